This is an optimization exercise on Yosys and OpenROAD, whose aim is a short achievable clock period and few clock cycles, not a production implementation. RTL that was checked went through simulation tests only; none was proved equivalent to the original. Runs are listed by start time; runs that overlapped did not see each other's results, and the first one shown may already differ from the original design. Some runs may be left out. An edit can pass the tests and still lose a function that they never use. Only the layout flow was run in runs 3, 9, 16 and 17; the RTL was not checked for function there. The clock cells of runs 7 to 9 and 11 to 17 come from the design's own scripts or RTL, not from TritonCTS. The clock input has no modelled driver; a real chip could not lean on it and would need a root buffer or a full tree. Power figures rest on the tool's default switching activity, not on a simulated workload.

<file path="design/flow/run.sh">
#!/bin/bash
# synth_recipe.tcl (not shown) runs the flow's synth.tcl, then flattens the netlist and writes it again
# the make line also repeats each setting of config.mk as NAME=value (left out here)
make -C /OpenROAD-flow-scripts/flow DESIGN_CONFIG=/design/flow/config.mk WORK_HOME=/design/flow/orfs CLKGATE_MAP_FILE= SYNTH_SCRIPT=/design/flow/synth_recipe.tcl finish
</file>
<file path="design/flow/config.mk">
export PLATFORM = sky130hd
export DESIGN_NAME = pcf2127_rrc
export DESIGN_NICKNAME = pcf2127_rrc
export VERILOG_FILES = /design/flow/design.v
export SDC_FILE = /design/flow/constraint.sdc
export NUM_CORES = 4
export LEC_CHECK = 0
export CAP_MARGIN = 20
export CORE_MARGIN = 2
export CORE_UTILIZATION = 40
export PLACE_DENSITY = 0.6
export SLEW_MARGIN = 20
</file>
<file path="design/flow/constraint.sdc">
create_clock -name core_clock -period 14.0 [get_ports {clk}]
set_input_delay 2.8000 -clock core_clock [delete_from_list [all_inputs] [get_ports {clk}]]
set_output_delay 2.8000 -clock core_clock [all_outputs]
set_load 0.01 [all_outputs]
</file>
<file path="design/flow/design.v">
module pcf2127_rrc (
    input  wire        clk,
    input  wire        rst,           
    input  wire        cmd_valid,
    input  wire [55:0] cmd_word,
    output reg         busy,
    output reg         done,
    output reg  [2:0]  status,
    output reg         bus_init,
    output reg  [7:0]  bus_selid,
    output reg         sel,
    output wire        xfer_req,
    output reg         xfer_rd,
    output reg  [7:0]  xfer_txd,
    input  wire        xfer_ack,
    input  wire        xfer_err,
    input  wire [7:0]  xfer_rxd,
    output reg         diag_valid,
    output reg  [4:0]  diag_idx,
    output wire [7:0]  diag_val,
    output reg  [7:0]  t_second,
    output reg  [7:0]  t_minute,
    output reg  [7:0]  t_hour,
    output reg  [7:0]  t_day,
    output reg  [7:0]  t_weekday,
    output reg  [7:0]  t_month,
    output reg  [7:0]  t_year
);
    localparam [4:0] ALM_CTL_IDX  = 5'h01;
    localparam [4:0] PWR_CTL_IDX  = 5'h02;
    localparam [7:0] PWR_MASK     = 8'hE0;
    localparam [7:0] TSOFF_MASK   = 8'h40;
    localparam [7:0] CLKOUT_LP    = 8'h07;
    localparam [7:0] OTPR_MASK    = 8'h20;
    localparam [7:0] WDT_CLR_MASK = 8'hC3;
    localparam [7:0] WDT_SET_1HZ  = 8'h42;
    localparam [7:0] WDT_SET_60TH = 8'h43;
    localparam [7:0] WDT_CTL_OFF  = 8'h03;
    localparam [7:0] ALARM_OFF    = 8'h80;
    localparam [6:0] OTP_WAIT     = 7'd99;    
    localparam [2:0] ST_OK        = 3'd0;
    localparam [2:0] ST_ILLEGAL   = 3'd1;
    localparam [2:0] ST_NOT_INIT  = 3'd2;
    localparam [2:0] ST_RANGE     = 3'd3;
    localparam [2:0] ST_TRANSPORT = 3'd4;
    localparam [3:0] OP_INIT     = 4'h0;
    localparam [3:0] OP_RESET    = 4'h1;
    localparam [3:0] OP_OTP      = 4'h2;
    localparam [3:0] OP_LOWPWR   = 4'h3;
    localparam [3:0] OP_DUMP     = 4'h4;
    localparam [3:0] OP_SETTIME  = 4'h5;
    localparam [3:0] OP_READTIME = 4'h6;
    localparam [3:0] OP_ENALM    = 4'h7;
    localparam [3:0] OP_SETALM   = 4'h8;
    localparam [3:0] OP_CLRAF    = 4'h9;
    localparam [3:0] OP_DISALM   = 4'hA;
    localparam [3:0] OP_ENCDT    = 4'hB;
    localparam [3:0] OP_SETCDT   = 4'hC;
    localparam [3:0] OP_CLRCDTF  = 4'hD;
    localparam [3:0] OP_DISCDT   = 4'hE;
    localparam [2:0] K_END  = 3'd0;
    localparam [2:0] K_RD   = 3'd1;
    localparam [2:0] K_WR   = 3'd2;
    localparam [2:0] K_DIAG = 3'd3;
    localparam [2:0] K_FIN  = 3'd4;
    localparam [2:0] S_IDLE = 3'd0;
    localparam [2:0] S_CHK  = 3'd1;    
    localparam [2:0] S_XFER = 3'd2;    
    localparam [2:0] S_GAP  = 3'd3;    
    localparam [2:0] S_DIAG = 3'd4;    
    localparam [2:0] S_FIN  = 3'd5;    
    function [7:0] to_bcd;
        input [6:0] n;
        reg [6:0] t;
        begin
            t = n / 7'd10;
            to_bcd = {t[3:0], 4'd0} | {1'b0, n - t * 7'd10};
        end
    endfunction
    function [7:0] from_bcd;
        input [7:0] b;
        begin
            from_bcd = b[7:4] * 8'd10 + {4'd0, b[3:0]};
        end
    endfunction
    function [7:0] default_image;
        input [4:0] i;
        begin
            case (i)
                5'h06: default_image = 8'h01;    
                5'h07: default_image = 8'h06;    
                5'h08: default_image = 8'h01;    
                5'h0A: default_image = 8'h80;    
                5'h0B: default_image = 8'h80;    
                5'h0C: default_image = 8'h80;    
                5'h0D: default_image = 8'h80;    
                5'h0E: default_image = 8'h80;    
                5'h0F: default_image = 8'h07;    
                5'h10: default_image = 8'h03;    
                5'h12: default_image = 8'h40;    
                5'h16: default_image = 8'h01;
                5'h17: default_image = 8'h01;
                5'h19: default_image = 8'h08;    
                default: default_image = 8'h00;
            endcase
        end
    endfunction
    function [13:0] desc;
        input [3:0] o;
        input [2:0] s;
        reg [2:0] kd;
        reg [4:0] ix;
        reg [4:0] ln;
        reg       wt;
        begin
            kd = K_END; ix = 5'h00; ln = 5'd0; wt = 1'b0;
            case (o)
                OP_RESET:
                    if (s == 3'd0) begin kd = K_WR; ix = 5'h00; ln = 5'd25; end
                OP_OTP:
                    case (s)
                        3'd0: begin kd = K_RD; ix = 5'h0F; end
                        3'd1: begin kd = K_WR; ix = 5'h0F; end
                        3'd2: begin kd = K_RD; ix = 5'h0F; wt = 1'b1; end
                        3'd3: begin kd = K_WR; ix = 5'h0F; end
                        default: ;
                    endcase
                OP_LOWPWR:
                    case (s)
                        3'd0: begin kd = K_RD; ix = PWR_CTL_IDX; end
                        3'd1: begin kd = K_RD; ix = 5'h12;       end
                        3'd2: begin kd = K_WR; ix = 5'h0F;       end
                        3'd3: begin kd = K_WR; ix = PWR_CTL_IDX; end
                        3'd4: begin kd = K_WR; ix = 5'h12;       end
                        default: ;
                    endcase
                OP_DUMP:
                    case (s)
                        3'd0: begin kd = K_RD; ix = 5'h00; ln = 5'd25; end
                        3'd1: kd = K_DIAG;
                        default: ;
                    endcase
                OP_SETTIME:
                    if (s == 3'd0) begin kd = K_WR; ix = 5'h03; ln = 5'd6; end
                OP_READTIME:
                    case (s)
                        3'd0: begin kd = K_RD; ix = 5'h03; ln = 5'd6; end
                        3'd1: kd = K_FIN;
                        default: ;
                    endcase
                OP_ENALM, OP_CLRAF, OP_ENCDT, OP_CLRCDTF:
                    case (s)
                        3'd0: begin kd = K_RD; ix = ALM_CTL_IDX; end
                        3'd1: begin kd = K_WR; ix = ALM_CTL_IDX; end
                        default: ;
                    endcase
                OP_SETALM, OP_DISALM:
                    case (s)
                        3'd0: begin kd = K_RD; ix = ALM_CTL_IDX;              end
                        3'd1: begin kd = K_WR; ix = ALM_CTL_IDX;              end
                        3'd2: begin kd = K_WR; ix = 5'h0A;       ln = 5'd4;   end
                        default: ;
                    endcase
                OP_SETCDT:
                    case (s)
                        3'd0: begin kd = K_RD; ix = ALM_CTL_IDX;              end
                        3'd1: begin kd = K_WR; ix = ALM_CTL_IDX;              end
                        3'd2: begin kd = K_RD; ix = 5'h10;                    end
                        3'd3: begin kd = K_WR; ix = 5'h10;       ln = 5'd1;   end
                        default: ;
                    endcase
                OP_DISCDT:
                    case (s)
                        3'd0: begin kd = K_RD; ix = ALM_CTL_IDX;              end
                        3'd1: begin kd = K_WR; ix = ALM_CTL_IDX;              end
                        3'd2: begin kd = K_WR; ix = 5'h10;       ln = 5'd1;   end
                        default: ;
                    endcase
                default: ;
            endcase
            desc = {kd, ix, ln, wt};
        end
    endfunction
    reg  [55:0] cw_q;         
    reg  [7:0]  rxd_q;        
    reg         rd_q;         
    reg         f1, f2;       
    always @(posedge clk) begin
        cw_q  <= cmd_word;
        rxd_q <= xfer_rxd;
    end
    wire [7:0] c_opc = cw_q[55:48];
    wire c_illegal = (c_opc > 8'h0E);
    wire c_init    = (c_opc == 8'h00);
    reg  c_rbad;
    always @(*) begin
        case (c_opc)
            8'h05: c_rbad = !((cw_q[47:40] <= 8'd99) && (cw_q[39:32] <= 8'd12) &&
                              (cw_q[31:24] <= 8'd31) && (cw_q[23:16] <= 8'd23) &&
                              (cw_q[15:8] <= 8'd59) && (cw_q[7:0] <= 8'd59));
            8'h08: c_rbad = !((cw_q[31:24] <= 8'd59) && (cw_q[23:16] <= 8'd59) &&
                              (cw_q[15:8] <= 8'd23) && (cw_q[7:0] <= 8'd31));
            8'h0C: c_rbad = (cw_q[15:0] > 16'd15359);
            default: c_rbad = 1'b0;
        endcase
    end
    wire [13:0] c_d0    = desc(c_opc[3:0], 3'd0);
    wire [7:0]  c_addr0 = {(c_d0[13:11] == K_RD), 2'b01, c_d0[10:6]};
    reg        pd_illegal, pd_init, pd_rbad;
    reg [7:0]  pd_addr0;
    always @(posedge clk) begin
        pd_illegal <= c_illegal;
        pd_init    <= c_init;
        pd_rbad    <= c_rbad;
        pd_addr0   <= c_addr0;
    end
    reg  [2:0]  st;
    reg  [2:0]  step;
    reg  [4:0]  kn;           
    reg         lastb;        
    reg  [6:0]  wcnt;
    reg         inited;
    reg  [55:0] ir;
    reg  [7:0]  rxb [0:24];   
    wire [3:0]  opc = ir[51:48];
    wire [47:0] A   = ir[47:0];
    assign xfer_req = sel;
    assign diag_val = rxb[0];
    wire [13:0] cd = desc(opc, step);
    wire [13:0] nd = desc(opc, step + 3'd1);
    wire [2:0]  cd_kind = cd[13:11];
    wire [7:0]  cd_addr = {(cd_kind == K_RD), 2'b01, cd[10:6]};
    wire [4:0]  cd_lenm1 = cd[5:1];
    wire [2:0]  nd_kind = nd[13:11];
    wire        nd_wait = nd[0];
    reg [15:0] dv_rem;
    reg [15:0] dv_div;
    reg [7:0]  dv_bit;
    reg [7:0]  dv_q;
    wire       dv_ge = (dv_rem >= dv_div);
    always @(posedge clk) begin
        if (st == S_IDLE || st == S_CHK) begin
            dv_rem <= cw_q[15:0];
            dv_div <= 16'd7680;         
            dv_bit <= 8'h80;
            dv_q   <= 8'h00;
        end else begin
            if (dv_ge) begin
                dv_rem <= dv_rem - dv_div;
                dv_q   <= dv_q | dv_bit;
            end
            dv_div <= dv_div >> 1;
            dv_bit <= dv_bit >> 1;
        end
    end
    wire [15:0] period = A[15:0];
    wire        per_small = (period <= 16'd60);
    wire [7:0]  ticks = per_small ? period[7:0] : dv_q;
    wire [7:0]  srcb  = per_small ? WDT_SET_1HZ : WDT_SET_60TH;
    wire [7:0] rb  = rxb[24];
    wire [7:0] rbp = rxb[23];
    reg [7:0] wdata;
    always @(*) begin
        wdata = 8'h00;
        case (opc)
            OP_RESET:
                wdata = default_image(kn);
            OP_OTP:
                if (step == 3'd1) wdata = rb | OTPR_MASK;
                else              wdata = rb & ~OTPR_MASK;
            OP_LOWPWR:
                case (step)
                    3'd2:    wdata = CLKOUT_LP;
                    3'd3:    wdata = rbp | PWR_MASK;
                    default: wdata = rb | TSOFF_MASK;
                endcase
            OP_SETTIME:
                case (kn)
                    5'd0:    wdata = to_bcd(A[6:0]);
                    5'd1:    wdata = to_bcd(A[14:8]);
                    5'd2:    wdata = to_bcd(A[22:16]);
                    5'd3:    wdata = to_bcd(A[30:24]);
                    5'd4:    wdata = 8'h00;
                    5'd5:    wdata = to_bcd(A[38:32]);
                    default: wdata = to_bcd(A[46:40]);
                endcase
            OP_ENALM:
                wdata = rb | 8'h02;
            OP_SETALM:
                if (step == 3'd1) wdata = rb | 8'h02;
                else
                    case (kn)
                        5'd0:    wdata = to_bcd(A[30:24]) & 8'h7F;
                        5'd1:    wdata = to_bcd(A[22:16]) & 8'h7F;
                        5'd2:    wdata = to_bcd(A[14:8])  & 8'h7F;
                        5'd3:    wdata = to_bcd(A[6:0])   & 8'h7F;
                        default: wdata = ALARM_OFF;
                    endcase
            OP_CLRAF:
                wdata = rb & ~8'h10;
            OP_DISALM:
                if (step == 3'd1) wdata = rb & ~8'h02;
                else              wdata = ALARM_OFF;
            OP_ENCDT:
                wdata = rb | 8'h01;
            OP_SETCDT:
                if (step == 3'd1)    wdata = rb | 8'h01;
                else if (kn == 5'd0) wdata = (rb & ~WDT_CLR_MASK) | srcb;
                else                 wdata = ticks;
            OP_CLRCDTF:
                wdata = rb & ~8'h08;
            OP_DISCDT:
                if (step == 3'd1)    wdata = rb & ~8'h01;
                else if (kn == 5'd0) wdata = WDT_CTL_OFF;
                else                 wdata = 8'h00;
            default: ;
        endcase
    end
    integer i;
    always @(posedge clk) begin
        if (rd_q || diag_valid) begin
            for (i = 0; i < 24; i = i + 1)
                rxb[i] <= rxb[i + 1];
            rxb[24] <= rxd_q;
        end
    end
    wire pd_fresh = f1 & f2;
    wire chk      = (st == S_CHK);
    wire a_ill    = chk ? c_illegal : pd_illegal;
    wire a_init   = chk ? c_init    : pd_init;
    wire a_rbad   = chk ? c_rbad    : pd_rbad;
    wire [7:0] a_addr0 = chk ? c_addr0 : pd_addr0;
    always @(posedge clk) begin
        if (st == S_IDLE || st == S_CHK)
            ir <= cw_q;
    end
    always @(posedge clk) begin
        if (rst) begin
            st         <= S_IDLE;
            busy       <= 1'b0;
            done       <= 1'b0;
            status     <= ST_OK;
            sel        <= 1'b0;
            diag_valid <= 1'b0;
            bus_init   <= 1'b0;
            inited     <= 1'b0;
            f1         <= 1'b0;
            f2         <= 1'b0;
            rd_q       <= 1'b0;
        end else begin
            done     <= 1'b0;
            bus_init <= 1'b0;
            f1       <= cmd_valid & busy;
            f2       <= f1;
            rd_q     <= sel & xfer_rd & xfer_ack;
            case (st)
                S_IDLE, S_CHK: begin
                    diag_valid <= 1'b0;
                    if (chk || (cmd_valid && pd_fresh)) begin
                        if (a_ill) begin
                            status <= ST_ILLEGAL;
                            done   <= 1'b1;
                            busy   <= 1'b0;
                            st     <= S_IDLE;
                        end else if (a_init) begin
                            bus_selid <= cw_q[7:0];
                            bus_init  <= 1'b1;
                            inited    <= 1'b1;
                            status    <= ST_OK;
                            done      <= 1'b1;
                            busy      <= 1'b0;
                            st        <= S_IDLE;
                        end else if (!inited) begin
                            status <= ST_NOT_INIT;
                            done   <= 1'b1;
                            busy   <= 1'b0;
                            st     <= S_IDLE;
                        end else if (a_rbad) begin
                            status <= ST_RANGE;
                            done   <= 1'b1;
                            busy   <= 1'b0;
                            st     <= S_IDLE;
                        end else begin
                            busy     <= 1'b1;
                            sel      <= 1'b1;
                            xfer_txd <= a_addr0;
                            xfer_rd  <= 1'b0;
                            kn       <= 5'd0;
                            lastb    <= 1'b0;
                            step     <= 3'd0;
                            st       <= S_XFER;
                        end
                    end else if (cmd_valid) begin
                        busy <= 1'b1;
                        st   <= S_CHK;
                    end
                end
                S_XFER: begin
                    if (xfer_err) begin
                        sel    <= 1'b0;
                        status <= ST_TRANSPORT;
                        done   <= 1'b1;
                        busy   <= 1'b0;
                        st     <= S_IDLE;
                    end else if (xfer_ack) begin
                        if (lastb) begin
                            sel  <= 1'b0;
                            step <= step + 3'd1;
                            wcnt <= nd_wait ? OTP_WAIT : 7'd0;
                            case (nd_kind)
                                K_END: begin
                                    status <= ST_OK;
                                    done   <= 1'b1;
                                    busy   <= 1'b0;
                                    st     <= S_IDLE;
                                end
                                K_DIAG: begin
                                    diag_valid <= 1'b1;
                                    diag_idx   <= 5'd0;
                                    st         <= S_DIAG;
                                end
                                K_FIN:   st <= S_FIN;
                                default: st <= S_GAP;
                            endcase
                        end else begin
                            xfer_txd <= wdata;
                            xfer_rd  <= (cd_kind == K_RD);
                            kn       <= kn + 5'd1;
                            lastb    <= (kn == cd_lenm1);
                        end
                    end
                end
                S_GAP: begin
                    if (wcnt != 7'd0) begin
                        wcnt <= wcnt - 7'd1;
                    end else begin
                        sel      <= 1'b1;
                        xfer_txd <= cd_addr;
                        xfer_rd  <= 1'b0;
                        kn       <= 5'd0;
                        lastb    <= 1'b0;
                        st       <= S_XFER;
                    end
                end
                S_DIAG: begin
                    diag_idx <= diag_idx + 5'd1;
                    if (diag_idx == 5'd24) begin
                        status <= ST_OK;
                        done   <= 1'b1;
                        busy   <= 1'b0;
                        st     <= S_IDLE;
                    end
                end
                S_FIN: begin
                    t_second  <= from_bcd(rxb[19]);
                    t_minute  <= from_bcd(rxb[20]);
                    t_hour    <= from_bcd(rxb[21]);
                    t_day     <= from_bcd(rxb[22]);
                    t_weekday <= from_bcd(rxb[23]);
                    t_month   <= from_bcd(rxb[24]);
                    t_year    <= from_bcd(rxd_q);
                    status    <= ST_OK;
                    done      <= 1'b1;
                    busy      <= 1'b0;
                    st        <= S_IDLE;
                end
                default: begin
                    busy <= 1'b0;
                    sel  <= 1'b0;
                    st   <= S_IDLE;
                end
            endcase
        end
    end
endmodule
</file>
==> key figures, run 1 <==
Clock tree
  – TritonCTS Buffers: 51
  – Clock-pin slew on the worst setup and hold paths: 70 ps
  – CTS root buf: clkbuf_16
  – CTS tree: done
  – Max Buffers Root-to-Sink: 3
  – Worst-Skew Late Latency: 610 ps
  – Htree depth: 2
  – Clock Sinks: 479
  – # resized after CTS: 0
  – Number of setup buffers added after CTS: 0
  – Post-CTS Hold Fix Bufs: 0

Floorplan
  – Starting Density: 40.3%
  – Area of the core: 56200 sq um
  – Die X: 242 um
  – Chip Height: 242 um
  – Row count: 87
  – Die ar.: 58500 sq um
  – Top Ports: 164

Timing
  – Minimum clock period: 5690 ps
  – Final Hold Viols: 0
  – Worst-Margin Slew: 1020 ps
  – Crit share post-route: 40.6%
  – TNS Setup: 0 ps
  – RSZ-0062 raised after global routing: false
  – Slew headroom: 31.8%
  – Worst Skew: 52.1 ps
  – Worst Setup Slack, final: 8310 ps
  – Final Slew Violations: 0
  – Fmax: 0.176 GHz
  – Setup-failing EPs final: 0

Synth
  – FFs w/ async S/R, synth: 0%
  – Yosys warns: 2
  – Synth Register Bits: 479
  – Post-Syn Instances: 1910
  – Post-synthesis cell type count: 91
  – Synth Cell Area: 22600 sq um
  – Number of enable flip-flop cells after synthesis: 358
  – Ys flop type: edfxtp_1
  – Mapped Avg Cell Area: 11.8 sq um
  – Register area share after synthesis: 58.2%

Final layout
  – Diodes inserted: 0
  – Nets: 2299
  – Sequential Area: 13200 sq um
  – Layout cell share with drive strength beyond 1: 6.29%
  – Multi-input gate area: 8710 sq um
  – Fill count: 5107
  – Most frequent cells in the layout: edfxtp_1, clkdlybuf4s50_1, nor2_1
  – Area added between synthesis and finish: 18.4%
  – Commonest non-fill, non-tap cell in the layout: edfxtp_1

GRT
  – Global routing met2 resource utilization: 29.2%
  – Met3 Resource Use GR: 2.94%
  – Vias in the first global route: 15000
  – Top Usage Layer GRT: met2
  – Largest net degree at the start of global routing: 88
  – GRT overflow: 0
  – Initial antenna violation count: 0
  – Met1 track demand over resource: 24.6%
  – All-Layer GR Usage: 17.8%
  – First-pass GRT wire length: 83400 um

Pwr
  – P_leak: 10.0 nW
  – Max VDD drop: 118 uV
  – Switching pwr: 0.784 mW
  – Internal power: 2.49 mW
  – Comb pwr share: 9.7%
  – Total power: 3.27 mW
  – Clk pwr share: 42.6%
  – Power per cell area: 122 nW/um^2
  – Switching portion of total power: 24.0%
  – Register share of total power: 47.7%

Setup path
  – CP required: 14330 ps
  – CP max FO: 9
  – Crit path kind: flip-flop to flip-flop
  – Critical Path AT: 6010 ps
  – Crit start category: flip-flop
  – Worst Setup End Kind: flip-flop

Hold path
  – Worst min path class: flip-flop to flip-flop

Placement
  – Pre-CTS setup slack: 8040 ps
  – Gpl congestion: 0.874
  – Port Buf Inserts: 163
  – DP Wirelength: 37300 um

Routing
  – TritonRoute pass-1 iters: 7
  – Vias: 15300
  – Post-DRT Antenna Nets: 0
  – Drt wl/cell: 18.3 um
  – Routed vias/inst: 5.32
  – Overall routed net length: 52700 um
  – Starting DRT DRC Count: 1255
  – Remaining routing DRC violations: 0

Flow run
  – Maxcap violations: 0

Status
  – Status: timing/DRC/antenna clean
stage by stage:
stage               std cells  hold slack [ps]  cell area [sq um]  util, %
floorplan                1910              386              22600        -
global placement         2776              392              25000     44.5
detailed placement       2776              389              25000     44.5
CTS                      2872              379              26800     47.7
global route             2872              388              26800     47.7
finish                   2872              380              26800     47.7
per-layer routing:
layer	vias to the layer above	part of all wire, %
met4	0	2.2
met3	90	4.9
met1	7435	46
li1	7353	-
met2	394	47
met5	-	0
layout make-up:
type,instances,area share [%]
sequential,479,49.2
multi-input combinational,1237,32.5
timing repair buffer,173,6.37
clock buffer,60,5.04
tap,756,3.53
inverter,131,1.84
clock inverter,36,1.56
power by group through the flow:
stage | Combinational, mW | Clock (mW) | Sequential, mW
finish | 0.317 | 1.39 | 1.56
global route | 0.354 | 1.49 | 1.56
CTS | 0.315 | 1.44 | 1.56
detailed placement | 0.312 | 0 | 1.59
global placement | 0.306 | 0 | 1.59
floorplan | 0.233 | 0 | 1.58
synthesized netlist by cell type (15+ instances only):
master    number  area (sq um)
inv_1        128           480
a21o_1        23           173
a31oi_1       15          93.8
nand2_1      124           465
o211ai_1      20           150
nand2b_1      27           169
nor2_1       144           541
dfxtp_1      121          2420
edfxtp_1     358         10800
mux2i_1       20           200
xnor2_1       61           534
clkbuf_1      40           150
fa_1          27           541
o21ai_0      107           536
and2_1        17           106
a21oi_1      129           646
ha_1         130          1630
nor2b_1       37           231
o22ai_1       21           131
nor3_1        40           200
nand4_1       16           100
nand3_1       29           145
xor2_1        28           245
sequential cells by signal, indices dropped and copies added (netlist names), 7 cells and up, named ones only:
| name | count |
|---|---|
| dv_q | 8 |
| t_hour | 8 |
| dv_bit | 8 |
| dv_rem | 16 |
| t_weekday | 8 |
| wcnt | 7 |
| cw_q | 56 |
| t_year | 8 |
| t_month | 8 |
| xfer_txd | 8 |
| dv_div | 13 |
| t_second | 8 |
| t_minute | 8 |
| rxd_q | 8 |
| bus_selid | 8 |
| ir | 48 |
| rxb | 200 |
| t_day | 8 |
worst max-delay path, cell delays in order, from the launching register on:
cell and delay (ps):
edfxtp_1 560, inv_1 170, ha_1 350, inv_1 120, nand2_1 70, a211o_1 330, maj3_1 360, a21oi_1 240
ha_1 190, a21oi_1 70, a32oi_1 200, o211ai_1 190, ha_1 240, ha_1 190, fa_1 490, inv_1 40
ha_1 310, a21o_1 200, or3_1 340, a21oi_1 180, o22ai_1 110, nor3_1 200, a2bb2oi_1 170, o21ai_1 90
path summary, 6_finish.rpt:
path,startpoint,endpoint,slack (ps),cells after the start
worst max-delay path,ir[12],xfer_txd[6],8310,23
worst min-delay path,rxb[2][2],rxb[1][2],380,0
worst max register to register,ir[12],xfer_txd[6],8310,23
worst min register to register,rxb[2][2],rxb[1][2],380,0
cells by family after synthesis:
kind of cell               count (synthesis)  share of synthesized area (%)
and+or+nand+nor                          506                           11.0
DFF                                      479                           58.2
AOI/OAI and AO/OA                        458                           13.2
buffers and inverters                    194                           3.33
adders and majority gates                160                           9.71
xor gates and xnor gates                  89                           3.45
muxes                                     24                           1.08
Testbench counts, summed over its fixed seeds: cycles 398,866.
==> run 2, diff against run 1 <==
==> design/flow/flow/run.sh (new file) <==
#!/bin/bash
set -euo pipefail
bash standard.sh SETUP_SLACK_MARGIN=10 MATCH_CELL_FOOTPRINT=0 finish > orfs_make.log 2>&1
==> design/flow/standard.sh (new file) <==
#!/bin/bash
# synth_recipe.tcl (not shown) runs the flow's synth.tcl, then flattens the netlist and writes it again
# the make line also repeats each setting of config.mk as NAME=value (left out here)
make -C /OpenROAD-flow-scripts/flow DESIGN_CONFIG=/design/flow/config.mk WORK_HOME=/design/flow/orfs CLKGATE_MAP_FILE= SYNTH_SCRIPT=/design/flow/synth_recipe.tcl "${@:-finish}"
removed: design/flow/run.sh
==> run 2 against run 1 <==
  * Global-route usage increased by 0.23 points
  * Setup slack gained 710 ps
  * Critical path depth unchanged
  * Sequential power hardly changed
  * Routed wire length up 2.8%
  * Register-to-register slack improved by 710 ps
  * Non-clock buffer count increased by 80
  * Still clean
==> key figures, run 2 <==
Synth
  – Most frequent cell after synthesis: edfxtp_1 (unchanged)
  – FFs w/ async S/R, synth: 0% (unchanged)
  – Synth top area cells: edfxtp_1, dfxtp_1, ha_1 (unchanged)
  – Ys flop type: edfxtp_1 (unchanged)
  – XOR/XNOR share of the synthesized area: 3.45% (unchanged)
  – Number of enable flip-flop cells after synthesis: 358 (unchanged)
  – Yosys warns: 2 (unchanged)
  – Yosys top cell area share: 47.5% (unchanged)
  – Post-synth top area cell: edfxtp_1 (unchanged)
  – Adder-cell share of the synthesized area: 9.71% (unchanged)
  – Post-synthesis compound-gate area fraction: 13.2% (unchanged)
  – Mapped Avg Cell Area: 11.8 sq um (unchanged)
  – Post-Syn Instances: 1910 (unchanged)
  – Post-synthesis cell type count: 91 (unchanged)
  – Multiplexer share of the synthesized area: 1.08% (unchanged)
  – List of most frequent post-synthesis cells: edfxtp_1, nor2_1, ha_1, a21oi_1, inv_1 (unchanged)
  – Register area share after synthesis: 58.2% (unchanged)
  – Synth Register Bits: 479 (unchanged)
  – Synth Cell Area: 22600 sq um (unchanged)
  – Simple-Gate Fraction of Synth Area: 11.0% (unchanged)
  – Largest family of logic cells by synthesized area: compound AO/OA/AOI/OAI gates (unchanged)

Setup path
  – Worst Setup End Kind: flip-flop (unchanged)
  – CP max FO: 4 (was 9)
  – Critical path cell sequence: inv_2 -> ha_4 -> a21o_1 -> maj3_2 -> o21ai_2 -> nand2_2 -> inv_2 -> ha_4 -> nand2_4 -> a21o_1 -> a22oi_1 -> nor2_1 -> or3_4 -> ha_4 -> ha_4 -> fa_1 -> inv_2 -> ha_4 -> xor2_1 -> nand3_1 -> a22oi_1 -> o211ai_1 -> a221o_1 (was inv_1 -> ha_1 -> inv_1 -> nand2_1 -> a211o_1 -> maj3_1 -> a21oi_1 -> ha_1 -> a21oi_1 -> a32oi_1 -> o211ai_1 -> ha_1 -> ha_1 -> fa_1 -> inv_1 -> ha_1 -> a21o_1 -> or3_1 -> a21oi_1 -> o22ai_1 -> nor3_1 -> a2bb2oi_1 -> o21ai_1)
  – Critical Path AT: 5290 ps (was 6010 ps)
  – CP required: 14310 ps (was 14330 ps)
  – Worst R2R Setup Slack: 9030 ps (was 8310 ps)
  – Crit start category: flip-flop (unchanged)
  – CP most frequent cell: ha_4 (was ha_1)
  – Crit-path max cell delay: 480 ps (was 560 ps)
  – Crit path kind: flip-flop to flip-flop (unchanged)
  – Crit path max-delay family: adder cells (unchanged)
  – Buf/Inv on CP: 3 (unchanged)
  – Slowest CP cell: fa_1 (was edfxtp_1)

Placement
  – DP Wirelength: 37500 um (was 37300 um)
  – Port Buf Inserts: 163 (unchanged)
  – Gpl congestion: 0.876 (was 0.874)

Pwr
  – Power per cell area: 119 nW/um^2 (was 122 nW/um^2)
  – Total power: 3.29 mW (was 3.27 mW)
  – P_leak: 10.8 nW (was 10.0 nW)
  – Max VDD drop: 85.0 uV (was 118 uV)

GRT
  – Largest net degree at the start of global routing: 95 (was 88)
  – All-Layer GR Usage: 18.1% (was 17.8%)
  – First-pass GRT wire length: 84500 um (was 83400 um)
  – Vias in the first global route: 15300 (was 15000)
  – Initial antenna violation count: 1 (was 0)
  – GRT overflow: 0 (unchanged)

Routing
  – Routed vias/inst: 5.29 (was 5.32)
  – Remaining routing DRC violations: 0 (unchanged)
  – Post-DRT Antenna Nets: 0 (unchanged)
  – Starting DRT DRC Count: 1308 (was 1255)
  – Overall routed net length: 54200 um (was 52700 um)
  – Vias: 15700 (was 15300)
  – Drt wl/cell: 18.3 um (about the same)
  – TritonRoute pass-1 iters: 6 (was 7)

Floorplan
  – Area of the core: 56200 sq um (unchanged)
  – Row count: 87 (unchanged)
  – Chip Height: 242 um (unchanged)
  – Starting Density: 40.3% (unchanged)
  – Top Ports: 164 (unchanged)
  – Die ar.: 58500 sq um (unchanged)
  – Die X: 242 um (unchanged)

Clock tree
  – Clock Sinks: 479 (unchanged)
  – Worst-Skew Late Latency: 620 ps (was 610 ps)
  – Max Buffers Root-to-Sink: 3 (unchanged)
  – Post-CTS Hold Fix Bufs: 0 (unchanged)
  – CTS tree: done (unchanged)
  – Clock-pin slew on the worst setup and hold paths: 60 ps (was 70 ps)
  – Htree depth: 2 (unchanged)
  – CTS root buf: clkbuf_16 (unchanged)
  – TritonCTS Buffers: 52 (was 51)

Flow run
  – Maxcap violations: 0 (unchanged)

Final layout
  – Layout cell share with drive strength beyond 1: 16.6% (was 6.29%)
  – Area added between synthesis and finish: 22.2% (was 18.4%)
  – Nets: 2381 (was 2299)
  – Most frequent cells in the layout: edfxtp_1, nor2_1, a21oi_1 (was edfxtp_1, clkdlybuf4s50_1, nor2_1)
  – Max reg flops: 200 (unchanged)
  – Reg with most FFs: rxb (unchanged)
  – Fill count: 5059 (was 5107)
  – Commonest non-fill, non-tap cell in the layout: edfxtp_1 (unchanged)
  – Biggest regs: rxb x200, cw_q x56, ir x48 (unchanged)

Timing
  – Final Slew Violations: 0 (unchanged)
  – RSZ-0062 raised after global routing: true (was false)
  – Final hold slack: 404 ps (was 380 ps)
  – Setup-failing EPs final: 0 (unchanged)
  – Slew headroom: 31.7% (was 31.8%)
  – Final Hold Viols: 0 (unchanged)
  – Minimum clock period: 4970 ps (was 5690 ps)
  – Worst-Margin Slew: 1020 ps (about the same)
  – Worst Skew: 65.2 ps (was 52.1 ps)
  – Crit share post-route: 35.5% (was 40.6%)
  – Fmax: 0.201 GHz (was 0.176 GHz)
  – TNS Setup: 0 ps (unchanged)

Hold path
  – Worst min path class: flip-flop to flip-flop (unchanged)

Status
  – Status: timing/DRC/antenna clean (unchanged)
==> run 2: changes by cell type in the layout (fill, tap and decap cells not counted), sizes merged, moves of 3 or more <==
cell / before / now
buf: 10 / 93
bufinv: 6 / 1
clkbuf: 60 / 137
clkdlybuf4s50: 163 / 64
clkinv: 24 / 21
dlymetal6s2s: 0 / 27
==> run 2: final timing paths <==
kind	start	end	cells past startpoint
setup / recovery	ir[20]	xfer_txd[5]	23
hold reg to reg	cw_q[25]	ir[25]	0
setup reg to reg	ir[20]	xfer_txd[5]	23
hold / removal	cw_q[25]	ir[25]	0
==> run 2: area by class of cell <==
class,count,area [sq um],share of cell area (%)
inverters,131,497,1.80
flip-flops and latches,479,13200,47.7
multi-input cells,1238,9220,33.4
repair buffers,253,2070,7.48
clock buffers,68,1460,5.30
diodes,2,5.00,0.0181
well taps,756,946,3.42
clock inverters,30,262,0.946
==> run 2: kinds of logic (layout without fill, tap and decap cells) <==
group | after synthesis | after routing
fa+ha+maj | 160 | 160
compound gates | 458 | 458
buf+inv | 194 | 482
mux | 24 | 24
simple gates | 506 | 507
other cells | 0 | 2
flops | 479 | 479
xor+xnor | 89 | 89
==> run 2: metrics by stage <==
stage,setup WS (ps),cell area [sq um],instances,util (%)
floorplan,9200,22800,1910,-
global route,8760,27600,2955,49.2
CTS,9020,27200,2912,48.5
finish,9030,27600,2957,49.2
detailed placement,8150,25200,2775,44.8
global placement,8220,25200,2775,44.8
==> run 2: per-layer routing <==
metal,GRT usage (%),wire length (um),part of all wire (%),vias up
met2,29.5,25800,48,407
met5,0,0,0,-
met4,5.59,1440,2.7,0
met3,2.93,2550,4.7,102
met1,24.7,24400,45,7637
li1,-,-,-,7505
==> run 2: timing repair <==
item,4_1_cts,5_1_grt
pin swaps,32,37
endpoints found under the setup margin,195,82
gates resized for setup,185,70
cloned,1,0
setup buffers,38,43
==> run 2: report_power, final <==
part / switching, mW / internal, mW / total, mW
clock: 0.582 / 0.768 / 1.35
combinational: 0.202 / 0.183 / 0.385
sequential: 0.0244 / 1.53 / 1.56
==> run 3, diff against run 2 <==
--- a/design/flow/design.v
+++ b/design/flow/design.v
@@ -43,7 +43,6 @@
     localparam [2:0] ST_NOT_INIT  = 3'd2;
     localparam [2:0] ST_RANGE     = 3'd3;
     localparam [2:0] ST_TRANSPORT = 3'd4;
-    localparam [3:0] OP_INIT     = 4'h0;
     localparam [3:0] OP_RESET    = 4'h1;
     localparam [3:0] OP_OTP      = 4'h2;
     localparam [3:0] OP_LOWPWR   = 4'h3;
@@ -63,18 +62,118 @@
     localparam [2:0] K_WR   = 3'd2;
     localparam [2:0] K_DIAG = 3'd3;
     localparam [2:0] K_FIN  = 3'd4;
-    localparam [2:0] S_IDLE = 3'd0;
-    localparam [2:0] S_CHK  = 3'd1;    
-    localparam [2:0] S_XFER = 3'd2;    
-    localparam [2:0] S_GAP  = 3'd3;    
-    localparam [2:0] S_DIAG = 3'd4;    
-    localparam [2:0] S_FIN  = 3'd5;    
-    function [7:0] to_bcd;
+    localparam S_IDLE = 0;
+    localparam S_CHK  = 1;    
+    localparam S_XFER = 2;    
+    localparam S_GAP  = 3;    
+    localparam S_DIAG = 4;    
+    localparam S_FIN  = 5;    
+    function [7:0] to_bcd7;
         input [6:0] n;
-        reg [6:0] t;
         begin
-            t = n / 7'd10;
-            to_bcd = {t[3:0], 4'd0} | {1'b0, n - t * 7'd10};
+            case (n)
+                7'd0: to_bcd7 = 8'h00;
+                7'd1: to_bcd7 = 8'h01;
+                7'd2: to_bcd7 = 8'h02;
+                7'd3: to_bcd7 = 8'h03;
+                7'd4: to_bcd7 = 8'h04;
+                7'd5: to_bcd7 = 8'h05;
+                7'd6: to_bcd7 = 8'h06;
+                7'd7: to_bcd7 = 8'h07;
+                7'd8: to_bcd7 = 8'h08;
+                7'd9: to_bcd7 = 8'h09;
+                7'd10: to_bcd7 = 8'h10;
+                7'd11: to_bcd7 = 8'h11;
+                7'd12: to_bcd7 = 8'h12;
+                7'd13: to_bcd7 = 8'h13;
+                7'd14: to_bcd7 = 8'h14;
+                7'd15: to_bcd7 = 8'h15;
+                7'd16: to_bcd7 = 8'h16;
+                7'd17: to_bcd7 = 8'h17;
+                7'd18: to_bcd7 = 8'h18;
+                7'd19: to_bcd7 = 8'h19;
+                7'd20: to_bcd7 = 8'h20;
+                7'd21: to_bcd7 = 8'h21;
+                7'd22: to_bcd7 = 8'h22;
+                7'd23: to_bcd7 = 8'h23;
+                7'd24: to_bcd7 = 8'h24;
+                7'd25: to_bcd7 = 8'h25;
+                7'd26: to_bcd7 = 8'h26;
+                7'd27: to_bcd7 = 8'h27;
+                7'd28: to_bcd7 = 8'h28;
+                7'd29: to_bcd7 = 8'h29;
+                7'd30: to_bcd7 = 8'h30;
+                7'd31: to_bcd7 = 8'h31;
+                7'd32: to_bcd7 = 8'h32;
+                7'd33: to_bcd7 = 8'h33;
+                7'd34: to_bcd7 = 8'h34;
+                7'd35: to_bcd7 = 8'h35;
+                7'd36: to_bcd7 = 8'h36;
+                7'd37: to_bcd7 = 8'h37;
+                7'd38: to_bcd7 = 8'h38;
+                7'd39: to_bcd7 = 8'h39;
+                7'd40: to_bcd7 = 8'h40;
+                7'd41: to_bcd7 = 8'h41;
+                7'd42: to_bcd7 = 8'h42;
+                7'd43: to_bcd7 = 8'h43;
+                7'd44: to_bcd7 = 8'h44;
+                7'd45: to_bcd7 = 8'h45;
+                7'd46: to_bcd7 = 8'h46;
+                7'd47: to_bcd7 = 8'h47;
+                7'd48: to_bcd7 = 8'h48;
+                7'd49: to_bcd7 = 8'h49;
+                7'd50: to_bcd7 = 8'h50;
+                7'd51: to_bcd7 = 8'h51;
+                7'd52: to_bcd7 = 8'h52;
+                7'd53: to_bcd7 = 8'h53;
+                7'd54: to_bcd7 = 8'h54;
+                7'd55: to_bcd7 = 8'h55;
+                7'd56: to_bcd7 = 8'h56;
+                7'd57: to_bcd7 = 8'h57;
+                7'd58: to_bcd7 = 8'h58;
+                7'd59: to_bcd7 = 8'h59;
+                7'd60: to_bcd7 = 8'h60;
+                7'd61: to_bcd7 = 8'h61;
+                7'd62: to_bcd7 = 8'h62;
+                7'd63: to_bcd7 = 8'h63;
+                7'd64: to_bcd7 = 8'h64;
+                7'd65: to_bcd7 = 8'h65;
+                7'd66: to_bcd7 = 8'h66;
+                7'd67: to_bcd7 = 8'h67;
+                7'd68: to_bcd7 = 8'h68;
+                7'd69: to_bcd7 = 8'h69;
+                7'd70: to_bcd7 = 8'h70;
+                7'd71: to_bcd7 = 8'h71;
+                7'd72: to_bcd7 = 8'h72;
+                7'd73: to_bcd7 = 8'h73;
+                7'd74: to_bcd7 = 8'h74;
+                7'd75: to_bcd7 = 8'h75;
+                7'd76: to_bcd7 = 8'h76;
+                7'd77: to_bcd7 = 8'h77;
+                7'd78: to_bcd7 = 8'h78;
+                7'd79: to_bcd7 = 8'h79;
+                7'd80: to_bcd7 = 8'h80;
+                7'd81: to_bcd7 = 8'h81;
+                7'd82: to_bcd7 = 8'h82;
+                7'd83: to_bcd7 = 8'h83;
+                7'd84: to_bcd7 = 8'h84;
+                7'd85: to_bcd7 = 8'h85;
+                7'd86: to_bcd7 = 8'h86;
+                7'd87: to_bcd7 = 8'h87;
+                7'd88: to_bcd7 = 8'h88;
+                7'd89: to_bcd7 = 8'h89;
+                7'd90: to_bcd7 = 8'h90;
+                7'd91: to_bcd7 = 8'h91;
+                7'd92: to_bcd7 = 8'h92;
+                7'd93: to_bcd7 = 8'h93;
+                7'd94: to_bcd7 = 8'h94;
+                7'd95: to_bcd7 = 8'h95;
+                7'd96: to_bcd7 = 8'h96;
+                7'd97: to_bcd7 = 8'h97;
+                7'd98: to_bcd7 = 8'h98;
+                7'd99: to_bcd7 = 8'h99;
+                default: to_bcd7 = 8'h00;
+            endcase
         end
     endfunction
     function [7:0] from_bcd;
@@ -184,6 +283,7 @@
     reg  [55:0] cw_q;         
     reg  [7:0]  rxd_q;        
     reg         rd_q;         
+    reg         sh_en;        
     reg         f1, f2;       
     always @(posedge clk) begin
         cw_q  <= cmd_word;
@@ -214,47 +314,58 @@
         pd_rbad    <= c_rbad;
         pd_addr0   <= c_addr0;
     end
-    reg  [2:0]  st;
+    reg  [5:0]  st;           
     reg  [2:0]  step;
     reg  [4:0]  kn;           
     reg         lastb;        
     reg  [6:0]  wcnt;
     reg         inited;
     reg  [55:0] ir;
+    reg  [7:0]  bcd [0:5];    
+    reg         per_small;    
     reg  [7:0]  rxb [0:24];   
     wire [3:0]  opc = ir[51:48];
     wire [47:0] A   = ir[47:0];
     assign xfer_req = sel;
     assign diag_val = rxb[0];
+    wire loading = st[S_IDLE] | st[S_CHK];
+    integer i;
+    always @(posedge clk) begin
+        if (loading) begin
+            ir        <= cw_q;
+            per_small <= (cw_q[15:0] <= 16'd60);
+            for (i = 0; i < 6; i = i + 1)
+                bcd[i] <= to_bcd7(cw_q[8 * i +: 7]);
+        end
+    end
     wire [13:0] cd = desc(opc, step);
     wire [13:0] nd = desc(opc, step + 3'd1);
-    wire [2:0]  cd_kind = cd[13:11];
-    wire [7:0]  cd_addr = {(cd_kind == K_RD), 2'b01, cd[10:6]};
+    wire [2:0]  cd_kind  = cd[13:11];
+    wire [7:0]  cd_addr  = {(cd_kind == K_RD), 2'b01, cd[10:6]};
     wire [4:0]  cd_lenm1 = cd[5:1];
-    wire [2:0]  nd_kind = nd[13:11];
-    wire        nd_wait = nd[0];
-    reg [15:0] dv_rem;
-    reg [15:0] dv_div;
-    reg [7:0]  dv_bit;
+    wire [2:0]  nd_kind  = nd[13:11];
+    wire        nd_wait  = nd[0];
+    reg [3:0]  dv_r;
+    reg [7:0]  dv_x;
     reg [7:0]  dv_q;
-    wire       dv_ge = (dv_rem >= dv_div);
+    reg [3:0]  dv_n;
+    wire [4:0] dv_t  = {dv_r, dv_x[7]};
+    wire       dv_ge = (dv_t >= 5'd15);
+    wire [4:0] dv_s  = dv_t - 5'd15;
     always @(posedge clk) begin
-        if (st == S_IDLE || st == S_CHK) begin
-            dv_rem <= cw_q[15:0];
-            dv_div <= 16'd7680;         
-            dv_bit <= 8'h80;
-            dv_q   <= 8'h00;
-        end else begin
-            if (dv_ge) begin
-                dv_rem <= dv_rem - dv_div;
-                dv_q   <= dv_q | dv_bit;
-            end
-            dv_div <= dv_div >> 1;
-            dv_bit <= dv_bit >> 1;
+        if (loading) begin
+            dv_r <= cw_q[13:10];
+            dv_x <= cw_q[9:2];
+            dv_q <= 8'h00;
+            dv_n <= 4'd8;
+        end else if (dv_n != 4'd0) begin
+            dv_r <= dv_ge ? dv_s[3:0] : dv_t[3:0];
+            dv_x <= {dv_x[6:0], 1'b0};
+            dv_q <= {dv_q[6:0], dv_ge};
+            dv_n <= dv_n - 4'd1;
         end
     end
     wire [15:0] period = A[15:0];
-    wire        per_small = (period <= 16'd60);
     wire [7:0]  ticks = per_small ? period[7:0] : dv_q;
     wire [7:0]  srcb  = per_small ? WDT_SET_1HZ : WDT_SET_60TH;
     wire [7:0] rb  = rxb[24];
@@ -276,13 +387,13 @@
                 endcase
             OP_SETTIME:
                 case (kn)
-                    5'd0:    wdata = to_bcd(A[6:0]);
-                    5'd1:    wdata = to_bcd(A[14:8]);
-                    5'd2:    wdata = to_bcd(A[22:16]);
-                    5'd3:    wdata = to_bcd(A[30:24]);
+                    5'd0:    wdata = bcd[0];
+                    5'd1:    wdata = bcd[1];
+                    5'd2:    wdata = bcd[2];
+                    5'd3:    wdata = bcd[3];
                     5'd4:    wdata = 8'h00;
-                    5'd5:    wdata = to_bcd(A[38:32]);
-                    default: wdata = to_bcd(A[46:40]);
+                    5'd5:    wdata = bcd[4];
+                    default: wdata = bcd[5];
                 endcase
             OP_ENALM:
                 wdata = rb | 8'h02;
@@ -290,10 +401,10 @@
                 if (step == 3'd1) wdata = rb | 8'h02;
                 else
                     case (kn)
-                        5'd0:    wdata = to_bcd(A[30:24]) & 8'h7F;
-                        5'd1:    wdata = to_bcd(A[22:16]) & 8'h7F;
-                        5'd2:    wdata = to_bcd(A[14:8])  & 8'h7F;
-                        5'd3:    wdata = to_bcd(A[6:0])   & 8'h7F;
+                        5'd0:    wdata = bcd[3] & 8'h7F;
+                        5'd1:    wdata = bcd[2] & 8'h7F;
+                        5'd2:    wdata = bcd[1] & 8'h7F;
+                        5'd3:    wdata = bcd[0] & 8'h7F;
                         default: wdata = ALARM_OFF;
                     endcase
             OP_CLRAF:
@@ -316,160 +427,206 @@
             default: ;
         endcase
     end
-    integer i;
     always @(posedge clk) begin
-        if (rd_q || diag_valid) begin
+        if (sh_en) begin
             for (i = 0; i < 24; i = i + 1)
                 rxb[i] <= rxb[i + 1];
             rxb[24] <= rxd_q;
         end
     end
-    wire pd_fresh = f1 & f2;
-    wire chk      = (st == S_CHK);
-    wire a_ill    = chk ? c_illegal : pd_illegal;
-    wire a_init   = chk ? c_init    : pd_init;
-    wire a_rbad   = chk ? c_rbad    : pd_rbad;
-    wire [7:0] a_addr0 = chk ? c_addr0 : pd_addr0;
     always @(posedge clk) begin
-        if (st == S_IDLE || st == S_CHK)
-            ir <= cw_q;
+        if (st[S_FIN]) begin
+            t_second  <= from_bcd(rxb[19]);
+            t_minute  <= from_bcd(rxb[20]);
+            t_hour    <= from_bcd(rxb[21]);
+            t_day     <= from_bcd(rxb[22]);
+            t_weekday <= from_bcd(rxb[23]);
+            t_month   <= from_bcd(rxb[24]);
+            t_year    <= from_bcd(rxd_q);
+        end
     end
-    always @(posedge clk) begin
-        if (rst) begin
-            st         <= S_IDLE;
-            busy       <= 1'b0;
-            done       <= 1'b0;
-            status     <= ST_OK;
-            sel        <= 1'b0;
-            diag_valid <= 1'b0;
-            bus_init   <= 1'b0;
-            inited     <= 1'b0;
-            f1         <= 1'b0;
-            f2         <= 1'b0;
-            rd_q       <= 1'b0;
+    wire pd_fresh = f1 & f2;
+    wire chk      = st[S_CHK];
+    wire       a_ill   = chk ? c_illegal : pd_illegal;
+    wire       a_init  = chk ? c_init    : pd_init;
+    wire       a_rbad  = chk ? c_rbad    : pd_rbad;
+    wire [7:0] a_addr0 = chk ? c_addr0   : pd_addr0;
+    reg  [5:0] a_st;
+    reg        a_busy, a_done, a_sel, a_bus_init, a_inited;
+    reg  [2:0] a_status;
+    reg  [7:0] a_txd, a_selid;
+    always @(*) begin
+        a_st       = 6'd1 << S_IDLE;
+        a_busy     = 1'b0;
+        a_done     = 1'b1;
+        a_sel      = 1'b0;
+        a_bus_init = 1'b0;
+        a_inited   = inited;
+        a_status   = ST_OK;
+        a_txd      = xfer_txd;
+        a_selid    = bus_selid;
+        if (a_ill) begin
+            a_status = ST_ILLEGAL;
+        end else if (a_init) begin
+            a_selid    = cw_q[7:0];
+            a_bus_init = 1'b1;
+            a_inited   = 1'b1;
+        end else if (!inited) begin
+            a_status = ST_NOT_INIT;
+        end else if (a_rbad) begin
+            a_status = ST_RANGE;
         end else begin
-            done     <= 1'b0;
-            bus_init <= 1'b0;
-            f1       <= cmd_valid & busy;
-            f2       <= f1;
-            rd_q     <= sel & xfer_rd & xfer_ack;
-            case (st)
-                S_IDLE, S_CHK: begin
-                    diag_valid <= 1'b0;
-                    if (chk || (cmd_valid && pd_fresh)) begin
-                        if (a_ill) begin
-                            status <= ST_ILLEGAL;
-                            done   <= 1'b1;
-                            busy   <= 1'b0;
-                            st     <= S_IDLE;
-                        end else if (a_init) begin
-                            bus_selid <= cw_q[7:0];
-                            bus_init  <= 1'b1;
-                            inited    <= 1'b1;
-                            status    <= ST_OK;
-                            done      <= 1'b1;
-                            busy      <= 1'b0;
-                            st        <= S_IDLE;
-                        end else if (!inited) begin
-                            status <= ST_NOT_INIT;
-                            done   <= 1'b1;
-                            busy   <= 1'b0;
-                            st     <= S_IDLE;
-                        end else if (a_rbad) begin
-                            status <= ST_RANGE;
-                            done   <= 1'b1;
-                            busy   <= 1'b0;
-                            st     <= S_IDLE;
-                        end else begin
-                            busy     <= 1'b1;
-                            sel      <= 1'b1;
-                            xfer_txd <= a_addr0;
-                            xfer_rd  <= 1'b0;
-                            kn       <= 5'd0;
-                            lastb    <= 1'b0;
-                            step     <= 3'd0;
-                            st       <= S_XFER;
-                        end
-                    end else if (cmd_valid) begin
-                        busy <= 1'b1;
-                        st   <= S_CHK;
-                    end
-                end
-                S_XFER: begin
-                    if (xfer_err) begin
-                        sel    <= 1'b0;
-                        status <= ST_TRANSPORT;
-                        done   <= 1'b1;
-                        busy   <= 1'b0;
-                        st     <= S_IDLE;
-                    end else if (xfer_ack) begin
-                        if (lastb) begin
-                            sel  <= 1'b0;
-                            step <= step + 3'd1;
-                            wcnt <= nd_wait ? OTP_WAIT : 7'd0;
-                            case (nd_kind)
-                                K_END: begin
-                                    status <= ST_OK;
-                                    done   <= 1'b1;
-                                    busy   <= 1'b0;
-                                    st     <= S_IDLE;
-                                end
-                                K_DIAG: begin
-                                    diag_valid <= 1'b1;
-                                    diag_idx   <= 5'd0;
-                                    st         <= S_DIAG;
-                                end
-                                K_FIN:   st <= S_FIN;
-                                default: st <= S_GAP;
-                            endcase
-                        end else begin
-                            xfer_txd <= wdata;
-                            xfer_rd  <= (cd_kind == K_RD);
-                            kn       <= kn + 5'd1;
-                            lastb    <= (kn == cd_lenm1);
-                        end
-                    end
-                end
-                S_GAP: begin
-                    if (wcnt != 7'd0) begin
-                        wcnt <= wcnt - 7'd1;
-                    end else begin
-                        sel      <= 1'b1;
-                        xfer_txd <= cd_addr;
-                        xfer_rd  <= 1'b0;
-                        kn       <= 5'd0;
-                        lastb    <= 1'b0;
-                        st       <= S_XFER;
+            a_st     = 6'd1 << S_XFER;
+            a_busy   = 1'b1;
+            a_done   = 1'b0;
+            a_sel    = 1'b1;
+            a_txd    = a_addr0;
+            a_status = status;
+        end
+    end
+    localparam W = 6 + 1 + 1 + 3 + 1 + 1 + 8 + 1 + 1 + 8 + 1 + 5 + 5 + 1 + 3 + 7 + 1 + 1;
+    wire [W-1:0] q_cur = {st, busy, done, status, sel, xfer_rd, xfer_txd, bus_init, inited,
+                          bus_selid, diag_valid, diag_idx, kn, lastb, step, wcnt, rd_q, sh_en};
+    localparam [W-1:0] RV = {6'd1 << S_IDLE, {(W - 6){1'b0}}};
+    reg [5:0] d_st, g_st;
+    reg       d_busy, g_busy, d_done, g_done, d_sel, g_sel, d_rd, g_rd;
+    reg [2:0] d_status, g_status;
+    reg [7:0] d_txd, g_txd, d_selid, g_selid;
+    reg       d_bus_init, g_bus_init, d_inited, g_inited, d_dv, g_dv;
+    reg [4:0] d_didx, g_didx, d_kn, g_kn;
+    reg       d_lastb, g_lastb;
+    reg [2:0] d_step, g_step;
+    reg [6:0] d_wcnt, g_wcnt;
+    reg       d_rdq, g_rdq;
+    always @(*) begin
+        d_st = st; d_busy = busy; d_done = 1'b0; d_status = status; d_sel = sel;
+        d_rd = xfer_rd; d_txd = xfer_txd; d_bus_init = 1'b0; d_inited = inited;
+        d_selid = bus_selid; d_dv = diag_valid; d_didx = diag_idx; d_kn = kn;
+        d_lastb = lastb; d_step = step; d_wcnt = wcnt; d_rdq = 1'b0;
+        if (st[S_IDLE]) begin
+            d_dv = 1'b0;
+        end
+        if (st[S_CHK]) begin
+            d_st = a_st; d_busy = a_busy; d_done = a_done; d_status = a_status;
+            d_sel = a_sel; d_rd = 1'b0; d_txd = a_txd; d_bus_init = a_bus_init;
+            d_inited = a_inited; d_selid = a_selid; d_kn = 5'd0; d_lastb = 1'b0;
+            d_step = 3'd0;
+        end
+        if (st[S_GAP]) begin
+            if (wcnt != 7'd0) begin
+                d_wcnt = wcnt - 7'd1;
+            end else begin
+                d_st    = 6'd1 << S_XFER;
+                d_sel   = 1'b1;
+                d_txd   = cd_addr;
+                d_rd    = 1'b0;
+                d_kn    = 5'd0;
+                d_lastb = 1'b0;
+            end
+        end
+        if (st[S_DIAG]) begin
+            d_didx = diag_idx + 5'd1;
+            if (diag_idx == 5'd24) begin
+                d_st     = 6'd1 << S_IDLE;
+                d_status = ST_OK;
+                d_done   = 1'b1;
+                d_busy   = 1'b0;
+            end
+        end
+        if (st[S_FIN]) begin
+            d_st     = 6'd1 << S_IDLE;
+            d_status = ST_OK;
+            d_done   = 1'b1;
+            d_busy   = 1'b0;
+        end
+    end
+    always @(*) begin
+        g_st = st; g_busy = busy; g_done = 1'b0; g_status = status; g_sel = sel;
+        g_rd = xfer_rd; g_txd = xfer_txd; g_bus_init = 1'b0; g_inited = inited;
+        g_selid = bus_selid; g_dv = diag_valid; g_didx = diag_idx; g_kn = kn;
+        g_lastb = lastb; g_step = step; g_wcnt = wcnt; g_rdq = 1'b0;
+        if (st[S_IDLE]) begin
+            g_dv = 1'b0;
+            if (pd_fresh) begin
+                g_st = a_st; g_busy = a_busy; g_done = a_done; g_status = a_status;
+                g_sel = a_sel; g_rd = 1'b0; g_txd = a_txd; g_bus_init = a_bus_init;
+                g_inited = a_inited; g_selid = a_selid; g_kn = 5'd0; g_lastb = 1'b0;
+                g_step = 3'd0;
+            end else begin
+                g_st   = 6'd1 << S_CHK;
+                g_busy = 1'b1;
+            end
+        end else begin
+            g_rdq = xfer_rd;
+            if (lastb) begin
+                g_sel  = 1'b0;
+                g_step = step + 3'd1;
+                g_wcnt = nd_wait ? OTP_WAIT : 7'd0;
+                case (nd_kind)
+                    K_END: begin
+                        g_st     = 6'd1 << S_IDLE;
+                        g_status = ST_OK;
+                        g_done   = 1'b1;
+                        g_busy   = 1'b0;
                     end
-                end
-                S_DIAG: begin
-                    diag_idx <= diag_idx + 5'd1;
-                    if (diag_idx == 5'd24) begin
-                        status <= ST_OK;
-                        done   <= 1'b1;
-                        busy   <= 1'b0;
-                        st     <= S_IDLE;
+                    K_DIAG: begin
+                        g_st   = 6'd1 << S_DIAG;
+                        g_dv   = 1'b1;
+                        g_didx = 5'd0;
                     end
-                end
-                S_FIN: begin
-                    t_second  <= from_bcd(rxb[19]);
-                    t_minute  <= from_bcd(rxb[20]);
-                    t_hour    <= from_bcd(rxb[21]);
-                    t_day     <= from_bcd(rxb[22]);
-                    t_weekday <= from_bcd(rxb[23]);
-                    t_month   <= from_bcd(rxb[24]);
-                    t_year    <= from_bcd(rxd_q);
-                    status    <= ST_OK;
-                    done      <= 1'b1;
-                    busy      <= 1'b0;
-                    st        <= S_IDLE;
-                end
-                default: begin
-                    busy <= 1'b0;
-                    sel  <= 1'b0;
-                    st   <= S_IDLE;
-                end
-            endcase
+                    K_FIN:   g_st = 6'd1 << S_FIN;
+                    default: g_st = 6'd1 << S_GAP;
+                endcase
+            end else begin
+                g_txd   = wdata;
+                g_rd    = (cd_kind == K_RD);
+                g_kn    = kn + 5'd1;
+                g_lastb = (kn == cd_lenm1);
+            end
         end
     end
+    wire [W-1:0] n_def = {d_st, d_busy, d_done, d_status, d_sel, d_rd, d_txd, d_bus_init,
+                          d_inited, d_selid, d_dv, d_didx, d_kn, d_lastb, d_step, d_wcnt,
+                          d_rdq, d_rdq | d_dv};
+    wire [W-1:0] n_go  = {g_st, g_busy, g_done, g_status, g_sel, g_rd, g_txd, g_bus_init,
+                          g_inited, g_selid, g_dv, g_didx, g_kn, g_lastb, g_step, g_wcnt,
+                          g_rdq, g_rdq | g_dv};
+    wire [W-1:0] n_err = {6'd1 << S_IDLE, 1'b0, 1'b1, ST_TRANSPORT, 1'b0, xfer_rd, xfer_txd,
+                          1'b0, inited, bus_selid, diag_valid, diag_idx, kn, lastb, step,
+                          wcnt, 1'b0, diag_valid};
+    wire [W-1:0] q_nxt;
+    wire         f1_nxt;
+    rrc_late #(.W(W), .RV(RV)) u_late (
+        .rst(rst), .cmd_valid(cmd_valid), .xfer_ack(xfer_ack), .xfer_err(xfer_err),
+        .idle(st[S_IDLE]), .xfer(st[S_XFER]), .busy(busy),
+        .n_def(n_def), .n_go(n_go), .n_err(n_err), .q(q_nxt), .f1(f1_nxt)
+    );
+    always @(posedge clk) begin
+        {st, busy, done, status, sel, xfer_rd, xfer_txd, bus_init, inited,
+         bus_selid, diag_valid, diag_idx, kn, lastb, step, wcnt, rd_q, sh_en} <= q_nxt;
+        f1 <= f1_nxt;
+        f2 <= f1_nxt & f1;
+    end
+endmodule
+module rrc_late #(
+    parameter integer W = 1,
+    parameter [W-1:0] RV = {W{1'b0}}
+) (
+    input  wire         rst,
+    input  wire         cmd_valid,
+    input  wire         xfer_ack,
+    input  wire         xfer_err,
+    input  wire         idle,
+    input  wire         xfer,
+    input  wire         busy,
+    input  wire [W-1:0] n_def,
+    input  wire [W-1:0] n_go,
+    input  wire [W-1:0] n_err,
+    output wire [W-1:0] q,
+    output wire         f1
+);
+    wire ev_err = xfer & xfer_err;
+    wire ev_go  = (xfer & xfer_ack) | (idle & cmd_valid);
+    assign q  = rst ? RV : ev_err ? n_err : ev_go ? n_go : n_def;
+    assign f1 = !rst & cmd_valid & busy;
 endmodule
--- a/design/flow/config.mk
+++ b/design/flow/config.mk
@@ -10,3 +10,4 @@
 export CORE_UTILIZATION = 40
 export PLACE_DENSITY = 0.6
 export SLEW_MARGIN = 20
+export SYNTH_HIERARCHICAL = 1
==> run 3 against run 2 <==
  * Still clean
  * Clock power up 4%
  * Combinational power down about 30%
  * Via count rose by 9.0%
  * Global-route usage rose by 0.53 points
  * Non-clock buffer count down 59
  * Final cell count is 4.6% higher
  * Power shrank 0.62%
  * First-iteration DRC count is 17% lower
  * Clock-buffer cell count down 5
==> key figures, run 3 <==
Status
  – Status: timing/DRC/antenna clean (unchanged)

Clock tree
  – Worst-Skew Late Latency: 620 ps (about the same)
  – CTS tree: done (unchanged)
  – TritonCTS Buffers: 51 (was 52)
  – Max Buffers Root-to-Sink: 3 (unchanged)
  – CTS root buf: clkbuf_16 (unchanged)
  – Clock-pin slew on the worst setup and hold paths: 60 ps (about the same)
  – Clock Sinks: 474 (was 479)
  – Htree depth: 2 (unchanged)

Synth
  – Yosys warns: 9 (was 2)
  – Mapped Avg Cell Area: 10.9 sq um (was 11.8 sq um)
  – Synth Cell Area: 23700 sq um (was 22600 sq um)
  – Post-Syn Instances: 2176 (was 1910)

Floorplan
  – Chip Height: 248 um (was 242 um)
  – Area of the core: 58800 sq um (was 56200 sq um)
  – Top Ports: 164 (unchanged)
  – Die ar.: 61300 sq um (was 58500 sq um)
  – Die X: 248 um (was 242 um)
  – Starting Density: 40.4% (was 40.3%)
  – Row count: 89 (was 87)

Pwr
  – Internal power: 2.48 mW (about the same)
  – Switching portion of total power: 24.2% (was 24.5%)
  – Power per cell area: 119 nW/um^2 (about the same)
  – P_leak: 10.8 nW (about the same)
  – Register share of total power: 49.0% (was 47.3%)
  – Comb pwr share: 8.2% (was 11.7%)
  – Clk pwr share: 42.8% (was 41.0%)
  – Max VDD drop: 101 uV (was 85.0 uV)
  – Switching pwr: 0.790 mW (was 0.808 mW)

GRT
  – Largest net degree at the start of global routing: 84 (was 95)
  – Initial antenna violation count: 0 (was 1)
  – First-pass GRT wire length: 90700 um (was 84500 um)
  – GRT overflow: 0 (unchanged)
  – Vias in the first global route: 16400 (was 15300)
  – All-Layer GR Usage: 18.6% (was 18.1%)

Setup path
  – Critical Path AT: 1220 ps (was 5290 ps)
  – Worst Setup End Kind: output pin (was flip-flop)
  – Crit start category: flip-flop (unchanged)
  – CP max FO: 1 (was 4)
  – CP required: 11200 ps (was 14310 ps)
  – Crit path kind: flip-flop to output pin (was flip-flop to flip-flop)
  – Buf/Inv on CP: 1 (was 3)
  – Crit-path max cell delay: 430 ps (was 480 ps)
  – Critical path cell sequence: clkbuf_2 (was inv_2 -> ha_4 -> a21o_1 -> maj3_2 -> o21ai_2 -> nand2_2 -> inv_2 -> ha_4 -> nand2_4 -> a21o_1 -> a22oi_1 -> nor2_1 -> or3_4 -> ha_4 -> ha_4 -> fa_1 -> inv_2 -> ha_4 -> xor2_1 -> nand3_1 -> a22oi_1 -> o211ai_1 -> a221o_1)
  – Slowest CP cell: edfxtp_1 (was fa_1)
  – Crit path max-delay family: flip-flops (was adder cells)

Timing
  – Setup-failing EPs final: 0 (unchanged)
  – Worst-Margin Slew: 1050 ps (was 1020 ps)
  – Worst Skew: 33.1 ps (was 65.2 ps)
  – Final Slew Violations: 0 (unchanged)
  – Final Hold Viols: 0 (unchanged)
  – Final hold slack: 406 ps (was 404 ps)
  – TNS Setup: 0 ps (unchanged)
  – Slew headroom: 30.1% (was 31.7%)
  – Minimum clock period: 4020 ps (was 4970 ps)
  – Crit share post-route: 28.7% (was 35.5%)
  – RSZ-0062 raised after global routing: true (unchanged)
  – Fmax: 0.249 GHz (was 0.201 GHz)

Final layout
  – Commonest non-fill, non-tap cell in the layout: edfxtp_1 (unchanged)
  – Final Cell Area: 27500 sq um (was 27600 sq um)
  – Reg with most FFs: rxb (unchanged)
  – Biggest regs: rxb x200, cw_q x56, bcd x48 (was rxb x200, cw_q x56, ir x48)
  – Layout Cells excl Fill: 3093 (was 2957)
  – Most frequent cells in the layout: edfxtp_1, nand2_1, nor2_1 (was edfxtp_1, nor2_1, a21oi_1)
  – Max reg flops: 200 (unchanged)
  – Sequential Area: 12800 sq um (was 13200 sq um)
  – Layout cell share with drive strength beyond 1: 11.6% (was 16.6%)
  – Area added between synthesis and finish: 15.8% (was 22.2%)
  – Final Util: 46.7% (was 49.2%)
  – Diodes inserted: 0 (was 2)
  – Nets: 2452 (was 2381)
  – Multi-input gate area: 10000 sq um (was 9220 sq um)
  – Fill count: 5371 (was 5059)

Placement
  – Dpl cells: 2984 (was 2775)
  – Placed Area: 25800 sq um (was 25200 sq um)
  – Port Buf Inserts: 163 (unchanged)
  – Gpl congestion: 0.916 (was 0.876)
  – DP Wirelength: 39300 um (was 37500 um)

Routing
  – Remaining routing DRC violations: 0 (unchanged)
  – TritonRoute pass-1 iters: 6 (unchanged)
  – Drt wl/cell: 18.8 um (was 18.3 um)
  – Starting DRT DRC Count: 1080 (was 1308)
  – Vias: 17100 (was 15700)
  – Overall routed net length: 58100 um (was 54200 um)
  – Post-DRT Antenna Nets: 0 (unchanged)
  – Routed vias/inst: 5.52 (was 5.29)

Hold path
  – Worst min path class: flip-flop to flip-flop (unchanged)

Flow run
  – Maxcap violations: 0 (unchanged)
==> run 3: through the flow <==
step | worst slack (ps) | power [mW]
6_report | 9980 | 3.27
5_1_grt | 9950 | 3.40
4_1_cts | 9940 | 3.31
3_5_place_dp | 8240 | 1.90
3_3_place_gp | 8270 | 1.90
2_1_floorplan | 9730 | 1.80
==> run 3: power by group through the flow <==
stage / Sequential, mW / Combinational [mW] / Clock, mW
finish: 1.60 / 0.270 / 1.40
global route: 1.61 / 0.297 / 1.50
CTS: 1.60 / 0.269 / 1.44
detailed placement: 1.63 / 0.268 / 0
global placement: 1.63 / 0.265 / 0
floorplan: 1.60 / 0.199 / 0
==> run 3: cell type report <==
| cell class | instances | share of cell area (%) |
|---|---|---|
| clock buffer | 63 | 5.03 |
| clock inverter | 31 | 1.45 |
| inverter | 78 | 1.07 |
| multi-input combinational | 1480 | 36.5 |
| sequential | 474 | 46.7 |
| tap | 773 | 3.52 |
| timing repair buffer | 194 | 5.82 |
==> run 3: layer usage <==
metal / part of all wire, % / GRT usage (%) / vias to the layer above
met5: 0 / 0 / -
li1: - / - / 8236
met4: 2.9 / 6.69 / 0
met3: 4.7 / 2.54 / 96
met2: 49 / 31.7 / 473
met1: 43 / 24.1 / 8262
==> run 3: path summary, 6_finish.rpt <==
check / start / end / cells after the start / slack, ps
worst max-delay path: t_month[1] / t_month[1] / 1 / 9980
worst min-delay path: rxb[16][0] / rxb[15][0] / 0 / 410
worst max register to register: cw_q[6] / st[0] / 8 / 10490
worst min register to register: rxb[16][0] / rxb[15][0] / 0 / 410
==> run 3: what timing repair did <==
| action | 4_1_cts | 5_1_grt |
|---|---|---|
| pin swaps | 7 | 2 |
| gates resized for setup | 177 | 28 |
| endpoints found under the setup margin | 155 | 67 |
| gates cloned | 2 | 1 |
| hold buffers | 0 | 0 |
| setup buffers | 12 | 0 |
==> run 4, diff against run 3 <==
--- a/design/flow/design.v
+++ b/design/flow/design.v
@@ -185,23 +185,15 @@
     function [7:0] default_image;
         input [4:0] i;
         begin
-            case (i)
-                5'h06: default_image = 8'h01;    
-                5'h07: default_image = 8'h06;    
-                5'h08: default_image = 8'h01;    
-                5'h0A: default_image = 8'h80;    
-                5'h0B: default_image = 8'h80;    
-                5'h0C: default_image = 8'h80;    
-                5'h0D: default_image = 8'h80;    
-                5'h0E: default_image = 8'h80;    
-                5'h0F: default_image = 8'h07;    
-                5'h10: default_image = 8'h03;    
-                5'h12: default_image = 8'h40;    
-                5'h16: default_image = 8'h01;
-                5'h17: default_image = 8'h01;
-                5'h19: default_image = 8'h08;    
-                default: default_image = 8'h00;
-            endcase
+            default_image[7] = (i >= 5'h0A) && (i <= 5'h0E);
+            default_image[6] = (i == 5'h12);
+            default_image[5] = 1'b0;
+            default_image[4] = 1'b0;
+            default_image[3] = (i == 5'h19);
+            default_image[2] = (i == 5'h07) || (i == 5'h0F);
+            default_image[1] = (i == 5'h07) || (i == 5'h0F) || (i == 5'h10);
+            default_image[0] = (i == 5'h06) || (i == 5'h08) || (i == 5'h0F) ||
+                               (i == 5'h10) || (i == 5'h16) || (i == 5'h17);
         end
     endfunction
     function [13:0] desc;
@@ -323,11 +315,12 @@
     reg  [55:0] ir;
     reg  [7:0]  bcd [0:5];    
     reg         per_small;    
-    reg  [7:0]  rxb [0:24];   
+    reg  [7:0]  rx0;          
+    reg  [7:0]  rxb [1:24];   
     wire [3:0]  opc = ir[51:48];
     wire [47:0] A   = ir[47:0];
     assign xfer_req = sel;
-    assign diag_val = rxb[0];
+    assign diag_val = rx0;
     wire loading = st[S_IDLE] | st[S_CHK];
     integer i;
     always @(posedge clk) begin
@@ -427,23 +420,24 @@
             default: ;
         endcase
     end
+    wire [7:0] rx0_nxt;
+    rrc_hold #(.W(8)) u_hold_rx0 (.en(sh_en), .d(rxb[1]), .q(rx0), .nx(rx0_nxt));
     always @(posedge clk) begin
+        rx0 <= rx0_nxt;
         if (sh_en) begin
-            for (i = 0; i < 24; i = i + 1)
+            for (i = 1; i < 24; i = i + 1)
                 rxb[i] <= rxb[i + 1];
             rxb[24] <= rxd_q;
         end
     end
+    wire [55:0] t_cur = {t_second, t_minute, t_hour, t_day, t_weekday, t_month, t_year};
+    wire [55:0] t_new = {from_bcd(rxb[19]), from_bcd(rxb[20]), from_bcd(rxb[21]),
+                         from_bcd(rxb[22]), from_bcd(rxb[23]), from_bcd(rxb[24]),
+                         from_bcd(rxd_q)};
+    wire [55:0] t_nxt;
+    rrc_hold #(.W(56)) u_hold_t (.en(st[S_FIN]), .d(t_new), .q(t_cur), .nx(t_nxt));
     always @(posedge clk) begin
-        if (st[S_FIN]) begin
-            t_second  <= from_bcd(rxb[19]);
-            t_minute  <= from_bcd(rxb[20]);
-            t_hour    <= from_bcd(rxb[21]);
-            t_day     <= from_bcd(rxb[22]);
-            t_weekday <= from_bcd(rxb[23]);
-            t_month   <= from_bcd(rxb[24]);
-            t_year    <= from_bcd(rxd_q);
-        end
+        {t_second, t_minute, t_hour, t_day, t_weekday, t_month, t_year} <= t_nxt;
     end
     wire pd_fresh = f1 & f2;
     wire chk      = st[S_CHK];
@@ -630,3 +624,13 @@
     assign q  = rst ? RV : ev_err ? n_err : ev_go ? n_go : n_def;
     assign f1 = !rst & cmd_valid & busy;
 endmodule
+module rrc_hold #(
+    parameter integer W = 1
+) (
+    input  wire         en,
+    input  wire [W-1:0] d,
+    input  wire [W-1:0] q,
+    output wire [W-1:0] nx
+);
+    assign nx = en ? d : q;
+endmodule
==> design/flow/flow/run.sh (replaced) <==
#!/bin/bash
set -euo pipefail
bash standard.sh SETUP_SLACK_MARGIN=11 MATCH_CELL_FOOTPRINT=0 finish > orfs_make.log 2>&1
==> run 4 against run 3 <==
  * Still clean
  * Synthesized cell count increased by 1.5%
  * Utilization increased by 1.9 points
  * Routed wire length increased by 0.82%
  * Clock-buffer cell count increased by 8
  * Die area increased by 0.32%
  * Combinational power increased by 61%
  * Sequential power about the same
  * Power increased by 6.1%
  * Fmax increased by 3.3%
  * Sequential share of layout area decreased by 4.1 points
  * Non-clock buffer count increased by 51
  * Setup slack improved by 130 ps
  * Largest cell class unchanged
  * Largest power group unchanged
==> key figures, run 4 <==
Status
  – Status: timing/DRC/antenna clean (unchanged)

Floorplan
  – Area of the core: 58900 sq um (was 58800 sq um)
  – Die X: 248 um (about the same)
  – Die ar.: 61500 sq um (was 61300 sq um)
  – Row count: 89 (unchanged)
  – Chip Height: 248 um (about the same)
  – Starting Density: 40.4% (about the same)
  – Top Ports: 164 (unchanged)

Final layout
  – Sequential Area: 12200 sq um (was 12800 sq um)
  – Multi-input gate area: 10900 sq um (was 10000 sq um)
  – Reg with most FFs: rxb (unchanged)
  – Most frequent cells in the layout: edfxtp_1, nand2_1, nor2_1 (unchanged)
  – Final Cell Area: 28600 sq um (was 27500 sq um)
  – Final Util: 48.6% (was 46.7%)
  – Diodes inserted: 0 (unchanged)
  – Commonest non-fill, non-tap cell in the layout: edfxtp_1 (unchanged)
  – Area added between synthesis and finish: 20.3% (was 15.8%)
  – Layout cell share with drive strength beyond 1: 20.9% (was 11.6%)
  – Max reg flops: 192 (was 200)
  – Biggest regs: rxb x192, cw_q x56, bcd x48 (was rxb x200, cw_q x56, bcd x48)
  – Fill count: 5267 (was 5371)
  – Nets: 2532 (was 2452)

Placement
  – Pre-CTS setup slack: 9190 ps (was 8240 ps)
  – Port Buf Inserts: 163 (unchanged)
  – Placed Area: 25900 sq um (was 25800 sq um)
  – Gpl congestion: 0.865 (was 0.916)
  – DP Wirelength: 38500 um (was 39300 um)

GRT
  – Largest net degree at the start of global routing: 93 (was 84)
  – All-Layer GR Usage: 18.7% (was 18.6%)
  – GRT overflow: 0 (unchanged)
  – First-pass GRT wire length: 91700 um (was 90700 um)
  – Initial antenna violation count: 0 (unchanged)
  – Vias in the first global route: 16600 (was 16400)

Routing
  – Remaining routing DRC violations: 0 (unchanged)
  – Post-DRT Antenna Nets: 0 (unchanged)
  – Routed vias/inst: 5.47 (was 5.52)
  – Drt wl/cell: 18.5 um (was 18.8 um)
  – WL met2: 28900 um (was 28600 um)
  – Overall routed net length: 58600 um (was 58100 um)
  – Vias: 17400 (was 17100)
  – Highest Signal Layer: met4 (unchanged)
  – Met1 wire length: 25700 um (was 25100 um)
  – Starting DRT DRC Count: 1223 (was 1080)
  – Metal3 WL: 2350 um (was 2750 um)
  – TritonRoute pass-1 iters: 5 (was 6)

Timing
  – Setup-failing EPs final: 0 (unchanged)
  – Worst Setup Slack, final: 10110 ps (was 9980 ps)
  – Final Slew Violations: 0 (unchanged)
  – Final Hold Viols: 0 (unchanged)
  – Slew headroom: 34.4% (was 30.1%)
  – Fmax: 0.257 GHz (was 0.249 GHz)
  – Crit share post-route: 27.8% (was 28.7%)
  – Minimum clock period: 3890 ps (was 4020 ps)
  – Worst Skew: 44.5 ps (was 33.1 ps)
  – Worst-Margin Slew: 984 ps (was 1050 ps)
  – RSZ-0062 raised after global routing: true (unchanged)
  – TNS Setup: 0 ps (unchanged)
  – Final hold slack: 392 ps (was 406 ps)

Synth
  – Synth Cell Area: 23800 sq um (was 23700 sq um)
  – Post-Syn Instances: 2209 (was 2176)
  – Yosys warns: 11 (was 9)
  – Mapped Avg Cell Area: 10.8 sq um (was 10.9 sq um)

Pwr
  – P_leak: 11.1 nW (was 10.8 nW)
  – Max VDD drop: 162 uV (was 101 uV)
  – Power per cell area: 121 nW/um^2 (was 119 nW/um^2)

Hold path
  – WHS Endpoint: rxb[17][1] (was rxb[15][0])
  – Hold path startpoint: rxb[18][1] (was rxb[16][0])
  – Worst min path class: flip-flop to flip-flop (unchanged)
  – Hold depth: 0 (unchanged)

Setup path
  – Crit-path max cell delay: 360 ps (was 430 ps)
  – Critical Path AT: 1090 ps (was 1220 ps)
  – Critical path cell sequence: buf_6 (was clkbuf_2)
  – Cells on worst reg2reg path: 9 (was 8)
  – Crit start category: flip-flop (unchanged)
  – Buf/Inv on CP: 1 (unchanged)
  – RR Endpoint: xfer_txd[0] (was st[0])
  – Crit path max-delay family: flip-flops (unchanged)
  – CP max FO: 3 (was 1)
  – Crit path kind: flip-flop to output pin (unchanged)
  – CP required: 11200 ps (about the same)
  – Worst R2R Setup Slack: 10790 ps (was 10490 ps)
  – Worst r2r src: kn[4] (was cw_q[6])
  – Worst Setup End Kind: output pin (unchanged)
  – Slowest CP cell: dfxtp_4 (was edfxtp_1)

Clock tree
  – CTS tree: done (unchanged)
  – Htree depth: 2 (unchanged)
  – Max Buffers Root-to-Sink: 3 (unchanged)
  – Clock Sinks: 468 (was 474)
  – Worst-Skew Late Latency: 610 ps (was 620 ps)
  – CTS root buf: clkbuf_16 (unchanged)
  – Clock-pin slew on the worst setup and hold paths: 60 ps (about the same)
  – TritonCTS Buffers: 52 (was 51)
  – Post-CTS Hold Fix Bufs: 0 (unchanged)

Flow run
  – Maxcap violations: 0 (unchanged)
-- run 4: per-layer routing --
metal	up-vias	global-route usage, %
li1	8421	-
met1	8454	24.6
met2	387	31.9
met3	100	2.35
met4	0	5.88
met5	-	0
-- run 4: through the flow --
stage / total power [mW] / cells
global route: 3.62 / 3175
floorplan: 1.86 / 2222
finish: 3.47 / 3175
CTS: 3.52 / 3171
global placement: 2.03 / 3017
detailed placement: 2.03 / 3017
-- run 4: area by class of cell --
type                    count  area share [%]
clock buffers              71            5.24
clock inverters            27            1.12
inverters                  75           0.983
multi-input cells        1516            37.9
flip-flops and latches    468            42.6
well taps                 773            3.38
repair buffers            245            8.75
-- run 4: power by group --
| group | leakage (nW) | total [mW] | switching (mW) | internal [mW] |
|---|---|---|---|---|
| logic | 5.97 | 0.434 | 0.198 | 0.236 |
| registers | 4.22 | 1.62 | 0.0810 | 1.53 |
| clock network | 0.887 | 1.42 | 0.572 | 0.850 |
-- run 4: worst max-delay path by stage --
stage / start / to / cells after the start / slack [ps]
final: sel / sel / 1 / 10110
after detailed placement: cmd_valid / step[1] / 5 / 9190
after CTS: sel / sel / 1 / 10070
after global placement: xfer_ack / step[1] / 5 / 9270
after floorplan: xfer_ack / busy / 5 / 10330
after global routing: sel / xfer_req / 1 / 10070
-- run 4: what timing repair did --
| action | in CTS | in global routing |
|---|---|---|
| gates cloned | 9 | 0 |
| setup endpoints to repair | 151 | 149 |
| setup buffers | 47 | 4 |
| resized for setup | 446 | 27 |
| pin swaps | 16 | 14 |
-- run 4: worst reg2reg max path, delay by kind of cell (launching register included) --
kind / cells / cell delay, ps
mux: 1 / 190
simple gates: 1 / 540
flops: 1 / 790
compound gates: 5 / 1080
fa+ha+maj: 1 / 280
buf+inv: 1 / 200
Testbench counts for the RTL of run 4, summed over its fixed seeds: cycles 398,866.
==> run 5, diff against run 4 <==
--- a/design/flow/config.mk
+++ b/design/flow/config.mk
@@ -7,7 +7,9 @@
 export LEC_CHECK = 0
 export CAP_MARGIN = 20
 export CORE_MARGIN = 2
-export CORE_UTILIZATION = 40
-export PLACE_DENSITY = 0.6
+export CORE_UTILIZATION = 60
+export CTS_CLUSTER_DIAMETER = 120
+export CTS_CLUSTER_SIZE = 30
+export PLACE_DENSITY = 0.7
 export SLEW_MARGIN = 20
 export SYNTH_HIERARCHICAL = 1
==> run 5 against run 4 <==
  * Largest cell class unchanged
  * Setup slack better by 26 ps
  * Sequential share of layout area grew 2.5 points
  * Critical path depth stayed put
  * Fmax up 0.67%
  * First-iteration DRC count up 13%
  * Sequential power hardly changed
  * Register-to-register slack about the same
  * Largest power group unchanged
  * Synthesized cell count unchanged
  * Power down 22%
  * Hold slack improved by 36 ps
  * Non-clock buffer count decreased by 5
==> key figures, run 5 <==
Floorplan
  – Die X: 203 um (was 248 um)
  – Starting Density: 61.2% (was 40.4%)
  – Die ar.: 41300 sq um (was 61500 sq um)
  – Chip Height: 203 um (was 248 um)
  – Row count: 72 (was 89)
  – Area of the core: 38900 sq um (was 58900 sq um)
  – Top Ports: 164 (unchanged)

GRT
  – Vias in the first global route: 16000 (was 16600)
  – All-Layer GR Usage: 25.9% (was 18.7%)
  – First-pass GRT wire length: 86000 um (was 91700 um)
  – Initial antenna violation count: 0 (unchanged)
  – GRT overflow: 0 (unchanged)
  – Largest net degree at the start of global routing: 90 (was 93)

Routing
  – Drt wl/cell: 19.3 um (was 18.5 um)
  – TritonRoute pass-1 iters: 8 (was 5)
  – Routed vias/inst: 6.05 (was 5.47)
  – Vias: 17200 (was 17400)
  – Remaining routing DRC violations: 0 (unchanged)
  – Starting DRT DRC Count: 1381 (was 1223)
  – Overall routed net length: 54900 um (was 58600 um)
  – Post-DRT Antenna Nets: 0 (unchanged)

Hold path
  – Hold depth: 0 (unchanged)
  – WHS Endpoint: rxb[3][4] (was rxb[17][1])
  – Worst min path class: flip-flop to flip-flop (unchanged)
  – Hold path startpoint: rxb[4][4] (was rxb[18][1])

Pwr
  – Power per cell area: 100 nW/um^2 (was 121 nW/um^2)
  – Max VDD drop: 130 uV (was 162 uV)
  – P_leak: 10.5 nW (was 11.1 nW)

Setup path
  – CP required: 11200 ps (about the same)
  – Worst R2R Setup Slack: 10800 ps (was 10790 ps)
  – Slowest CP cell: dfxtp_4 (unchanged)
  – Cells on worst reg2reg path: 11 (was 9)
  – Crit start category: flip-flop (unchanged)
  – Critical Path AT: 1060 ps (was 1090 ps)
  – Worst Setup End Kind: output pin (unchanged)
  – Buf/Inv on CP: 1 (unchanged)
  – Crit path kind: flip-flop to output pin (unchanged)
  – RR Endpoint: xfer_txd[7] (was xfer_txd[0])
  – Worst r2r src: kn[0] (was kn[4])
  – CP max FO: 2 (was 3)
  – Crit path max-delay family: flip-flops (unchanged)
  – Crit-path max cell delay: 380 ps (was 360 ps)
  – Critical path cell sequence: buf_6 (unchanged)

Timing
  – Crit share post-route: 27.6% (was 27.8%)
  – Final Hold Viols: 0 (unchanged)
  – Fmax: 0.259 GHz (was 0.257 GHz)
  – RSZ-0062 raised after global routing: true (unchanged)
  – Minimum clock period: 3860 ps (was 3890 ps)
  – Worst-Margin Slew: 1030 ps (was 984 ps)
  – Slew headroom: 31.4% (was 34.4%)
  – Worst Skew: 22.7 ps (was 44.5 ps)
  – Final Slew Violations: 0 (unchanged)
  – Setup-failing EPs final: 0 (unchanged)
  – TNS Setup: 0 ps (unchanged)

Final layout
  – Biggest regs: rxb x192, cw_q x56, bcd x48 (unchanged)
  – Area added between synthesis and finish: 13.5% (was 20.3%)
  – Diodes inserted: 0 (unchanged)
  – Max reg flops: 192 (unchanged)
  – Commonest non-fill, non-tap cell in the layout: edfxtp_1 (unchanged)
  – Nets: 2495 (was 2532)
  – Layout Cells excl Fill: 2851 (was 3175)
  – Most frequent cells in the layout: edfxtp_1, nand2_1, nor2_1 (unchanged)
  – Layout cell share with drive strength beyond 1: 18.4% (was 20.9%)
  – Reg with most FFs: rxb (unchanged)
  – Final Cell Area: 27000 sq um (was 28600 sq um)
  – Final Util: 69.5% (was 48.6%)

Placement
  – Dpl cells: 2756 (was 3017)
  – Port Buf Inserts: 163 (unchanged)
  – DP Wirelength: 35600 um (was 38500 um)
  – Gpl congestion: 0.900 (was 0.865)
  – Placed Area: 25500 sq um (was 25900 sq um)

Clock tree
  – Worst-Skew Late Latency: 560 ps (was 610 ps)
  – CTS tree: done (unchanged)
  – Clock Sinks: 468 (unchanged)
  – Htree depth: 1 (was 2)
  – Clock-pin slew on the worst setup and hold paths: 120 ps (was 60 ps)
  – CTS root buf: clkbuf_16 (unchanged)
  – TritonCTS Buffers: 19 (was 52)
  – Max Buffers Root-to-Sink: 3 (unchanged)

Synth
  – Yosys warns: 11 (unchanged)
  – Mapped Avg Cell Area: 10.8 sq um (unchanged)
  – Synth Cell Area: 23800 sq um (unchanged)
  – Post-Syn Instances: 2209 (unchanged)

Flow run
  – Maxcap violations: 0 (unchanged)

Status
  – Status: timing/DRC/antenna clean (unchanged)
==> run 5: worst max-delay path by stage <==
stage	startpoint	endpoint	slack, ps	cells past startpoint
final	xfer_txd[0]	xfer_txd[0]	10140	1
after global routing	xfer_txd[0]	xfer_txd[0]	10110	1
after CTS	xfer_txd[0]	xfer_txd[0]	10110	1
after detailed placement	xfer_ack	diag_idx[3]	9160	5
after global placement	xfer_ack	step[2]	9280	5
after floorplan	xfer_ack	busy	10330	5
==> run 5: metrics by stage <==
stage | worst slack (ps) | hold WS, ps | total power, mW
3_3_place_gp | 9280 | 404 | 2.01
6_report | 10140 | 428 | 2.71
4_1_cts | 10110 | 426 | 2.73
5_1_grt | 10110 | 438 | 2.82
3_5_place_dp | 9160 | 405 | 2.02
2_1_floorplan | 10330 | 400 | 1.86
==> run 5: repair_timing <==
action / CTS / global route
setup endpoints to repair: 151 / 150
setup buffers: 46 / 5
cloned: 9 / 1
resized for setup: 430 / 26
pin swaps: 20 / 18
hold buffers: 0 / 0
==> run 5: power breakdown <==
group	switching (mW)	internal, mW	total, mW
sequential	0.0799	1.53	1.61
combinational	0.195	0.235	0.430
clock	0.404	0.263	0.668
total	0.679	2.03	2.71
==> run 5: layout make-up <==
cell class,instances,area (sq um)
Fill cell,2882,11900
Sequential cell,468,12200
Multi-Input combinational cell,1517,10900
Clock buffer,31,520
Inverter,75,282
Timing Repair Buffer,240,2490
Clock inverter,2,25.0
Tap cell,518,648
==> run 5: metal layers <==
metal | track usage (%) | vias to the layer above | share of wire, %
met2 | 44.5 | 508 | 50
met1 | 34.8 | 8326 | 43
met4 | 7.90 | 0 | 3.2
met3 | 2.33 | 99 | 4.5
met5 | 0 | - | 0
li1 | - | 8305 | -
==> run 6, diff against run 5 <==
--- a/design/flow/config.mk
+++ b/design/flow/config.mk
@@ -7,9 +7,7 @@
 export LEC_CHECK = 0
 export CAP_MARGIN = 20
 export CORE_MARGIN = 2
-export CORE_UTILIZATION = 60
-export CTS_CLUSTER_DIAMETER = 120
-export CTS_CLUSTER_SIZE = 30
-export PLACE_DENSITY = 0.7
+export CORE_UTILIZATION = 65
+export PLACE_DENSITY = 0.75
 export SLEW_MARGIN = 20
 export SYNTH_HIERARCHICAL = 1
==> run 6 against run 5 <==
  * First-iteration DRC count decreased by 6.4%
  * Power increased by 23%
  * Synthesized cell count unchanged
  * Sequential power about the same
  * Register-to-register slack got worse by 30 ps
  * Global-route usage increased by 2.7 points
  * Setup slack got worse by 9.3 ps
  * Die area decreased by 7.5%
  * Clock-buffer cell count increased by 23
  * Combinational power increased by 2%
  * Critical path type unchanged
  * Largest power group unchanged
==> key figures, run 6 <==
Floorplan
  – Chip Height: 195 um (was 203 um)
  – Die X: 195 um (was 203 um)
  – Top Ports: 164 (unchanged)
  – Starting Density: 65.5% (was 61.2%)
  – Area of the core: 36300 sq um (was 38900 sq um)
  – Row count: 70 (was 72)
  – Die ar.: 38200 sq um (was 41300 sq um)

Hold path
  – Worst min path class: flip-flop to flip-flop (unchanged)

GRT
  – All-Layer GR Usage: 28.6% (was 25.9%)
  – First-pass GRT wire length: 87500 um (was 86000 um)
  – Initial antenna violation count: 0 (unchanged)
  – GRT overflow: 0 (unchanged)
  – Vias in the first global route: 16800 (was 16000)
  – Largest net degree at the start of global routing: 92 (was 90)

Setup path
  – Crit start category: flip-flop (unchanged)
  – Crit path kind: flip-flop to output pin (unchanged)
  – Critical path cell sequence: buf_6 (unchanged)
  – CP max FO: 2 (unchanged)
  – Worst Setup End Kind: output pin (unchanged)
  – Crit-path max cell delay: 360 ps (was 380 ps)
  – Buf/Inv on CP: 1 (unchanged)
  – CP required: 11200 ps (about the same)
  – Slowest CP cell: dfxtp_2 (was dfxtp_4)
  – Critical Path AT: 1070 ps (was 1060 ps)
  – Crit path max-delay family: flip-flops (unchanged)

Timing
  – Worst Skew: 22.5 ps (was 22.7 ps)
  – Crit share post-route: 27.7% (was 27.6%)
  – TNS Setup: 0 ps (unchanged)
  – Worst-Margin Slew: 1030 ps (about the same)
  – Slew headroom: 31.0% (was 31.4%)
  – Setup-failing EPs final: 0 (unchanged)
  – Fmax: 0.258 GHz (was 0.259 GHz)
  – RSZ-0062 raised after global routing: true (unchanged)
  – Minimum clock period: 3870 ps (was 3860 ps)
  – Final Slew Violations: 0 (unchanged)
  – Final hold slack: 407 ps (was 428 ps)
  – Final Hold Viols: 0 (unchanged)

Synth
  – Post-Syn Instances: 2209 (unchanged)
  – Synth Cell Area: 23800 sq um (unchanged)
  – Mapped Avg Cell Area: 10.8 sq um (unchanged)
  – Yosys warns: 11 (unchanged)

Routing
  – TritonRoute pass-1 iters: 6 (was 8)
  – Routed vias/inst: 6.15 (was 6.05)
  – Post-DRT Antenna Nets: 0 (unchanged)
  – Starting DRT DRC Count: 1292 (was 1381)
  – Drt wl/cell: 19.6 um (was 19.3 um)
  – Overall routed net length: 56100 um (was 54900 um)
  – Vias: 17600 (was 17200)
  – Remaining routing DRC violations: 0 (unchanged)

Pwr
  – Max VDD drop: 124 uV (was 130 uV)
  – Switching portion of total power: 24.2% (was 25.1%)
  – Clk pwr share: 38.6% (was 24.7%)
  – Total power: 3.34 mW (was 2.71 mW)
  – Register share of total power: 48.3% (was 59.5%)
  – Switching pwr: 0.808 mW (was 0.679 mW)
  – Power per cell area: 119 nW/um^2 (was 100 nW/um^2)
  – Comb pwr share: 13.1% (was 15.9%)
  – Internal power: 2.53 mW (was 2.03 mW)
  – P_leak: 11.0 nW (was 10.5 nW)

Clock tree
  – TritonCTS Buffers: 47 (was 19)
  – CTS tree: done (unchanged)
  – Worst-Skew Late Latency: 590 ps (was 560 ps)
  – Htree depth: 2 (was 1)
  – Clock Sinks: 468 (unchanged)
  – Post-CTS Hold Fix Bufs: 0 (unchanged)
  – Clock-pin slew on the worst setup and hold paths: 60 ps (was 120 ps)
  – Max Buffers Root-to-Sink: 3 (unchanged)
  – CTS root buf: clkbuf_16 (unchanged)

Final layout
  – Layout cell share with drive strength beyond 1: 20.5% (was 18.4%)
  – Commonest non-fill, non-tap cell in the layout: edfxtp_1 (unchanged)
  – Fill count: 2296 (was 2882)
  – Multi-input gate area: 10900 sq um (about the same)
  – Reg with most FFs: rxb (unchanged)
  – Nets: 2531 (was 2495)
  – Biggest regs: rxb x192, cw_q x56, bcd x48 (unchanged)
  – Diodes inserted: 0 (unchanged)
  – Most frequent cells in the layout: edfxtp_1, nand2_1, nor2_1 (unchanged)
  – Area added between synthesis and finish: 17.8% (was 13.5%)
  – Sequential Area: 12200 sq um (about the same)
  – Final Cell Area: 28000 sq um (was 27000 sq um)
  – Max reg flops: 192 (unchanged)

Placement
  – Gpl congestion: 0.958 (was 0.900)
  – Placed Area: 25500 sq um (about the same)
  – Port Buf Inserts: 163 (unchanged)
  – DP Wirelength: 35200 um (was 35600 um)

Status
  – Status: timing/DRC/antenna clean (unchanged)

Flow run
  – Maxcap violations: 0 (unchanged)
[run 6: final timing paths]
kind	end	start	cells past startpoint	slack, ps
max	t_second[4]	t_second[4]	1	10130
min	rxb[7][6]	rxb[8][6]	0	410
max reg2reg	xfer_txd[0]	kn[0]	11	10770
min reg2reg	rxb[7][6]	rxb[8][6]	0	410
[run 6: worst register-to-register path, stage by stage, from the launching register on]
cell	delay, ps
dfxtp_1	500
inv_1	160
ha_1	290
nor4b_2	200
buf_4	260
a222oi_1	370
a21boi_0	220
o22ai_1	150
a211oi_1	490
o221ai_1	180
mux2i_1	190
a211oi_1	90
[run 6: cell type report]
cell class                      instances  share of cell area, %
Sequential cell                       468                   43.4
Clock buffer                           54                   4.36
Inverter                               75                   1.00
Timing Repair Buffer                  249                   9.04
Clock inverter                         33                   1.26
Tap cell                              468                   2.09
Multi-Input combinational cell       1516                   38.8
[run 6: metrics by stage]
step                      cells  util (%)  worst slack (ps)
after detailed placement   2706      70.1              9230
after floorplan            2222         -             10330
after global placement     2706      70.1              9290
after CTS                  2850      76.5             10100
final                      2863      77.1             10130
after global routing       2863      77.1             10100
[run 6: timing repair]
| action | CTS | global route |
|---|---|---|
| endpoints found under the setup margin | 151 | 149 |
| resized for setup | 435 | 27 |
| gates cloned | 9 | 0 |
| setup buffers | 48 | 12 |
| pin swaps | 22 | 16 |
[run 6: metal layers]
metal | vias up | global-route usage, % | wire length (um)
met5 | - | 0 | 0
met4 | 0 | 11.3 | 1840
met3 | 136 | 3.90 | 3070
met2 | 624 | 50.0 | 28600
met1 | 8433 | 35.9 | 22600
li1 | 8405 | - | -
[run 6: power groups by stage]
| stage | Clock (mW) | Combinational [mW] | Sequential, mW |
|---|---|---|---|
| after floorplan | 0 | 0.247 | 1.62 |
| after global placement | 0 | 0.376 | 1.63 |
| after detailed placement | 0 | 0.385 | 1.64 |
| after CTS | 1.31 | 0.425 | 1.61 |
| after global routing | 1.36 | 0.469 | 1.62 |
| final | 1.29 | 0.437 | 1.61 |
==> run 7, diff against run 6 <==
==> design/flow/flow/run.sh (replaced) <==
#!/bin/bash
set -euo pipefail
KNOBS="SETUP_SLACK_MARGIN=11 MATCH_CELL_FOOTPRINT=0"
bash standard.sh $KNOBS place > orfs_place.log 2>&1
MCTS_LEAF_SINKS=30 MCTS_ROOTS=4 MCTS_SETUP_MARGIN=11 \
  openroad -no_init -exit flow/cts.tcl > cts.log 2>&1
bash standard.sh $KNOBS finish > orfs_finish.log 2>&1
==> design/flow/flow/cts.tcl (new file) <==
# Clock tree step in place of ORFS's TritonCTS run: a hand-built two-level
# tree (flow/manual_cts.tcl), then the same repair and legalisation that
# ORFS's cts step does, written where ORFS's later steps read it.
set P $::env(FLOW_HOME)/platforms/sky130hd
set R [pwd]/orfs/results/sky130hd/pcf2127_rrc/base
read_lef $P/lef/sky130_fd_sc_hd.tlef
read_lef $P/lef/sky130_fd_sc_hd_merged.lef
read_liberty $P/lib/sky130_fd_sc_hd__tt_025C_1v80.lib
read_db $R/3_place.odb
read_sdc $R/3_place.sdc
source $P/setRC.tcl
set_dont_use {sky130_fd_sc_hd__probe_p_8 sky130_fd_sc_hd__probec_p_8 sky130_fd_sc_hd__lpflow_*}

source [file join [file dirname [info script]] manual_cts.tcl]
manual_cts clk $::env(MCTS_LEAF_SINKS) $::env(MCTS_ROOTS) sky130_fd_sc_hd__clkbuf_16

set_propagated_clock [all_clocks]
detailed_placement
estimate_parasitics -placement
report_clock_latency
repair_timing -setup_margin $::env(MCTS_SETUP_MARGIN) -hold_margin 0 -repair_tns 100 -verbose
detailed_placement
check_placement -verbose
estimate_parasitics -placement
report_clock_latency
report_worst_slack -max
report_worst_slack -min

write_db $R/4_1_cts.odb
write_sdc -no_timestamp $R/4_cts.sdc
file copy -force $R/4_1_cts.odb $R/4_cts.odb
==> design/flow/flow/manual_cts.tcl (new file) <==
# Two-level clock tree built by hand: the clock port drives NROOT root
# buffers; each root drives a share of the leaf buffers; each leaf buffer
# drives a cluster of about LEAF_SINKS flip-flop clock pins next to it.
# All buffers are sky130_fd_sc_hd__clkbuf_16 and every flip-flop sees the
# same number of buffers between the port and its clock pin.
proc mcts_center {inst} {
  set bb [$inst getBBox]
  return [list [expr {([$bb xMin] + [$bb xMax]) / 2}] [expr {([$bb yMin] + [$bb yMax]) / 2}]]
}

proc mcts_split {items n key} {
  # sort items (lists whose element $key is the coordinate) and cut into n
  # nearly equal consecutive groups
  set s [lsort -integer -index $key $items]
  set len [llength $s]
  set out {}
  for {set g 0} {$g < $n} {incr g} {
    set a [expr {($g * $len) / $n}]
    set b [expr {(($g + 1) * $len) / $n - 1}]
    if {$b >= $a} { lappend out [lrange $s $a $b] }
  }
  return $out
}

proc mcts_place {inst x y} {
  set m [$inst getMaster]
  $inst setLocation [expr {$x - [$m getWidth] / 2}] [expr {$y - [$m getHeight] / 2}]
  $inst setPlacementStatus PLACED
}

proc manual_cts {clk_name leaf_sinks nroot bufname} {
  set block [ord::get_db_block]
  set master [[ord::get_db] findMaster $bufname]
  set clk [$block findNet $clk_name]
  set sinks {}
  foreach it [$clk getITerms] {
    set inst [$it getInst]
    lassign [mcts_center $inst] x y
    lappend sinks [list $x $y $it]
  }
  set n [llength $sinks]
  set k [expr {int(ceil(double($n) / $leaf_sinks))}]
  set nx [expr {int(ceil(sqrt($k)))}]
  set ny [expr {int(ceil(double($k) / $nx))}]
  puts "manual_cts: $n sinks, $nx x $ny leaf clusters, $nroot roots"
  set leaves {}
  set li 0
  foreach strip [mcts_split $sinks $nx 0] {
    foreach grp [mcts_split $strip $ny 1] {
      set sx 0; set sy 0
      foreach s $grp { set sx [expr {$sx + [lindex $s 0]}]; set sy [expr {$sy + [lindex $s 1]}] }
      set cx [expr {$sx / [llength $grp]}]; set cy [expr {$sy / [llength $grp]}]
      set inst [odb::dbInst_create $block $master "clkbuf_leaf_${li}_$clk_name"]
      set net [odb::dbNet_create $block "clknet_leaf_${li}_$clk_name"]
      $net setSigType CLOCK
      [$inst findITerm X] connect $net
      foreach s $grp {
        set it [lindex $s 2]
        $it disconnect
        $it connect $net
      }
      mcts_place $inst $cx $cy
      lappend leaves [list $cx $cy $inst]
      incr li
    }
  }
  # roots: split the leaves into nroot groups along the longer side
  set ri 0
  foreach grp [mcts_split $leaves $nroot 0] {
    set sx 0; set sy 0
    foreach s $grp { set sx [expr {$sx + [lindex $s 0]}]; set sy [expr {$sy + [lindex $s 1]}] }
    set cx [expr {$sx / [llength $grp]}]; set cy [expr {$sy / [llength $grp]}]
    set inst [odb::dbInst_create $block $master "clkbuf_root_${ri}_$clk_name"]
    set net [odb::dbNet_create $block "clknet_root_${ri}_$clk_name"]
    $net setSigType CLOCK
    [$inst findITerm X] connect $net
    [$inst findITerm A] connect $clk
    foreach s $grp { [[lindex $s 2] findITerm A] connect $net }
    mcts_place $inst $cx $cy
    incr ri
  }
  puts "manual_cts: [llength $leaves] leaf buffers, $ri root buffers"
}
==> run 7 against run 6 <==
  * Clock skew up 11 ps
  * Cell area down 3.7%
  * Die area unchanged
  * Utilization down 2.8 points
  * Combinational power is essentially flat
  * Critical path depth is the same
  * Hold slack better by 10 ps
  * Synthesized cell count is the same
  * Critical path type unchanged
  * Critical endpoint is now xfer_txd[0]
  * Largest cell class unchanged
  * Highest routed layer unchanged
==> key figures, run 7 <==
Status
  – Status: timing/DRC/antenna clean (unchanged)

GRT
  – Largest net degree at the start of global routing: 92 (unchanged)
  – GRT overflow: 0 (unchanged)
  – Vias in the first global route: 16100 (was 16800)
  – First-pass GRT wire length: 83500 um (was 87500 um)
  – Initial antenna violation count: 0 (unchanged)
  – All-Layer GR Usage: 26.6% (was 28.6%)

Setup path
  – Cells on worst reg2reg path: 11 (unchanged)
  – Slowest CP cell: dfxtp_4 (was dfxtp_2)
  – CP max FO: 4 (was 2)
  – Buf/Inv on CP: 1 (unchanged)
  – Worst Setup End Kind: output pin (unchanged)
  – CP required: 11200 ps (about the same)
  – Crit path kind: flip-flop to output pin (unchanged)
  – Crit path max-delay family: flip-flops (unchanged)
  – Crit-path max cell delay: 390 ps (was 360 ps)
  – Crit start category: flip-flop (unchanged)
  – Critical path cell sequence: buf_6 (unchanged)
  – Worst r2r src: kn[1] (was kn[0])
  – RR Endpoint: xfer_txd[5] (was xfer_txd[0])
  – Critical Path AT: 860 ps (was 1070 ps)
  – Worst R2R Setup Slack: 10670 ps (was 10770 ps)

Pwr
  – Internal power: 2.03 mW (was 2.53 mW)
  – Total power: 2.68 mW (was 3.34 mW)
  – Power per cell area: 99.2 nW/um^2 (was 119 nW/um^2)
  – Register share of total power: 60.1% (was 48.3%)
  – Switching pwr: 0.650 mW (was 0.808 mW)
  – Switching portion of total power: 24.2% (about the same)
  – Max VDD drop: 79.8 uV (was 124 uV)
  – Comb pwr share: 16.2% (was 13.1%)
  – P_leak: 10.5 nW (was 11.0 nW)
  – Clk pwr share: 23.7% (was 38.6%)

Synth
  – Yosys warns: 11 (unchanged)
  – Synth Cell Area: 23800 sq um (unchanged)
  – Mapped Avg Cell Area: 10.8 sq um (unchanged)
  – Post-Syn Instances: 2209 (unchanged)

Timing
  – Crit share post-route: 26.1% (was 27.7%)
  – Slew headroom: 30.7% (was 31.0%)
  – Final Hold Viols: 0 (unchanged)
  – Fmax: 0.273 GHz (was 0.258 GHz)
  – Worst Skew: 33.1 ps (was 22.5 ps)
  – Worst-Margin Slew: 1040 ps (was 1030 ps)
  – TNS Setup: 0 ps (unchanged)
  – RSZ-0062 raised after global routing: true (unchanged)
  – Setup-failing EPs final: 0 (unchanged)
  – Minimum clock period: 3660 ps (was 3870 ps)
  – Final Slew Violations: 0 (unchanged)

Routing
  – Drt wl/cell: 19.4 um (was 19.6 um)
  – Vias: 17400 (was 17600)
  – Post-DRT Antenna Nets: 0 (unchanged)
  – Starting DRT DRC Count: 1443 (was 1292)
  – Routed vias/inst: 6.21 (was 6.15)
  – TritonRoute pass-1 iters: 6 (unchanged)
  – Overall routed net length: 54100 um (was 56100 um)
  – Remaining routing DRC violations: 0 (unchanged)

Floorplan
  – Top Ports: 164 (unchanged)
  – Chip Height: 195 um (unchanged)
  – Row count: 70 (unchanged)
  – Area of the core: 36300 sq um (unchanged)
  – Die ar.: 38200 sq um (unchanged)
  – Die X: 195 um (unchanged)
  – Starting Density: 65.5% (unchanged)

Final layout
  – Diodes inserted: 0 (unchanged)
  – Commonest non-fill, non-tap cell in the layout: edfxtp_1 (unchanged)
  – Most frequent cells in the layout: edfxtp_1, nand2_1, nor2_1 (unchanged)
  – Nets: 2500 (was 2531)
  – Biggest regs: rxb x192, cw_q x56, bcd x48 (unchanged)
  – Reg with most FFs: rxb (unchanged)
  – Area added between synthesis and finish: 13.4% (was 17.8%)
  – Layout cell share with drive strength beyond 1: 18.5% (was 20.5%)
  – Max reg flops: 192 (unchanged)
  – Final Cell Area: 27000 sq um (was 28000 sq um)
  – Final Util: 74.3% (was 77.1%)

Hold path
  – Worst min path class: flip-flop to flip-flop (unchanged)
  – Hold depth: 0 (unchanged)
  – WHS Endpoint: rxb[8][5] (was rxb[7][6])
  – Hold path startpoint: rxb[9][5] (was rxb[8][6])

Flow run
  – Maxcap violations: 0 (unchanged)

Clock tree
  – Clock-pin slew on the worst setup and hold paths: 120 ps (was 60 ps)
  – Worst-Skew Late Latency: 360 ps (was 590 ps)

Placement
  – Gpl congestion: 0.958 (unchanged)
  – Placed Area: 25500 sq um (unchanged)
  – DP Wirelength: 35200 um (unchanged)
  – Port Buf Inserts: 163 (unchanged)
run 7: layout make-up:
cell class	count	area, sq um
buffer	20	500
inverter	75	282
sequential	468	12200
fill	2452	9340
timing repair buffer	244	2550
tap	468	586
multi-input combinational	1517	10900
run 7: through the flow:
step	std cells	hold WS (ps)	setup slack (ps)
3_3_place_gp	2706	402	9290
5_1_grt	2792	422	10330
3_5_place_dp	2706	405	9230
2_1_floorplan	2222	400	10330
6_report	2792	417	10340
run 7: per-layer routing:
| layer | share of wire [%] | up-vias | global-route usage (%) | routed length, um |
|---|---|---|---|---|
| met5 | 0 | - | 0 | 0 |
| met4 | 3.1 | 0 | 7.41 | 1690 |
| met3 | 4.2 | 95 | 1.07 | 2280 |
| met2 | 50 | 562 | 47.8 | 27200 |
| met1 | 42 | 8405 | 35.5 | 22900 |
| li1 | - | 8290 | - | - |
run 7: worst max-delay path by stage:
stage | from | end | slack, ps | cells after the start
after global placement | xfer_ack | bus_selid[2] | 9290 | 5
final | xfer_txd[0] | xfer_txd[0] | 10340 | 1
after global routing | xfer_txd[0] | xfer_txd[0] | 10330 | 1
after detailed placement | xfer_ack | wcnt[6] | 9230 | 5
after floorplan | xfer_ack | busy | 10330 | 5
run 7: power by group through the flow:
stage	clock, mW	combinational, mW	sequential (mW)
floorplan	0	0.247	1.62
global placement	0	0.376	1.63
detailed placement	0	0.385	1.64
global route	0.685	0.467	1.62
finish	0.635	0.435	1.61
==> run 8, diff against run 7 <==
==> design/flow/flow/run.sh (replaced) <==
#!/bin/bash
set -euo pipefail
KNOBS="SETUP_SLACK_MARGIN=11 MATCH_CELL_FOOTPRINT=0"
bash standard.sh $KNOBS place > orfs_place.log 2>&1
MCTS_LEAF_SINKS=24 MCTS_ROOTS=4 MCTS_SETUP_MARGIN=11 \
  openroad -no_init -exit flow/cts.tcl > cts.log 2>&1
bash standard.sh $KNOBS finish > orfs_finish.log 2>&1
==> run 8 against run 7 <==
  * Largest cell class unchanged
  * Sequential share of layout area about the same
  * Final cell count up 0.18%
  * Fmax down 0.37%
  * Synthesized cell count unchanged
  * Die area unchanged
  * First-iteration DRC count down 3.5%
  * Largest power group unchanged
==> key figures, run 8 <==
Status
  – Status: timing/DRC/antenna clean (unchanged)

Timing
  – Worst Setup Slack, final: 10330 ps (was 10340 ps)
  – Worst-Margin Slew: 1070 ps (was 1040 ps)
  – RSZ-0062 raised after global routing: true (unchanged)
  – Minimum clock period: 3670 ps (was 3660 ps)
  – Worst Skew: 47.9 ps (was 33.1 ps)
  – Final Hold Viols: 0 (unchanged)
  – Slew headroom: 27.1% (was 30.7%)
  – TNS Setup: 0 ps (unchanged)
  – Setup-failing EPs final: 0 (unchanged)
  – Final Slew Violations: 0 (unchanged)
  – Crit share post-route: 26.2% (was 26.1%)
  – Fmax: 0.272 GHz (was 0.273 GHz)

GRT
  – GRT overflow: 0 (unchanged)
  – All-Layer GR Usage: 26.9% (was 26.6%)
  – Initial antenna violation count: 0 (unchanged)
  – Largest net degree at the start of global routing: 92 (unchanged)
  – First-pass GRT wire length: 84100 um (was 83500 um)
  – Vias in the first global route: 16300 (was 16100)

Placement
  – Dpl cells: 2706 (unchanged)
  – Pre-CTS setup slack: 9230 ps (unchanged)
  – DP Wirelength: 35200 um (unchanged)
  – Gpl congestion: 0.958 (unchanged)
  – Port Buf Inserts: 163 (unchanged)

Final layout
  – Layout Cells excl Fill: 2797 (was 2792)
  – Max reg flops: 192 (unchanged)
  – Biggest regs: rxb x192, cw_q x56, bcd x48 (unchanged)
  – Area added between synthesis and finish: 13.5% (was 13.4%)
  – Diodes inserted: 0 (unchanged)
  – Layout cell share with drive strength beyond 1: 18.5% (about the same)
  – Reg with most FFs: rxb (unchanged)
  – Most frequent cells in the layout: edfxtp_1, nand2_1, nor2_1 (unchanged)
  – Commonest non-fill, non-tap cell in the layout: edfxtp_1 (unchanged)
  – Nets: 2505 (was 2500)

Pwr
  – Switching portion of total power: 24.1% (was 24.2%)
  – Clk pwr share: 25.4% (was 23.7%)
  – P_leak: 10.5 nW (about the same)
  – Internal power: 2.08 mW (was 2.03 mW)
  – Register share of total power: 58.7% (was 60.1%)
  – Max VDD drop: 104 uV (was 79.8 uV)
  – Comb pwr share: 15.9% (was 16.2%)
  – Total power: 2.74 mW (was 2.68 mW)
  – Switching pwr: 0.662 mW (was 0.650 mW)
  – Power per cell area: 101 nW/um^2 (was 99.2 nW/um^2)

Setup path
  – Buf/Inv on CP: 1 (unchanged)
  – Critical Path AT: 870 ps (was 860 ps)
  – Worst R2R Setup Slack: 10580 ps (was 10670 ps)
  – Worst Setup End Kind: output pin (unchanged)
  – Crit path max-delay family: flip-flops (unchanged)
  – Crit-path max cell delay: 380 ps (was 390 ps)
  – RR Endpoint: xfer_txd[5] (unchanged)
  – CP max FO: 4 (unchanged)
  – Worst r2r src: kn[1] (unchanged)
  – Cells on worst reg2reg path: 11 (unchanged)
  – Critical path cell sequence: buf_6 (unchanged)
  – CP required: 11200 ps (about the same)
  – Crit start category: flip-flop (unchanged)
  – Crit path kind: flip-flop to output pin (unchanged)
  – Slowest CP cell: dfxtp_4 (unchanged)

Routing
  – Overall routed net length: 53200 um (was 54100 um)
  – Drt wl/cell: 19.0 um (was 19.4 um)
  – Vias: 17400 (about the same)
  – Remaining routing DRC violations: 0 (unchanged)
  – Starting DRT DRC Count: 1393 (was 1443)
  – Post-DRT Antenna Nets: 0 (unchanged)
  – Routed vias/inst: 6.21 (about the same)
  – TritonRoute pass-1 iters: 5 (was 6)

Synth
  – Post-Syn Instances: 2209 (unchanged)
  – Synth Cell Area: 23800 sq um (unchanged)
  – Yosys warns: 11 (unchanged)
  – Mapped Avg Cell Area: 10.8 sq um (unchanged)

Hold path
  – Worst min path class: flip-flop to flip-flop (unchanged)
  – Hold path startpoint: rxb[8][6] (was rxb[9][5])
  – Hold depth: 0 (unchanged)
  – WHS Endpoint: rxb[7][6] (was rxb[8][5])

Floorplan
  – Top Ports: 164 (unchanged)
  – Starting Density: 65.5% (unchanged)
  – Row count: 70 (unchanged)
  – Die ar.: 38200 sq um (unchanged)
  – Chip Height: 195 um (unchanged)
  – Die X: 195 um (unchanged)
  – Area of the core: 36300 sq um (unchanged)

Clock tree
  – Worst-Skew Late Latency: 370 ps (was 360 ps)
  – Clock-pin slew on the worst setup and hold paths: 100 ps (was 120 ps)

Flow run
  – Maxcap violations: 0 (unchanged)
run 8: changes by cell type in the layout (fill, tap and decap cells not counted), moves of 2 or more:
cell / before / now
buf_16: 4 / 2
buf_4: 70 / 72
nand2_8: 4 / 2
a211oi_1: 71 / 73
buf_6: 95 / 97
clkbuf_16: 25 / 28
a211oi_2: 8 / 6
run 8: final cells by class:
| cell class | count | area (sq um) |
|---|---|---|
| plain buffers | 24 | 601 |
| fillers | 2461 | 9330 |
| inverters | 75 | 282 |
| multi-input cells | 1516 | 10900 |
| flip-flops and latches | 468 | 12200 |
| well taps | 468 | 586 |
| repair buffers | 246 | 2530 |
run 8: worst max path at each step:
stage                     start            to  slack (ps)  cells past startpoint
floorplan              xfer_ack          busy       10330                      5
global placement       xfer_ack  bus_selid[2]        9290                      5
detailed placement     xfer_ack       wcnt[6]        9230                      5
global route        xfer_txd[0]   xfer_txd[0]       10320                      1
finish              xfer_txd[0]   xfer_txd[0]       10330                      1
run 8: power by group through the flow:
stage / sequential, mW / combinational [mW] / clock (mW)
after floorplan: 1.62 / 0.247 / 0
after global placement: 1.63 / 0.376 / 0
after detailed placement: 1.64 / 0.385 / 0
after global routing: 1.62 / 0.468 / 0.756
final: 1.61 / 0.435 / 0.697
run 8: routing by layer:
metal,wire [um],up-vias,global-route usage [%]
met5,0,-,0
met4,1640,0,7.80
met3,2610,107,1.42
met2,26800,565,47.9
met1,22200,8372,35.8
li1,-,8312,-
run 8: stage by stage:
step                      utilization [%]  area, sq um  hold WS (ps)
after floorplan                         -        24100           400
after global placement               70.1        25500           402
after detailed placement             70.1        25500           405
after global routing                 74.3        27000           423
final                                74.3        27000           419
==> run 9, diff against run 8 <==
--- a/design/flow/design.v
+++ b/design/flow/design.v
@@ -478,25 +478,24 @@
             a_status = status;
         end
     end
-    localparam W = 6 + 1 + 1 + 3 + 1 + 1 + 8 + 1 + 1 + 8 + 1 + 5 + 5 + 1 + 3 + 7 + 1 + 1;
-    wire [W-1:0] q_cur = {st, busy, done, status, sel, xfer_rd, xfer_txd, bus_init, inited,
-                          bus_selid, diag_valid, diag_idx, kn, lastb, step, wcnt, rd_q, sh_en};
-    localparam [W-1:0] RV = {6'd1 << S_IDLE, {(W - 6){1'b0}}};
+    localparam W  = 6 + 1 + 1 + 3 + 1 + 1 + 8 + 1 + 1 + 8 + 1 + 5 + 1 + 3 + 1 + 1;
+    localparam G  = 6;                        
+    localparam NG = (W + G - 1) / G;
+    localparam [NG*G-1:0] RV = {{(NG * G - W){1'b0}}, 6'd1 << S_IDLE, {(W - 6){1'b0}}};
     reg [5:0] d_st, g_st;
     reg       d_busy, g_busy, d_done, g_done, d_sel, g_sel, d_rd, g_rd;
     reg [2:0] d_status, g_status;
     reg [7:0] d_txd, g_txd, d_selid, g_selid;
     reg       d_bus_init, g_bus_init, d_inited, g_inited, d_dv, g_dv;
-    reg [4:0] d_didx, g_didx, d_kn, g_kn;
+    reg [4:0] d_kn, g_kn;
     reg       d_lastb, g_lastb;
     reg [2:0] d_step, g_step;
-    reg [6:0] d_wcnt, g_wcnt;
     reg       d_rdq, g_rdq;
     always @(*) begin
         d_st = st; d_busy = busy; d_done = 1'b0; d_status = status; d_sel = sel;
         d_rd = xfer_rd; d_txd = xfer_txd; d_bus_init = 1'b0; d_inited = inited;
-        d_selid = bus_selid; d_dv = diag_valid; d_didx = diag_idx; d_kn = kn;
-        d_lastb = lastb; d_step = step; d_wcnt = wcnt; d_rdq = 1'b0;
+        d_selid = bus_selid; d_dv = diag_valid; d_kn = kn;
+        d_lastb = lastb; d_step = step; d_rdq = 1'b0;
         if (st[S_IDLE]) begin
             d_dv = 1'b0;
         end
@@ -507,9 +506,7 @@
             d_step = 3'd0;
         end
         if (st[S_GAP]) begin
-            if (wcnt != 7'd0) begin
-                d_wcnt = wcnt - 7'd1;
-            end else begin
+            if (wcnt == 7'd0) begin
                 d_st    = 6'd1 << S_XFER;
                 d_sel   = 1'b1;
                 d_txd   = cd_addr;
@@ -519,7 +516,6 @@
             end
         end
         if (st[S_DIAG]) begin
-            d_didx = diag_idx + 5'd1;
             if (diag_idx == 5'd24) begin
                 d_st     = 6'd1 << S_IDLE;
                 d_status = ST_OK;
@@ -537,8 +533,8 @@
     always @(*) begin
         g_st = st; g_busy = busy; g_done = 1'b0; g_status = status; g_sel = sel;
         g_rd = xfer_rd; g_txd = xfer_txd; g_bus_init = 1'b0; g_inited = inited;
-        g_selid = bus_selid; g_dv = diag_valid; g_didx = diag_idx; g_kn = kn;
-        g_lastb = lastb; g_step = step; g_wcnt = wcnt; g_rdq = 1'b0;
+        g_selid = bus_selid; g_dv = diag_valid; g_kn = kn;
+        g_lastb = lastb; g_step = step; g_rdq = 1'b0;
         if (st[S_IDLE]) begin
             g_dv = 1'b0;
             if (pd_fresh) begin
@@ -555,7 +551,6 @@
             if (lastb) begin
                 g_sel  = 1'b0;
                 g_step = step + 3'd1;
-                g_wcnt = nd_wait ? OTP_WAIT : 7'd0;
                 case (nd_kind)
                     K_END: begin
                         g_st     = 6'd1 << S_IDLE;
@@ -566,7 +561,6 @@
                     K_DIAG: begin
                         g_st   = 6'd1 << S_DIAG;
                         g_dv   = 1'b1;
-                        g_didx = 5'd0;
                     end
                     K_FIN:   g_st = 6'd1 << S_FIN;
                     default: g_st = 6'd1 << S_GAP;
@@ -579,27 +573,44 @@
             end
         end
     end
-    wire [W-1:0] n_def = {d_st, d_busy, d_done, d_status, d_sel, d_rd, d_txd, d_bus_init,
-                          d_inited, d_selid, d_dv, d_didx, d_kn, d_lastb, d_step, d_wcnt,
-                          d_rdq, d_rdq | d_dv};
-    wire [W-1:0] n_go  = {g_st, g_busy, g_done, g_status, g_sel, g_rd, g_txd, g_bus_init,
-                          g_inited, g_selid, g_dv, g_didx, g_kn, g_lastb, g_step, g_wcnt,
-                          g_rdq, g_rdq | g_dv};
-    wire [W-1:0] n_err = {6'd1 << S_IDLE, 1'b0, 1'b1, ST_TRANSPORT, 1'b0, xfer_rd, xfer_txd,
-                          1'b0, inited, bus_selid, diag_valid, diag_idx, kn, lastb, step,
-                          wcnt, 1'b0, diag_valid};
-    wire [W-1:0] q_nxt;
-    wire         f1_nxt;
-    rrc_late #(.W(W), .RV(RV)) u_late (
-        .rst(rst), .cmd_valid(cmd_valid), .xfer_ack(xfer_ack), .xfer_err(xfer_err),
-        .idle(st[S_IDLE]), .xfer(st[S_XFER]), .busy(busy),
-        .n_def(n_def), .n_go(n_go), .n_err(n_err), .q(q_nxt), .f1(f1_nxt)
-    );
+    wire [NG*G-1:0] n_def = {{(NG * G - W){1'b0}},
+                             d_st, d_busy, d_done, d_status, d_sel, d_rd, d_txd, d_bus_init,
+                             d_inited, d_selid, d_dv, d_kn, d_lastb, d_step,
+                             d_rdq, d_rdq | d_dv};
+    wire [NG*G-1:0] n_go  = {{(NG * G - W){1'b0}},
+                             g_st, g_busy, g_done, g_status, g_sel, g_rd, g_txd, g_bus_init,
+                             g_inited, g_selid, g_dv, g_kn, g_lastb, g_step,
+                             g_rdq, g_rdq | g_dv};
+    wire [NG*G-1:0] n_err = {{(NG * G - W){1'b0}},
+                             6'd1 << S_IDLE, 1'b0, 1'b1, ST_TRANSPORT, 1'b0, xfer_rd,
+                             xfer_txd, 1'b0, inited, bus_selid, diag_valid, kn, lastb, step,
+                             1'b0, diag_valid};
+    wire [NG*G-1:0] q_nxt;
+    genvar gi;
+    generate
+        for (gi = 0; gi < NG; gi = gi + 1) begin : g_late
+            rrc_late #(.W(G), .RV(RV[gi * G +: G])) u_late (
+                .rst(rst), .cmd_valid(cmd_valid), .xfer_ack(xfer_ack), .xfer_err(xfer_err),
+                .idle(st[S_IDLE]), .xfer(st[S_XFER]),
+                .n_def(n_def[gi * G +: G]), .n_go(n_go[gi * G +: G]),
+                .n_err(n_err[gi * G +: G]), .q(q_nxt[gi * G +: G])
+            );
+        end
+    endgenerate
     always @(posedge clk) begin
         {st, busy, done, status, sel, xfer_rd, xfer_txd, bus_init, inited,
-         bus_selid, diag_valid, diag_idx, kn, lastb, step, wcnt, rd_q, sh_en} <= q_nxt;
-        f1 <= f1_nxt;
-        f2 <= f1_nxt & f1;
+         bus_selid, diag_valid, kn, lastb, step, rd_q, sh_en} <= q_nxt[W-1:0];
+        f1 <= !rst & cmd_valid & busy;
+        f2 <= f1;
+    end
+    always @(posedge clk) begin
+        if (st[S_GAP]) begin
+            if (wcnt != 7'd0) wcnt <= wcnt - 7'd1;
+        end else begin
+            wcnt <= nd_wait ? OTP_WAIT : 7'd0;
+        end
+        if (st[S_DIAG]) diag_idx <= diag_idx + 5'd1;
+        else            diag_idx <= 5'd0;
     end
 endmodule
 module rrc_late #(
@@ -612,17 +623,14 @@
     input  wire         xfer_err,
     input  wire         idle,
     input  wire         xfer,
-    input  wire         busy,
     input  wire [W-1:0] n_def,
     input  wire [W-1:0] n_go,
     input  wire [W-1:0] n_err,
-    output wire [W-1:0] q,
-    output wire         f1
+    output wire [W-1:0] q
 );
     wire ev_err = xfer & xfer_err;
     wire ev_go  = (xfer & xfer_ack) | (idle & cmd_valid);
-    assign q  = rst ? RV : ev_err ? n_err : ev_go ? n_go : n_def;
-    assign f1 = !rst & cmd_valid & busy;
+    assign q = rst ? RV : ev_err ? n_err : ev_go ? n_go : n_def;
 endmodule
 module rrc_hold #(
     parameter integer W = 1
==> run 9 against run 8 <==
  * Still clean
  * Fmax increased by 0.43%
  * Power increased by 1.6%
  * First-iteration DRC count increased by 12%
  * Synthesized cell count decreased by 2.5%
  * Routed wire length increased by 3.6%
  * Sequential share of layout area increased by 0.060 points
  * Setup slack improved by 16 ps
  * Sequential cell count unchanged
  * Via count increased by 0.69%
  * Largest cell class unchanged
==> key figures, run 9 <==
Setup path
  – RR Endpoint: xfer_txd[4] (was xfer_txd[5])
  – CP max FO: 2 (was 4)
  – Worst R2R Setup Slack: 10780 ps (was 10580 ps)
  – Crit. path cell count: 1 (unchanged)
  – CP endpoint: xfer_txd[2] (was xfer_txd[0])
  – Buf/Inv on CP: 1 (unchanged)
  – Crit-path max cell delay: 370 ps (was 380 ps)
  – Worst Setup End Kind: output pin (unchanged)
  – Critical Path AT: 850 ps (was 870 ps)
  – Worst r2r src: ir[48] (was kn[1])
  – Crit start category: flip-flop (unchanged)
  – CP required: 11200 ps (about the same)
  – Crit path max-delay family: flip-flops (unchanged)
  – Cells on worst reg2reg path: 8 (was 11)
  – Crit path kind: flip-flop to output pin (unchanged)
  – Critical path cell sequence: buf_6 (unchanged)
  – Start point of the critical path: xfer_txd[2] (was xfer_txd[0])
  – Slowest CP cell: dfxtp_4 (unchanged)

Final layout
  – Commonest non-fill, non-tap cell in the layout: edfxtp_1 (unchanged)
  – Max reg flops: 192 (unchanged)
  – Diodes inserted: 0 (unchanged)
  – Most frequent cells in the layout: edfxtp_1, nand2_1, nor2_1 (unchanged)
  – Nets: 2477 (was 2505)
  – Layout cell share with drive strength beyond 1: 20.3% (was 18.5%)
  – Reg with most FFs: rxb (unchanged)
  – Final Cell Area: 27200 sq um (was 27000 sq um)
  – Biggest regs: rxb x192, cw_q x56, bcd x48 (unchanged)
  – Area added between synthesis and finish: 14.7% (was 13.5%)

Pwr
  – P_leak: 10.6 nW (was 10.5 nW)
  – Power per cell area: 103 nW/um^2 (was 101 nW/um^2)
  – Max VDD drop: 94.2 uV (was 104 uV)

Floorplan
  – Starting Density: 66.2% (was 65.5%)
  – Chip Height: 195 um (about the same)
  – Top Ports: 164 (unchanged)
  – Die ar.: 38000 sq um (was 38200 sq um)
  – Area of the core: 35700 sq um (was 36300 sq um)
  – Die X: 195 um (about the same)
  – Row count: 69 (was 70)

Status
  – Status: timing/DRC/antenna clean (unchanged)

Timing
  – Final Hold Viols: 0 (unchanged)
  – Minimum clock period: 3650 ps (was 3670 ps)
  – Worst-Margin Slew: 1170 ps (was 1070 ps)
  – Fmax: 0.274 GHz (was 0.272 GHz)
  – Worst Skew: 37.2 ps (was 47.9 ps)
  – Slew headroom: 21.4% (was 27.1%)
  – Setup-failing EPs final: 0 (unchanged)
  – Crit share post-route: 26.1% (was 26.2%)
  – Final Slew Violations: 0 (unchanged)
  – TNS Setup: 0 ps (unchanged)
  – RSZ-0062 raised after global routing: true (unchanged)

Placement
  – DP Wirelength: 37100 um (was 35200 um)
  – Placed Area: 25600 sq um (was 25500 sq um)
  – Port Buf Inserts: 163 (unchanged)
  – Gpl congestion: 0.939 (was 0.958)

Routing
  – Drt wl/cell: 20.0 um (was 19.0 um)
  – Starting DRT DRC Count: 1556 (was 1393)
  – Vias: 17500 (was 17400)
  – Routed vias/inst: 6.33 (was 6.21)
  – Post-DRT Antenna Nets: 0 (unchanged)
  – Remaining routing DRC violations: 0 (unchanged)
  – Overall routed net length: 55100 um (was 53200 um)
  – TritonRoute pass-1 iters: 6 (was 5)

Synth
  – Yosys warns: 11 (unchanged)
  – Post-Syn Instances: 2153 (was 2209)
  – Synth Cell Area: 23700 sq um (was 23800 sq um)
  – Mapped Avg Cell Area: 11.0 sq um (was 10.8 sq um)

Hold path
  – Worst min path class: flip-flop to flip-flop (unchanged)

GRT
  – Initial antenna violation count: 0 (unchanged)
  – GRT overflow: 0 (unchanged)
  – First-pass GRT wire length: 87100 um (was 84100 um)
  – Largest net degree at the start of global routing: 90 (was 92)
  – Vias in the first global route: 16500 (was 16300)
  – All-Layer GR Usage: 28.0% (was 26.9%)

Clock tree
  – Clock-pin slew on the worst setup and hold paths: 100 ps (about the same)
  – Worst-Skew Late Latency: 360 ps (was 370 ps)

Flow run
  – Maxcap violations: 0 (unchanged)
[run 9: where the power goes]
group	switching [mW]	internal, mW	total (mW)	leakage [nW]
logic	0.215	0.246	0.461	6.06
clock network	0.389	0.309	0.698	0.296
registers	0.0872	1.54	1.63	4.25
total	0.691	2.09	2.79	10.6
[run 9: final cells by class]
class	count	area, sq um
sequential	468	12300
inverter	90	342
buffer	24	601
fill	2335	8580
timing repair buffer	247	2530
multi-input combinational	1472	10900
tap	461	577
[run 9: metrics by stage]
step                      power [mW]  worst slack [ps]  cells  utilization [%]  hold WS, ps
after global placement          2.06              9330   2672             71.5          369
after detailed placement        2.07              9280   2672             71.5          375
after floorplan                 1.89             10530   2166                -          344
after global routing            2.89             10330   2762             76.0          387
final                           2.79             10350   2762             76.0          388
[run 9: how the worst min path moves through the flow]
stage	end	cells past startpoint	slack (ps)	start
2_1_floorplan	f2	0	340	f1
3_3_place_gp	f2	0	370	f1
3_5_place_dp	f2	0	380	f1
5_1_grt	f2	0	390	f1
6_report	f2	0	390	f1
[run 9: metal layers]
metal / global-route usage (%) / up-vias / part of all wire, %
met5: 0 / - / 0
li1: - / 8215 / -
met2: 50.0 / 686 / 50
met3: 1.63 / 143 / 5.1
met1: 36.7 / 8431 / 41
met4: 8.96 / 0 / 4.0
==> run 10, diff against run 9 <==
--- a/design/flow/design.v
+++ b/design/flow/design.v
@@ -9,7 +9,7 @@
     output reg         bus_init,
     output reg  [7:0]  bus_selid,
     output reg         sel,
-    output wire        xfer_req,
+    output reg         xfer_req,
     output reg         xfer_rd,
     output reg  [7:0]  xfer_txd,
     input  wire        xfer_ack,
@@ -307,6 +307,10 @@
         pd_addr0   <= c_addr0;
     end
     reg  [5:0]  st;           
+    reg         busy_i, done_i, sel_i, rd_i, bus_init_i, dv_i;
+    reg  [2:0]  status_i;
+    reg  [7:0]  txd_i, selid_i;
+    reg  [4:0]  didx_i;
     reg  [2:0]  step;
     reg  [4:0]  kn;           
     reg         lastb;        
@@ -319,8 +323,7 @@
     reg  [7:0]  rxb [1:24];   
     wire [3:0]  opc = ir[51:48];
     wire [47:0] A   = ir[47:0];
-    assign xfer_req = sel;
-    assign diag_val = rx0;
+        assign diag_val = rx0;
     wire loading = st[S_IDLE] | st[S_CHK];
     integer i;
     always @(posedge clk) begin
@@ -457,8 +460,8 @@
         a_bus_init = 1'b0;
         a_inited   = inited;
         a_status   = ST_OK;
-        a_txd      = xfer_txd;
-        a_selid    = bus_selid;
+        a_txd      = txd_i;
+        a_selid    = selid_i;
         if (a_ill) begin
             a_status = ST_ILLEGAL;
         end else if (a_init) begin
@@ -475,7 +478,7 @@
             a_done   = 1'b0;
             a_sel    = 1'b1;
             a_txd    = a_addr0;
-            a_status = status;
+            a_status = status_i;
         end
     end
     localparam W  = 6 + 1 + 1 + 3 + 1 + 1 + 8 + 1 + 1 + 8 + 1 + 5 + 1 + 3 + 1 + 1;
@@ -492,9 +495,9 @@
     reg [2:0] d_step, g_step;
     reg       d_rdq, g_rdq;
     always @(*) begin
-        d_st = st; d_busy = busy; d_done = 1'b0; d_status = status; d_sel = sel;
-        d_rd = xfer_rd; d_txd = xfer_txd; d_bus_init = 1'b0; d_inited = inited;
-        d_selid = bus_selid; d_dv = diag_valid; d_kn = kn;
+        d_st = st; d_busy = busy_i; d_done = 1'b0; d_status = status_i; d_sel = sel_i;
+        d_rd = rd_i; d_txd = txd_i; d_bus_init = 1'b0; d_inited = inited;
+        d_selid = selid_i; d_dv = dv_i; d_kn = kn;
         d_lastb = lastb; d_step = step; d_rdq = 1'b0;
         if (st[S_IDLE]) begin
             d_dv = 1'b0;
@@ -516,7 +519,7 @@
             end
         end
         if (st[S_DIAG]) begin
-            if (diag_idx == 5'd24) begin
+            if (didx_i == 5'd24) begin
                 d_st     = 6'd1 << S_IDLE;
                 d_status = ST_OK;
                 d_done   = 1'b1;
@@ -531,9 +534,9 @@
         end
     end
     always @(*) begin
-        g_st = st; g_busy = busy; g_done = 1'b0; g_status = status; g_sel = sel;
-        g_rd = xfer_rd; g_txd = xfer_txd; g_bus_init = 1'b0; g_inited = inited;
-        g_selid = bus_selid; g_dv = diag_valid; g_kn = kn;
+        g_st = st; g_busy = busy_i; g_done = 1'b0; g_status = status_i; g_sel = sel_i;
+        g_rd = rd_i; g_txd = txd_i; g_bus_init = 1'b0; g_inited = inited;
+        g_selid = selid_i; g_dv = dv_i; g_kn = kn;
         g_lastb = lastb; g_step = step; g_rdq = 1'b0;
         if (st[S_IDLE]) begin
             g_dv = 1'b0;
@@ -547,7 +550,7 @@
                 g_busy = 1'b1;
             end
         end else begin
-            g_rdq = xfer_rd;
+            g_rdq = rd_i;
             if (lastb) begin
                 g_sel  = 1'b0;
                 g_step = step + 3'd1;
@@ -582,9 +585,9 @@
                              g_inited, g_selid, g_dv, g_kn, g_lastb, g_step,
                              g_rdq, g_rdq | g_dv};
     wire [NG*G-1:0] n_err = {{(NG * G - W){1'b0}},
-                             6'd1 << S_IDLE, 1'b0, 1'b1, ST_TRANSPORT, 1'b0, xfer_rd,
-                             xfer_txd, 1'b0, inited, bus_selid, diag_valid, kn, lastb, step,
-                             1'b0, diag_valid};
+                             6'd1 << S_IDLE, 1'b0, 1'b1, ST_TRANSPORT, 1'b0, rd_i,
+                             txd_i, 1'b0, inited, selid_i, dv_i, kn, lastb, step,
+                             1'b0, dv_i};
     wire [NG*G-1:0] q_nxt;
     genvar gi;
     generate
@@ -597,10 +600,33 @@
             );
         end
     endgenerate
+    wire [NG*G-1:0] q_out;
+    generate
+        for (gi = 0; gi < NG; gi = gi + 1) begin : g_late_o
+            rrc_late #(.W(G), .RV(RV[gi * G +: G])) u_late (
+                .rst(rst), .cmd_valid(cmd_valid), .xfer_ack(xfer_ack), .xfer_err(xfer_err),
+                .idle(st[S_IDLE]), .xfer(st[S_XFER]),
+                .n_def(n_def[gi * G +: G]), .n_go(n_go[gi * G +: G]),
+                .n_err(n_err[gi * G +: G]), .q(q_out[gi * G +: G])
+            );
+        end
+    endgenerate
+    wire req_nxt;
+    rrc_late #(.W(1), .RV(1'b0)) u_late_req (
+        .rst(rst), .cmd_valid(cmd_valid), .xfer_ack(xfer_ack), .xfer_err(xfer_err),
+        .idle(st[S_IDLE]), .xfer(st[S_XFER]),
+        .n_def(d_sel), .n_go(g_sel), .n_err(1'b0), .q(req_nxt)
+    );
+    always @(posedge clk) begin
+        {busy, done, status, sel, xfer_rd, xfer_txd, bus_init} <= q_out[36:21];
+        bus_selid  <= q_out[19:12];
+        diag_valid <= q_out[11];
+        xfer_req   <= req_nxt;
+    end
     always @(posedge clk) begin
-        {st, busy, done, status, sel, xfer_rd, xfer_txd, bus_init, inited,
-         bus_selid, diag_valid, kn, lastb, step, rd_q, sh_en} <= q_nxt[W-1:0];
-        f1 <= !rst & cmd_valid & busy;
+        {st, busy_i, done_i, status_i, sel_i, rd_i, txd_i, bus_init_i, inited,
+         selid_i, dv_i, kn, lastb, step, rd_q, sh_en} <= q_nxt[W-1:0];
+        f1 <= !rst & cmd_valid & busy_i;
         f2 <= f1;
     end
     always @(posedge clk) begin
@@ -609,9 +635,12 @@
         end else begin
             wcnt <= nd_wait ? OTP_WAIT : 7'd0;
         end
-        if (st[S_DIAG]) diag_idx <= diag_idx + 5'd1;
-        else            diag_idx <= 5'd0;
+        if (st[S_DIAG]) didx_i <= didx_i + 5'd1;
+        else            didx_i <= 5'd0;
     end
+    wire [4:0] didx_nxt;
+    rrc_hold #(.W(5)) u_hold_didx (.en(st[S_DIAG]), .d(didx_i + 5'd1), .q(5'd0), .nx(didx_nxt));
+    always @(posedge clk) diag_idx <= didx_nxt;
 endmodule
 module rrc_late #(
     parameter integer W = 1,
--- a/design/flow/config.mk
+++ b/design/flow/config.mk
@@ -7,7 +7,7 @@
 export LEC_CHECK = 0
 export CAP_MARGIN = 20
 export CORE_MARGIN = 2
-export CORE_UTILIZATION = 65
-export PLACE_DENSITY = 0.75
+export CORE_UTILIZATION = 80
+export PLACE_DENSITY = 0.85
 export SLEW_MARGIN = 20
 export SYNTH_HIERARCHICAL = 1
==> run 10 against run 9 <==
  * The run now fails in global routing
  * Area after synthesis up 5.6%
  * Synthesized cell count up 5.4%
==> key figures, run 10 <==
Status
  – Stop err: [ERROR GRT-0232] Routing congestion too high. Check the congestion heatmap in the GUI.
  – Stopped at: global routing
  – Status: did not finish (was timing/DRC/antenna clean)

Floorplan
  – Top Ports: 164 (unchanged)
  – Row count: 64 (was 69)
  – Starting Density: 81.5% (was 66.2%)
  – Die X: 181 um (was 195 um)
  – Chip Height: 181 um (was 195 um)

GRT
  – Largest net degree at the start of global routing: 82
  – All-Layer GR Usage: 88.7%
  – GRT overflow: 473

Placement
  – Gpl congestion: 0.988 (was 0.939)
  – Port Buf Inserts: 163 (unchanged)
  – Pre-CTS setup slack: 9280 ps (about the same)
  – DP Wirelength: 45900 um (was 37100 um)

Synth
  – Yosys warns: 11 (unchanged)
  – Synth Cell Area: 25000 sq um (was 23700 sq um)
  – Mapped Avg Cell Area: 11.0 sq um (about the same)
  – Post-Syn Instances: 2269 (was 2153)
==> run 10: how the worst min path moves through the flow <==
stage / depth (start not counted) / start / end / slack (ps)
floorplan: 0 / f1 / f2 / 350
global placement: 0 / f1 / f2 / 360
detailed placement: 0 / f1 / f2 / 370
==> run 10: power groups by stage <==
stage / Clock [mW] / Sequential (mW) / Combinational [mW]
detailed placement: 0 / 1.74 / 0.424
global placement: 0 / 1.73 / 0.402
floorplan: 0 / 1.71 / 0.258
==> run 10: metal layers <==
metal  GRT overflow  GRT usage, %
met2            226          99.4
met5             15          54.8
met1             35          87.8
met3             34          79.1
met4            163          91.0
==> run 10: stage by stage <==
step | utilization (%) | hold slack (ps) | instance area [sq um] | instances | power [mW]
floorplan | - | 351 | 25200 | 2293 | 1.97
global placement | 87.7 | 356 | 26900 | 2743 | 2.13
detailed placement | 87.7 | 366 | 26900 | 2743 | 2.16
Testbench counts for the RTL of run 10, summed over its fixed seeds: cycles 398,866.
==> run 11, diff against run 10 <==
==> design/flow/flow/run.sh (replaced) <==
#!/bin/bash
set -euo pipefail
KNOBS="SETUP_SLACK_MARGIN=12 MATCH_CELL_FOOTPRINT=0"
bash standard.sh $KNOBS place > orfs_place.log 2>&1
MCTS_LEAF_SINKS=24 MCTS_ROOTS=4 MCTS_SETUP_MARGIN=12 \
  openroad -no_init -exit flow/cts.tcl > cts.log 2>&1
bash standard.sh $KNOBS finish > orfs_finish.log 2>&1
--- a/design/flow/config.mk
+++ b/design/flow/config.mk
@@ -7,7 +7,7 @@
 export LEC_CHECK = 0
 export CAP_MARGIN = 20
 export CORE_MARGIN = 2
-export CORE_UTILIZATION = 80
-export PLACE_DENSITY = 0.85
+export CORE_UTILIZATION = 65
+export PLACE_DENSITY = 0.75
 export SLEW_MARGIN = 20
 export SYNTH_HIERARCHICAL = 1
==> run 11 against run 10 <==
  * The run now finishes clean
  * Synthesized cell count unchanged
  * Area after synthesis unchanged
==> key figures, run 11 <==
Setup path
  – Crit path kind: input port to flip-flop
  – Start point of the critical path: xfer_ack
  – RR Endpoint: xfer_txd[1]
  – Crit start category: input port
  – CP max FO: 7
  – Worst Setup End Kind: flip-flop
  – Worst r2r src: kn[0]
  – Critical Path AT: 3930 ps
  – CP required: 14220 ps
  – Worst R2R Setup Slack: 10570 ps
  – Cells on worst reg2reg path: 10
  – CP endpoint: step[2]

Synth
  – Post-Syn Instances: 2269 (unchanged)
  – Mapped Avg Cell Area: 11.0 sq um (unchanged)
  – Synth Cell Area: 25000 sq um (unchanged)
  – Yosys warns: 11 (unchanged)

Hold path
  – Worst min path class: flip-flop to flip-flop

Clock tree
  – Worst-Skew Late Latency: 380 ps
  – Clock-pin slew on the worst setup and hold paths: 90 ps

Timing
  – Minimum clock period: 3710 ps
  – RSZ-0062 raised after global routing: true
  – Fmax: 0.270 GHz
  – Setup-failing EPs final: 0
  – Final hold slack: 395 ps
  – Final Hold Viols: 0
  – Slew headroom: 32.2%
  – Worst Setup Slack, final: 10290 ps
  – Worst-Margin Slew: 1020 ps
  – Final Slew Violations: 0
  – Crit share post-route: 26.5%
  – Worst Skew: 41.2 ps
  – TNS Setup: 0 ps

Floorplan
  – Die ar.: 40100 sq um
  – Area of the core: 37800 sq um
  – Chip Height: 200 um (was 181 um)
  – Top Ports: 164 (unchanged)
  – Die X: 200 um (was 181 um)
  – Starting Density: 66.2% (was 81.5%)
  – Row count: 71 (was 64)

GRT
  – Initial antenna violation count: 0
  – Largest net degree at the start of global routing: 87
  – All-Layer GR Usage: 31.7%
  – Vias in the first global route: 18500
  – GRT overflow: 0
  – First-pass GRT wire length: 103000 um

Final layout
  – Nets: 2683
  – Most frequent cells in the layout: edfxtp_1, nor2_1, nand2_1
  – Layout Cells excl Fill: 3018
  – Final Cell Area: 29800 sq um
  – Biggest regs: rxb x192, cw_q x56, bcd x48
  – Max reg flops: 192
  – Reg with most FFs: rxb
  – Final Util: 78.8%
  – Area added between synthesis and finish: 19.0%
  – Fill count: 2176
  – Diodes inserted: 0
  – Commonest non-fill, non-tap cell in the layout: edfxtp_1
  – Layout cell share with drive strength beyond 1: 28.7%

Routing
  – Routed vias/inst: 6.52
  – Highest Signal Layer: met4
  – Remaining routing DRC violations: 0
  – Drt wl/cell: 24.2 um
  – Post-DRT Antenna Nets: 0
  – TritonRoute pass-1 iters: 8
  – Starting DRT DRC Count: 2202
  – Overall routed net length: 73100 um
  – WL met2: 37400 um
  – Met1 wire length: 26900 um
  – Vias: 19700
  – Metal3 WL: 4930 um

Flow run
  – Maxcap violations: 0

Pwr
  – Power per cell area: 102 nW/um^2
  – P_leak: 11.7 nW
  – Max VDD drop: 96.7 uV
  – Total power: 3.04 mW

Placement
  – Pre-CTS setup slack: 9250 ps (was 9280 ps)
  – Port Buf Inserts: 163 (unchanged)
  – Placed Area: 27100 sq um (was 26900 sq um)
  – DP Wirelength: 42200 um (was 45900 um)
  – Dpl cells: 2862 (was 2743)
  – Gpl congestion: 0.935 (was 0.988)

Status
  – Status: timing/DRC/antenna clean (was did not finish)
-- run 11: worst min path at each step --
stage,startpoint,end,slack (ps),cells after the start
after floorplan,f1,f2,350,0
after global placement,f1,f2,360,0
after detailed placement,f1,f2,370,0
after global routing,f1,f2,400,0
final,f1,f2,390,0
-- run 11: per-layer routing --
layer	track usage [%]	up-vias
met5	0	-
met3	2.49	259
met2	57.7	1103
li1	-	8864
met1	39.5	9439
met4	12.1	0
-- run 11: layout make-up --
type	count	area (sq um)	share of cell area [%]
flip-flops and latches	497	12900	43.3
multi-input cells	1579	12200	41.1
repair buffers	309	2930	9.84
plain buffers	29	726	2.44
well taps	511	639	2.15
inverters	93	357	1.20
-- run 11: report_power, final --
part           total (mW)  internal [mW]  switching [mW]
clock               0.829          0.372           0.457
combinational       0.501          0.260           0.241
sequential           1.71           1.62          0.0888
total                3.04           2.25           0.787
-- run 11: worst max-delay path, cell delays in order --
cell       delay (ps)
buf_8             110
clkbuf_16         170
a22oi_4           360
mux2i_1           350
a211oi_1          130
==> run 12, diff against run 11 <==
==> design/flow/flow/run.sh (replaced) <==
#!/bin/bash
set -euo pipefail
KNOBS="SETUP_SLACK_MARGIN=11 MATCH_CELL_FOOTPRINT=0"
bash standard.sh $KNOBS place > orfs_place.log 2>&1
MCTS_LEAF_SINKS=24 MCTS_ROOTS=4 MCTS_SETUP_MARGIN=11 \
  openroad -no_init -exit flow/cts.tcl > cts.log 2>&1
bash standard.sh $KNOBS finish > orfs_finish.log 2>&1
==> run 12 against run 11 <==
  * Global-route usage shrank 1.8 points
  * Power decreased by 1.6%
  * Hold slack lost 18 ps
  * First-iteration DRC count fell by 19%
  * Fmax rose by 1.9%
  * Die area unchanged
  * Routed wire length decreased by 15%
  * Setup slack improved by 70 ps
  * Area after synthesis unchanged
  * Combinational power down 4.8%
  * Via count decreased by 5.8%
  * Sequential power hardly changed
==> key figures, run 12 <==
Timing
  – Worst-Margin Slew: 947 ps (was 1020 ps)
  – Worst Skew: 35.8 ps (was 41.2 ps)
  – Final Slew Violations: 0 (unchanged)
  – Fmax: 0.275 GHz (was 0.270 GHz)
  – Setup-failing EPs final: 0 (unchanged)
  – Final Hold Viols: 0 (unchanged)
  – Minimum clock period: 3640 ps (was 3710 ps)
  – Slew headroom: 36.8% (was 32.2%)
  – Crit share post-route: 26.0% (was 26.5%)
  – RSZ-0062 raised after global routing: true (unchanged)
  – TNS Setup: 0 ps (unchanged)

Final layout
  – Layout cell share with drive strength beyond 1: 18.8% (was 28.7%)
  – Layout Cells excl Fill: 2944 (was 3018)
  – Fill count: 2446 (was 2176)
  – Max reg flops: 192 (unchanged)
  – Biggest regs: rxb x192, cw_q x56, bcd x48 (unchanged)
  – Commonest non-fill, non-tap cell in the layout: edfxtp_1 (unchanged)
  – Nets: 2609 (was 2683)
  – Area added between synthesis and finish: 14.2% (was 19.0%)
  – Most frequent cells in the layout: edfxtp_1, nor2_1, nand2_1 (unchanged)
  – Diodes inserted: 0 (unchanged)
  – Reg with most FFs: rxb (unchanged)

Setup path
  – Critical path cell sequence: buf_6 (was buf_8 -> clkbuf_16 -> a22oi_4 -> mux2i_1 -> a211oi_1)
  – Slowest CP cell: dfxtp_2 (was a22oi_4)
  – CP max FO: 1 (was 7)
  – Buf/Inv on CP: 1 (was 2)
  – Crit start category: flip-flop (was input port)
  – Crit path max-delay family: flip-flops (was compound AO/OA/AOI/OAI gates)
  – CP required: 11200 ps (was 14220 ps)
  – Crit-path max cell delay: 370 ps (was 360 ps)
  – Crit path kind: flip-flop to output pin (was input port to flip-flop)
  – Critical Path AT: 840 ps (was 3930 ps)
  – Worst Setup End Kind: output pin (was flip-flop)

Synth
  – Yosys warns: 11 (unchanged)
  – Post-Syn Instances: 2269 (unchanged)
  – Synth Cell Area: 25000 sq um (unchanged)
  – Mapped Avg Cell Area: 11.0 sq um (unchanged)

Clock tree
  – Clock-pin slew on the worst setup and hold paths: 90 ps (about the same)
  – Worst-Skew Late Latency: 370 ps (was 380 ps)

Placement
  – Dpl cells: 2863 (was 2862)
  – Port Buf Inserts: 163 (unchanged)
  – DP Wirelength: 41600 um (was 42200 um)
  – Gpl congestion: 0.928 (was 0.935)

GRT
  – GRT overflow: 0 (unchanged)
  – Met1 track demand over resource: 38.7% (was 39.5%)
  – Vias in the first global route: 18000 (was 18500)
  – Met3 Resource Use GR: 2.75% (was 2.49%)
  – Largest net degree at the start of global routing: 83 (was 87)
  – Initial antenna violation count: 0 (unchanged)
  – Global routing met2 resource utilization: 52.5% (was 57.7%)
  – First-pass GRT wire length: 97800 um (was 103000 um)
  – Top Usage Layer GRT: met2 (unchanged)
  – All-Layer GR Usage: 29.9% (was 31.7%)

Routing
  – Drt wl/cell: 21.2 um (was 24.2 um)
  – TritonRoute pass-1 iters: 8 (unchanged)
  – Starting DRT DRC Count: 1779 (was 2202)
  – Routed vias/inst: 6.29 (was 6.52)
  – Vias: 18500 (was 19700)
  – Overall routed net length: 62500 um (was 73100 um)
  – Remaining routing DRC violations: 0 (unchanged)
  – Post-DRT Antenna Nets: 0 (unchanged)

Floorplan
  – Area of the core: 37800 sq um (unchanged)
  – Die X: 200 um (unchanged)
  – Starting Density: 66.2% (unchanged)
  – Chip Height: 200 um (unchanged)
  – Die ar.: 40100 sq um (unchanged)
  – Top Ports: 164 (unchanged)
  – Row count: 71 (unchanged)

Pwr
  – Power per cell area: 105 nW/um^2 (was 102 nW/um^2)
  – Total power: 2.99 mW (was 3.04 mW)
  – P_leak: 11.2 nW (was 11.7 nW)
  – Max VDD drop: 90.3 uV (was 96.7 uV)

Status
  – Status: timing/DRC/antenna clean (unchanged)

Flow run
  – Maxcap violations: 0 (unchanged)

Hold path
  – Worst min path class: flip-flop to flip-flop (unchanged)
-- run 12: changes by cell type in the layout (fill, tap and decap cells not counted), sizes merged --
cell / before / now
clkbuf: 77 / 31
clkinv: 1 / 3
buf: 261 / 169
clkdlybuf4s50: 0 / 64
clkinvlp: 2 / 0
-- run 12: per-stage QoR --
| step | hold WS, ps | setup slack, ps | instance area [sq um] | util, % |
|---|---|---|---|---|
| after floorplan | 351 | 10510 | 25200 | - |
| after global placement | 357 | 9420 | 27100 | 71.7 |
| after detailed placement | 358 | 9360 | 27100 | 71.7 |
| after global routing | 398 | 10340 | 28600 | 75.6 |
| final | 377 | 10360 | 28600 | 75.6 |
-- run 12: layout make-up --
type	instances	area (sq um)	share of cell area (%)
sequential	497	12800	44.9
tap	511	639	2.24
buffer	29	726	2.54
timing repair buffer	235	2410	8.45
multi-input combinational	1579	11600	40.7
inverter	93	349	1.22
-- run 12: final timing paths --
path	endpoint	slack, ps	cells past startpoint	start
max	xfer_txd[6]	10360	1	xfer_txd[6]
min	f2	380	0	f1
max reg2reg	xfer_txd[1]	10650	9	st[0]
min reg2reg	f2	380	0	f1
-- run 12: metal layers --
metal | share of wire [%] | vias up | wire length, um
met1 | 40 | 8996 | 24800
met4 | 4.0 | 0 | 2470
li1 | - | 8706 | -
met2 | 51 | 676 | 31800
met3 | 5.3 | 143 | 3310
met5 | 0 | - | 0
-- run 12: report_power, final --
| part | internal (mW) | switching [mW] | total, mW |
|---|---|---|---|
| combinational | 0.252 | 0.225 | 0.477 |
| clock | 0.371 | 0.437 | 0.808 |
| sequential | 1.62 | 0.0852 | 1.71 |
| total | 2.24 | 0.747 | 2.99 |
==> run 13, diff against run 12 <==
--- a/design/flow/config.mk
+++ b/design/flow/config.mk
@@ -7,7 +7,7 @@
 export LEC_CHECK = 0
 export CAP_MARGIN = 20
 export CORE_MARGIN = 2
-export CORE_UTILIZATION = 65
-export PLACE_DENSITY = 0.75
+export CORE_UTILIZATION = 72
+export PLACE_DENSITY = 0.8
 export SLEW_MARGIN = 20
 export SYNTH_HIERARCHICAL = 1
==> run 13 against run 12 <==
  * Cell area up 0.30%
  * Sequential cell count unchanged
  * Hold slack improved by 37 ps
  * Utilization increased by 7.7 points
  * Critical path type is now input port to flip-flop
==> key figures, run 13 <==
Hold path
  – Hold depth: 0 (unchanged)
  – Hold path startpoint: f1 (unchanged)
  – WHS Endpoint: f2 (unchanged)
  – Worst min path class: flip-flop to flip-flop (unchanged)

Timing
  – Crit share post-route: 26.6% (was 26.0%)
  – Setup-failing EPs final: 0 (unchanged)
  – Final Slew Violations: 0 (unchanged)
  – RSZ-0062 raised after global routing: true (unchanged)
  – Worst Skew: 36.8 ps (was 35.8 ps)
  – Slew headroom: 22.7% (was 36.8%)
  – Minimum clock period: 3720 ps (was 3640 ps)
  – Fmax: 0.268 GHz (was 0.275 GHz)
  – Final Hold Viols: 0 (unchanged)
  – TNS Setup: 0 ps (unchanged)
  – Worst-Margin Slew: 1160 ps (was 947 ps)
  – Worst Setup Slack, final: 10280 ps (was 10360 ps)

Setup path
  – CP required: 14230 ps (was 11200 ps)
  – Worst r2r src: ir[50] (was st[0])
  – Critical path cell sequence: buf_8 -> buf_12 -> a22oi_4 -> buf_6 -> mux2i_2 -> a211oi_2 (was buf_6)
  – Critical Path AT: 3960 ps (was 840 ps)
  – Start point of the critical path: xfer_ack (was xfer_txd[6])
  – Crit-path max cell delay: 310 ps (was 370 ps)
  – Crit path max-delay family: buffers and inverters (was flip-flops)
  – Buf/Inv on CP: 3 (was 1)
  – Worst Setup End Kind: flip-flop (was output pin)
  – Cells on worst reg2reg path: 8 (was 9)
  – Slowest CP cell: mux2i_2 (was dfxtp_2)
  – RR Endpoint: st[3] (was xfer_txd[1])
  – Crit path kind: input port to flip-flop (was flip-flop to output pin)
  – Worst R2R Setup Slack: 10510 ps (was 10650 ps)
  – CP max FO: 8 (was 1)
  – Crit start category: input port (was flip-flop)

Final layout
  – Final Cell Area: 28600 sq um (about the same)
  – Final Util: 83.3% (was 75.6%)
  – Max reg flops: 192 (unchanged)
  – Diodes inserted: 0 (unchanged)
  – Commonest non-fill, non-tap cell in the layout: edfxtp_1 (unchanged)
  – Nets: 2604 (was 2609)
  – Layout cell share with drive strength beyond 1: 19.6% (was 18.8%)
  – Fill count: 1764 (was 2446)
  – Most frequent cells in the layout: edfxtp_1, nor2_1, nand2_1 (unchanged)
  – Biggest regs: rxb x192, cw_q x56, bcd x48 (unchanged)
  – Reg with most FFs: rxb (unchanged)
  – Area added between synthesis and finish: 14.5% (was 14.2%)

Floorplan
  – Chip Height: 190 um (was 200 um)
  – Top Ports: 164 (unchanged)
  – Area of the core: 34400 sq um (was 37800 sq um)
  – Die X: 190 um (was 200 um)
  – Die ar.: 36200 sq um (was 40100 sq um)
  – Row count: 68 (was 71)
  – Starting Density: 72.8% (was 66.2%)

Pwr
  – Switching portion of total power: 25.7% (was 25.0%)
  – Comb pwr share: 16.1% (was 15.9%)
  – Total power: 3.03 mW (was 2.99 mW)
  – P_leak: 11.2 nW (about the same)
  – Power per cell area: 106 nW/um^2 (was 105 nW/um^2)
  – Clk pwr share: 27.2% (was 27.0%)
  – Internal power: 2.25 mW (was 2.24 mW)
  – Register share of total power: 56.7% (was 57.0%)
  – Switching pwr: 0.778 mW (was 0.747 mW)
  – Max VDD drop: 111 uV (was 90.3 uV)

GRT
  – All-Layer GR Usage: 36.9% (was 29.9%)
  – Initial antenna violation count: 0 (unchanged)
  – Vias in the first global route: 19100 (was 18000)
  – First-pass GRT wire length: 106000 um (was 97800 um)
  – Largest net degree at the start of global routing: 82 (was 83)
  – GRT overflow: 0 (unchanged)

Placement
  – Port Buf Inserts: 163 (unchanged)
  – Pre-CTS setup slack: 9260 ps (was 9360 ps)
  – DP Wirelength: 42400 um (was 41600 um)
  – Gpl congestion: 0.941 (was 0.928)
  – Placed Area: 27000 sq um (was 27100 sq um)

Flow run
  – Maxcap violations: 0 (unchanged)

Clock tree
  – Clock-pin slew on the worst setup and hold paths: 90 ps (about the same)
  – Worst-Skew Late Latency: 370 ps (about the same)

Synth
  – Synth Cell Area: 25000 sq um (unchanged)
  – Post-Syn Instances: 2269 (unchanged)
  – Mapped Avg Cell Area: 11.0 sq um (unchanged)
  – Yosys warns: 11 (unchanged)

Routing
  – TritonRoute pass-1 iters: 6 (was 8)
  – Post-DRT Antenna Nets: 0 (unchanged)
  – Remaining routing DRC violations: 0 (unchanged)
  – Drt wl/cell: 24.9 um (was 21.2 um)
  – Overall routed net length: 71800 um (was 62500 um)
  – Routed vias/inst: 6.94 (was 6.29)
  – Starting DRT DRC Count: 2604 (was 1779)
  – Vias: 20000 (was 18500)

Status
  – Status: timing/DRC/antenna clean (unchanged)
-- run 13: changes by cell type in the layout (fill, tap and decap cells not counted), sizes merged --
cell,previous run,this run
buf,169,162
clkdlybuf4s50,64,63
clkbuf,31,33
dlymetal6s2s,0,1
-- run 13: area by class of cell --
class	count	area, sq um	area share (%)
inverter	93	349	1.22
sequential	497	12800	44.7
multi-input combinational	1579	11800	41.1
buffer	29	726	2.53
tap	455	569	1.99
timing repair buffer	230	2430	8.48
-- run 13: how the worst max path moves through the flow --
stage             to  cells past startpoint  slack (ps)
2_1_floorplan  st[0]                      3       10510
3_3_place_gp   st[3]                      4        9440
3_5_place_dp   st[3]                      3        9260
5_1_grt        st[4]                      6       10300
6_report       st[4]                      6       10280
-- run 13: layer usage --
| metal | vias up | global-route usage (%) | routed length, um |
|---|---|---|---|
| li1 | 8704 | - | - |
| met1 | 9556 | 45.9 | 25600 |
| met2 | 1385 | 64.2 | 35500 |
| met3 | 374 | 4.12 | 6250 |
| met4 | 0 | 18.5 | 4440 |
| met5 | - | 0 | 0 |
-- run 13: stage by stage --
stage | cells | hold slack (ps)
6_report | 2883 | 414
5_1_grt | 2883 | 406
3_5_place_dp | 2801 | 363
3_3_place_gp | 2801 | 357
2_1_floorplan | 2293 | 351
-- run 13: power by group through the flow --
stage / Clock [mW] / Sequential (mW) / Combinational, mW
floorplan: 0 / 1.71 / 0.258
global placement: 0 / 1.73 / 0.399
detailed placement: 0 / 1.74 / 0.412
global route: 0.869 / 1.72 / 0.514
finish: 0.824 / 1.72 / 0.487
==> run 14, diff against run 13 <==
--- a/design/flow/config.mk
+++ b/design/flow/config.mk
@@ -7,7 +7,7 @@
 export LEC_CHECK = 0
 export CAP_MARGIN = 20
 export CORE_MARGIN = 2
-export CORE_UTILIZATION = 72
-export PLACE_DENSITY = 0.8
+export CORE_UTILIZATION = 65
+export PLACE_DENSITY = 0.65
 export SLEW_MARGIN = 20
 export SYNTH_HIERARCHICAL = 1
==> run 14 against run 13 <==
  * Still clean
  * Final cell count is 2.2% higher
  * Hold slack worse by 37 ps
  * Cell area hardly changed
  * Register-to-register slack better by 130 ps
  * Sequential power hardly changed
  * Routed wire length is 11% lower
  * Critical path depth is 5 lower
  * Setup slack better by 86 ps
  * Clock skew is 7.4 ps lower
  * Fmax is 2.4% higher
  * Largest cell class unchanged
  * Highest routed layer unchanged
==> key figures, run 14 <==
Timing
  – Final Slew Violations: 0 (unchanged)
  – Final Hold Viols: 0 (unchanged)
  – RSZ-0062 raised after global routing: true (unchanged)
  – Slew headroom: 37.5% (was 22.7%)
  – Worst Skew: 29.3 ps (was 36.8 ps)
  – Minimum clock period: 3640 ps (was 3720 ps)
  – Setup-failing EPs final: 0 (unchanged)
  – Fmax: 0.275 GHz (was 0.268 GHz)
  – TNS Setup: 0 ps (unchanged)
  – Worst-Margin Slew: 936 ps (was 1160 ps)
  – Crit share post-route: 26.0% (was 26.6%)
  – Worst Setup Slack, final: 10360 ps (was 10280 ps)

Final layout
  – Diodes inserted: 0 (unchanged)
  – Final Util: 75.9% (was 83.3%)
  – Fill count: 2404 (was 1764)
  – Nets: 2610 (was 2604)
  – Area added between synthesis and finish: 14.5% (about the same)
  – Most frequent cells in the layout: edfxtp_1, nor2_1, nand2_1 (unchanged)
  – Commonest non-fill, non-tap cell in the layout: edfxtp_1 (unchanged)
  – Layout cell share with drive strength beyond 1: 19.1% (was 19.6%)
  – Max reg flops: 192 (unchanged)
  – Biggest regs: rxb x192, cw_q x56, bcd x48 (unchanged)
  – Multi-input gate area: 11700 sq um (was 11800 sq um)
  – Reg with most FFs: rxb (unchanged)
  – Sequential Area: 12800 sq um (about the same)

Pwr
  – P_leak: 11.2 nW (about the same)
  – Power per cell area: 105 nW/um^2 (was 106 nW/um^2)
  – Max VDD drop: 86.2 uV (was 111 uV)

Placement
  – Pre-CTS setup slack: 9240 ps (was 9260 ps)
  – Gpl congestion: 0.923 (was 0.941)
  – Port Buf Inserts: 163 (unchanged)
  – DP Wirelength: 41000 um (was 42400 um)

Setup path
  – Crit path max-delay family: flip-flops (was buffers and inverters)
  – Slowest CP cell: dfxtp_2 (was mux2i_2)
  – Crit start category: flip-flop (was input port)
  – Worst R2R Setup Slack: 10640 ps (was 10510 ps)
  – Crit path kind: flip-flop to output pin (was input port to flip-flop)
  – CP max FO: 2 (was 8)
  – Buf/Inv on CP: 1 (was 3)
  – Critical path cell sequence: buf_6 (was buf_8 -> buf_12 -> a22oi_4 -> buf_6 -> mux2i_2 -> a211oi_2)
  – CP required: 11200 ps (was 14230 ps)
  – Worst Setup End Kind: output pin (was flip-flop)
  – Critical Path AT: 840 ps (was 3960 ps)
  – Crit-path max cell delay: 370 ps (was 310 ps)

Synth
  – Yosys warns: 11 (unchanged)
  – Synth Cell Area: 25000 sq um (unchanged)
  – Post-Syn Instances: 2269 (unchanged)
  – Mapped Avg Cell Area: 11.0 sq um (unchanged)

Floorplan
  – Top Ports: 164 (unchanged)
  – Starting Density: 66.2% (was 72.8%)
  – Row count: 71 (was 68)
  – Die ar.: 40100 sq um (was 36200 sq um)
  – Area of the core: 37800 sq um (was 34400 sq um)
  – Chip Height: 200 um (was 190 um)
  – Die X: 200 um (was 190 um)

Hold path
  – Worst min path class: flip-flop to flip-flop (unchanged)

Routing
  – Overall routed net length: 64100 um (was 71800 um)
  – Drt wl/cell: 21.8 um (was 24.9 um)
  – Post-DRT Antenna Nets: 0 (unchanged)
  – Vias: 18700 (was 20000)
  – Remaining routing DRC violations: 0 (unchanged)
  – Routed vias/inst: 6.36 (was 6.94)
  – TritonRoute pass-1 iters: 9 (was 6)
  – Starting DRT DRC Count: 1516 (was 2604)

GRT
  – Largest net degree at the start of global routing: 89 (was 82)
  – GRT overflow: 0 (unchanged)
  – All-Layer GR Usage: 29.8% (was 36.9%)
  – Initial antenna violation count: 0 (unchanged)
  – First-pass GRT wire length: 97300 um (was 106000 um)
  – Vias in the first global route: 17800 (was 19100)

Status
  – Status: timing/DRC/antenna clean (unchanged)

Clock tree
  – Worst-Skew Late Latency: 370 ps (about the same)
  – Clock-pin slew on the worst setup and hold paths: 80 ps (was 90 ps)

Flow run
  – Maxcap violations: 0 (unchanged)
run 14: per-layer routing:
layer,wire (um),up-vias,global-route usage (%)
met5,0,-,0
li1,-,8718,-
met3,3780,145,2.20
met4,2270,0,9.12
met2,32700,777,52.9
met1,25300,9091,39.1
run 14: path summary, 6_finish.rpt:
kind	from	to	cells after the start
max	t_month[3]	t_month[3]	1
min	f1	f2	0
max reg2reg	st[0]	txd_i[0]	9
min reg2reg	f1	f2	0
run 14: area by class of cell:
type                            instances  area share, %
Tap cell                              511           2.23
Sequential cell                       497           44.7
Buffer                                 29           2.53
Timing Repair Buffer                  236           8.61
Inverter                               93           1.22
Multi-Input combinational cell       1579           40.7
run 14: power by group:
group          switching [mW]  leakage (nW)  total (mW)  internal [mW]
Clock                   0.439         0.357       0.810          0.371
Sequential             0.0834          4.48        1.70           1.62
Combinational           0.229          6.38       0.483          0.253
Total                   0.752          11.2        3.00           2.25
run 14: per-stage QoR:
stage	power, mW	instances	hold slack [ps]	cell area, sq um
after floorplan	1.97	2293	351	25200
after global placement	2.14	2864	353	27100
after detailed placement	2.15	2864	368	27100
after global routing	3.10	2945	388	28600
final	3.00	2945	377	28600
==> run 15, diff against run 14 <==
--- a/design/flow/flow/cts.tcl
+++ b/design/flow/flow/cts.tcl
@@ -1,6 +1,8 @@
 # Clock tree step in place of ORFS's TritonCTS run: a hand-built two-level
 # tree (flow/manual_cts.tcl), then the same repair and legalisation that
-# ORFS's cts step does, written where ORFS's later steps read it.
+# ORFS's cts step does, written where ORFS's later steps read it. Before the
+# tree is built, each output's flip-flop is moved next to its output buffer
+# (flow/pull_outputs.tcl).
 set P $::env(FLOW_HOME)/platforms/sky130hd
 set R [pwd]/orfs/results/sky130hd/pcf2127_rrc/base
 read_lef $P/lef/sky130_fd_sc_hd.tlef
@@ -12,6 +14,8 @@
 set_dont_use {sky130_fd_sc_hd__probe_p_8 sky130_fd_sc_hd__probec_p_8 sky130_fd_sc_hd__lpflow_*}
 
 source [file join [file dirname [info script]] manual_cts.tcl]
+source [file join [file dirname [info script]] pull_outputs.tcl]
+pull_output_flops
 manual_cts clk $::env(MCTS_LEAF_SINKS) $::env(MCTS_ROOTS) sky130_fd_sc_hd__clkbuf_16
 
 set_propagated_clock [all_clocks]
==> design/flow/flow/pull_outputs.tcl (new file) <==
# Move the flip-flop that drives each output port's buffer next to that
# buffer, so that the flip-flop's output wire is short; detailed placement
# legalises the moved cells afterwards.
proc pull_output_flops {} {
  set block [ord::get_db_block]
  set moved 0
  foreach bt [$block getBTerms] {
    if {[$bt getIoType] ne "OUTPUT"} continue
    set net [$bt getNet]
    if {$net eq "NULL"} continue
    set buf ""
    foreach it [$net getITerms] {
      if {[$it isOutputSignal]} { set buf [$it getInst] }
    }
    if {$buf eq ""} continue
    set in_net ""
    foreach it [$buf getITerms] {
      if {[$it isInputSignal] && [$it getNet] ne "NULL" && [[$it getNet] getSigType] eq "SIGNAL"} { set in_net [$it getNet] }
    }
    if {$in_net eq ""} continue
    set drv ""
    foreach it [$in_net getITerms] {
      if {[$it isOutputSignal]} { set drv [$it getInst] }
    }
    if {$drv eq "" || ![string match "*dfxtp*" [[$drv getMaster] getName]]} continue
    lassign [$buf getLocation] bx by
    $drv setLocation $bx $by
    $drv setPlacementStatus PLACED
    incr moved
  }
  puts "pull_output_flops: moved $moved flip-flops"
}
--- a/design/flow/config.mk
+++ b/design/flow/config.mk
@@ -8,6 +8,6 @@
 export CAP_MARGIN = 20
 export CORE_MARGIN = 2
 export CORE_UTILIZATION = 65
-export PLACE_DENSITY = 0.65
+export PLACE_DENSITY = 0.75
 export SLEW_MARGIN = 20
 export SYNTH_HIERARCHICAL = 1
==> run 15 against run 14 <==
  * Still clean
  * Global-route usage is 1.1 points higher
  * Largest cell class unchanged
  * Setup slack worse by 28 ps
  * Utilization is 0.45 points higher
==> key figures, run 15 <==
Synth
  – Mapped Avg Cell Area: 11.0 sq um (unchanged)
  – Synth Cell Area: 25000 sq um (unchanged)
  – Yosys warns: 11 (unchanged)
  – Post-Syn Instances: 2269 (unchanged)

Setup path
  – Buf/Inv on CP: 1 (unchanged)
  – Slowest CP cell: dfxtp_4 (was dfxtp_2)
  – Critical Path AT: 870 ps (was 840 ps)
  – Worst Setup End Kind: output pin (unchanged)
  – Crit start category: flip-flop (unchanged)
  – CP max FO: 2 (unchanged)
  – Crit path kind: flip-flop to output pin (unchanged)
  – Crit-path max cell delay: 390 ps (was 370 ps)
  – Critical path cell sequence: buf_6 (unchanged)
  – Crit path max-delay family: flip-flops (unchanged)
  – CP required: 11200 ps (about the same)

Floorplan
  – Area of the core: 37800 sq um (unchanged)
  – Chip Height: 200 um (unchanged)
  – Die ar.: 40100 sq um (unchanged)
  – Top Ports: 164 (unchanged)
  – Die X: 200 um (unchanged)
  – Starting Density: 66.2% (unchanged)
  – Row count: 71 (unchanged)

Routing
  – Starting DRT DRC Count: 1920 (was 1516)
  – Remaining routing DRC violations: 0 (unchanged)
  – Drt wl/cell: 22.2 um (was 21.8 um)
  – TritonRoute pass-1 iters: 7 (was 9)
  – Post-DRT Antenna Nets: 0 (unchanged)
  – Overall routed net length: 65600 um (was 64100 um)
  – Routed vias/inst: 6.38 (was 6.36)
  – Vias: 18900 (was 18700)

Hold path
  – Worst min path class: flip-flop to flip-flop (unchanged)

Final layout
  – Nets: 2625 (was 2610)
  – Max reg flops: 192 (unchanged)
  – Layout cell share with drive strength beyond 1: 20.1% (was 19.1%)
  – Most frequent cells in the layout: edfxtp_1, nor2_1, nand2_1 (unchanged)
  – Commonest non-fill, non-tap cell in the layout: edfxtp_1 (unchanged)
  – Biggest regs: rxb x192, cw_q x56, bcd x48 (unchanged)
  – Area added between synthesis and finish: 15.2% (was 14.5%)
  – Final Util: 76.3% (was 75.9%)
  – Reg with most FFs: rxb (unchanged)
  – Diodes inserted: 0 (unchanged)

Placement
  – Port Buf Inserts: 163 (unchanged)
  – DP Wirelength: 41600 um (was 41000 um)
  – Gpl congestion: 0.928 (was 0.923)

GRT
  – All-Layer GR Usage: 30.9% (was 29.8%)
  – Met3 Resource Use GR: 2.29% (was 2.20%)
  – GRT overflow: 0 (unchanged)
  – Met1 track demand over resource: 40.3% (was 39.1%)
  – Top Usage Layer GRT: met2 (unchanged)
  – Vias in the first global route: 18300 (was 17800)
  – Global routing met2 resource utilization: 55.0% (was 52.9%)
  – First-pass GRT wire length: 101000 um (was 97300 um)
  – Initial antenna violation count: 0 (unchanged)
  – Largest net degree at the start of global routing: 83 (was 89)

Flow run
  – Maxcap violations: 0 (unchanged)

Timing
  – Final Slew Violations: 0 (unchanged)
  – TNS Setup: 0 ps (unchanged)
  – Slew headroom: 34.2% (was 37.5%)
  – RSZ-0062 raised after global routing: true (unchanged)
  – Final hold slack: 380 ps (was 377 ps)
  – Setup-failing EPs final: 0 (unchanged)
  – Worst-Margin Slew: 986 ps (was 936 ps)
  – Worst Skew: 34.3 ps (was 29.3 ps)
  – Crit share post-route: 26.2% (was 26.0%)
  – Fmax: 0.273 GHz (was 0.275 GHz)
  – Minimum clock period: 3670 ps (was 3640 ps)
  – Final Hold Viols: 0 (unchanged)

Pwr
  – P_leak: 11.3 nW (was 11.2 nW)
  – Max VDD drop: 90.8 uV (was 86.2 uV)
  – Power per cell area: 105 nW/um^2 (about the same)

Clock tree
  – Worst-Skew Late Latency: 370 ps (about the same)
  – Clock-pin slew on the worst setup and hold paths: 80 ps (about the same)

Status
  – Status: timing/DRC/antenna clean (unchanged)
## run 15: layout make-up
| cell class | instances | area (sq um) |
|---|---|---|
| inverter | 93 | 349 |
| multi-input combinational | 1579 | 11700 |
| tap | 511 | 639 |
| timing repair buffer | 251 | 2590 |
| fill | 2349 | 8940 |
| sequential | 497 | 12800 |
| buffer | 29 | 726 |
## run 15: per-layer routing
layer  share of wire, %  vias to the layer above
met5                  0                        -
met4                3.7                        0
met3                5.2                      142
met2                 51                      765
met1                 40                     9224
li1                   -                     8741
## run 15: worst paths after layout
path	slack [ps]	start	end	cells after the start
worst max-delay path	10330	t_minute[1]	t_minute[1]	1
worst min-delay path	380	f1	f2	0
worst max register to register	10570	st[0]	txd_i[1]	9
worst min register to register	380	f1	f2	0
## run 15: through the flow
stage	cell area (sq um)	total power [mW]	instances	worst slack (ps)
global placement	27100	2.14	2863	9420
finish	28800	3.02	2960	10330
global route	28800	3.12	2960	10330
floorplan	25200	1.97	2293	10510
detailed placement	27100	2.15	2863	9360
## run 15: where the power goes
part	switching (mW)	internal [mW]	total [mW]
registers	0.0847	1.62	1.71
logic	0.240	0.265	0.505
clock network	0.438	0.371	0.809
total	0.762	2.26	3.02
==> run 16, diff against run 15 <==
--- a/design/flow/design.v
+++ b/design/flow/design.v
@@ -323,7 +323,7 @@
     reg  [7:0]  rxb [1:24];   
     wire [3:0]  opc = ir[51:48];
     wire [47:0] A   = ir[47:0];
-        assign diag_val = rx0;
+    assign diag_val = rx0;
     wire loading = st[S_IDLE] | st[S_CHK];
     integer i;
     always @(posedge clk) begin
@@ -423,24 +423,29 @@
             default: ;
         endcase
     end
-    wire [7:0] rx0_nxt;
-    rrc_hold #(.W(8)) u_hold_rx0 (.en(sh_en), .d(rxb[1]), .q(rx0), .nx(rx0_nxt));
+    reg  [7:0] rx0_i;
+    wire [7:0] rx0_nxt, rx0_i_nxt;
+    rrc_hold #(.W(8)) u_hold_rx0   (.en(sh_en), .d(rxb[1]), .q(rx0_i), .nx(rx0_nxt));
+    rrc_hold #(.W(8)) u_hold_rx0_i (.en(sh_en), .d(rxb[1]), .q(rx0_i), .nx(rx0_i_nxt));
     always @(posedge clk) begin
-        rx0 <= rx0_nxt;
+        rx0   <= rx0_nxt;
+        rx0_i <= rx0_i_nxt;
         if (sh_en) begin
             for (i = 1; i < 24; i = i + 1)
                 rxb[i] <= rxb[i + 1];
             rxb[24] <= rxd_q;
         end
     end
-    wire [55:0] t_cur = {t_second, t_minute, t_hour, t_day, t_weekday, t_month, t_year};
+    reg  [55:0] t_i;          
     wire [55:0] t_new = {from_bcd(rxb[19]), from_bcd(rxb[20]), from_bcd(rxb[21]),
                          from_bcd(rxb[22]), from_bcd(rxb[23]), from_bcd(rxb[24]),
                          from_bcd(rxd_q)};
-    wire [55:0] t_nxt;
-    rrc_hold #(.W(56)) u_hold_t (.en(st[S_FIN]), .d(t_new), .q(t_cur), .nx(t_nxt));
+    wire [55:0] t_nxt, t_i_nxt;
+    rrc_hold #(.W(56)) u_hold_t   (.en(st[S_FIN]), .d(t_new), .q(t_i), .nx(t_nxt));
+    rrc_hold #(.W(56)) u_hold_t_i (.en(st[S_FIN]), .d(t_new), .q(t_i), .nx(t_i_nxt));
     always @(posedge clk) begin
         {t_second, t_minute, t_hour, t_day, t_weekday, t_month, t_year} <= t_nxt;
+        t_i <= t_i_nxt;
     end
     wire pd_fresh = f1 & f2;
     wire chk      = st[S_CHK];
@@ -534,10 +539,13 @@
         end
     end
     always @(*) begin
-        g_st = st; g_busy = busy_i; g_done = 1'b0; g_status = status_i; g_sel = sel_i;
-        g_rd = rd_i; g_txd = txd_i; g_bus_init = 1'b0; g_inited = inited;
-        g_selid = selid_i; g_dv = dv_i; g_kn = kn;
-        g_lastb = lastb; g_step = step; g_rdq = 1'b0;
+        g_st = d_st; g_busy = d_busy; g_done = d_done; g_status = d_status; g_sel = d_sel;
+        g_rd = d_rd; g_txd = d_txd; g_bus_init = d_bus_init; g_inited = d_inited;
+        g_selid = d_selid; g_dv = d_dv; g_kn = d_kn;
+        g_lastb = d_lastb; g_step = d_step; g_rdq = d_rdq;
+        if (st[S_XFER]) begin
+            g_done = 1'b0; g_bus_init = 1'b0;
+        end
         if (st[S_IDLE]) begin
             g_dv = 1'b0;
             if (pd_fresh) begin
@@ -549,7 +557,7 @@
                 g_st   = 6'd1 << S_CHK;
                 g_busy = 1'b1;
             end
-        end else begin
+        end else if (st[S_XFER]) begin
             g_rdq = rd_i;
             if (lastb) begin
                 g_sel  = 1'b0;
@@ -584,10 +592,11 @@
                              g_st, g_busy, g_done, g_status, g_sel, g_rd, g_txd, g_bus_init,
                              g_inited, g_selid, g_dv, g_kn, g_lastb, g_step,
                              g_rdq, g_rdq | g_dv};
-    wire [NG*G-1:0] n_err = {{(NG * G - W){1'b0}},
-                             6'd1 << S_IDLE, 1'b0, 1'b1, ST_TRANSPORT, 1'b0, rd_i,
-                             txd_i, 1'b0, inited, selid_i, dv_i, kn, lastb, step,
-                             1'b0, dv_i};
+    wire [NG*G-1:0] n_abort = {{(NG * G - W){1'b0}},
+                               6'd1 << S_IDLE, 1'b0, 1'b1, ST_TRANSPORT, 1'b0, rd_i,
+                               txd_i, 1'b0, inited, selid_i, dv_i, kn, lastb, step,
+                               1'b0, dv_i};
+    wire [NG*G-1:0] n_err = st[S_XFER] ? n_abort : n_def;
     wire [NG*G-1:0] q_nxt;
     genvar gi;
     generate
@@ -615,7 +624,7 @@
     rrc_late #(.W(1), .RV(1'b0)) u_late_req (
         .rst(rst), .cmd_valid(cmd_valid), .xfer_ack(xfer_ack), .xfer_err(xfer_err),
         .idle(st[S_IDLE]), .xfer(st[S_XFER]),
-        .n_def(d_sel), .n_go(g_sel), .n_err(1'b0), .q(req_nxt)
+        .n_def(d_sel), .n_go(g_sel), .n_err(st[S_XFER] ? 1'b0 : d_sel), .q(req_nxt)
     );
     always @(posedge clk) begin
         {busy, done, status, sel, xfer_rd, xfer_txd, bus_init} <= q_out[36:21];
@@ -657,9 +666,8 @@
     input  wire [W-1:0] n_err,
     output wire [W-1:0] q
 );
-    wire ev_err = xfer & xfer_err;
-    wire ev_go  = (xfer & xfer_ack) | (idle & cmd_valid);
-    assign q = rst ? RV : ev_err ? n_err : ev_go ? n_go : n_def;
+    wire go = xfer ? xfer_ack : cmd_valid;
+    assign q = rst ? RV : go ? n_go : xfer_err ? n_err : n_def;
 endmodule
 module rrc_hold #(
     parameter integer W = 1
==> run 16 against run 15 <==
  * Setup slack better by 24 ps
  * Die area grew 10%
  * Critical path depth did not move
  * Sequential power is 25% higher
  * Area after synthesis grew 10%
  * Hold slack better by 13 ps
  * Synthesized cell count grew 10%
  * Sequential share of layout area shrank 0.92 points
  * Clock skew increased by 16 ps
  * Combinational power increased by 110%
  * Global-route usage is 1.4 points lower
  * Critical path type unchanged
  * Highest routed layer is now met5
==> key figures, run 16 <==
GRT
  – Largest net degree at the start of global routing: 84 (was 83)
  – GRT overflow: 0 (unchanged)
  – Vias in the first global route: 19500 (was 18300)
  – Initial antenna violation count: 1 (was 0)
  – First-pass GRT wire length: 105000 um (was 101000 um)
  – All-Layer GR Usage: 29.6% (was 30.9%)

Status
  – Status: timing/DRC/antenna clean (unchanged)

Pwr
  – Total power: 4.04 mW (was 3.02 mW)
  – Max VDD drop: 104 uV (was 90.8 uV)
  – Switching portion of total power: 28.3% (was 25.2%)
  – P_leak: 12.5 nW (was 11.3 nW)
  – Internal power: 2.89 mW (was 2.26 mW)
  – Clk pwr share: 21.0% (was 26.8%)
  – Register share of total power: 53.0% (was 56.5%)
  – Comb pwr share: 26.0% (was 16.7%)
  – Switching pwr: 1.14 mW (was 0.762 mW)
  – Power per cell area: 125 nW/um^2 (was 105 nW/um^2)

Hold path
  – Worst min path class: flip-flop to flip-flop (unchanged)
  – Hold path startpoint: f1 (unchanged)

Timing
  – Slew headroom: 35.0% (was 34.2%)
  – TNS Setup: 0 ps (unchanged)
  – Worst Skew: 49.9 ps (was 34.3 ps)
  – Crit share post-route: 26.0% (was 26.2%)
  – Final Slew Violations: 0 (unchanged)
  – Final Hold Viols: 0 (unchanged)
  – Worst-Margin Slew: 976 ps (was 986 ps)
  – Fmax: 0.275 GHz (was 0.273 GHz)
  – Minimum clock period: 3640 ps (was 3670 ps)
  – RSZ-0062 raised after global routing: true (unchanged)
  – Setup-failing EPs final: 0 (unchanged)

Floorplan
  – Die X: 210 um (was 200 um)
  – Die ar.: 44200 sq um (was 40100 sq um)
  – Starting Density: 65.9% (was 66.2%)
  – Top Ports: 164 (unchanged)
  – Area of the core: 41900 sq um (was 37800 sq um)
  – Chip Height: 210 um (was 200 um)
  – Row count: 75 (was 71)

Final layout
  – Diodes inserted: 0 (unchanged)
  – Most frequent cells in the layout: edfxtp_1, nand2_1, dfxtp_1 (was edfxtp_1, nor2_1, nand2_1)
  – Reg with most FFs: rxb (unchanged)
  – Nets: 2835 (was 2625)
  – Biggest regs: rxb x192, cw_q x56, t_i x56 (was rxb x192, cw_q x56, bcd x48)
  – Final Cell Area: 32400 sq um (was 28800 sq um)
  – Commonest non-fill, non-tap cell in the layout: edfxtp_1 (unchanged)
  – Layout cell share with drive strength beyond 1: 26.3% (was 20.1%)
  – Max reg flops: 192 (unchanged)
  – Area added between synthesis and finish: 17.3% (was 15.2%)

Setup path
  – CP max FO: 1 (was 2)
  – Critical Path AT: 840 ps (was 870 ps)
  – Critical path cell sequence: buf_6 (unchanged)
  – Start point of the critical path: bus_selid[6] (was t_minute[1])
  – Crit start category: flip-flop (unchanged)
  – Crit path max-delay family: flip-flops (unchanged)
  – CP required: 11200 ps (about the same)
  – Slowest CP cell: dfxtp_2 (was dfxtp_4)
  – Buf/Inv on CP: 1 (unchanged)
  – Crit path kind: flip-flop to output pin (unchanged)
  – Worst Setup End Kind: output pin (unchanged)
  – Worst r2r src: ir[48] (was st[0])
  – Crit-path max cell delay: 340 ps (was 390 ps)

Placement
  – DP Wirelength: 42500 um (was 41600 um)
  – Gpl congestion: 0.909 (was 0.928)
  – Port Buf Inserts: 163 (unchanged)
  – Placed Area: 29600 sq um (was 27100 sq um)

Synth
  – Post-Syn Instances: 2503 (was 2269)
  – Synth Cell Area: 27600 sq um (was 25000 sq um)
  – Mapped Avg Cell Area: 11.0 sq um (about the same)
  – Yosys warns: 11 (unchanged)

Routing
  – Routed vias/inst: 6.40 (was 6.38)
  – Starting DRT DRC Count: 2010 (was 1920)
  – TritonRoute pass-1 iters: 6 (was 7)
  – Overall routed net length: 69500 um (was 65600 um)
  – Drt wl/cell: 21.7 um (was 22.2 um)
  – Post-DRT Antenna Nets: 0 (unchanged)
  – Vias: 20500 (was 18900)
  – Remaining routing DRC violations: 0 (unchanged)

Clock tree
  – Clock-pin slew on the worst setup and hold paths: 100 ps (was 80 ps)
  – Worst-Skew Late Latency: 390 ps (was 370 ps)

Flow run
  – Maxcap violations: 0 (unchanged)
[run 16: changes by cell type in the layout (fill, tap and decap cells not counted), sizes merged, moves of 9 or more]
cell / before / now
mux2: 95 / 167
dfxtp: 225 / 289
nor2: 174 / 208
conb: 26 / 9
nand2: 182 / 199
mux2i: 100 / 114
nor2b: 25 / 38
buf: 184 / 195
nand3b: 12 / 2
a22oi: 29 / 20
clkbuf: 32 / 41
o211ai: 24 / 15
or2: 5 / 14
[run 16: metrics by stage]
stage	std cells	utilization (%)	setup WS, ps	hold slack, ps
3_3_place_gp	3079	70.6	9470	370
6_report	3198	77.2	10360	393
5_1_grt	3198	77.2	10360	406
3_5_place_dp	3079	70.6	9420	372
2_1_floorplan	2511	-	10450	355
[run 16: worst paths after layout]
path	end	slack (ps)	cells after the start
setup / recovery	bus_selid[6]	10360	1
setup reg to reg	status[1]	10580	10
hold / removal	f2	390	0
hold reg to reg	f2	390	0
[run 16: power groups by stage]
stage	logic (mW)	registers, mW	clock network, mW
after global routing	1.12	2.16	0.919
final	1.05	2.14	0.848
after floorplan	0.592	2.13	0
after global placement	0.862	2.14	0
after detailed placement	0.890	2.15	0
[run 16: metal layers]
| metal | vias up | share of wire, % | wire (um) | global-route usage, % |
|---|---|---|---|---|
| met1 | 9752 | 40 | 27700 | 38.4 |
| met2 | 997 | 49 | 34000 | 51.6 |
| li1 | 9466 | - | - | - |
| met3 | 239 | 6.6 | 4610 | 3.07 |
| met5 | - | 0.013 | 9 | 0 |
| met4 | 2 | 4.6 | 3200 | 10.7 |
[run 16: final cells by class]
| class | instances | area [sq um] |
|---|---|---|
| buffer | 29 | 726 |
| fill | 2577 | 9550 |
| inverter | 94 | 363 |
| multi-input combinational | 1704 | 13400 |
| sequential | 561 | 14100 |
| tap | 539 | 674 |
| timing repair buffer | 271 | 3140 |
==> run 17, diff against run 16 <==
--- a/design/flow/flow/cts.tcl
+++ b/design/flow/flow/cts.tcl
@@ -1,8 +1,6 @@
 # Clock tree step in place of ORFS's TritonCTS run: a hand-built two-level
 # tree (flow/manual_cts.tcl), then the same repair and legalisation that
-# ORFS's cts step does, written where ORFS's later steps read it. Before the
-# tree is built, each output's flip-flop is moved next to its output buffer
-# (flow/pull_outputs.tcl).
+# ORFS's cts step does, written where ORFS's later steps read it.
 set P $::env(FLOW_HOME)/platforms/sky130hd
 set R [pwd]/orfs/results/sky130hd/pcf2127_rrc/base
 read_lef $P/lef/sky130_fd_sc_hd.tlef
@@ -14,8 +12,6 @@
 set_dont_use {sky130_fd_sc_hd__probe_p_8 sky130_fd_sc_hd__probec_p_8 sky130_fd_sc_hd__lpflow_*}
 
 source [file join [file dirname [info script]] manual_cts.tcl]
-source [file join [file dirname [info script]] pull_outputs.tcl]
-pull_output_flops
 manual_cts clk $::env(MCTS_LEAF_SINKS) $::env(MCTS_ROOTS) sky130_fd_sc_hd__clkbuf_16
 
 set_propagated_clock [all_clocks]
removed: design/flow/flow/pull_outputs.tcl
==> run 17 against run 16 <==
  * Still clean
  * Combinational power about the same
  * Sequential power about the same
  * Via count up 0.28%
  * Power down 0.80%
  * Critical endpoint is now diag_valid
  * Highest routed layer is now met4
==> key figures, run 17 <==
Final layout
  – Diodes inserted: 0 (unchanged)
  – Commonest non-fill, non-tap cell in the layout: edfxtp_1 (unchanged)
  – Nets: 2835 (unchanged)
  – Layout Cells excl Fill: 3198 (unchanged)
  – Reg with most FFs: rxb (unchanged)
  – Area added between synthesis and finish: 17.0% (was 17.3%)
  – Fill count: 2600 (was 2577)
  – Biggest regs: rxb x192, cw_q x56, t_i x56 (unchanged)
  – Final Cell Area: 32300 sq um (was 32400 sq um)
  – Layout cell share with drive strength beyond 1: 26.0% (was 26.3%)
  – Most frequent cells in the layout: edfxtp_1, nand2_1, dfxtp_1 (unchanged)
  – Max reg flops: 192 (unchanged)

Setup path
  – Crit start category: flip-flop (unchanged)
  – RR Endpoint: txd_i[5] (was status[1])
  – Cells on worst reg2reg path: 10 (unchanged)
  – CP required: 11200 ps (about the same)
  – CP max FO: 1 (unchanged)
  – Slowest CP cell: dfxtp_2 (unchanged)
  – Buf/Inv on CP: 1 (unchanged)
  – Crit-path max cell delay: 380 ps (was 340 ps)
  – Worst r2r src: ir[51] (was ir[48])
  – Worst Setup End Kind: output pin (unchanged)
  – Worst R2R Setup Slack: 10630 ps (was 10580 ps)
  – Crit path kind: flip-flop to output pin (unchanged)
  – Critical Path AT: 880 ps (was 840 ps)
  – Crit path max-delay family: flip-flops (unchanged)
  – Critical path cell sequence: buf_6 (unchanged)

Hold path
  – Hold depth: 0 (unchanged)
  – Hold path startpoint: f1 (unchanged)
  – Worst min path class: flip-flop to flip-flop (unchanged)
  – WHS Endpoint: f2 (unchanged)

Floorplan
  – Top Ports: 164 (unchanged)
  – Die X: 210 um (unchanged)
  – Area of the core: 41900 sq um (unchanged)
  – Starting Density: 65.9% (unchanged)
  – Chip Height: 210 um (unchanged)
  – Row count: 75 (unchanged)
  – Die ar.: 44200 sq um (unchanged)

Routing
  – TritonRoute pass-1 iters: 9 (was 6)
  – Remaining routing DRC violations: 0 (unchanged)
  – Overall routed net length: 68900 um (was 69500 um)
  – Vias: 20500 (about the same)
  – Starting DRT DRC Count: 1893 (was 2010)
  – Routed vias/inst: 6.41 (was 6.40)
  – Post-DRT Antenna Nets: 0 (unchanged)
  – Drt wl/cell: 21.6 um (was 21.7 um)

GRT
  – First-pass GRT wire length: 103000 um (was 105000 um)
  – GRT overflow: 0 (unchanged)
  – Largest net degree at the start of global routing: 84 (unchanged)
  – Initial antenna violation count: 0 (was 1)
  – Vias in the first global route: 19400 (was 19500)
  – All-Layer GR Usage: 28.9% (was 29.6%)

Timing
  – Worst Skew: 44.8 ps (was 49.9 ps)
  – Worst-Margin Slew: 975 ps (was 976 ps)
  – Crit share post-route: 26.3% (was 26.0%)
  – Minimum clock period: 3680 ps (was 3640 ps)
  – Worst Setup Slack, final: 10320 ps (was 10360 ps)
  – Final Hold Viols: 0 (unchanged)
  – Fmax: 0.272 GHz (was 0.275 GHz)
  – Final Slew Violations: 0 (unchanged)
  – Slew headroom: 35.0% (about the same)
  – TNS Setup: 0 ps (unchanged)
  – RSZ-0062 raised after global routing: true (unchanged)
  – Setup-failing EPs final: 0 (unchanged)

Placement
  – Dpl cells: 3079 (unchanged)
  – Port Buf Inserts: 163 (unchanged)
  – DP Wirelength: 42500 um (unchanged)
  – Pre-CTS setup slack: 9420 ps (unchanged)
  – Gpl congestion: 0.909 (unchanged)
  – Placed Area: 29600 sq um (unchanged)

Synth
  – Mapped Avg Cell Area: 11.0 sq um (unchanged)
  – Synth Cell Area: 27600 sq um (unchanged)
  – Post-Syn Instances: 2503 (unchanged)
  – Yosys warns: 11 (unchanged)

Pwr
  – P_leak: 12.5 nW (about the same)
  – Power per cell area: 124 nW/um^2 (was 125 nW/um^2)
  – Max VDD drop: 101 uV (was 104 uV)
  – Total power: 4.00 mW (was 4.04 mW)

Clock tree
  – Clock-pin slew on the worst setup and hold paths: 100 ps (about the same)
  – Worst-Skew Late Latency: 380 ps (was 390 ps)

Status
  – Status: timing/DRC/antenna clean (unchanged)

Flow run
  – Maxcap violations: 0 (unchanged)
## run 17: worst max-delay path by stage
stage	depth (start not counted)	endpoint	slack, ps	startpoint
6_report	1	diag_valid	10320	diag_valid
3_3_place_gp	4	st[0]	9470	xfer_err
5_1_grt	1	diag_valid	10330	diag_valid
3_5_place_dp	4	st[0]	9420	xfer_err
2_1_floorplan	3	st[0]	10450	xfer_err
## run 17: stage by stage
| stage | util (%) | hold slack [ps] |
|---|---|---|
| final | 77.0 | 392 |
| after global routing | 77.0 | 406 |
| after detailed placement | 70.6 | 372 |
| after global placement | 70.6 | 370 |
| after floorplan | - | 355 |
## run 17: routing by layer
layer | global-route usage [%] | part of all wire (%) | up-vias
li1 | - | - | 9462
met1 | 37.6 | 40 | 9815
met2 | 50.9 | 49 | 995
met3 | 2.41 | 6.5 | 241
met4 | 10.3 | 4.5 | 0
met5 | 0 | 0 | -
## run 17: final cells by class
type	instances	area (sq um)	area share (%)
Multi-Input combinational cell	1708	13400	41.4
Buffer	29	726	2.25
Inverter	94	363	1.12
Timing Repair Buffer	267	3080	9.54
Sequential cell	561	14100	43.6
Tap cell	539	674	2.09
## run 17: power by group
part	switching, mW	leakage, nW	internal, mW	total (mW)
clock network	0.468	0.357	0.373	0.841
registers	0.167	5.06	1.97	2.13
logic	0.484	7.05	0.544	1.03
total	1.12	12.5	2.88	4.00

port drivers added, routing unchanged:
Ports are ideal in the flow. The routed layouts listed here were re-timed in OpenROAD. Step 1 (the two cells are an assumption about what drives the block):
set clk [get_ports {clk}]
set_driving_cell -lib_cell sky130_fd_sc_hd__clkbuf_16 $clk
set_driving_cell -lib_cell sky130_fd_sc_hd__buf_2 [delete_from_list [all_inputs] $clk]
Step 2, shift: input delay + t, output delay - t, t = (earliest + latest rising clock arrival at the registers) / 2. This alone moves slack from input paths to output paths. Slacks: no drivers / after step 1 / after step 2; pairs: no drivers / after step 1.
run | t (ns) | setup slack, ns | worst register clock-pin slew, ns | worst slew at a driven data input, ns
run 1 | 0.649 | 8.314 / 8.314 / 7.979 | 0.07 / 0.07 | 0.05
run 2 | 0.647 | 9.028 / 9.028 / 9.028 | 0.07 / 0.07 | 0.05
run 3 | 0.669 | 9.981 / 9.919 / 9.554 | 0.06 / 0.06 | 0.07
run 4 | 0.649 | 10.110 / 10.051 / 9.979 | 0.07 / 0.07 | 0.04
run 5 | 0.609 | 10.136 / 10.080 / 9.988 | 0.12 / 0.12 | 0.05
run 6 | 0.637 | 10.127 / 10.072 / 9.945 | 0.07 / 0.07 | 0.05
run 7 | 0.432 | 10.343 / 10.248 / 10.069 | 0.12 / 0.12 | 0.17
run 8 | 0.440 | 10.329 / 10.233 / 10.006 | 0.10 / 0.10 | 0.06
run 9 | 0.438 | 10.345 / 10.250 / 10.117 | 0.10 / 0.10 | 0.08
run 11 | 0.468 | 10.291 / 10.215 / 9.894 | 0.09 / 0.09 | 0.06
run 12 | 0.451 | 10.361 / 10.261 / 10.040 | 0.09 / 0.09 | 0.05
run 13 | 0.458 | 10.275 / 10.215 / 9.884 | 0.09 / 0.09 | 0.05
run 14 | 0.451 | 10.361 / 10.263 / 10.065 | 0.09 / 0.09 | 0.05
run 15 | 0.448 | 10.333 / 10.236 / 10.027 | 0.09 / 0.09 | 0.05
run 16 | 0.461 | 10.357 / 10.256 / 10.045 | 0.10 / 0.10 | 0.14
run 17 | 0.462 | 10.321 / 10.220 / 10.079 | 0.10 / 0.10 | 0.13
After both steps every run listed still meets setup and hold. For run 3, which loses most, drivers alone change the setup slack by -0.062 ns; drivers and shift together by -0.427 ns.
